This is an optimization exercise on Yosys and OpenROAD, whose aim is small area, a short achievable clock period and few clock cycles per item, not a production implementation.
Where RTL was checked, it was by simulation tests only, not by an equivalence proof against the original.
Runs are listed by start time; runs that overlapped did not see each other's results, and the first one shown may already differ from the original design.
Not every run is shown, and edits may drop behaviour that the tests do not exercise.
For runs 2 to 9, 11 to 15, 23 to 26 and 28, only the layout was checked, not whether the RTL still works.

`flow/config.mk`:
```
export PLATFORM = sky130hd
export DESIGN_NAME = gf2_rank
export DESIGN_NICKNAME = gf2_rank
export VERILOG_FILES = /design/flow/design.v
export SDC_FILE = /design/flow/constraint.sdc
export NUM_CORES = 4
export LEC_CHECK = 0
export CAP_MARGIN = 20
export CORE_MARGIN = 2
export CORE_UTILIZATION = 30
export SLEW_MARGIN = 20
```
`flow/constraint.sdc`:
```
create_clock -name core_clock -period 12.0 [get_ports {clk}]
set_input_delay 2.4000 -clock core_clock [delete_from_list [all_inputs] [get_ports {clk}]]
set_output_delay 2.4000 -clock core_clock [all_outputs]
set_load 0.01 [all_outputs]
```
`flow/run.sh`:
```
#!/bin/bash
# synth_recipe.tcl (not shown) runs the flow's synth.tcl, then flattens the netlist and writes it again
# the make line also repeats each setting of config.mk as NAME=value (left out here)
make -C /OpenROAD-flow-scripts/flow DESIGN_CONFIG=/design/flow/config.mk WORK_HOME=/design/flow/orfs CLKGATE_MAP_FILE= SYNTH_SCRIPT=/design/flow/synth_recipe.tcl finish
```
`flow/design.v`:
```
module gf2_rank (
    input  wire         clk,
    input  wire         rst,
    input  wire         start,
    input  wire [4:0]   rows_in,
    input  wire [5:0]   cols_in,
    output wire         ready,
    input  wire         row_valid,
    input  wire [31:0]  row_in,       
    output wire         row_ready,
    output reg          done,
    output reg  [2:0]   err,
    output reg  [5:0]   rank_out
);
    localparam NMAX = 32;
    localparam KMAX = 16;
    localparam [2:0] E_NONE  = 3'd0;
    localparam [2:0] E_RANGE = 3'd3;
    localparam [1:0] S_IDLE = 2'd0;
    localparam [1:0] S_LOAD = 2'd1;
    localparam [1:0] S_ELIM = 2'd2;
    reg [1:0]      state;
    reg [4:0]      k_r;
    reg [5:0]      n_r;
    reg            bad_r;                  
    reg [4:0]      cnt;                    
    reg [4:0]      col;                    
    reg [4:0]      r;                      
    reg [NMAX-1:0] m [0:KMAX-1];
    reg [KMAX-1:0] used;                   
    assign ready     = (state == S_IDLE);
    assign row_ready = (state == S_LOAD);
    reg [NMAX-1:0] col_mask;
    integer b;
    always @(*)
        for (b = 0; b < NMAX; b = b + 1)
            col_mask[b] = (b < n_r);
    reg            found;
    reg [3:0]      piv;
    integer i;
    always @(*) begin
        found = 1'b0;
        piv   = 4'd0;
        for (i = KMAX - 1; i >= 0; i = i - 1) begin
            if (!used[i] && i < k_r && m[i][col]) begin
                found = 1'b1;
                piv   = i[3:0];
            end
        end
    end
    wire [NMAX-1:0] prow = m[piv];
    integer j;
    always @(posedge clk) begin
        if (rst) begin
            state <= S_IDLE;
            done  <= 1'b0;
            err   <= E_NONE;
            cnt   <= 5'd0;
            col   <= 5'd0;
            r     <= 5'd0;
        end else begin
            done <= 1'b0;
            case (state)
                S_IDLE: begin
                    if (start) begin
                        k_r   <= rows_in;
                        n_r   <= cols_in;
                        bad_r <= (rows_in > KMAX) || (cols_in > NMAX);
                        cnt   <= 5'd0;
                        col   <= 5'd0;
                        r     <= 5'd0;
                        used  <= {KMAX{1'b0}};
                        state <= (rows_in == 5'd0) ? S_ELIM : S_LOAD;
                    end
                end
                S_LOAD: begin
                    if (row_valid) begin
                        if (cnt < KMAX)
                            m[cnt[3:0]] <= row_in & col_mask;
                        cnt <= cnt + 5'd1;
                        if (cnt == k_r - 5'd1)
                            state <= S_ELIM;
                    end
                end
                S_ELIM: begin
                    if (bad_r) begin
                        state    <= S_IDLE;
                        done     <= 1'b1;
                        err      <= E_RANGE;
                        rank_out <= 6'd0;
                    end else begin
                        if (found) begin
                            for (j = 0; j < KMAX; j = j + 1)
                                if (j != piv && m[j][col])
                                    m[j] <= m[j] ^ prow;
                            used[piv] <= 1'b1;
                            r <= r + 5'd1;
                        end
                        col <= col + 5'd1;
                        if (col == NMAX - 1) begin
                            state    <= S_IDLE;
                            done     <= 1'b1;
                            err      <= E_NONE;
                            rank_out <= {1'b0, r} + {5'd0, found};
                        end
                    end
                end
                default: state <= S_IDLE;
            endcase
        end
    end
endmodule
```
==> results of run 1 <==
## registers in the layout, indices dropped and copies added (netlist names)
register and cells:
bad_r 1, cnt 5, col 5, done 1, err 1, k_r 5, m 512, n_r 6
r 5, rank_out 6, state 2, used 16
## stage by stage
step / utilization [%] / setup WS, ps
final: 33.4 / 4100
after global routing: 33.4 / 3890
after CTS: 33.4 / 4210
after detailed placement: 31.6 / 4220
after global placement: 31.6 / 4250
after floorplan: - / 6500
## layout make-up
class | instances | share of cell area (%)
multi-input cells | 2848 | 46.8
clock buffers | 88 | 4.53
clock inverters | 28 | 0.564
flip-flops and latches | 565 | 40.0
well taps | 1650 | 4.92
inverters | 23 | 0.224
repair buffers | 139 | 2.95
## path summary, 6_finish.rpt
check | from | to | slack, ps | depth (start not counted)
min reg2reg | err[0] | err[0] | 540 | 2
min | err[0] | err[0] | 540 | 2
max | col[0] | m[12][19] | 4100 | 15
max reg2reg | col[0] | m[12][19] | 4100 | 15
## worst register-to-register path, cell delays in order, from the launching register on
cell and delay (ps):
dfxtp_4 750, buf_4 530, mux4_1 710, a22o_1 390, a31oi_1 470, a221oi_1 320, nand2b_1 310, o2111ai_1 640
o21ai_4 160, inv_8 580, buf_4 850, mux2i_1 170, a22oi_1 370, nand4_2 790, xor2_1 430, o21ai_0 120
## metal layers
| layer | up-vias | share of wire, % | wire (microns) | GRT usage, % |
|---|---|---|---|---|
| met4 | 6 | 4.0 | 5760 | 8.04 |
| li1 | 13500 | - | - | - |
| met5 | - | 0.024 | 34 | 0 |
| met3 | 324 | 11 | 15800 | 3.79 |
| met1 | 15100 | 42 | 60400 | 30.6 |
| met2 | 2030 | 43 | 61700 | 32.0 |
## cells by family after synthesis
family                   count (synthesis)  share of synthesized area, %
AND/OR/NAND/NOR                       1002                          11.7
AO/OA/AOI/OAI                          975                          15.6
flip-flops                             565                          44.1
XOR/XNOR                               517                          11.9
buffers and inverters                  359                          4.72
multiplexers                           335                          11.4
adder cells (fa/ha/maj)                 18                         0.592
other                                    1                       0.00985
## cell usage after synthesis, types with 15 or more instances
library cell	number	area share, %
buf_2	37	0.49
nor2b_1	15	0.25
ha_1	18	0.59
xnor2_1	62	1.4
o21ai_0	440	5.8
a21oi_1	103	1.4
edfxtp_1	546	43
buf_4	69	1.4
dfxtp_1	19	1.0
a211oi_1	28	0.55
mux2i_1	243	6.4
inv_1	20	0.20
nand4_1	16	0.26
nand3_1	29	0.38
nor2_1	93	0.92
mux2_2	16	0.47
nand4_2	19	0.62
clkbuf_1	190	1.9
o211ai_1	19	0.37
xor2_1	455	10
o21ai_1	77	1.0
o21a_1	25	0.49
o31a_1	22	0.51
nand2_1	675	6.7
nor3_1	67	0.88
a22o_1	17	0.39
a22oi_1	131	2.6
mux4_2	62	3.7
and2_1	15	0.25
buf_1	21	0.21
==> summary.md, run 1 <==
| Metric | Value |
|---|---|
| DRC errors left | 0 |
| Async S/R FF share, synth | 0% |
| Final WL | 144000 microns |
| # port buffers | 57 |
| Critical Path AT | 8230 ps |
| Final Slew Violations | 0 |
| Final hold vios | 0 |
| CP required | 12330 ps |
| CTS tree | done |
| Slowest-stage cell, CP | nand4_2 |
| Initial antenna violation count | 5 |
| Synthesized area | 38100 sq um |
| CTS buffer count | 68 |
| Worst Path Buf+Inv | 3 |
| Max Clk Rate | 127 MHz |
| DP Cell Count | 5224 |
| Hold Path Class | reg2reg |
| Post-CTS Hold Buffers | 0 |
| RSZ-0062 raised after global routing | no |
| I/O pins | 59 |
| Post-DR vias/cell | 5.79 |
| Period utilisation layout | 65.8% |
| Outcome | finished clean |
| Mapped Avg Cell Area | 10.1 sq um |
| Nets | 3710 |
| Synth unique cells | 94 |
| # fillers | 12600 |
| Crit path kind | reg2reg |
| Max-slew headroom | 22.2% |
| Final setup vio count | 0 |
| Commonest non-fill, non-tap cell in the layout | nand2_1 |
| Htree depth | 3 |
| Starting density of the core | 30.3% |
| Die Y | 360 microns |
| Crit path time final | 7900 ps |
| Most frequent cells in the layout | nand2_1 (658), edfxtp_1 (546), xor2_1 (455), o21ai_0 (439), mux2i_1 (243) |
| Post-route cell area | 42000 sq um |
| Worst setup SP type | flop |
| Largest net degree at the start of global routing | 109 |
| Share of cells above drive strength 1 | 9.18% |
| Critical Path Fanout Max | 102 |
| Post-synth EDFFs | 546 |
| FF+latch count, synth | 565 |
| Drt wl/cell | 26.9 microns |
| Mapped Cells | 3772 |
| Routability cong. | 1.00 |
| Post-DP HPWL | 93600 microns |
| Post-route ant nets | 0 |
| Total grt overflow | 0 |
| N_diodes | 0 |
| Layout Area Growth over Synthesis | 10.2% |
| First-pass GRT wire length | 208000 microns |
| Seq. cell area | 16800 sq um |
| Via count | 30900 |
| Measured slew at the worst slew-check pin | 1160 ps |
| Delay-heaviest family, CP | compound AO/OA/AOI/OAI gates |
| # rows | 130 |
| Clock transition at the registers of the reported paths | 60 ps |
| Kind of end point of the critical path | flop |
| Vias in the first global route | 28600 |
| Core box area | 126000 sq um |
| Horiz. Die Dim | 360 microns |
| Root Driver | clkbuf_16 |
| Final instance count without filler cells | 5341 |
| Register area share after synthesis | 44.1% |
| Drt initial violations | 4915 |
| CTS Buffer Depth | 3 |
| Crit-path max cell delay | 790 ps |
| Fin Setup TNS | 0 ps |
| Ys Warns | 1 |
| Multi-input combinational cell area | 19600 sq um |
| Post-CTS setup buffer count | 0 |
| Main synth FF type | edfxtp_1 |
| Min Hold Slack | 543 ps |
| Most frequent CP cell | buf_4 |
| Num Clock Sinks | 565 |
| DR pass1 iterations | 6 |
| Max-Cap Viols | 0 |
| Setup Skew | 26.4 ps |
| Worst-Skew Late Latency | 630 ps |
| Worst path cell trace | buf_4 > mux4_1 > a22o_1 > a31oi_1 > a221oi_1 > nand2b_1 > o2111ai_1 > o21ai_4 > inv_8 > buf_4 > mux2i_1 > a22oi_1 > nand4_2 > xor2_1 > o21ai_0 |
| GRT Overall Usage | 21.4% |
| # resized after CTS | 0 |
| DIE AREA | 130000 sq um |
| Placement Cell Area | 39800 sq um |
Testbench counts, summed over its fixed seeds: cycles 39,644, items 960.
Power of run 1 is not shown: the default activity estimate is doubtful for this run.
==> run 2: changes to the inputs <==
==> flow/design.v (replaced) <==
module gf2_rank (
    input  wire         clk,
    input  wire         rst,
    input  wire         start,
    input  wire [4:0]   rows_in,
    input  wire [5:0]   cols_in,
    output wire         ready,
    input  wire         row_valid,
    input  wire [31:0]  row_in,       
    output wire         row_ready,
    output reg          done,
    output wire [2:0]   err,
    output wire [5:0]   rank_out
);
    localparam NMAX = 32;
    localparam [NMAX-1:0] CUT = (32'd1 << 3) | (32'd1 << 12) | (32'd1 << 22);
    reg        busy;                       
    reg        loading;                    
    reg  [4:0] rem;                        
    reg        bad_r;                      
    reg  [4:0] cnt;                        
    reg  [NMAX-1:0] valid;                 
    assign ready     = ~busy;
    assign row_ready = loading;
    assign err       = {1'b0, bad_r, bad_r};
    assign rank_out  = {1'b0, cnt};
    wire take      = row_valid & loading;
    wire take_last = take & (rem == 5'd1);
    wire [NMAX*(NMAX+1)-1:0] rbus;
    wire [NMAX:0] lbus, pbus, ebus;
    assign rbus[NMAX-1:0] = row_in;
    assign lbus[0] = take;
    assign pbus[0] = take;
    assign ebus[0] = take_last;
    genvar c;
    generate
        for (c = 0; c < NMAX; c = c + 1) begin : col
            wire [NMAX-1:0] rin;
            wire            lin, pin, ein;
            if (c > 0 && CUT[c]) begin : pipe
                reg [NMAX-1:0] r;
                reg            l, p, e;
                always @(posedge clk) begin
                    r <= rbus[NMAX*c +: NMAX];
                    if (rst) begin
                        l <= 1'b0;
                        p <= 1'b0;
                        e <= 1'b0;
                    end else begin
                        l <= lbus[c];
                        p <= pbus[c];
                        e <= ebus[c];
                    end
                end
                assign rin = r;
                assign lin = l;
                assign pin = p;
                assign ein = e;
            end else begin : thru
                assign rin = rbus[NMAX*c +: NMAX];
                assign lin = lbus[c];
                assign pin = pbus[c];
                assign ein = ebus[c];
            end
            reg  [NMAX-1:0] slot;
            wire [NMAX-1:0] hi  = ~((32'd2 << c) - 32'd1);
            wire            hit = rin[c];
            wire            put = lin & hit & ~valid[c];
            wire            red = hit & valid[c];
            always @(posedge clk)
                if (put)
                    slot <= rin & hi;
            assign rbus[NMAX*(c+1) +: NMAX] = rin ^ ({NMAX{red}} & slot & hi);
            assign lbus[c+1] = lin & ~(hit & ~valid[c]);
            assign pbus[c+1] = pin;
            assign ebus[c+1] = ein;
            always @(posedge clk)
                if (start)
                    valid[c] <= (cols_in <= c);
                else if (put)
                    valid[c] <= 1'b1;
        end
    endgenerate
    wire stored = pbus[NMAX] & ~lbus[NMAX];
    wire fin    = ebus[NMAX];
    always @(posedge clk) begin
        if (rst) begin
            busy    <= 1'b0;
            loading <= 1'b0;
            done    <= 1'b0;
        end else begin
            done <= (start && rows_in == 5'd0) || fin;
            if (start) begin
                busy    <= (rows_in != 5'd0);
                loading <= (rows_in != 5'd0);
            end else begin
                if (fin)
                    busy <= 1'b0;
                if (take_last)
                    loading <= 1'b0;
            end
        end
        if (start) begin
            rem   <= rows_in;
            bad_r <= (rows_in > 5'd16) || (cols_in > 6'd32);
        end else if (take) begin
            rem   <= rem - 5'd1;
        end
        if (start || bad_r)
            cnt <= 5'd0;
        else
            cnt <= cnt + {4'd0, stored};
    end
endmodule
==> summary.md, run 2 <==
| Metric | Value |
|---|---|
| CTS buffer count | 60 |
| Mapped Avg Cell Area | 11.9 sq um |
| Routability cong. | 0.792 |
| # port buffers | 56 |
| Drt initial violations | 903 |
| Largest net degree at the start of global routing | 62 |
| Max-Cap Viols | 0 |
| XOR/XNOR Fraction of Synth Area | 15.2% |
| CP required | 12250 ps |
| Root Driver | clkbuf_16 |
| Yosys top cell by area | edfxtp_1 |
| Initial antenna violation count | 0 |
| Worst R2R Path Depth | 15 |
| Share of cells above drive strength 1 | 9.05% |
| Synthesized area | 28500 sq um |
| Commonest non-fill, non-tap cell in the layout | edfxtp_1 |
| Register area share after synthesis | 61.6% |
| Period utilisation layout | 56.1% |
| Crit path time final | 6730 ps |
| First-pass GRT wire length | 81900 microns |
| Kind of end point of the critical path | flop |
| Max Clk Rate | 149 MHz |
| Post-DR vias/cell | 4.36 |
| Starting density of the core | 30.2% |
| Ys Warns | 1 |
| Post-synthesis compound-gate area fraction | 6.01% |
| Die Y | 312 microns |
| Worst-Skew Late Latency | 650 ps |
| Post-CTS Hold Buffers | 0 |
| DR pass1 iterations | 7 |
| Multi-input combinational cell area | 10500 sq um |
| Worst setup SP type | flop |
| Layout Area Growth over Synthesis | 14.6% |
| # fillers | 9199 |
| Nets | 2497 |
| Final WL | 48600 microns |
| Crit path kind | reg2reg |
| Cell with the most instances after synthesis | edfxtp_1 |
| Reg2Reg Setup Slack | 5270 ps |
| Via count | 16400 |
| Final hold vios | 0 |
| Final Slew Violations | 0 |
| FF+latch count, synth | 610 |
| RSZ-0062 raised after global routing | no |
| Post-synthesis mux area share | 0.917% |
| Total grt overflow | 0 |
| Main synth FF type | edfxtp_1 |
| Post-route ant nets | 0 |
| Core box area | 94600 sq um |
| I/O pins | 59 |
| # resized after CTS | 0 |
| CTS tree | done |
| Setup Skew | 36.4 ps |
| Final setup vio count | 0 |
| CTS Buffer Depth | 3 |
| Post-CTS setup buffer count | 0 |
| CP Launch Point | valid[12] |
| Max reg flops | 496 |
| Vias in the first global route | 16000 |
| Adder-cell share of the synthesized area | 0.175% |
| Min Hold Slack | 437 ps |
| Top cell type's share of synthesized area | 56.2% |
| Biggest regs | col.slot (496), col.pipe.r (59), valid (32) |
| Async S/R FF share, synth | 0% |
| Critical Path AT | 6980 ps |
| # rows | 113 |
| Largest family of logic cells by synthesized area | XOR/XNOR gates |
| Fin Setup TNS | 0 ps |
| Outcome | finished clean |
| Most frequent cells in the layout | edfxtp_1 (534), nand2_1 (496), xnor2_1 (402), nor2_1 (88), nand3_1 (77) |
| Horiz. Die Dim | 312 microns |
| Seq. cell area | 17600 sq um |
| Simple logic cell fraction of the synthesized area | 14.0% |
| Synth unique cells | 96 |
| Htree depth | 2 |
| Mapped Cells | 2390 |
| Critical Path Fanout Max | 16 |
| Top post-synthesis cells by area | edfxtp_1 (56%), xnor2_1 (12%), nand2_1 (6.5%) |
| Clock transition at the registers of the reported paths | 60 ps |
| Worst setup path endpoint | col[21].slot[25] |
| Num Clock Sinks | 610 |
| RR Endpoint | col[21].slot[25] |
| Hold Path Class | reg2reg |
| Reg with most FFs | col.slot |
| GRT Overall Usage | 9.97% |
| Post-synth EDFFs | 534 |
| DRC errors left | 0 |
| Measured slew at the worst slew-check pin | 1140 ps |
| Synth cell count leaders | edfxtp_1 (534), nand2_1 (496), xnor2_1 (402) |
| Drt wl/cell | 12.9 microns |
| DIE AREA | 97600 sq um |
| Post-DP HPWL | 34100 microns |
| Crit Reg-Reg Startpoint | valid[12] |
| Max-slew headroom | 23.2% |
run 2: cell count changes after synthesis, sizes merged, moves of 31 or more:
| cell | previous run | this run |
|---|---|---|
| xor2 | 455 | 77 |
| o21ai | 519 | 63 |
| clkbuf | 191 | 74 |
| nand2 | 675 | 497 |
| xnor2 | 62 | 407 |
| a22oi | 131 | 15 |
| a21oi | 103 | 39 |
| or2 | 3 | 34 |
| mux4 | 75 | 0 |
| buf | 143 | 17 |
| inv | 22 | 57 |
| nand3 | 31 | 77 |
| dfxtp | 19 | 76 |
| mux2i | 243 | 21 |
run 2: metal layers:
| metal | global-route usage, % | wire length [microns] |
|---|---|---|
| met5 | 0 | 0 |
| met4 | 2.78 | 1020 |
| met3 | 1.78 | 1840 |
| met2 | 15.8 | 21600 |
| met1 | 14.0 | 24200 |
run 2: worst min-delay path by stage:
stage / slack (ps) / to / startpoint / depth (start not counted)
2_1_floorplan: 410 / col[12].slot[13] / col[12].pipe.r[13] / 0
3_3_place_gp: 420 / col[12].pipe.e / col[3].pipe.e / 1
3_5_place_dp: 420 / col[12].pipe.e / col[3].pipe.e / 1
4_1_cts: 440 / col[22].pipe.e / col[12].pipe.e / 1
5_1_grt: 460 / col[3].slot[7] / col[3].pipe.r[7] / 0
6_report: 440 / col[22].pipe.e / col[12].pipe.e / 1
run 2: cell families after synthesis:
kind of cell,Yosys count
multiplexers,23
AO/OA/AOI/OAI,245
XOR/XNOR,484
flip-flops,610
other,1
adder cells (fa/ha/maj),4
AND/OR/NAND/NOR,875
buffers and inverters,148
run 2: layout make-up:
| cell class | instances | share of cell area (%) |
|---|---|---|
| flip-flops and latches | 610 | 53.7 |
| multi-input cells | 1633 | 32.1 |
| clock buffers | 88 | 5.53 |
| well taps | 1265 | 4.84 |
| repair buffers | 84 | 2.35 |
| clock inverters | 26 | 0.831 |
| inverters | 57 | 0.655 |
| diodes | 1 | 0.00766 |
run 2: worst max-delay path, stage by stage, from the launching register on:
cell	delay [ps]
edfxtp_1	500
and3_4	310
mux2i_4	340
xnor2_2	250
and2_1	540
a311oi_1	190
a32o_1	340
xnor2_2	260
nor2_1	670
a21oi_1	160
o2bb2ai_1	230
xor2_2	660
inv_2	190
nor4_4	740
o21bai_1	220
nor2_1	730
run 2: metrics by stage:
stage / worst slack, ps / cells / instance area (sq um) / utilization, %
finish: 5270 / 3764 / 32700 / 34.6
global route: 4620 / 3763 / 32700 / 34.6
CTS: 5180 / 3762 / 32700 / 34.5
detailed placement: 5240 / 3648 / 30600 / 32.3
global placement: 5360 / 3648 / 30600 / 32.3
floorplan: 6130 / 2391 / 28500 / -
Power of run 2 is not shown: the default activity estimate is doubtful for this run.
==> run 3: changes to the inputs <==
--- a/flow/design.v
+++ b/flow/design.v
@@ -13,7 +13,7 @@
     output wire [5:0]   rank_out
 );
     localparam NMAX = 32;
-    localparam [NMAX-1:0] CUT = (32'd1 << 3) | (32'd1 << 12) | (32'd1 << 22);
+    localparam [NMAX-1:0] CUT = (32'd1 << 3) | (32'd1 << 9) | (32'd1 << 15) | (32'd1 << 21) | (32'd1 << 27);
     reg        busy;                       
     reg        loading;                    
     reg  [4:0] rem;                        
==> summary.md, run 3 <==
| Metric | Value |
|---|---|
| Outcome | finished clean |
| Top post-synthesis cells by area | edfxtp_1 (54%), xnor2_1 (12%), dfxtp_1 (7.3%) |
| # fillers | 9565 |
| Top cell type's share of synthesized area | 54.2% |
| Mapped Avg Cell Area | 11.8 sq um |
| Post-CTS setup buffer count | 0 |
| Worst path cell trace | clkdlybuf4s50_1 > and2_2 > nand2_1 > xnor2_1 > and2_1 > buf_4 > nand2_1 > xnor2_1 > nor3_2 > buf_4 > or2_2 |
| Fin Setup TNS | 0 ps |
| FF+latch count, synth | 642 |
| N_diodes | 0 |
| I/O pins | 59 |
| Post-synth EDFFs | 534 |
| Synthesized area | 29600 sq um |
| Final Slew Violations | 0 |
| Num Clock Sinks | 642 |
| Simple logic cell fraction of the synthesized area | 13.4% |
| Mapped Cells | 2513 |
| Crit-path max cell delay | 550 ps |
| Post-synthesis mux area share | 0.812% |
| Max-slew headroom | 26.9% |
| Starting density of the core | 30.2% |
| Synth unique cells | 73 |
| Final WL | 52800 microns |
| Final hold vios | 0 |
| Period utilisation layout | 41.0% |
| Most frequent cells in the layout | nand2_1 (538), edfxtp_1 (534), xnor2_1 (416), dfxtp_1 (108), nor2_1 (92) |
| Reg with most FFs | col.slot |
| DIE AREA | 101000 sq um |
| Adder-cell share of the synthesized area | 0.169% |
| Min Hold Slack | 434 ps |
| Worst-Skew Late Latency | 650 ps |
| Commonest non-fill, non-tap cell in the layout | nand2_1 |
| # resized after CTS | 0 |
| Final core utilization | 34.5% |
| RSZ-0062 raised after global routing | no |
| DRC errors left | 0 |
| Yosys top cell by area | edfxtp_1 |
| Drt initial violations | 1064 |
| Main synth FF type | edfxtp_1 |
| First-pass GRT wire length | 88000 microns |
| Critical Path AT | 5320 ps |
| Measured slew at the worst slew-check pin | 1090 ps |
| CTS Buffer Depth | 3 |
| Share of cells above drive strength 1 | 9.35% |
| Routability cong. | 0.741 |
| Biggest regs | col.slot (496), col.pipe.r (85), valid (32) |
| Placement Cell Area | 31600 sq um |
| Core box area | 98000 sq um |
| Max Clk Rate | 203 MHz |
| GRT Overall Usage | 10.4% |
| Largest net degree at the start of global routing | 79 |
| CTS tree | done |
| Max-Cap Viols | 0 |
| Register area share after synthesis | 61.5% |
| CTS buffer count | 61 |
| # port buffers | 56 |
| Via count | 17100 |
| Delay-heaviest family, CP | simple AND/OR/NAND/NOR gates |
| Root Driver | clkbuf_16 |
| Post-route ant nets | 0 |
| Vias in the first global route | 16700 |
| Max reg flops | 496 |
| Drt wl/cell | 13.6 microns |
| Reg2Reg Setup Slack | 7360 ps |
| Hold Path Class | reg2reg |
| CP required | 12400 ps |
| Critical Path Fanout Max | 31 |
| Final setup vio count | 0 |
| Synth cell count leaders | nand2_1 (538), edfxtp_1 (534), xnor2_1 (416) |
| Post-route cell area | 33800 sq um |
| Post-DP HPWL | 35900 microns |
| Crit path kind | in2reg |
| Total grt overflow | 0 |
| Htree depth | 2 |
| Async S/R FF share, synth | 0% |
| Largest family of logic cells by synthesized area | XOR/XNOR gates |
| XOR/XNOR Fraction of Synth Area | 14.8% |
| Layout Area Growth over Synthesis | 14.1% |
| Kind of end point of the critical path | flop |
| Ys Warns | 1 |
| Nets | 2598 |
| Cell with the most instances after synthesis | nand2_1 |
| Worst Path Buf+Inv | 3 |
| Horiz. Die Dim | 318 microns |
| Die Y | 318 microns |
| Slowest-stage cell, CP | and2_2 |
| Crit path time final | 4910 ps |
| Clock transition at the registers of the reported paths | 60 ps |
| # rows | 115 |
| Post-DR vias/cell | 4.41 |
| Post-CTS Hold Buffers | 0 |
| DR pass1 iterations | 5 |
| Post-synthesis compound-gate area fraction | 6.85% |
| Initial antenna violation count | 2 |
| Worst setup SP type | primary input |
| Setup Skew | 25.5 ps |
-- run 3: cell types whose count changed after synthesis, sizes merged, moves of 25 or more --
cell   delta
nand2    +41
nand3    -28
a21oi    +35
o21ai    -25
dfxtp    +32
o22ai    +47
-- run 3: cells by family (layout without fill, tap and decap cells) --
logic type               Yosys count  after routing
multiplexers                      21             21
buffers and inverters            181            267
flip-flops                       642            642
other                              1              2
AO/OA/AOI/OAI                    280            280
XOR/XNOR                         496            496
adder cells (fa/ha/maj)            4              4
AND/OR/NAND/NOR                  888            888
-- run 3: path summary, 6_finish.rpt --
kind	start	endpoint	cells after the start
max	row_in[0]	valid[2]	11
min	col[3].pipe.p	col[9].pipe.p	1
max reg2reg	valid[3]	col[9].pipe.r[23]	11
min reg2reg	col[3].pipe.p	col[9].pipe.p	1
-- run 3: layout make-up --
type                            count  area, sq um  share of cell area [%]
Inverter                           67          251                   0.745
Clock inverter                     37          460                    1.36
Timing Repair Buffer               84          766                    2.27
Sequential cell                   642        18200                    53.9
Tap cell                         1287         1610                    4.77
Clock buffer                       79         1700                    5.03
Multi-Input combinational cell   1691        10800                    31.9
-- run 3: per-layer routing --
layer  track usage, %  share of wire [%]  routed length [microns]  vias to the layer above
met2             16.5                 45                    24000                      206
met4             3.07                2.0                     1080                        0
li1                 -                  -                        -                     8754
met1             14.6                 49                    26000                     8103
met5                0                  0                        0                        -
met3             1.75                3.4                     1770                       74
-- run 3: through the flow --
step	setup slack [ps]	std cells
4_1_cts	6600	3887
6_report	7090	3887
3_5_place_dp	5890	3771
2_1_floorplan	6130	2514
3_3_place_gp	5930	3771
5_1_grt	6770	3887
Power of run 3 is not shown: the default activity estimate is doubtful for this run.
==> run 4: changes to the inputs <==
==> flow/flow/run.sh (new file) <==
#!/bin/bash
set -euo pipefail
bash standard.sh SETUP_SLACK_MARGIN=8 finish > make_finish.log 2>&1
==> flow/standard.sh (new file) <==
#!/bin/bash
# synth_recipe.tcl (not shown) runs the flow's synth.tcl, then flattens the netlist and writes it again
# the make line also repeats each setting of config.mk as NAME=value (left out here)
make -C /OpenROAD-flow-scripts/flow DESIGN_CONFIG=/design/flow/config.mk WORK_HOME=/design/flow/orfs CLKGATE_MAP_FILE= SYNTH_SCRIPT=/design/flow/synth_recipe.tcl "${@:-finish}"
removed: flow/run.sh
==> summary.md, run 4 <==
| Metric | Value |
|---|---|
| # fillers | 9486 |
| Max reg flops | 496 |
| Largest net degree at the start of global routing | 79 |
| Synthesized area | 29600 sq um |
| Async S/R FF share, synth | 0% |
| DIE AREA | 101000 sq um |
| Period utilisation layout | 33.1% |
| Layout Area Growth over Synthesis | 16.1% |
| Worst-Skew Late Latency | 610 ps |
| CTS Buffer Depth | 3 |
| Core box area | 98000 sq um |
| XOR/XNOR Fraction of Synth Area | 14.8% |
| Routability cong. | 0.740 |
| FF+latch count, synth | 642 |
| Share of cells above drive strength 1 | 11.2% |
| Adder-cell share of the synthesized area | 0.169% |
| Horiz. Die Dim | 318 microns |
| Via count | 17500 |
| Reg2Reg Setup Slack | 8220 ps |
| Post-route ant nets | 0 |
| Max-slew headroom | 29.1% |
| Register area share after synthesis | 61.5% |
| DR pass1 iterations | 5 |
| DRC errors left | 0 |
| Mapped Avg Cell Area | 11.8 sq um |
| Crit path time final | 3970 ps |
| Root Driver | clkbuf_16 |
| Seq. cell area | 18200 sq um |
| Die Y | 318 microns |
| Drt wl/cell | 14.1 microns |
| Reg with most FFs | col.slot |
| Mapped Cells | 2513 |
| Outcome | finished clean |
| Post-DP HPWL | 36300 microns |
| Synth unique cells | 73 |
| Most frequent cells in the layout | nand2_1 (537), edfxtp_1 (534), xnor2_1 (412), dfxtp_1 (107), nor2_1 (92) |
| CTS buffer count | 66 |
| Yosys top cell by area | edfxtp_1 |
| Simple logic cell fraction of the synthesized area | 13.4% |
| Total grt overflow | 0 |
| Critical Path AT | 4290 ps |
| Final setup vio count | 0 |
| Multi-input combinational cell area | 11000 sq um |
| Biggest regs | col.slot (496), col.pipe.r (85), valid (32) |
| Post-synthesis mux area share | 0.812% |
| Final Slew Violations | 0 |
| CTS tree | done |
| Ys Warns | 1 |
| Synth cell count leaders | nand2_1 (538), edfxtp_1 (534), xnor2_1 (416) |
| Worst setup SP type | primary input |
| Max Clk Rate | 252 MHz |
| Setup Skew | 13.6 ps |
| CP required | 12320 ps |
| Max-Cap Viols | 0 |
| I/O pins | 59 |
| Crit path kind | in2reg |
| Critical Path Fanout Max | 19 |
| Commonest non-fill, non-tap cell in the layout | nand2_1 |
| Top post-synthesis cells by area | edfxtp_1 (54%), xnor2_1 (12%), dfxtp_1 (7.3%) |
| Starting density of the core | 30.2% |
| Main synth FF type | edfxtp_1 |
| Largest family of logic cells by synthesized area | XOR/XNOR gates |
| Min Hold Slack | 434 ps |
| Nets | 2629 |
| Num Clock Sinks | 642 |
| Post-DR vias/cell | 4.46 |
| GRT Overall Usage | 10.6% |
| Htree depth | 3 |
| Initial antenna violation count | 0 |
| RSZ-0062 raised after global routing | yes |
| Clock transition at the registers of the reported paths | 60 ps |
| First-pass GRT wire length | 89300 microns |
| Final WL | 55300 microns |
| Hold Path Class | reg2reg |
| Post-synth EDFFs | 534 |
| Cell with the most instances after synthesis | nand2_1 |
| # rows | 115 |
| # port buffers | 56 |
| Measured slew at the worst slew-check pin | 1060 ps |
| Post-synthesis compound-gate area fraction | 6.85% |
| Drt initial violations | 1045 |
| Top cell type's share of synthesized area | 54.2% |
| Vias in the first global route | 17100 |
| Final hold vios | 0 |
| Fin Setup TNS | 0 ps |
| Kind of end point of the critical path | flop |
-- run 4: cell types whose count changed in the layout (fill, tap and decap cells not counted), moves of 6 or more --
cell / previous run / this run
clkbuf_8: 2 / 9
buf_12: 0 / 9
buf_4: 28 / 35
clkinvlp_4: 6 / 0
-- run 4: logic make-up after synthesis --
| group | after synthesis |
|---|---|
| flip-flops | 642 |
| buffers and inverters | 181 |
| AO/OA/AOI/OAI | 280 |
| XOR/XNOR | 496 |
| AND/OR/NAND/NOR | 888 |
| multiplexers | 21 |
| adder cells (fa/ha/maj) | 4 |
| other | 1 |
-- run 4: stage by stage --
stage               std cells  setup WS, ps  instance area (sq um)  util (%)
finish                   3920          8030                  34300      35.0
global placement         3774          6610                  31600      32.3
detailed placement       3776          6590                  31700      32.3
global route             3919          7980                  34300      35.0
CTS                      3906          7950                  34100      34.8
floorplan                2514          7580                  29600         -
-- run 4: worst paths after layout --
path	from	endpoint	cells after the start
worst max-delay path	cols_in[5]	valid[1]	3
worst min-delay path	col[3].pipe.e	col[9].pipe.e	1
worst max register to register	valid[3]	col[8].slot[26]	10
worst min register to register	col[3].pipe.e	col[9].pipe.e	1
-- run 4: routing by layer --
metal  wire (microns)  track usage, %  vias up
met2            25500            17.1      257
li1                 -               -     8826
met1            26500            14.6     8311
met5                0               0        -
met3             1870            1.92       85
met4             1340            3.33        0
-- run 4: worst max-delay path, cell delays in order --
cell	delay [ps]
clkdlybuf4s50_1	760
or3_1	550
o31ai_1	570
-- run 4: area by class of cell --
cell class	instances	area share (%)
Tap cell	1287	4.69
Timing Repair Buffer	106	3.17
Inverter	67	0.732
Clock inverter	32	1.03
Sequential cell	642	53.0
Antenna cell	1	0.00729
Clock buffer	90	5.40
Multi-Input combinational cell	1695	32.0
-- run 4: repair_timing --
item / CTS / global route
cloned: 2 / 4
endpoints found under the setup margin: 189 / 157
hold buffers: 0 / 0
setup buffers: 6 / 9
hold endpoints to repair: 0 / 0
pin swaps: 1 / 4
gates resized for setup: 21 / 28
Power of run 4 is not shown: the default activity estimate is doubtful for this run.
==> run 5: changes to the inputs <==
--- a/flow/design.v
+++ b/flow/design.v
@@ -13,14 +13,17 @@
     output wire [5:0]   rank_out
 );
     localparam NMAX = 32;
-    localparam [NMAX-1:0] CUT = (32'd1 << 3) | (32'd1 << 9) | (32'd1 << 15) | (32'd1 << 21) | (32'd1 << 27);
-    reg        busy;                       
+    localparam [NMAX-1:0] CUT = (32'd1 << 2) | (32'd1 << 9) | (32'd1 << 15) | (32'd1 << 21) | (32'd1 << 27);
+    localparam FIRST = 2;              
     reg        loading;                    
     reg  [4:0] rem;                        
     reg        bad_r;                      
     reg  [4:0] cnt;                        
     reg  [NMAX-1:0] valid;                 
-    assign ready     = ~busy;
+    reg  [5:0] n_r;                        
+    reg        init;                       
+    reg        rdy;                        
+    assign ready     = rdy;
     assign row_ready = loading;
     assign err       = {1'b0, bad_r, bad_r};
     assign rank_out  = {1'b0, cnt};
@@ -74,33 +77,44 @@
             assign lbus[c+1] = lin & ~(hit & ~valid[c]);
             assign pbus[c+1] = pin;
             assign ebus[c+1] = ein;
-            always @(posedge clk)
-                if (start)
-                    valid[c] <= (cols_in <= c);
-                else if (put)
-                    valid[c] <= 1'b1;
+            if (c < FIRST) begin : v0
+                always @(posedge clk)
+                    if (start)
+                        valid[c] <= (cols_in <= c);
+                    else if (put)
+                        valid[c] <= 1'b1;
+            end else begin : v1
+                always @(posedge clk)
+                    if (init)
+                        valid[c] <= (n_r <= c);
+                    else if (put)
+                        valid[c] <= 1'b1;
+            end
         end
     endgenerate
     wire stored = pbus[NMAX] & ~lbus[NMAX];
     wire fin    = ebus[NMAX];
     always @(posedge clk) begin
         if (rst) begin
-            busy    <= 1'b0;
+            rdy     <= 1'b1;
             loading <= 1'b0;
             done    <= 1'b0;
+            init    <= 1'b0;
         end else begin
             done <= (start && rows_in == 5'd0) || fin;
+            init <= start;
             if (start) begin
-                busy    <= (rows_in != 5'd0);
+                rdy     <= (rows_in == 5'd0);
                 loading <= (rows_in != 5'd0);
             end else begin
                 if (fin)
-                    busy <= 1'b0;
+                    rdy <= 1'b1;
                 if (take_last)
                     loading <= 1'b0;
             end
         end
         if (start) begin
+            n_r   <= cols_in;
             rem   <= rows_in;
             bad_r <= (rows_in > 5'd16) || (cols_in > 6'd32);
         end else if (take) begin
==> flow/flow/run.sh (replaced) <==
#!/bin/bash
set -euo pipefail
bash standard.sh SETUP_SLACK_MARGIN=8.5 finish > make_finish.log 2>&1
==> summary.md, run 5 <==
| Metric | Value |
|---|---|
| Slowest-stage cell, CP | edfxtp_1 |
| # port buffers | 56 |
| Cell with the most instances after synthesis | edfxtp_1 |
| Layout Area Growth over Synthesis | 21.2% |
| Nets | 2617 |
| I/O pins | 59 |
| CP required | 9600 ps |
| N_diodes | 0 |
| FF+latch count, synth | 650 |
| Yosys top cell by area | edfxtp_1 |
| Final hold vios | 0 |
| Via count | 17600 |
| Horiz. Die Dim | 318 microns |
| Num Clock Sinks | 650 |
| Crit-path max cell delay | 420 ps |
| Crit path time final | 3640 ps |
| Drt wl/cell | 14.7 microns |
| Met3 Wirelength | 2090 microns |
| Clock transition at the registers of the reported paths | 60 ps |
| DP Cell Count | 3700 |
| Worst path cell trace | buf_2 |
| Worst Path Buf+Inv | 1 |
| Max-slew headroom | 37.2% |
| WL met2 | 26600 microns |
| Critical Path AT | 1240 ps |
| Biggest regs | col.slot (496), col.pipe.r (86), valid (32) |
| Die Y | 318 microns |
| Main synth FF type | edfxtp_1 |
| Multi-input combinational cell area | 11600 sq um |
| CTS Buffer Depth | 3 |
| Most frequent cells in the layout | edfxtp_1 (540), nand2_1 (515), xnor2_1 (389), dfxtp_1 (97), nand3_1 (82) |
| Largest net degree at the start of global routing | 52 |
| Max Clk Rate | 275 MHz |
| Fin Setup TNS | 0 ps |
| CTS tree | done |
| Seq. cell area | 18400 sq um |
| Starting density of the core | 30.2% |
| Core box area | 98100 sq um |
| DIE AREA | 101000 sq um |
| Period utilisation layout | 30.3% |
| RSZ-0062 raised after global routing | yes |
| Final instance count without filler cells | 3912 |
| Synth unique cells | 82 |
| Final Slew Violations | 0 |
| Post-DR vias/cell | 4.50 |
| Critical Path Fanout Max | 3 |
| Top post-synthesis cells by area | edfxtp_1 (55%), xnor2_1 (12%), dfxtp_1 (7.4%) |
| Vias in the first global route | 16800 |
| DR pass1 iterations | 5 |
| Hold Path Class | reg2reg |
| Reg with most FFs | col.slot |
| Ys Warns | 1 |
| Mapped Avg Cell Area | 12.1 sq um |
| Setup Skew | 47.3 ps |
| Max-Cap Viols | 0 |
| Final core utilization | 36.5% |
| Max reg flops | 496 |
| Final setup vio count | 0 |
| Highest metal used | met4 |
| Drt initial violations | 1066 |
| Synth cell count leaders | edfxtp_1 (540), nand2_1 (521), xnor2_1 (406) |
| Post-route ant nets | 0 |
| Top cell type's share of synthesized area | 54.8% |
| # rows | 115 |
| Worst-Skew Late Latency | 650 ps |
| Total grt overflow | 0 |
| Async S/R FF share, synth | 0% |
| Final WL | 57600 microns |
| Register area share after synthesis | 62.2% |
| GRT Overall Usage | 11.0% |
| Post-DP HPWL | 36600 microns |
| Crit path kind | reg2out |
| Initial antenna violation count | 2 |
| CTS buffer count | 72 |
| Routability cong. | 0.738 |
| Mapped Cells | 2438 |
| Met1 wire length | 27600 microns |
| Outcome | finished clean |
| Kind of end point of the critical path | output pin |
| Synthesized area | 29600 sq um |
| Share of cells above drive strength 1 | 16.6% |
| Measured slew at the worst slew-check pin | 942 ps |
| Worst setup SP type | flop |
| Delay-heaviest family, CP | flip-flops |
| First-pass GRT wire length | 90800 microns |
| # fillers | 9387 |
| Root Driver | clkbuf_16 |
| Post-synth EDFFs | 540 |
| Commonest non-fill, non-tap cell in the layout | edfxtp_1 |
| Post-CTS Hold Buffers | 0 |
| Htree depth | 3 |
| DRC errors left | 0 |
==> run 5: cell types whose count changed in the layout (fill, tap and decap cells not counted), sizes merged, moves of 21 or more <==
cell	delta
a21oi	-51
buf	+52
inv	-21
nand3	+34
nor2	-31
o211ai	+22
o22ai	-49
==> run 5: what timing repair did <==
action,in CTS,in global routing
gates cloned,9,7
endpoints found under the setup margin,315,221
pin swaps,18,33
hold endpoints to repair,0,0
setup buffers,32,31
gates resized for setup,134,99
==> run 5: cells by family (layout without fill, tap and decap cells) <==
logic type	count (synthesis)	in the layout	synth area share, %
other cells	1	2	0.0127
simple gates	858	866	13.0
flops	650	650	62.2
buf+inv	157	333	2.28
xor+xnor	495	496	14.8
fa+ha+maj	4	4	0.169
compound gates	232	233	6.03
mux	41	41	1.45
==> run 5: layout make-up <==
cell class	instances	share of cell area, %
clock inverters	39	1.20
multi-input cells	1642	32.4
flip-flops and latches	650	51.4
clock buffers	94	5.54
repair buffers	154	4.43
inverters	46	0.516
well taps	1287	4.49
==> run 5: path summary, 6_finish.rpt <==
| kind | startpoint | to | slack, ps | depth (start not counted) |
|---|---|---|---|---|
| worst min-delay path | col[9].pipe.e | col[15].pipe.e | 440 | 1 |
| worst max-delay path | bad_r | err[0] | 8360 | 1 |
| worst max register to register | valid[2] | col[8].slot[22] | 8490 | 13 |
| worst min register to register | col[9].pipe.e | col[15].pipe.e | 440 | 1 |
==> run 5: through the flow <==
stage	hold slack [ps]	instance area [sq um]	setup WS (ps)
6_report	439	35900	8360
3_5_place_dp	426	31800	6790
4_1_cts	441	34900	8300
2_1_floorplan	406	29800	8030
3_3_place_gp	419	31700	6870
5_1_grt	451	35900	8300
==> run 5: metal layers <==
metal	up-vias	track usage [%]
met5	-	0
met1	8469	15.4
met2	248	17.2
met3	87	1.91
met4	0	3.58
li1	8782	-
Power of run 5 is not shown: the default activity estimate is doubtful for this run.
==> run 6: changes to the inputs <==
--- a/flow/design.v
+++ b/flow/design.v
@@ -13,11 +13,12 @@
     output wire [5:0]   rank_out
 );
     localparam NMAX = 32;
-    localparam [NMAX-1:0] CUT = (32'd1 << 2) | (32'd1 << 9) | (32'd1 << 15) | (32'd1 << 21) | (32'd1 << 27);
-    localparam FIRST = 2;              
+    localparam [NMAX-1:0] CUT = (32'd1 << 3) | (32'd1 << 12) | (32'd1 << 22);
+    localparam FIRST = 3;              
     reg        loading;                    
     reg  [4:0] rem;                        
     reg        bad_r;                      
+    reg        bad_q;                      
     reg  [4:0] cnt;                        
     reg  [NMAX-1:0] valid;                 
     reg  [5:0] n_r;                        
@@ -25,7 +26,7 @@
     reg        rdy;                        
     assign ready     = rdy;
     assign row_ready = loading;
-    assign err       = {1'b0, bad_r, bad_r};
+    assign err       = {1'b0, bad_q, bad_q};
     assign rank_out  = {1'b0, cnt};
     wire take      = row_valid & loading;
     wire take_last = take & (rem == 5'd1);
@@ -96,23 +97,15 @@
     wire fin    = ebus[NMAX];
     always @(posedge clk) begin
         if (rst) begin
-            rdy     <= 1'b1;
-            loading <= 1'b0;
             done    <= 1'b0;
             init    <= 1'b0;
         end else begin
             done <= (start && rows_in == 5'd0) || fin;
             init <= start;
-            if (start) begin
-                rdy     <= (rows_in == 5'd0);
-                loading <= (rows_in != 5'd0);
-            end else begin
-                if (fin)
-                    rdy <= 1'b1;
-                if (take_last)
-                    loading <= 1'b0;
-            end
         end
+        rdy     <= rst | (start & (rows_in == 5'd0)) | (~start & (rdy | fin));
+        loading <= ~rst & ((start & (rows_in != 5'd0)) | (~start & loading & ~take_last));
+        bad_q   <= start ? ((rows_in > 5'd16) | (cols_in > 6'd32)) : bad_r;
         if (start) begin
             n_r   <= cols_in;
             rem   <= rows_in;
==> flow/flow/run.sh (replaced) <==
#!/bin/bash
set -euo pipefail
bash standard.sh SETUP_SLACK_MARGIN=8.5 "BUFFER_PORTS_ARGS=-buffer_cell sky130_fd_sc_hd__buf_2" finish > make_finish.log 2>&1
--- a/flow/config.mk
+++ b/flow/config.mk
@@ -7,5 +7,6 @@
 export LEC_CHECK = 0
 export CAP_MARGIN = 20
 export CORE_MARGIN = 2
-export CORE_UTILIZATION = 30
+export CORE_UTILIZATION = 50
+export CTS_BUF_LIST = sky130_fd_sc_hd__clkbuf_8
 export SLEW_MARGIN = 20
==> summary.md, run 6 <==
| Metric | Value |
|---|---|
| Vias in the first global route | 19500 |
| CP required | 12590 ps |
| Post-DP HPWL | 37900 microns |
| # port buffers | 56 |
| Main synth FF type | edfxtp_1 |
| Final WL | 69600 microns |
| Worst-Skew Late Latency | 710 ps |
| Total grt overflow | 0 |
| Final setup vio count | 0 |
| Commonest non-fill, non-tap cell in the layout | edfxtp_1 |
| Horiz. Die Dim | 243 microns |
| Final Slew Violations | 0 |
| Synth unique cells | 86 |
| Drt initial violations | 1102 |
| Worst R2R Path Depth | 19 |
| Yosys top cell by area | edfxtp_1 |
| Synthesized area | 28600 sq um |
| Critical Path Fanout Max | 6 |
| Num Clock Sinks | 618 |
| Fin Setup TNS | 0 ps |
| CTS tree | done |
| Max reg flops | 496 |
| Mapped Avg Cell Area | 12.0 sq um |
| Kind of end point of the critical path | flop |
| CTS buffer count | 103 |
| Reg with most FFs | col.slot |
| Worst Hold Depth | 1 |
| # fillers | 3786 |
| Post-synth EDFFs | 540 |
| # rows | 87 |
| Hold Path Class | reg2reg |
| Biggest regs | col.slot (496), col.pipe.r (59), valid (32) |
| Measured slew at the worst slew-check pin | 1110 ps |
| DR pass1 iterations | 5 |
| Top cell type's share of synthesized area | 56.6% |
| Top post-synthesis cells by area | edfxtp_1 (57%), xnor2_1 (12%), nand2_1 (6.5%) |
| FF+latch count, synth | 618 |
| Max-slew headroom | 26.1% |
| Post-route ant nets | 0 |
| CP Launch Point | valid[12] |
| Drt wl/cell | 19.4 microns |
| Ys Warns | 1 |
| Crit Reg-Reg Startpoint | valid[12] |
| RSZ-0062 raised after global routing | yes |
| I/O pins | 59 |
| Share of cells above drive strength 1 | 36.3% |
| Die Y | 243 microns |
| Core box area | 56500 sq um |
| Crit path time final | 4940 ps |
| DIE AREA | 59200 sq um |
| Setup Skew | 28.9 ps |
| Async S/R FF share, synth | 0% |
| Final hold vios | 0 |
| Htree depth | 3 |
| Max-Cap Viols | 0 |
| Mapped Cells | 2383 |
| Nets | 2802 |
| CTS Buffer Depth | 3 |
| Register area share after synthesis | 62.1% |
| GRT Overall Usage | 22.2% |
| Via count | 19200 |
| Largest net degree at the start of global routing | 33 |
| Hold path start | col[3].pipe.p |
| Most frequent cells in the layout | edfxtp_1 (540), nand2_1 (388), xnor2_1 (259), buf_4 (157), clkbuf_8 (117) |
| Layout Area Growth over Synthesis | 37.2% |
| Max Clk Rate | 203 MHz |
| Synth cell count leaders | edfxtp_1 (540), nand2_1 (493), xnor2_1 (403) |
| Worst setup SP type | flop |
| Period utilisation layout | 41.1% |
| First-pass GRT wire length | 105000 microns |
| Initial antenna violation count | 1 |
| Cell with the most instances after synthesis | edfxtp_1 |
| Critical Path AT | 5520 ps |
| Post-DR vias/cell | 5.35 |
| Crit path kind | reg2reg |
| Clock transition at the registers of the reported paths | 60 ps |
| Starting density of the core | 50.7% |
| Routability cong. | 0.844 |
| Outcome | finished clean |
| DRC errors left | 0 |
| Root Driver | clkbuf_8 |
run 6: cell types whose count changed after synthesis, sizes merged, moves of 14 or more:
cell,change
mux2i,-16
nor3,+16
nor2,+33
buf,-22
o211ai,-14
nand2,-27
a21o,+14
dfxtp,-32
run 6: layout make-up:
type / count / area (sq um) / share of cell area (%)
Antenna cell: 1 / 2.50 / 0.00637
Inverter: 51 / 191 / 0.487
Clock inverter: 68 / 364 / 0.926
Multi-Input combinational cell: 1637 / 14800 / 37.7
Clock buffer: 117 / 1610 / 4.10
Tap cell: 756 / 946 / 2.41
Sequential cell: 618 / 17800 / 45.3
Timing Repair Buffer: 340 / 3560 / 9.05
run 6: critical path, cell delays in order (launching register included):
cell      delay, ps
edfxtp_1        450
and3_4          280
mux2i_4         380
xor2_4          270
o211ai_1        230
a211oi_4        330
o211ai_1        130
buf_4           200
xnor2_4         210
buf_4           160
nor3_4           40
o311a_1         340
o311a_1         320
buf_4           150
nor3_4          250
nor4_2           90
buf_4           170
nor3b_1         140
or4_1           500
and3_1          150
run 6: worst paths after layout:
check / to / slack [ps]
hold reg to reg: col[12].pipe.p / 440
setup / recovery: col[22].pipe.r[30] / 7060
setup reg to reg: col[22].pipe.r[30] / 7060
hold / removal: col[12].pipe.p / 440
run 6: stage by stage:
step / instances / area (sq um) / setup WS [ps] / hold WS, ps / util (%)
after floorplan: 2384 / 30200 / 7300 / 406 / -
after global placement: 3128 / 31000 / 5320 / 425 / 54.9
after detailed placement: 3131 / 31100 / 5150 / 424 / 55.0
after CTS: 3510 / 37100 / 7200 / 439 / 65.7
after global routing: 3588 / 39300 / 6830 / 460 / 69.6
final: 3588 / 39300 / 7060 / 436 / 69.6
run 6: cell families after synthesis:
logic type	share of synthesized area, %
adder cells (fa/ha/maj)	0.175
other	0.0131
AND/OR/NAND/NOR	13.8
multiplexers	0.887
AO/OA/AOI/OAI	6.04
buffers and inverters	1.98
flip-flops	62.1
XOR/XNOR	15.0
run 6: per-layer routing:
metal  wire, microns  track usage (%)
met5               0                0
met1           27400             27.0
met4            1880             6.69
met3            2470             3.86
met2           37800             40.3
run 6: what timing repair did:
item,in CTS,in global routing
setup buffers,168,72
hold buffers,0,0
gates resized for setup,400,227
pin swaps,129,106
endpoints found under the setup margin,497,413
cloned,26,5
Power of run 6 is not shown: the default activity estimate is doubtful for this run.
==> run 7: changes to the inputs <==
==> flow/flow/run.sh (replaced) <==
#!/bin/bash
set -euo pipefail
bash standard.sh SETUP_SLACK_MARGIN=8.5 finish > make_finish.log 2>&1
--- a/flow/config.mk
+++ b/flow/config.mk
@@ -7,6 +7,5 @@
 export LEC_CHECK = 0
 export CAP_MARGIN = 20
 export CORE_MARGIN = 2
-export CORE_UTILIZATION = 50
-export CTS_BUF_LIST = sky130_fd_sc_hd__clkbuf_8
+export CORE_UTILIZATION = 30
 export SLEW_MARGIN = 20
==> summary.md, run 7 <==
| Metric | Value |
|---|---|
| Outcome | finished clean |
| Routability cong. | 0.753 |
| I/O pins | 59 |
| Core box area | 94900 sq um |
| Yosys top cell by area | edfxtp_1 |
| CTS Buffer Depth | 3 |
| Ys Warns | 1 |
| Initial antenna violation count | 0 |
| Max reg flops | 496 |
| DRC errors left | 0 |
| Share of cells above drive strength 1 | 34.9% |
| Post-synthesis compound-gate area fraction | 6.04% |
| Max-Cap Viols | 0 |
| Htree depth | 3 |
| Post-synth EDFFs | 540 |
| Crit path time final | 4840 ps |
| Async S/R FF share, synth | 0% |
| Largest family of logic cells by synthesized area | XOR/XNOR gates |
| Horiz. Die Dim | 313 microns |
| CTS buffer count | 69 |
| Top cell type's share of synthesized area | 56.6% |
| Final setup vio count | 0 |
| Post-synthesis mux area share | 0.887% |
| GRT Overall Usage | 12.3% |
| CTS tree | done |
| Nets | 2791 |
| Die Y | 313 microns |
| DIE AREA | 98000 sq um |
| Max Clk Rate | 206 MHz |
| # port buffers | 56 |
| First-pass GRT wire length | 97900 microns |
| Biggest regs | col.slot (496), col.pipe.r (59), valid (32) |
| DR pass1 iterations | 5 |
| XOR/XNOR Fraction of Synth Area | 15.0% |
| Adder-cell share of the synthesized area | 0.175% |
| FF+latch count, synth | 618 |
| Drt wl/cell | 15.9 microns |
| Mapped Cells | 2383 |
| Period utilisation layout | 40.4% |
| Post-CTS Hold Buffers | 0 |
| Layout Area Growth over Synthesis | 42.1% |
| Crit path kind | reg2reg |
| Worst R2R Path Depth | 21 |
| Fin Setup TNS | 0 ps |
| N_diodes | 0 |
| Hold path start | col[3].pipe.e |
| Via count | 18500 |
| Critical Path AT | 5360 ps |
| Starting density of the core | 30.2% |
| Post-DP HPWL | 35600 microns |
| RSZ-0062 raised after global routing | yes |
| Hold EP | col[12].pipe.e |
| Measured slew at the worst slew-check pin | 1410 ps |
| # rows | 113 |
| Kind of end point of the critical path | flop |
| Final Slew Violations | 0 |
| Hold Path Class | reg2reg |
| Worst setup SP type | flop |
| Setup Skew | 49.7 ps |
| Final WL | 64600 microns |
| Max-slew headroom | 5.01% |
| Commonest non-fill, non-tap cell in the layout | edfxtp_1 |
| Register area share after synthesis | 62.1% |
| Synthesized area | 28600 sq um |
| Reg with most FFs | col.slot |
| Total grt overflow | 0 |
| RR Endpoint | col[22].pipe.r[30] |
| Most frequent cells in the layout | edfxtp_1 (540), nand2_1 (379), xnor2_1 (265), buf_4 (150), buf_6 (101) |
| Top post-synthesis cells by area | edfxtp_1 (57%), xnor2_1 (12%), nand2_1 (6.5%) |
| # fillers | 8334 |
| Critical Path Fanout Max | 5 |
| Simple logic cell fraction of the synthesized area | 13.8% |
| Drt initial violations | 1120 |
| Final hold vios | 0 |
| Worst-Skew Late Latency | 630 ps |
| Reg2Reg Setup Slack | 7160 ps |
| Worst Hold Depth | 1 |
| Synth cell count leaders | edfxtp_1 (540), nand2_1 (493), xnor2_1 (403) |
| Largest net degree at the start of global routing | 40 |
| Mapped Avg Cell Area | 12.0 sq um |
| Vias in the first global route | 18400 |
| Main synth FF type | edfxtp_1 |
| Post-DR vias/cell | 4.55 |
| Num Clock Sinks | 618 |
| Root Driver | clkbuf_16 |
| CP required | 12520 ps |
| Crit Reg-Reg Startpoint | valid[12] |
| Cell with the most instances after synthesis | edfxtp_1 |
| Post-route ant nets | 0 |
| Clock transition at the registers of the reported paths | 60 ps |
| Synth unique cells | 86 |
-- run 7: cell counts after synthesis --
Identical to the previous run, type by type.
-- run 7: what timing repair did --
item | 4_1_cts | 5_1_grt
gates resized for setup | 484 | 240
pin swaps | 140 | 140
setup buffers | 191 | 69
endpoints found under the setup margin | 511 | 384
cloned | 25 | 8
hold endpoints to repair | 0 | 0
-- run 7: critical path, cell delays in order, from the launching register on --
cell and delay [ps]:
edfxtp_1 450, and3_4 250, buf_12 130, xor2_4 160, a31o_4 230, a211o_1 350
a211oi_4 320, o211ai_1 130, buf_4 190, xnor2_4 150, buf_6 130, o211ai_1 240
buf_4 190, a221oi_2 60, o311a_1 350, o21a_2 250, nor3b_4 230, buf_6 140
buf_6 120, a21boi_2 50, or4_1 460, and3_1 160
-- run 7: kinds of logic (layout without fill, tap and decap cells) --
| kind of cell | Yosys count | count (layout) |
|---|---|---|
| AND/OR/NAND/NOR | 876 | 888 |
| flip-flops | 618 | 618 |
| XOR/XNOR | 484 | 484 |
| AO/OA/AOI/OAI | 238 | 239 |
| buffers and inverters | 139 | 536 |
| multiplexers | 23 | 24 |
| adder cells (fa/ha/maj) | 4 | 4 |
| other | 1 | 2 |
-- run 7: layout make-up --
cell class / instances / area (sq um) / area share (%)
Inverter: 51 / 196 / 0.482
Multi-Input combinational cell: 1641 / 14900 / 36.7
Tap cell: 1265 / 1580 / 3.89
Clock inverter: 30 / 335 / 0.824
Timing Repair Buffer: 359 / 3940 / 9.68
Sequential cell: 618 / 17800 / 43.7
Clock buffer: 96 / 1910 / 4.69
-- run 7: how the worst max path moves through the flow --
stage,start,end,slack [ps],cells past startpoint
2_1_floorplan,valid[12],col[21].slot[22],7300,19
5_1_grt,valid[12],col[22].pipe.r[30],6970,20
6_report,valid[12],col[22].pipe.r[30],7160,21
3_5_place_dp,valid[3],valid[11],5590,17
4_1_cts,valid[22],cnt[4],7260,21
3_3_place_gp,valid[3],valid[11],5710,17
-- run 7: through the flow --
step	instances	worst slack [ps]	hold slack, ps	utilization [%]	cell area (sq um)
5_1_grt	4060	6970	451	42.9	40700
3_3_place_gp	3639	5710	418	33.7	32000
4_1_cts	3981	7260	437	40.7	38600
3_5_place_dp	3639	5590	423	33.7	32000
2_1_floorplan	2384	7300	406	-	30200
6_report	4060	7160	433	42.9	40700
-- run 7: per-layer routing --
layer / global-route usage [%] / vias to the layer above / share of wire [%]
met4: 3.23 / 0 / 1.9
li1: - / 9060 / -
met3: 1.87 / 89 / 3.0
met5: 0 / - / 0
met2: 21.8 / 299 / 53
met1: 15.5 / 9022 / 42
Power of run 7 is not shown: the default activity estimate is doubtful for this run.
==> run 8: changes to the inputs <==
--- a/flow/design.v
+++ b/flow/design.v
@@ -13,7 +13,7 @@
     output wire [5:0]   rank_out
 );
     localparam NMAX = 32;
-    localparam [NMAX-1:0] CUT = (32'd1 << 3) | (32'd1 << 12) | (32'd1 << 22);
+    localparam [NMAX-1:0] CUT = (32'd1 << 3) | (32'd1 << 10) | (32'd1 << 17) | (32'd1 << 24);
     localparam FIRST = 3;              
     reg        loading;                    
     reg  [4:0] rem;                        
@@ -116,6 +116,6 @@
         if (start || bad_r)
             cnt <= 5'd0;
         else
-            cnt <= cnt + {4'd0, stored};
+            cnt <= cnt ^ ({&cnt[3:0], &cnt[2:0], &cnt[1:0], cnt[0], 1'b1} & {5{stored}});
     end
 endmodule
==> flow/flow/run.sh (replaced) <==
#!/bin/bash
set -euo pipefail
bash standard.sh SETUP_SLACK_MARGIN=8.4 finish > make_finish.log 2>&1
==> summary.md, run 8 <==
| Metric | Value |
|---|---|
| Top post-synthesis cells by area | edfxtp_1 (58%), xnor2_1 (13%), dfxtp_1 (6.9%) |
| Post-DP HPWL | 34800 microns |
| Max Clk Rate | 252 MHz |
| Final setup vio count | 0 |
| Routability cong. | 0.736 |
| Async S/R FF share, synth | 0% |
| Post-route ant nets | 0 |
| Register area share after synthesis | 64.7% |
| Mapped Cells | 2226 |
| Largest net degree at the start of global routing | 45 |
| Biggest regs | col.slot (496), col.pipe.r (74), valid (32) |
| Period utilisation layout | 33.0% |
| Worst setup SP type | flop |
| Synth cell count leaders | edfxtp_1 (540), nand2_1 (470), xnor2_1 (419) |
| Max-Cap Viols | 0 |
| Vias in the first global route | 16600 |
| Core box area | 92900 sq um |
| Post-CTS Hold Buffers | 0 |
| Final Slew Violations | 0 |
| Via count | 16300 |
| Post-synth EDFFs | 540 |
| Crit path time final | 3960 ps |
| Worst Hold Depth | 1 |
| Clock transition at the registers of the reported paths | 60 ps |
| CP required | 12550 ps |
| CTS buffer count | 66 |
| Slowest-stage cell, CP | or4_1 |
| CP Launch Point | valid[24] |
| Ys Warns | 1 |
| Drt wl/cell | 14.7 microns |
| Share of cells above drive strength 1 | 22.4% |
| Post-DR vias/cell | 4.37 |
| GRT Overall Usage | 11.2% |
| Max reg flops | 496 |
| Max-slew headroom | 7.44% |
| Commonest non-fill, non-tap cell in the layout | edfxtp_1 |
| CTS tree | done |
| Final hold vios | 0 |
| Drt initial violations | 874 |
| Yosys top cell by area | edfxtp_1 |
| Most frequent cells in the layout | edfxtp_1 (540), nand2_1 (437), xnor2_1 (371), buf_4 (90), dfxtp_1 (84) |
| Outcome | finished clean |
| Starting density of the core | 30.2% |
| Final WL | 54700 microns |
| Main synth FF type | edfxtp_1 |
| Crit Reg-Reg Startpoint | valid[24] |
| First-pass GRT wire length | 86700 microns |
| RR Endpoint | cnt[0] |
| DIE AREA | 95800 sq um |
| Mapped Avg Cell Area | 12.6 sq um |
| Synthesized area | 28000 sq um |
| Setup Skew | 22.6 ps |
| Critical Path Fanout Max | 7 |
| Crit path kind | reg2reg |
| Die Y | 310 microns |
| Worst-Skew Late Latency | 610 ps |
| CTS Buffer Depth | 3 |
| Top cell type's share of synthesized area | 57.9% |
| Fin Setup TNS | 0 ps |
| Total grt overflow | 0 |
| Measured slew at the worst slew-check pin | 1390 ps |
| Crit-path max cell delay | 550 ps |
| Htree depth | 3 |
| Critical Path AT | 4510 ps |
| FF+latch count, synth | 636 |
| Synth unique cells | 88 |
| Initial antenna violation count | 0 |
| Nets | 2470 |
| N_diodes | 0 |
| Horiz. Die Dim | 310 microns |
| Hold Path Class | reg2reg |
| Most frequent CP cell | buf_4 |
| # rows | 112 |
| Root Driver | clkbuf_16 |
| Worst R2R Path Depth | 14 |
| Reg with most FFs | col.slot |
| Reg2Reg Setup Slack | 8040 ps |
| # port buffers | 56 |
| I/O pins | 59 |
| DRC errors left | 0 |
| Layout Area Growth over Synthesis | 26.0% |
| Worst path cell trace | and3_4 > buf_4 > mux2i_4 > xor2_4 > or4_1 > a22oi_1 > and3b_2 > buf_4 > a21oi_1 > xnor2_4 > a221oi_4 > nor2b_1 > ha_2 > and2_4 |
| Kind of end point of the critical path | flop |
| DR pass1 iterations | 8 |
| Min Hold Slack | 435 ps |
| Cell with the most instances after synthesis | edfxtp_1 |
| Worst setup path endpoint | cnt[0] |
| Num Clock Sinks | 636 |
| RSZ-0062 raised after global routing | yes |
-- run 8: changes by cell type after synthesis, moves of 12 or more --
cell / change
a21o_1: -15
and3_1: -12
clkbuf_1: -13
dfxtp_1: +18
inv_1: -19
nand2_1: -23
nand3_1: +18
nor2_1: -15
nor3_1: -17
o211a_1: -12
xnor2_1: +16
xor2_1: -13
-- run 8: how the worst min path moves through the flow --
stage | startpoint | endpoint | slack [ps]
after global placement | col[10].pipe.p | col[17].pipe.p | 420
after CTS | col[17].pipe.e | col[24].pipe.e | 440
final | col[17].pipe.p | col[24].pipe.p | 440
after detailed placement | col[17].pipe.e | col[24].pipe.e | 420
after floorplan | col[24].pipe.r[25] | col[24].slot[25] | 400
after global routing | col[17].pipe.p | col[24].pipe.p | 450
-- run 8: cell families (layout without fill, tap and decap cells) --
logic type	count (synthesis)	after routing	synth area share, %
simple gates	824	831	13.4
flops	636	636	64.7
xor+xnor	490	493	15.7
compound gates	131	132	3.21
buf+inv	113	343	1.68
mux	28	28	1.13
fa+ha+maj	3	3	0.134
other cells	1	2	0.0134
-- run 8: critical path, delay by kind of cell (launching register included) --
kind	cells	cell delay [ps]
buffers and inverters	2	290
AND/OR/NAND/NOR	5	1320
multiplexers	1	350
adder cells (fa/ha/maj)	1	320
flip-flops	1	430
XOR/XNOR	2	300
AO/OA/AOI/OAI	3	910
-- run 8: repair_timing --
action	CTS	global route
pin swaps	52	61
resized for setup	185	136
gates cloned	12	6
setup endpoints to repair	350	247
setup buffers	69	41
-- run 8: area by class of cell --
| cell class | count | area (sq um) |
|---|---|---|
| tap | 1254 | 1570 |
| timing repair buffer | 195 | 2010 |
| fill | 8681 | 57600 |
| multi-input combinational | 1489 | 11300 |
| inverter | 32 | 120 |
| clock buffer | 92 | 1800 |
| sequential | 636 | 18200 |
| clock inverter | 24 | 284 |
-- run 8: routing by layer --
metal,up-vias,GRT usage [%],routed length (microns)
met1,7861,14.3,24300
li1,8063,-,-
met2,275,18.9,27000
met5,-,0,0
met4,0,3.85,1370
met3,81,2.19,2080
-- run 8: stage by stage --
step	setup slack (ps)	std cells	cell area (sq um)	utilization, %
after floorplan	7620	2227	28600	-
after global placement	6250	3476	30500	32.8
after detailed placement	6080	3477	30500	32.8
after CTS	8060	3674	34100	36.7
after global routing	7910	3722	35300	38.0
final	8040	3722	35300	38.0
Power of run 8 is not shown: the default activity estimate is doubtful for this run.
==> run 9: changes to the inputs <==
--- a/flow/design.v
+++ b/flow/design.v
@@ -13,8 +13,8 @@
     output wire [5:0]   rank_out
 );
     localparam NMAX = 32;
-    localparam [NMAX-1:0] CUT = (32'd1 << 3) | (32'd1 << 10) | (32'd1 << 17) | (32'd1 << 24);
-    localparam FIRST = 3;              
+    localparam [NMAX-1:0] CUT = (32'd1 << 2) | (32'd1 << 11) | (32'd1 << 21);
+    localparam FIRST = 2;              
     reg        loading;                    
     reg  [4:0] rem;                        
     reg        bad_r;                      
==> summary.md, run 9 <==
| Metric | Value |
|---|---|
| Post-synthesis compound-gate area fraction | 6.07% |
| Cell with the most instances after synthesis | edfxtp_1 |
| Share of cells above drive strength 1 | 33.6% |
| Post-route ant nets | 0 |
| Yosys top cell by area | edfxtp_1 |
| Horiz. Die Dim | 314 microns |
| Crit path kind | reg2reg |
| Final Slew Violations | 0 |
| N_diodes | 0 |
| Via count | 17900 |
| DIE AREA | 98500 sq um |
| Top cell type's share of synthesized area | 56.3% |
| Top post-synthesis cells by area | edfxtp_1 (56%), xnor2_1 (12%), nand2_1 (6.9%) |
| Async S/R FF share, synth | 0% |
| First-pass GRT wire length | 93200 microns |
| RSZ-0062 raised after global routing | yes |
| Met1 wire length | 26900 microns |
| Synth unique cells | 111 |
| Nets | 2690 |
| Max reg flops | 496 |
| Layout Area Growth over Synthesis | 38.7% |
| # rows | 113 |
| Synthesized area | 28800 sq um |
| Adder-cell share of the synthesized area | 0.130% |
| DR pass1 iterations | 5 |
| Root Driver | clkbuf_16 |
| Kind of end point of the critical path | flop |
| Crit path time final | 4960 ps |
| Htree depth | 3 |
| Met3 Wirelength | 2330 microns |
| Starting density of the core | 30.3% |
| Outcome | finished clean |
| Mapped Cells | 2333 |
| Ys Warns | 1 |
| CTS Buffer Depth | 3 |
| Max-slew headroom | 39.6% |
| Drt wl/cell | 15.5 microns |
| CTS tree | done |
| Commonest non-fill, non-tap cell in the layout | edfxtp_1 |
| Mapped Avg Cell Area | 12.3 sq um |
| CP required | 12490 ps |
| Routability cong. | 0.765 |
| Die Y | 314 microns |
| Vias in the first global route | 17700 |
| XOR/XNOR Fraction of Synth Area | 15.6% |
| CTS buffer count | 69 |
| Drt initial violations | 1094 |
| Total grt overflow | 0 |
| Worst setup SP type | flop |
| WL met2 | 31100 microns |
| Post-DR vias/cell | 4.53 |
| Period utilisation layout | 41.3% |
| Measured slew at the worst slew-check pin | 906 ps |
| Synth cell count leaders | edfxtp_1 (540), nand2_1 (527), xnor2_1 (410) |
| Reg with most FFs | col.slot |
| Main synth FF type | edfxtp_1 |
| Critical Path AT | 5450 ps |
| Worst-Skew Late Latency | 620 ps |
| # fillers | 8480 |
| Setup WS pre-CTS | 5360 ps |
| Num Clock Sinks | 621 |
| FF+latch count, synth | 621 |
| Final WL | 61500 microns |
| Register area share after synthesis | 61.9% |
| Highest metal used | met4 |
| Final worst slack | 7040 ps |
| Seq. cell area | 17900 sq um |
| # port buffers | 56 |
| Post-DP HPWL | 35500 microns |
| Setup Skew | 27.7 ps |
| Max Clk Rate | 202 MHz |
| DRC errors left | 0 |
| Post-synthesis mux area share | 0.678% |
| Multi-input combinational cell area | 14500 sq um |
| Hold Path Class | reg2reg |
| Most frequent cells in the layout | edfxtp_1 (540), nand2_1 (432), xnor2_1 (285), buf_4 (136), xnor2_4 (85) |
| Clock transition at the registers of the reported paths | 60 ps |
| Critical Path Fanout Max | 6 |
| I/O pins | 59 |
| Final setup vio count | 0 |
| Fin Setup TNS | 0 ps |
| Largest family of logic cells by synthesized area | XOR/XNOR gates |
| Post-synth EDFFs | 540 |
| Initial antenna violation count | 0 |
| Biggest regs | col.slot (496), col.pipe.r (62), valid (32) |
| Final hold vios | 0 |
| Max-Cap Viols | 0 |
| Largest net degree at the start of global routing | 53 |
| Core box area | 95000 sq um |
| GRT Overall Usage | 11.6% |
| Simple logic cell fraction of the synthesized area | 13.6% |
run 9: cell types whose count changed after synthesis, moves of 15 or more:
cell,previous run,this run
dfxtp_1,96,81
nand2_1,470,527
nand3_1,96,42
nor2_1,84,68
o211ai_1,7,27
or2_2,29,45
run 9: worst paths after layout:
check | startpoint | end | slack, ps | cells past startpoint
hold reg to reg | col[2].pipe.e | col[11].pipe.e | 440 | 1
hold / removal | col[2].pipe.e | col[11].pipe.e | 440 | 1
setup / recovery | valid[21] | cnt[3] | 7040 | 19
setup reg to reg | valid[21] | cnt[3] | 7040 | 19
run 9: cells by family (layout without fill, tap and decap cells):
family	Yosys count	after routing
buffers and inverters	129	482
multiplexers	16	16
AO/OA/AOI/OAI	219	220
XOR/XNOR	487	487
AND/OR/NAND/NOR	857	865
flip-flops	621	621
adder cells (fa/ha/maj)	3	3
other	1	2
run 9: stage by stage:
| step | util, % | cell area, sq um | hold slack (ps) | cells |
|---|---|---|---|---|
| final | 42.0 | 39900 | 438 | 3961 |
| after global routing | 42.0 | 39900 | 456 | 3961 |
| after CTS | 39.2 | 37300 | 439 | 3875 |
| after detailed placement | 33.3 | 31600 | 425 | 3595 |
| after global placement | 33.3 | 31600 | 420 | 3594 |
| after floorplan | - | 29700 | 406 | 2334 |
run 9: final cells by class:
class,instances,area share [%]
Sequential cell,621,44.7
Tap cell,1265,3.96
Clock buffer,90,4.78
Multi-Input combinational cell,1593,36.3
Inverter,42,0.414
Clock inverter,37,1.44
Timing Repair Buffer,313,8.34
run 9: worst max-delay path: stages (launching register included):
cell	delay (ps)
edfxtp_1	430
and3_4	270
mux2i_4	310
xnor2_4	160
mux2_4	330
o211ai_4	340
xnor2_4	180
nor3b_4	420
buf_4	200
o2bb2ai_4	140
or2_4	210
inv_6	50
and3_4	180
a2111oi_4	350
xor3_1	320
o221ai_4	200
a31oi_4	80
buf_4	170
or3b_1	360
mux2i_1	130
run 9: routing by layer:
layer,vias to the layer above,GRT usage (%)
li1,8805,-
met1,8771,15.3
met2,284,19.5
met3,77,2.35
met4,0,2.62
met5,-,0
run 9: repair_timing:
item / 4_1_cts / 5_1_grt
hold buffers: 0 / 0
setup endpoints to repair: 432 / 352
gates cloned: 16 / 9
gates resized for setup: 351 / 332
setup buffers: 137 / 75
pin swaps: 99 / 147
Power of run 9 is not shown: the default activity estimate is doubtful for this run.
==> run 10: changes to the inputs <==
--- a/flow/design.v
+++ b/flow/design.v
@@ -18,7 +18,6 @@
     reg        loading;                    
     reg  [4:0] rem;                        
     reg        bad_r;                      
-    reg        bad_q;                      
     reg  [4:0] cnt;                        
     reg  [NMAX-1:0] valid;                 
     reg  [5:0] n_r;                        
@@ -26,7 +25,7 @@
     reg        rdy;                        
     assign ready     = rdy;
     assign row_ready = loading;
-    assign err       = {1'b0, bad_q, bad_q};
+    assign err       = {1'b0, bad_r, bad_r};
     assign rank_out  = {1'b0, cnt};
     wire take      = row_valid & loading;
     wire take_last = take & (rem == 5'd1);
@@ -97,15 +96,23 @@
     wire fin    = ebus[NMAX];
     always @(posedge clk) begin
         if (rst) begin
+            rdy     <= 1'b1;
+            loading <= 1'b0;
             done    <= 1'b0;
             init    <= 1'b0;
         end else begin
             done <= (start && rows_in == 5'd0) || fin;
             init <= start;
+            if (start) begin
+                rdy     <= (rows_in == 5'd0);
+                loading <= (rows_in != 5'd0);
+            end else begin
+                if (fin)
+                    rdy <= 1'b1;
+                if (take_last)
+                    loading <= 1'b0;
+            end
         end
-        rdy     <= rst | (start & (rows_in == 5'd0)) | (~start & (rdy | fin));
-        loading <= ~rst & ((start & (rows_in != 5'd0)) | (~start & loading & ~take_last));
-        bad_q   <= start ? ((rows_in > 5'd16) | (cols_in > 6'd32)) : bad_r;
         if (start) begin
             n_r   <= cols_in;
             rem   <= rows_in;
@@ -116,6 +123,6 @@
         if (start || bad_r)
             cnt <= 5'd0;
         else
-            cnt <= cnt ^ ({&cnt[3:0], &cnt[2:0], &cnt[1:0], cnt[0], 1'b1} & {5{stored}});
+            cnt <= cnt + {4'd0, stored};
     end
 endmodule
==> flow/flow/run.sh (replaced) <==
#!/bin/bash
set -euo pipefail
bash standard.sh SETUP_SLACK_MARGIN=8.5 finish > make_finish.log 2>&1
==> summary.md, run 10 <==
| Metric | Value |
|---|---|
| Reg2Reg Setup Slack | 6700 ps |
| Slowest-stage cell, CP | or4_4 |
| Critical Path AT | 5850 ps |
| Post-CTS Hold Buffers | 0 |
| Max-Cap Viols | 0 |
| Post-synth EDFFs | 540 |
| Setup Skew | 27.3 ps |
| Worst setup path endpoint | cnt[3] |
| Synth cell count leaders | edfxtp_1 (540), nand2_1 (485), xnor2_1 (432) |
| Kind of end point of the critical path | flop |
| Global routing usage on met3 | 2.76% |
| Worst-Skew Late Latency | 660 ps |
| # port buffers | 56 |
| Final core utilization | 42.8% |
| Crit Reg-Reg Startpoint | valid[21] |
| GRT Overall Usage | 12.7% |
| Synthesized area | 28400 sq um |
| FF+latch count, synth | 620 |
| Worst R2R Path Depth | 22 |
| Min Hold Slack | 441 ps |
| Die Y | 312 microns |
| Synth unique cells | 93 |
| Hold path start | col[2].pipe.p |
| Nets | 2655 |
| Root Driver | clkbuf_16 |
| Period utilisation layout | 44.2% |
| Register area share after synthesis | 62.6% |
| # rows | 112 |
| Biggest regs | col.slot (496), col.pipe.r (62), valid (32) |
| Drt wl/cell | 17.3 microns |
| Post-route ant nets | 0 |
| Core box area | 93600 sq um |
| Final setup vio count | 0 |
| Post-DR vias/cell | 4.64 |
| Routability cong. | 0.764 |
| Met2 usage | 22.3% |
| Largest net degree at the start of global routing | 56 |
| Mapped Avg Cell Area | 12.4 sq um |
| Layout Area Growth over Synthesis | 40.8% |
| Worst setup SP type | flop |
| CTS Buffer Depth | 3 |
| First-pass GRT wire length | 101000 microns |
| Critical Path Fanout Max | 8 |
| Top post-synthesis cells by area | edfxtp_1 (57%), xnor2_1 (13%), nand2_1 (6.4%) |
| Main synth FF type | edfxtp_1 |
| Max reg flops | 496 |
| Worst Hold Depth | 1 |
| Post-DP HPWL | 37200 microns |
| Max-slew headroom | 42.8% |
| CP required | 12550 ps |
| Vias in the first global route | 18800 |
| DR pass1 iterations | 5 |
| Clock transition at the registers of the reported paths | 60 ps |
| Met1 Usage GRT | 15.4% |
| Starting density of the core | 30.4% |
| Worst Path Buf+Inv | 2 |
| Horiz. Die Dim | 312 microns |
| Final WL | 67800 microns |
| I/O pins | 59 |
| Global routing's busiest layer | met2 |
| CTS buffer count | 61 |
| DIE AREA | 97300 sq um |
| Total grt overflow | 0 |
| Crit path time final | 5300 ps |
| DRC errors left | 0 |
| Mapped Cells | 2288 |
| Async S/R FF share, synth | 0% |
| Commonest non-fill, non-tap cell in the layout | edfxtp_1 |
| Worst path cell trace | and3_4 > mux2i_4 > xor2_4 > a311oi_2 > a211o_1 > xnor2_4 > inv_4 > xnor2_4 > or4_4 > and2_4 > nor4_4 > nor3_4 > xnor2_2 > xor2_1 > or3_1 > a21o_1 > a21boi_2 > ha_4 > buf_6 > nand3_2 > xor2_1 > nor3_1 |
| CP Launch Point | valid[21] |
| Initial antenna violation count | 7 |
| Top cell type's share of synthesized area | 57.0% |
| Worst path depth | 22 |
| Ys Warns | 1 |
| RSZ-0062 raised after global routing | yes |
| Htree depth | 2 |
| Crit-path max cell delay | 560 ps |
| Crit path kind | reg2reg |
| Drt initial violations | 1187 |
| Outcome | finished clean |
| Measured slew at the worst slew-check pin | 855 ps |
| Delay-heaviest family, CP | simple AND/OR/NAND/NOR gates |
| Via count | 18200 |
| CTS tree | done |
| Cell with the most instances after synthesis | edfxtp_1 |
| Yosys top cell by area | edfxtp_1 |
| Hold Path Class | reg2reg |
| Final hold vios | 0 |
| Share of cells above drive strength 1 | 33.0% |
| Num Clock Sinks | 620 |
| Max Clk Rate | 189 MHz |
| Most frequent cells in the layout | edfxtp_1 (540), nand2_1 (388), xnor2_1 (303), buf_4 (115) |
| Final Slew Violations | 0 |
| RR Endpoint | cnt[3] |
| Fin Setup TNS | 0 ps |
| Reg with most FFs | col.slot |
## run 10: cell count changes in the layout (fill, tap and decap cells not counted), sizes merged, moves of 14 or more
cell   previous run  this run
xor2             60        46
or2              50        33
nand2           529       486
buf             250       267
nand3            43        63
xnor2           424       441
## run 10: logic make-up (layout without fill, tap and decap cells)
family                     Yosys count  after routing  synth area share (%)
and+or+nand+nor                    800            814                  12.7
buffers and inverters              135            489                  1.91
muxes                               19             19                 0.757
AOI/OAI and AO/OA                  221            221                  6.22
other                                1              3                0.0132
DFF                                620            620                  62.6
adders and majority gates            4              4                 0.176
xor gates and xnor gates           488            488                  15.6
## run 10: worst min path at each step
stage	endpoint	slack (ps)
2_1_floorplan	col[11].slot[12]	400
3_3_place_gp	col[11].pipe.e	420
3_5_place_dp	col[11].pipe.p	430
4_1_cts	col[11].pipe.p	440
5_1_grt	col[2].slot[25]	460
6_report	col[11].pipe.p	440
## run 10: area by class of cell
cell class / instances / area (sq um)
fill: 8240 / 53500
sequential: 620 / 17800
multi-input combinational: 1548 / 14700
timing repair buffer: 322 / 3720
clock buffer: 87 / 1760
tap: 1254 / 1570
clock inverter: 29 / 298
inverter: 51 / 201
antenna: 1 / 2.50
## run 10: per-stage QoR
stage | area, sq um | setup WS [ps] | cells
after detailed placement | 31700 | 5530 | 3537
after CTS | 38100 | 6740 | 3847
final | 40100 | 6700 | 3912
after global routing | 40100 | 6450 | 3911
after floorplan | 29900 | 7110 | 2289
after global placement | 31700 | 5660 | 3535
## run 10: worst reg2reg max path, cell delays in order, from the launching register on
cell	delay [ps]
edfxtp_1	430
and3_4	260
mux2i_4	330
xor2_4	320
a311oi_2	90
a211o_1	350
xnor2_4	270
inv_4	90
xnor2_4	160
or4_4	560
and2_4	200
nor4_4	270
nor3_4	90
xnor2_2	150
xor2_1	170
or3_1	380
a21o_1	190
a21boi_2	230
ha_4	190
buf_6	90
nand3_2	70
xor2_1	170
nor3_1	190
## run 10: what timing repair did
item / in CTS / in global routing
setup endpoints to repair: 505 / 374
resized for setup: 487 / 207
pin swaps: 182 / 137
gates cloned: 29 / 4
setup buffers: 165 / 59
## run 10: per-layer routing
| metal | share of wire [%] | wire length (microns) | vias to the layer above |
|---|---|---|---|
| li1 | - | - | 8664 |
| met1 | 41 | 27500 | 8965 |
| met2 | 52 | 34900 | 394 |
| met3 | 4.7 | 3210 | 133 |
| met4 | 3.0 | 2030 | 14 |
| met5 | 0.21 | 141 | - |
Testbench counts for the RTL of run 10, summed over its fixed seeds: cycles 11,804, items 960.
Power of run 10 is not shown: the default activity estimate is doubtful for this run.
==> run 11: changes to the inputs <==
--- a/flow/design.v
+++ b/flow/design.v
@@ -13,20 +13,22 @@
     output wire [5:0]   rank_out
 );
     localparam NMAX = 32;
-    localparam [NMAX-1:0] CUT = (32'd1 << 2) | (32'd1 << 11) | (32'd1 << 21);
-    localparam FIRST = 2;              
+    localparam [NMAX-1:0] CUT = (32'd1 << 4) | (32'd1 << 11) | (32'd1 << 18) | (32'd1 << 25);
+    localparam FIRST = 4;              
     reg        loading;                    
     reg  [4:0] rem;                        
     reg        bad_r;                      
+    reg        bad_q;                      
     reg  [4:0] cnt;                        
+    reg  [4:0] rank_q;                     
     reg  [NMAX-1:0] valid;                 
     reg  [5:0] n_r;                        
     reg        init;                       
     reg        rdy;                        
     assign ready     = rdy;
     assign row_ready = loading;
-    assign err       = {1'b0, bad_r, bad_r};
-    assign rank_out  = {1'b0, cnt};
+    assign err       = {1'b0, bad_q, bad_q};
+    assign rank_out  = {1'b0, rank_q};
     wire take      = row_valid & loading;
     wire take_last = take & (rem == 5'd1);
     wire [NMAX*(NMAX+1)-1:0] rbus;
@@ -94,25 +96,24 @@
     endgenerate
     wire stored = pbus[NMAX] & ~lbus[NMAX];
     wire fin    = ebus[NMAX];
+    wire [4:0] cnt_1 = start ? 5'd0 : cnt + 5'd1;
+    wire [4:0] cnt_0 = start ? 5'd0 : cnt;
+    wire [4:0] cnt_n = stored ? cnt_1 : cnt_0;
+    wire       clr   = start | bad_r;
+    wire [4:0] rnk_1 = clr ? 5'd0 : cnt + 5'd1;
+    wire [4:0] rnk_0 = clr ? 5'd0 : cnt;
+    wire [4:0] rnk_n = stored ? rnk_1 : rnk_0;
     always @(posedge clk) begin
         if (rst) begin
-            rdy     <= 1'b1;
-            loading <= 1'b0;
             done    <= 1'b0;
             init    <= 1'b0;
         end else begin
             done <= (start && rows_in == 5'd0) || fin;
             init <= start;
-            if (start) begin
-                rdy     <= (rows_in == 5'd0);
-                loading <= (rows_in != 5'd0);
-            end else begin
-                if (fin)
-                    rdy <= 1'b1;
-                if (take_last)
-                    loading <= 1'b0;
-            end
         end
+        rdy     <= rst | (start & (rows_in == 5'd0)) | (~start & (rdy | fin));
+        loading <= ~rst & ((start & (rows_in != 5'd0)) | (~start & loading & ~take_last));
+        bad_q   <= start ? ((rows_in > 5'd16) | (cols_in > 6'd32)) : bad_r;
         if (start) begin
             n_r   <= cols_in;
             rem   <= rows_in;
@@ -120,9 +121,7 @@
         end else if (take) begin
             rem   <= rem - 5'd1;
         end
-        if (start || bad_r)
-            cnt <= 5'd0;
-        else
-            cnt <= cnt + {4'd0, stored};
+        cnt    <= cnt_n;
+        rank_q <= rnk_n;
     end
 endmodule
==> flow/flow/run.sh (replaced) <==
#!/bin/bash
set -euo pipefail
bash standard.sh SETUP_SLACK_MARGIN=8.35 finish > make_finish.log 2>&1
==> summary.md, run 11 <==
| Metric | Value |
|---|---|
| Register area share after synthesis | 63.1% |
| I/O pins | 59 |
| Biggest regs | col.slot (496), col.pipe.r (70), valid (32) |
| Crit-path max cell delay | 270 ps |
| Commonest non-fill, non-tap cell in the layout | edfxtp_1 |
| Final hold vios | 0 |
| Synthesized area | 28900 sq um |
| N_diodes | 0 |
| Async S/R FF share, synth | 0% |
| Worst Hold Depth | 1 |
| Synth unique cells | 79 |
| Final setup vio count | 0 |
| Routability cong. | 0.734 |
| Mapped Avg Cell Area | 12.4 sq um |
| CTS buffer count | 70 |
| Max-slew headroom | 30.1% |
| DIE AREA | 98700 sq um |
| Core box area | 95200 sq um |
| FF+latch count, synth | 637 |
| Worst Path Buf+Inv | 4 |
| Simple logic cell fraction of the synthesized area | 13.3% |
| Die Y | 314 microns |
| Hold Path Class | reg2reg |
| Yosys top cell by area | edfxtp_1 |
| Nets | 2535 |
| Top cell type's share of synthesized area | 56.7% |
| Num Clock Sinks | 637 |
| Critical Path Fanout Max | 5 |
| Root Driver | clkbuf_16 |
| Delay-heaviest family, CP | simple AND/OR/NAND/NOR gates |
| Share of cells above drive strength 1 | 19.6% |
| First-pass GRT wire length | 92300 microns |
| Adder-cell share of the synthesized area | 0.130% |
| Layout Area Growth over Synthesis | 24.4% |
| DRC errors left | 0 |
| Initial antenna violation count | 0 |
| Post-DR vias/cell | 4.49 |
| Worst R2R Path Depth | 16 |
| Setup Skew | 31.6 ps |
| Via count | 17100 |
| Vias in the first global route | 16900 |
| Drt initial violations | 927 |
| Post-synth EDFFs | 545 |
| Mapped Cells | 2331 |
| Worst-Skew Late Latency | 620 ps |
| Measured slew at the worst slew-check pin | 1040 ps |
| XOR/XNOR Fraction of Synth Area | 15.1% |
| Drt wl/cell | 15.2 microns |
| GRT Overall Usage | 11.6% |
| Critical Path AT | 4380 ps |
| Fin Setup TNS | 0 ps |
| Seq. cell area | 18200 sq um |
| Max reg flops | 496 |
| Slowest-stage cell, CP | or2_2 |
| Largest net degree at the start of global routing | 47 |
| Horiz. Die Dim | 314 microns |
| Crit path time final | 4010 ps |
| # port buffers | 56 |
| Top post-synthesis cells by area | edfxtp_1 (57%), xnor2_1 (13%), dfxtp_1 (6.4%) |
| Worst setup SP type | primary input |
| Post-synthesis mux area share | 2.44% |
| Period utilisation layout | 33.4% |
| RSZ-0062 raised after global routing | yes |
| CP required | 12370 ps |
| Crit path kind | in2reg |
| Reg with most FFs | col.slot |
| Final WL | 57900 microns |
| Max-Cap Viols | 0 |
| Cell with the most instances after synthesis | edfxtp_1 |
| DR pass1 iterations | 5 |
| Most frequent cells in the layout | edfxtp_1 (545), nand2_1 (389), xnor2_1 (368), nand3_1 (130), buf_4 (88) |
| Htree depth | 3 |
| Synth cell count leaders | edfxtp_1 (545), nand2_1 (426), xnor2_1 (423) |
| Multi-input combinational cell area | 11600 sq um |
| Clock transition at the registers of the reported paths | 60 ps |
| Kind of end point of the critical path | flop |
| Ys Warns | 1 |
| Worst path depth | 14 |
| Post-route ant nets | 0 |
| Post-synthesis compound-gate area fraction | 3.69% |
| Post-DP HPWL | 35700 microns |
| # fillers | 8919 |
| Max Clk Rate | 250 MHz |
| Starting density of the core | 30.3% |
| Worst path cell trace | buf_12 > nand3_4 > xnor2_4 > and2_4 > nand2_4 > xor2_4 > nor2_4 > buf_12 > nand2_8 > xor2_4 > nor4_4 > buf_6 > buf_12 > or2_2 |
| Outcome | finished clean |
| # rows | 113 |
| Total grt overflow | 0 |
| Most frequent CP cell | buf_12 |
| Main synth FF type | edfxtp_1 |
| Final Slew Violations | 0 |
| CTS Buffer Depth | 3 |
| CTS tree | done |
| Largest family of logic cells by synthesized area | XOR/XNOR gates |
## run 11: cell types whose count changed in the layout (fill, tap and decap cells not counted), sizes merged, moves of 13 or more
| cell | change |
|---|---|
| nand3 | +71 |
| buf | -139 |
| nand3b | +13 |
| mux2i | +49 |
| xnor2 | -13 |
| o211ai | -13 |
| nand2 | -60 |
| xor2 | +21 |
| and2 | -16 |
| a21oi | -20 |
## run 11: cells by family after synthesis
group           after synthesis
xor+xnor                    493
other cells                   1
buf+inv                     149
simple gates                827
compound gates              153
mux                          68
fa+ha+maj                     3
flops                       637
## run 11: per-layer routing
metal | share of wire, % | up-vias | global-route usage (%)
li1 | - | 8433 | -
met1 | 45 | 8341 | 14.9
met2 | 50 | 231 | 19.8
met3 | 3.4 | 81 | 2.17
met4 | 2.0 | 0 | 3.37
met5 | 0 | - | 0
## run 11: layout make-up
type,instances,share of cell area (%)
Clock buffer,93,5.38
Clock inverter,36,1.19
Inverter,36,0.383
Multi-Input combinational cell,1554,32.4
Sequential cell,637,50.7
Tap cell,1265,4.41
Timing Repair Buffer,186,5.49
## run 11: metrics by stage
step	worst slack, ps	utilization, %	hold WS (ps)	instance area [sq um]	cells
floorplan	7020	-	406	29200	2332
finish	7990	37.7	438	35900	3807
global placement	5380	32.6	415	31000	3568
CTS	8050	36.4	438	34600	3751
global route	7960	37.7	455	35900	3807
detailed placement	5320	32.6	425	31100	3569
## run 11: repair_timing
item / CTS / global route
cloned: 12 / 6
hold buffers: 0 / 0
setup buffers: 41 / 50
endpoints found under the setup margin: 355 / 265
gates resized for setup: 152 / 160
pin swaps: 27 / 69
## run 11: worst reg2reg max path: cells and delay by family (launching register included)
kind,cells,cell delay (ps)
AO/OA/AOI/OAI,4,880
AND/OR/NAND/NOR,4,760
multiplexers,1,260
XOR/XNOR,2,290
flip-flops,1,450
buffers and inverters,5,690
## run 11: worst paths after layout
kind,from,end,slack [ps]
setup reg to reg,valid[4],col[10].slot[18],8380
setup / recovery,row_in[0],valid[3],7990
hold reg to reg,col[18].pipe.p,col[25].pipe.p,440
hold / removal,col[18].pipe.p,col[25].pipe.p,440
Power of run 11 is not shown: the default activity estimate is doubtful for this run.
==> run 12: changes to the inputs <==
==> flow/flow/run.sh (replaced) <==
#!/bin/bash
set -euo pipefail
bash standard.sh SETUP_SLACK_MARGIN=8.35 "BUFFER_PORTS_ARGS=-buffer_cell sky130_fd_sc_hd__buf_2" finish > make_finish.log 2>&1
--- a/flow/config.mk
+++ b/flow/config.mk
@@ -7,5 +7,6 @@
 export LEC_CHECK = 0
 export CAP_MARGIN = 20
 export CORE_MARGIN = 2
-export CORE_UTILIZATION = 30
+export CORE_UTILIZATION = 50
+export CTS_BUF_LIST = sky130_fd_sc_hd__clkbuf_8
 export SLEW_MARGIN = 20
==> summary.md, run 12 <==
| Metric | Value |
|---|---|
| Final worst slack | 8120 ps |
| Most frequent cells in the layout | edfxtp_1 (545), nand2_1 (401), xnor2_1 (380), nand3_1 (132), clkbuf_8 (129) |
| Cell with the most instances after synthesis | edfxtp_1 |
| Reg with most FFs | col.slot |
| RR Endpoint | col[10].slot[24] |
| DIE AREA | 59700 sq um |
| Routability cong. | 0.785 |
| Post-DR vias/cell | 5.13 |
| Max reg flops | 496 |
| Critical Path Fanout Max | 7 |
| Top post-synthesis cells by area | edfxtp_1 (57%), xnor2_1 (13%), dfxtp_1 (6.4%) |
| CTS Buffer Depth | 3 |
| DRC errors left | 0 |
| Async S/R FF share, synth | 0% |
| Multi-input combinational cell area | 11600 sq um |
| Layout Area Growth over Synthesis | 20.6% |
| Starting density of the core | 50.3% |
| Reg2Reg Setup Slack | 8360 ps |
| Synth cell count leaders | edfxtp_1 (545), nand2_1 (426), xnor2_1 (423) |
| Worst setup SP type | primary input |
| Measured slew at the worst slew-check pin | 1070 ps |
| Mapped Cells | 2331 |
| Post-route cell area | 34800 sq um |
| Nets | 2562 |
| Max-Cap Viols | 0 |
| DR pass1 iterations | 5 |
| Htree depth | 3 |
| Root Driver | clkbuf_8 |
| Main synth FF type | edfxtp_1 |
| Fin Setup TNS | 0 ps |
| Placement Cell Area | 30100 sq um |
| Synth unique cells | 79 |
| Final Slew Violations | 0 |
| Top cell type's share of synthesized area | 56.7% |
| Initial antenna violation count | 3 |
| # port buffers | 56 |
| Seq. cell area | 18200 sq um |
| Die Y | 244 microns |
| Worst R2R Path Depth | 14 |
| Kind of end point of the critical path | flop |
| Mapped Avg Cell Area | 12.4 sq um |
| Post-route ant nets | 0 |
| Horiz. Die Dim | 244 microns |
| Core box area | 57400 sq um |
| Final core utilization | 60.7% |
| Setup Skew | 34.2 ps |
| Yosys top cell by area | edfxtp_1 |
| Final setup vio count | 0 |
| Max-slew headroom | 28.1% |
| FF+latch count, synth | 637 |
| Commonest non-fill, non-tap cell in the layout | edfxtp_1 |
| Vias in the first global route | 17800 |
| # fillers | 4468 |
| CTS buffer count | 106 |
| Worst Hold Depth | 1 |
| GRT Overall Usage | 19.2% |
| Hold Path Class | reg2reg |
| First-pass GRT wire length | 92400 microns |
| CP Launch Point | row_in[0] |
| Critical Path AT | 4310 ps |
| Num Clock Sinks | 637 |
| I/O pins | 59 |
| Total grt overflow | 0 |
| Final hold vios | 0 |
| Period utilisation layout | 32.3% |
| Post-DP HPWL | 35300 microns |
| Max Clk Rate | 258 MHz |
| Share of cells above drive strength 1 | 22.1% |
| Via count | 17300 |
| Worst-Skew Late Latency | 710 ps |
| Biggest regs | col.slot (496), col.pipe.r (70), valid (32) |
| CTS tree | done |
| RSZ-0062 raised after global routing | yes |
| Crit path kind | in2reg |
| Register area share after synthesis | 63.1% |
| Hold path start | col[11].pipe.e |
| Ys Warns | 1 |
| Clock transition at the registers of the reported paths | 60 ps |
| Hold EP | col[18].pipe.e |
| Crit Reg-Reg Startpoint | valid[4] |
| # rows | 88 |
| Drt initial violations | 944 |
| Final WL | 57300 microns |
| Setup WS pre-CTS | 6410 ps |
| Drt wl/cell | 17.0 microns |
| Outcome | finished clean |
| Post-synth EDFFs | 545 |
| CP required | 12430 ps |
| Synthesized area | 28900 sq um |
| Crit path time final | 3880 ps |
| Largest net degree at the start of global routing | 47 |
## run 12: cell types whose count changed in the layout (fill, tap and decap cells not counted), moves of 8 or more
cell and change:
buf_2 +53, clkinv_2 +8, inv_1 +18, nand2_1 +12, clkinv_1 +9, clkdlybuf4s50_1 -41, clkbuf_8 +124, xnor2_1 +12
clkbuf_1 -16, nand2_4 -15, clkbuf_16 -74, xnor2_2 -12
## run 12: final cells by class
class	instances	share of cell area [%]
Multi-Input combinational cell	1555	33.2
Timing Repair Buffer	176	4.69
Clock buffer	129	5.10
Sequential cell	637	52.3
Clock inverter	71	1.47
Antenna cell	3	0.0216
Inverter	36	0.396
Tap cell	765	2.75
## run 12: routing by layer
metal / vias to the layer above / wire length [microns] / global-route usage [%]
li1: 8495 / - / -
met1: 8439 / 24300 / 23.6
met2: 247 / 29700 / 34.0
met3: 110 / 1820 / 3.56
met4: 0 / 1470 / 6.60
met5: - / 0 / 0
## run 12: kinds of logic (layout without fill, tap and decap cells)
family          Yosys count  after routing  synth area share, %
simple gates            827            833                 13.3
flops                   637            637                 63.1
xor+xnor                493            496                 15.1
compound gates          153            153                 3.69
buf+inv                 149            412                 2.25
mux                      68             68                 2.44
fa+ha+maj                 3              3                0.130
other cells               1              5               0.0130
## run 12: worst max-delay path by stage
stage          slack (ps)          endpoint  depth (start not counted)
3_3_place_gp         6160  col[4].pipe.r[8]                         14
6_report             8120   col[3].slot[12]                         15
2_1_floorplan        7020          valid[3]                         10
4_1_cts              8200   col[3].slot[31]                         15
5_1_grt              8080   col[3].slot[24]                         15
3_5_place_dp         6410          valid[3]                         14
## run 12: timing repair
item,in CTS,in global routing
gates cloned,14,4
endpoints found under the setup margin,318,278
setup buffers,51,34
endpoints found under the hold margin,0,0
pin swaps,50,37
hold buffers,0,0
gates resized for setup,128,128
## run 12: stage by stage
| step | cells | hold WS, ps |
|---|---|---|
| final | 3372 | 436 |
| after floorplan | 2332 | 406 |
| after global routing | 3371 | 455 |
| after CTS | 3331 | 437 |
| after detailed placement | 3066 | 420 |
| after global placement | 3066 | 416 |
## run 12: critical path: stages
cell     delay, ps
buf_8           80
nand3_4         70
xnor2_2        170
and2_4         180
buf_12         110
nand2_8         60
xor2_4         160
nor2_4         150
buf_12         120
nand2_8         50
xor2_4         170
nor4_4         160
buf_6          150
buf_8          130
buf_16         130
Power of run 12 is not shown: the default activity estimate is doubtful for this run.
==> run 13: changes to the inputs <==
--- a/flow/design.v
+++ b/flow/design.v
@@ -13,8 +13,8 @@
     output wire [5:0]   rank_out
 );
     localparam NMAX = 32;
-    localparam [NMAX-1:0] CUT = (32'd1 << 4) | (32'd1 << 11) | (32'd1 << 18) | (32'd1 << 25);
-    localparam FIRST = 4;              
+    localparam [NMAX-1:0] CUT = (32'd1 << 3) | (32'd1 << 10) | (32'd1 << 18) | (32'd1 << 25);
+    localparam FIRST = 3;              
     reg        loading;                    
     reg  [4:0] rem;                        
     reg        bad_r;                      
@@ -31,12 +31,14 @@
     assign rank_out  = {1'b0, rank_q};
     wire take      = row_valid & loading;
     wire take_last = take & (rem == 5'd1);
+    wire flush     = rst | start;
     wire [NMAX*(NMAX+1)-1:0] rbus;
     wire [NMAX:0] lbus, pbus, ebus;
     assign rbus[NMAX-1:0] = row_in;
     assign lbus[0] = take;
     assign pbus[0] = take;
     assign ebus[0] = take_last;
+    wire [NMAX-1:0] fin_v, now_v, pre_v;
     genvar c;
     generate
         for (c = 0; c < NMAX; c = c + 1) begin : col
@@ -47,7 +49,7 @@
                 reg            l, p, e;
                 always @(posedge clk) begin
                     r <= rbus[NMAX*c +: NMAX];
-                    if (rst) begin
+                    if (flush) begin
                         l <= 1'b0;
                         p <= 1'b0;
                         e <= 1'b0;
@@ -92,17 +94,58 @@
                     else if (put)
                         valid[c] <= 1'b1;
             end
+            if (c >= FIRST && (c == NMAX - 1 || CUT[c+1])) begin : cend
+                wire sel;
+                if (c == NMAX - 1)
+                    assign sel = (n_r > lo(c));
+                else if (lo(c) == FIRST)
+                    assign sel = (n_r <= c + 1);
+                else
+                    assign sel = (n_r > lo(c)) & (n_r <= c + 1);
+                wire lq, pq;
+                if (c == NMAX - 1) begin : stat
+                    reg l, p;
+                    always @(posedge clk)
+                        if (flush) begin
+                            l <= 1'b0;
+                            p <= 1'b0;
+                        end else begin
+                            l <= lbus[c+1];
+                            p <= pbus[c+1];
+                        end
+                    assign lq = l;
+                    assign pq = p;
+                end else begin : nxt
+                    assign lq = col[c+1].pipe.l;
+                    assign pq = col[c+1].pipe.p;
+                end
+                assign fin_v[c] = sel & ebus[c+1];
+                assign now_v[c] = sel & pbus[c+1] & ~lbus[c+1];
+                assign pre_v[c] = sel & pq & ~lq;
+            end else begin : cmid
+                assign fin_v[c] = 1'b0;
+                assign now_v[c] = 1'b0;
+                assign pre_v[c] = 1'b0;
+            end
         end
     endgenerate
-    wire stored = pbus[NMAX] & ~lbus[NMAX];
-    wire fin    = ebus[NMAX];
-    wire [4:0] cnt_1 = start ? 5'd0 : cnt + 5'd1;
-    wire [4:0] cnt_0 = start ? 5'd0 : cnt;
-    wire [4:0] cnt_n = stored ? cnt_1 : cnt_0;
+    function integer lo;
+        input integer c;
+        integer i;
+        begin
+            lo = 0;
+            for (i = 1; i <= c; i = i + 1)
+                if (CUT[i])
+                    lo = i;
+        end
+    endfunction
+    wire fin = |fin_v;                     
+    wire now = |now_v;                     
+    wire pre = |pre_v;                     
     wire       clr   = start | bad_r;
-    wire [4:0] rnk_1 = clr ? 5'd0 : cnt + 5'd1;
-    wire [4:0] rnk_0 = clr ? 5'd0 : cnt;
-    wire [4:0] rnk_n = stored ? rnk_1 : rnk_0;
+    wire [4:0] acc   = cnt + {4'd0, pre};
+    wire [4:0] rnk_1 = clr ? 5'd0 : acc + 5'd1;
+    wire [4:0] rnk_0 = clr ? 5'd0 : acc;
     always @(posedge clk) begin
         if (rst) begin
             done    <= 1'b0;
@@ -121,7 +164,7 @@
         end else if (take) begin
             rem   <= rem - 5'd1;
         end
-        cnt    <= cnt_n;
-        rank_q <= rnk_n;
+        cnt    <= start ? 5'd0 : acc;
+        rank_q <= now ? rnk_1 : rnk_0;
     end
 endmodule
==> summary.md, run 13 <==
| Metric | Value |
|---|---|
| Share of cells above drive strength 1 | 22.7% |
| CP required | 12390 ps |
| Synth unique cells | 92 |
| GRT Overall Usage | 18.2% |
| Post-synth EDFFs | 540 |
| Critical Path AT | 4410 ps |
| Final Slew Violations | 0 |
| Root Driver | clkbuf_8 |
| Reg with most FFs | col.slot |
| CTS tree | done |
| Crit path kind | reg2reg |
| Die Y | 244 microns |
| Horiz. Die Dim | 244 microns |
| FF+latch count, synth | 641 |
| Hold Path Class | reg2reg |
| First-pass GRT wire length | 87700 microns |
| Drt initial violations | 843 |
| Kind of end point of the critical path | flop |
| DR pass1 iterations | 7 |
| Ys Warns | 1 |
| Nets | 2589 |
| Post-CTS Hold Buffers | 0 |
| Worst setup SP type | flop |
| Final hold vios | 0 |
| Max-slew headroom | 41.1% |
| Htree depth | 3 |
| Measured slew at the worst slew-check pin | 881 ps |
| Initial antenna violation count | 0 |
| Synth cell count leaders | edfxtp_1 (540), nand2_1 (509), xnor2_1 (456) |
| Main synth FF type | edfxtp_1 |
| Worst-Skew Late Latency | 680 ps |
| Num Clock Sinks | 641 |
| Yosys top cell by area | edfxtp_1 |
| Synthesized area | 28700 sq um |
| Period utilisation layout | 33.5% |
| Layout Area Growth over Synthesis | 20.9% |
| # port buffers | 56 |
| Fin Setup TNS | 0 ps |
| Final WL | 54500 microns |
| Most frequent cells in the layout | edfxtp_1 (540), nand2_1 (477), xnor2_1 (393), clkbuf_8 (122), buf_4 (97) |
| # fillers | 4496 |
| Setup Skew | 27.6 ps |
| Mapped Avg Cell Area | 12.4 sq um |
| Outcome | finished clean |
| Core box area | 56600 sq um |
| Crit path time final | 4020 ps |
| Register area share after synthesis | 63.5% |
| Cell with the most instances after synthesis | edfxtp_1 |
| Largest net degree at the start of global routing | 54 |
| Max Clk Rate | 249 MHz |
| Biggest regs | col.slot (496), col.pipe.r (72), valid (32) |
| Top post-synthesis cells by area | edfxtp_1 (56%), xnor2_1 (14%), dfxtp_1 (7.0%) |
| DRC errors left | 0 |
| I/O pins | 59 |
| RSZ-0062 raised after global routing | yes |
| DIE AREA | 59400 sq um |
| Mapped Cells | 2321 |
| Starting density of the core | 50.7% |
| CTS buffer count | 105 |
| Max reg flops | 496 |
| Post-route ant nets | 0 |
| Commonest non-fill, non-tap cell in the layout | edfxtp_1 |
| Drt wl/cell | 16.1 microns |
| N_diodes | 0 |
| Via count | 17100 |
| Post-DR vias/cell | 5.07 |
| Vias in the first global route | 17400 |
| Total grt overflow | 0 |
| Clock transition at the registers of the reported paths | 60 ps |
| Post-DP HPWL | 35100 microns |
| Critical Path Fanout Max | 5 |
| Async S/R FF share, synth | 0% |
| Min Hold Slack | 443 ps |
| Final setup vio count | 0 |
| Max-Cap Viols | 0 |
| # rows | 87 |
| Top cell type's share of synthesized area | 56.5% |
| Routability cong. | 0.806 |
| Reg2Reg Setup Slack | 7980 ps |
| CTS Buffer Depth | 3 |
## run 13: layer usage
metal  vias to the layer above  share of wire, %  track usage, %
met5                         -                 0               0
met4                         0               2.3            5.45
met3                        94               3.4            3.69
met2                       267                52            32.3
met1                      8292                42            22.3
li1                       8496                 -               -
## run 13: path summary, 6_finish.rpt
check,startpoint,endpoint,depth (start not counted)
worst max-delay path,valid[10],col[17].slot[21],15
worst min-delay path,col[3].pipe.r[24],col[3].slot[24],0
worst max register to register,valid[10],col[17].slot[21],15
worst min register to register,col[3].pipe.r[24],col[3].slot[24],0
## run 13: cell type report
class	instances	area, sq um	area share [%]
clock inverter	74	375	1.08
sequential	641	18300	52.6
tap	756	946	2.72
inverter	45	169	0.486
clock buffer	122	1680	4.84
multi-input combinational	1560	11800	33.9
timing repair buffer	184	1540	4.43
## run 13: worst max-delay path, cell delays in order, from the launching register on
cell and delay [ps]:
edfxtp_1 410, and3_4 260, mux2i_4 310, xor2_4 120, or4_4 530, and4_4 230, nor4_4 290, xnor2_2 140
buf_4 160, o21ai_4 170, and3_4 250, nor2b_2 170, o21ai_2 80, a211oi_4 350, buf_6 160, buf_16 100
## run 13: kinds of logic (layout without fill, tap and decap cells)
group / Yosys count / in the layout / synth area share, %
xor+xnor: 500 / 500 / 15.4
simple gates: 841 / 850 / 13.6
buf+inv: 130 / 425 / 1.82
compound gates: 178 / 178 / 4.45
fa+ha+maj: 5 / 5 / 0.218
flops: 641 / 641 / 63.5
other cells: 1 / 2 / 0.0131
mux: 25 / 25 / 0.980
## run 13: stage by stage
step	area, sq um	util, %	cells	worst slack [ps]
floorplan	29100	-	2322	7620
global placement	30100	53.2	3068	7090
detailed placement	30100	53.2	3068	6900
CTS	33300	58.8	3326	8000
global route	34700	61.3	3382	7820
finish	34700	61.3	3382	7980
## run 13: what timing repair did
action | in CTS | in global routing
setup buffers | 53 | 52
gates cloned | 9 | 4
pin swaps | 27 | 74
setup endpoints to repair | 310 | 207
resized for setup | 105 | 151
Power of run 13 is not shown: the default activity estimate is doubtful for this run.
==> run 14: changes to the inputs <==
--- a/flow/design.v
+++ b/flow/design.v
@@ -13,7 +13,7 @@
     output wire [5:0]   rank_out
 );
     localparam NMAX = 32;
-    localparam [NMAX-1:0] CUT = (32'd1 << 3) | (32'd1 << 10) | (32'd1 << 18) | (32'd1 << 25);
+    localparam [NMAX-1:0] CUT = (32'd1 << 3) | (32'd1 << 9) | (32'd1 << 15) | (32'd1 << 21) | (32'd1 << 27);
     localparam FIRST = 3;              
     reg        loading;                    
     reg  [4:0] rem;                        
==> summary.md, run 14 <==
| Metric | Value |
|---|---|
| Layout Area Growth over Synthesis | 13.2% |
| Min Hold Slack | 445 ps |
| Top post-synthesis cells by area | edfxtp_1 (56%), xnor2_1 (14%), dfxtp_1 (8.1%) |
| FF+latch count, synth | 657 |
| Worst setup SP type | flop |
| Root Driver | clkbuf_8 |
| Kind of end point of the critical path | flop |
| Reg2Reg Setup Slack | 8400 ps |
| CP required | 12560 ps |
| Final WL | 49300 microns |
| Die Y | 244 microns |
| Nets | 2462 |
| Critical Path AT | 4160 ps |
| Measured slew at the worst slew-check pin | 870 ps |
| Yosys top cell by area | edfxtp_1 |
| Core box area | 56600 sq um |
| CTS tree | done |
| Post-CTS Hold Buffers | 0 |
| Synthesized area | 28800 sq um |
| Horiz. Die Dim | 244 microns |
| Final setup vio count | 0 |
| CTS buffer count | 109 |
| Clock transition at the registers of the reported paths | 60 ps |
| Max reg flops | 496 |
| Period utilisation layout | 30.0% |
| Crit path time final | 3600 ps |
| Setup Skew | 31.9 ps |
| Biggest regs | col.slot (496), col.pipe.r (85), valid (32) |
| Fin Setup TNS | 0 ps |
| Mapped Cells | 2290 |
| Post-synth EDFFs | 540 |
| Starting density of the core | 50.8% |
| # rows | 87 |
| Routability cong. | 0.766 |
| I/O pins | 59 |
| RR Endpoint | rank_q[4] |
| Worst R2R Path Depth | 11 |
| Reg with most FFs | col.slot |
| Total grt overflow | 0 |
| Post-DP HPWL | 33800 microns |
| Max Clk Rate | 277 MHz |
| Synth unique cells | 89 |
| Mapped Avg Cell Area | 12.6 sq um |
| Synth cell count leaders | edfxtp_1 (540), nand2_1 (515), xnor2_1 (460) |
| Critical Path Fanout Max | 13 |
| RSZ-0062 raised after global routing | yes |
| Hold EP | col[3].slot[28] |
| Drt initial violations | 833 |
| Via count | 16200 |
| Crit Reg-Reg Startpoint | n_r[2] |
| Final hold vios | 0 |
| Hold path start | col[3].pipe.r[28] |
| Ys Warns | 1 |
| Top cell type's share of synthesized area | 56.4% |
| Largest net degree at the start of global routing | 52 |
| Num Clock Sinks | 657 |
| Htree depth | 3 |
| Outcome | finished clean |
| Register area share after synthesis | 64.5% |
| DIE AREA | 59500 sq um |
| First-pass GRT wire length | 82900 microns |
| Hold Path Class | reg2reg |
| GRT Overall Usage | 17.0% |
| Final Slew Violations | 0 |
| DRC errors left | 0 |
| Drt wl/cell | 15.1 microns |
| Worst Hold Depth | 0 |
| # port buffers | 56 |
| Share of cells above drive strength 1 | 16.0% |
| Max-Cap Viols | 0 |
| Max-slew headroom | 42.0% |
| Commonest non-fill, non-tap cell in the layout | edfxtp_1 |
| Post-route ant nets | 0 |
| Async S/R FF share, synth | 0% |
| CTS Buffer Depth | 3 |
| Vias in the first global route | 16600 |
| Worst-Skew Late Latency | 700 ps |
| DR pass1 iterations | 5 |
| Cell with the most instances after synthesis | edfxtp_1 |
| Crit path kind | reg2reg |
| Post-DR vias/cell | 4.97 |
| Most frequent cells in the layout | edfxtp_1 (540), nand2_1 (492), xnor2_1 (454), clkbuf_8 (127), dfxtp_1 (114) |
| Main synth FF type | edfxtp_1 |
| Initial antenna violation count | 0 |
## run 14: critical path, cell delays in order, from the launching register on
cell and delay, ps:
edfxtp_1 580, o21ai_0 690, nor3b_1 130, o21ai_0 230, nand4_1 200, ha_1 260
ha_1 210, xnor2_1 470, nor2_1 110, nand4_1 160, o221ai_2 110, a311o_1 320
## run 14: layout make-up
cell class,count,area (sq um)
multi-input combinational,1512,10100
timing repair buffer,91,581
clock inverter,81,468
clock buffer,127,1750
sequential,657,18600
fill,4689,24000
tap,756,946
antenna,1,2.50
inverter,39,146
## run 14: worst max path at each step
stage / slack [ps] / startpoint / cells past startpoint / to
6_report: 8400 / n_r[2] / 11 / rank_q[4]
2_1_floorplan: 7620 / row_in[0] / 8 / valid[2]
4_1_cts: 8320 / valid[15] / 11 / valid[20]
3_3_place_gp: 7230 / row_in[0] / 10 / valid[2]
5_1_grt: 8130 / n_r[1] / 11 / rank_q[4]
3_5_place_dp: 7190 / row_in[0] / 10 / valid[2]
## run 14: stage by stage
step	cells	worst slack, ps	instance area, sq um	util [%]
2_1_floorplan	2291	7620	29000	-
3_3_place_gp	3040	7230	30000	53.0
3_5_place_dp	3040	7190	30000	53.0
4_1_cts	3256	8320	32300	57.1
5_1_grt	3263	8130	32600	57.5
6_report	3264	8400	32600	57.5
## run 14: logic make-up after synthesis
| kind of cell | after synthesis | share of synthesized area (%) |
|---|---|---|
| mux | 24 | 0.913 |
| compound gates | 151 | 3.94 |
| other cells | 1 | 0.0130 |
| fa+ha+maj | 5 | 0.217 |
| flops | 657 | 64.5 |
| xor+xnor | 500 | 15.4 |
| buf+inv | 125 | 1.93 |
| simple gates | 827 | 13.1 |
## run 14: metal layers
| metal | GRT usage, % | vias to the layer above | wire length (microns) |
|---|---|---|---|
| met5 | 0 | - | 0 |
| li1 | - | 8131 | - |
| met3 | 3.49 | 100 | 1930 |
| met4 | 5.77 | 0 | 1290 |
| met1 | 21.4 | 7723 | 21500 |
| met2 | 29.1 | 282 | 24600 |
## run 14: repair_timing
action | in CTS | in global routing
endpoints found under the setup margin | 210 | 155
gates cloned | 3 | 0
setup buffers | 5 | 7
resized for setup | 24 | 28
pin swaps | 2 | 3
Power of run 14 is not shown: the default activity estimate is doubtful for this run.
==> run 15: changes to the inputs <==
--- a/flow/design.v
+++ b/flow/design.v
@@ -13,7 +13,7 @@
     output wire [5:0]   rank_out
 );
     localparam NMAX = 32;
-    localparam [NMAX-1:0] CUT = (32'd1 << 3) | (32'd1 << 9) | (32'd1 << 15) | (32'd1 << 21) | (32'd1 << 27);
+    localparam [NMAX-1:0] CUT = (32'd1 << 3) | (32'd1 << 10) | (32'd1 << 17) | (32'd1 << 24);
     localparam FIRST = 3;              
     reg        loading;                    
     reg  [4:0] rem;                        
@@ -83,16 +83,10 @@
             assign ebus[c+1] = ein;
             if (c < FIRST) begin : v0
                 always @(posedge clk)
-                    if (start)
-                        valid[c] <= (cols_in <= c);
-                    else if (put)
-                        valid[c] <= 1'b1;
+                    valid[c] <= (start & (cols_in <= c)) | (~start & (valid[c] | put));
             end else begin : v1
                 always @(posedge clk)
-                    if (init)
-                        valid[c] <= (n_r <= c);
-                    else if (put)
-                        valid[c] <= 1'b1;
+                    valid[c] <= (init & (n_r <= c)) | (~init & (valid[c] | put));
             end
             if (c >= FIRST && (c == NMAX - 1 || CUT[c+1])) begin : cend
                 wire sel;
==> summary.md, run 15 <==
| Metric | Value |
|---|---|
| Crit path time final | 3990 ps |
| Clock transition at the registers of the reported paths | 50 ps |
| Reg with most FFs | col.slot |
| Routability cong. | 0.770 |
| DRC errors left | 0 |
| Period utilisation layout | 33.2% |
| Post-DP HPWL | 33900 microns |
| # port buffers | 56 |
| Initial antenna violation count | 1 |
| Final instance count without filler cells | 3352 |
| Horiz. Die Dim | 242 microns |
| CTS Buffer Depth | 3 |
| Nets | 2554 |
| Main synth FF type | edfxtp_1 |
| CP required | 12600 ps |
| FF+latch count, synth | 643 |
| DP Cell Count | 3071 |
| CTS buffer count | 106 |
| Post-synth EDFFs | 508 |
| Fin Setup TNS | 0 ps |
| Reg2Reg Setup Slack | 8010 ps |
| Setup Skew | 40.7 ps |
| Max-Cap Viols | 0 |
| Vias in the first global route | 17200 |
| Worst setup SP type | flop |
| Top cell type's share of synthesized area | 53.9% |
| Die Y | 242 microns |
| Max reg flops | 496 |
| Mapped Avg Cell Area | 12.2 sq um |
| Share of cells above drive strength 1 | 19.2% |
| Core box area | 56200 sq um |
| Critical Path Fanout Max | 6 |
| Drt initial violations | 840 |
| Layout Area Growth over Synthesis | 17.2% |
| Worst-Skew Late Latency | 680 ps |
| Min Hold Slack | 448 ps |
| Final Slew Violations | 0 |
| Met1 Usage GRT | 22.6% |
| Final setup vio count | 0 |
| Kind of end point of the critical path | flop |
| Final hold vios | 0 |
| Crit path kind | reg2reg |
| Num Clock Sinks | 643 |
| Async S/R FF share, synth | 0% |
| Yosys top cell by area | edfxtp_1 |
| Hold Path Class | reg2reg |
| Critical Path AT | 4580 ps |
| Top post-synthesis cells by area | edfxtp_1 (54%), xnor2_1 (14%), dfxtp_1 (9.6%) |
| Post-DR vias/cell | 5.01 |
| Post-CTS Hold Buffers | 0 |
| GRT Overall Usage | 18.1% |
| DIE AREA | 58500 sq um |
| Root Driver | clkbuf_8 |
| Largest net degree at the start of global routing | 37 |
| Global routing usage on met3 | 3.50% |
| Outcome | finished clean |
| # rows | 87 |
| Measured slew at the worst slew-check pin | 1060 ps |
| Drt wl/cell | 15.6 microns |
| Synthesized area | 28300 sq um |
| Final WL | 52100 microns |
| Biggest regs | col.slot (496), col.pipe.r (74), valid (32) |
| RSZ-0062 raised after global routing | yes |
| Max Clk Rate | 251 MHz |
| CTS tree | done |
| Met2 usage | 31.9% |
| Cell with the most instances after synthesis | nand2_1 |
| Global routing's busiest layer | met2 |
| Ys Warns | 1 |
| Most frequent cells in the layout | edfxtp_1 (508), nand2_1 (481), xnor2_1 (444), clkbuf_8 (128), dfxtp_1 (120) |
| Via count | 16800 |
| Total grt overflow | 0 |
| Mapped Cells | 2320 |
| Synth cell count leaders | nand2_1 (513), edfxtp_1 (508), xnor2_1 (462) |
| I/O pins | 59 |
| Htree depth | 3 |
| Max-slew headroom | 29.1% |
| Commonest non-fill, non-tap cell in the layout | edfxtp_1 |
| Post-route ant nets | 0 |
| First-pass GRT wire length | 87000 microns |
| Register area share after synthesis | 63.5% |
| Synth unique cells | 89 |
| Starting density of the core | 50.4% |
| DR pass1 iterations | 5 |
## run 15: changes by cell type in the layout (fill, tap and decap cells not counted), moves of 9 or more
cell | before | now
xnor2_1 | 454 | 444
a21oi_1 | 12 | 27
buf_4 | 32 | 71
or2_2 | 36 | 4
edfxtp_1 | 540 | 508
xor2_1 | 31 | 17
o22ai_1 | 1 | 15
xnor2_2 | 6 | 18
and2_1 | 32 | 22
nand2_1 | 492 | 481
nor2_1 | 46 | 78
inv_1 | 88 | 98
mux2i_1 | 16 | 7
## run 15: final timing paths
kind | from | cells past startpoint | to
max reg2reg | col[24].pipe.r[24] | 14 | rank_q[2]
max | col[24].pipe.r[24] | 14 | rank_q[2]
min reg2reg | col[3].pipe.r[16] | 0 | col[3].slot[16]
min | col[3].pipe.r[16] | 0 | col[3].slot[16]
## run 15: timing repair
action | 4_1_cts | 5_1_grt
pin swaps | 37 | 19
endpoints found under the setup margin | 290 | 220
hold endpoints to repair | 0 | 0
cloned | 10 | 1
gates resized for setup | 101 | 44
setup buffers | 52 | 16
## run 15: worst max-delay path, cell delays in order (launching register included)
cell,delay [ps]
dfxtp_4,380
and3_4,240
mux2i_4,330
xor2_4,150
or4_4,440
a31o_4,270
and3_4,200
nor2_4,180
nor4_4,50
or4_4,550
and4_1,230
a311o_2,420
o21ai_2,180
buf_4,130
mux2i_1,170
## run 15: kinds of logic (layout without fill, tap and decap cells)
logic type | after synthesis | in the layout | synth area share (%)
other | 1 | 3 | 0.0133
adders and majority gates | 5 | 5 | 0.221
buffers and inverters | 135 | 401 | 1.99
xor gates and xnor gates | 499 | 499 | 15.7
muxes | 18 | 18 | 0.681
and+or+nand+nor | 824 | 832 | 13.0
DFF | 643 | 643 | 63.5
AOI/OAI and AO/OA | 195 | 195 | 4.87
## run 15: metrics by stage
step | worst slack (ps) | cell area [sq um] | util (%)
6_report | 8010 | 33100 | 59.0
5_1_grt | 7810 | 33100 | 59.0
4_1_cts | 8050 | 32800 | 58.3
3_5_place_dp | 7150 | 29600 | 52.7
3_3_place_gp | 7200 | 29600 | 52.7
2_1_floorplan | 8100 | 28600 | -
## run 15: area by class of cell
cell class / count / area (sq um)
repair buffers: 145 / 1090
inverters: 55 / 206
well taps: 756 / 946
fillers: 4667 / 23000
clock buffers: 128 / 1760
flip-flops and latches: 643 / 18000
clock inverters: 73 / 393
diodes: 1 / 2.50
multi-input cells: 1551 / 10800
## run 15: layer usage
layer	vias up	part of all wire, %
met5	-	0
met4	0	1.7
met3	78	3.4
met2	227	51
met1	8104	44
li1	8376	-
Power of run 15 is not shown: the default activity estimate is doubtful for this run.
==> run 16: changes to the inputs <==
--- a/flow/design.v
+++ b/flow/design.v
@@ -13,7 +13,7 @@
     output wire [5:0]   rank_out
 );
     localparam NMAX = 32;
-    localparam [NMAX-1:0] CUT = (32'd1 << 3) | (32'd1 << 10) | (32'd1 << 17) | (32'd1 << 24);
+    localparam [NMAX-1:0] CUT = (32'd1 << 3) | (32'd1 << 9) | (32'd1 << 15) | (32'd1 << 21) | (32'd1 << 27);
     localparam FIRST = 3;              
     reg        loading;                    
     reg  [4:0] rem;                        
==> summary.md, run 16 <==
| Metric | Value |
|---|---|
| Biggest regs | col.slot (496), col.pipe.r (85), valid (32) |
| GRT Overall Usage | 17.4% |
| Setup Skew | 33.5 ps |
| Kind of end point of the critical path | flop |
| Worst R2R Path Depth | 11 |
| Yosys top cell by area | edfxtp_1 |
| Largest net degree at the start of global routing | 52 |
| Layout Area Growth over Synthesis | 12.6% |
| CTS buffer count | 106 |
| Top post-synthesis cells by area | edfxtp_1 (53%), xnor2_1 (14%), dfxtp_1 (10%) |
| CP required | 12390 ps |
| Outcome | finished clean |
| Top cell type's share of synthesized area | 53.0% |
| Post-DP HPWL | 33900 microns |
| Post-synthesis compound-gate area fraction | 4.49% |
| Crit-path max cell delay | 330 ps |
| # fillers | 4765 |
| Commonest non-fill, non-tap cell in the layout | edfxtp_1 |
| DRC errors left | 0 |
| Mapped Avg Cell Area | 12.4 sq um |
| Async S/R FF share, synth | 0% |
| Reg with most FFs | col.slot |
| Drt initial violations | 893 |
| Htree depth | 3 |
| Final WL | 50800 microns |
| Total grt overflow | 0 |
| Final hold vios | 0 |
| Delay-heaviest family, CP | simple AND/OR/NAND/NOR gates |
| Initial antenna violation count | 1 |
| Worst path depth | 9 |
| Hold Path Class | reg2reg |
| Min Hold Slack | 442 ps |
| DP Cell Count | 3074 |
| Max-Cap Viols | 0 |
| Worst path cell trace | buf_4 > and2_4 > nand2_2 > xnor2_4 > and2_4 > nand2_2 > xnor2_4 > and3_4 > buf_12 |
| Worst Hold Depth | 0 |
| Adder-cell share of the synthesized area | 0.217% |
| Critical Path AT | 4000 ps |
| First-pass GRT wire length | 84500 microns |
| Final core utilization | 57.2% |
| I/O pins | 59 |
| Synth unique cells | 94 |
| Crit path kind | in2reg |
| Drt wl/cell | 15.4 microns |
| Nets | 2493 |
| Post-synth EDFFs | 508 |
| Final Slew Violations | 0 |
| Worst-Skew Late Latency | 700 ps |
| Post-synthesis mux area share | 0.952% |
| Max-slew headroom | 41.9% |
| DIE AREA | 59500 sq um |
| Cell with the most instances after synthesis | nand2_1 |
| Crit path time final | 3610 ps |
| Critical Path Fanout Max | 15 |
| Max reg flops | 496 |
| # port buffers | 56 |
| Root Driver | clkbuf_8 |
| Simple logic cell fraction of the synthesized area | 12.9% |
| Largest family of logic cells by synthesized area | XOR/XNOR gates |
| Core box area | 56600 sq um |
| Period utilisation layout | 30.1% |
| Reg2Reg Setup Slack | 8520 ps |
| Most frequent cells in the layout | edfxtp_1 (508), nand2_1 (497), xnor2_1 (455), dfxtp_1 (145), clkbuf_8 (130) |
| RSZ-0062 raised after global routing | yes |
| Share of cells above drive strength 1 | 14.6% |
| Vias in the first global route | 16800 |
| DR pass1 iterations | 6 |
| Num Clock Sinks | 657 |
| Register area share after synthesis | 63.4% |
| FF+latch count, synth | 657 |
| CTS Buffer Depth | 3 |
| Post-route ant nets | 0 |
| Worst Path Buf+Inv | 2 |
| Final setup vio count | 0 |
| Ys Warns | 1 |
| Fin Setup TNS | 0 ps |
| Die Y | 244 microns |
| Slowest-stage cell, CP | xnor2_4 |
| Final instance count without filler cells | 3292 |
| Post-DR vias/cell | 5.03 |
| Synth cell count leaders | nand2_1 (510), edfxtp_1 (508), xnor2_1 (461) |
| Via count | 16600 |
| Starting density of the core | 50.8% |
| Synthesized area | 28800 sq um |
| Max Clk Rate | 277 MHz |
| # rows | 87 |
| Mapped Cells | 2328 |
| Main synth FF type | edfxtp_1 |
| CTS tree | done |
| Measured slew at the worst slew-check pin | 869 ps |
| Clock transition at the registers of the reported paths | 60 ps |
| XOR/XNOR Fraction of Synth Area | 15.9% |
| Worst setup SP type | primary input |
| Routability cong. | 0.783 |
| Horiz. Die Dim | 244 microns |
## run 16: path summary, 6_finish.rpt
check | endpoint | start
worst max-delay path | col[2].slot[21] | row_in[0]
worst min-delay path | col[15].slot[21] | col[15].pipe.r[21]
worst max register to register | rank_q[1] | valid[3]
worst min register to register | col[15].slot[21] | col[15].pipe.r[21]
## run 16: area by class of cell
class | count | area, sq um | area share, %
Timing Repair Buffer | 87 | 561 | 1.73
Multi-Input combinational cell | 1544 | 10300 | 31.9
Clock buffer | 130 | 1790 | 5.52
Clock inverter | 72 | 359 | 1.11
Antenna cell | 1 | 2.50 | 0.00772
Inverter | 45 | 169 | 0.521
Sequential cell | 657 | 18200 | 56.3
Tap cell | 756 | 946 | 2.92
## run 16: per-layer routing
metal  wire (microns)  global-route usage (%)  vias to the layer above
li1                 -                       -                     8243
met1            22600                    22.4                     7967
met2            25100                    29.5                      255
met3             2010                    3.66                       88
met4             1130                    5.36                        0
met5                0                       0                        -
## run 16: worst reg2reg max path, stage by stage, from the launching register on
cell and delay, ps:
dfxtp_1 520, and3_4 310, mux2i_4 320, xor2_4 300
nor2_1 130, xnor2_2 210, nand2b_1 210, xnor2_1 330
a2bb2oi_1 360, o2111ai_4 220, o31ai_1 320, a21oi_1 120
## run 16: through the flow
step                      instance area [sq um]  setup slack, ps
after floorplan                           29000             8120
final                                     32400             8390
after CTS                                 32200             8360
after global placement                    29900             7220
after global routing                      32400             8270
after detailed placement                  29900             7170
## run 16: cells by family after synthesis
kind of cell	Yosys count
adder cells (fa/ha/maj)	5
AO/OA/AOI/OAI	184
buffers and inverters	134
flip-flops	657
other	1
multiplexers	22
AND/OR/NAND/NOR	822
XOR/XNOR	503
## run 16: what timing repair did
action | in CTS | in global routing
gates cloned | 6 | 0
setup buffers | 8 | 1
pin swaps | 5 | 3
hold buffers | 0 | 0
setup endpoints to repair | 147 | 174
resized for setup | 18 | 29
Testbench counts for the RTL of run 16, summed over its fixed seeds: cycles 12,029, items 960.
Power of run 16 is not shown: the default activity estimate is doubtful for this run.
==> run 17: changes to the inputs <==
--- a/flow/config.mk
+++ b/flow/config.mk
@@ -9,4 +9,6 @@
 export CORE_MARGIN = 2
 export CORE_UTILIZATION = 50
 export CTS_BUF_LIST = sky130_fd_sc_hd__clkbuf_8
+export CTS_CLUSTER_DIAMETER = 50
+export CTS_CLUSTER_SIZE = 20
 export SLEW_MARGIN = 20
==> summary.md, run 17 <==
| Metric | Value |
|---|---|
| Outcome | finished clean |
| Ys Warns | 1 |
| Largest net degree at the start of global routing | 52 |
| Core box area | 56600 sq um |
| Yosys top cell by area | edfxtp_1 |
| Main synth FF type | edfxtp_1 |
| CTS Buffer Depth | 3 |
| DR pass1 iterations | 5 |
| RSZ-0062 raised after global routing | yes |
| FF+latch count, synth | 657 |
| Clock transition at the registers of the reported paths | 110 ps |
| Crit-path max cell delay | 310 ps |
| Nets | 2442 |
| Min Hold Slack | 458 ps |
| Reg2Reg Setup Slack | 8560 ps |
| Post-route ant nets | 0 |
| Htree depth | 2 |
| Critical Path AT | 3990 ps |
| Worst R2R Path Depth | 11 |
| Root Driver | clkbuf_8 |
| I/O pins | 59 |
| Final Slew Violations | 0 |
| Worst Path Buf+Inv | 2 |
| Die Y | 244 microns |
| Synth cell count leaders | nand2_1 (510), edfxtp_1 (508), xnor2_1 (461) |
| CTS tree | done |
| DIE AREA | 59500 sq um |
| Met3 Wirelength | 1780 microns |
| Via count | 16200 |
| Max Clk Rate | 279 MHz |
| Drt wl/cell | 15.5 microns |
| Top post-synthesis cells by area | edfxtp_1 (53%), xnor2_1 (14%), dfxtp_1 (10%) |
| Multi-input combinational cell area | 10300 sq um |
| Mapped Cells | 2328 |
| Most frequent cells in the layout | edfxtp_1 (508), nand2_1 (497), xnor2_1 (455), dfxtp_1 (139), nor2_1 (70) |
| Kind of end point of the critical path | flop |
| Post-DP HPWL | 33900 microns |
| Critical Path Fanout Max | 15 |
| Crit Reg-Reg Startpoint | valid[9] |
| Reg with most FFs | col.slot |
| Final WL | 49600 microns |
| Met1 wire length | 22300 microns |
| Vias in the first global route | 16300 |
| CP Launch Point | row_in[0] |
| Cell with the most instances after synthesis | nand2_1 |
| Synthesized area | 28800 sq um |
| Fin Setup TNS | 0 ps |
| Biggest regs | col.slot (496), col.pipe.r (85), valid (32) |
| Worst setup SP type | primary input |
| Final setup vio count | 0 |
| Seq. cell area | 18300 sq um |
| Top cell type's share of synthesized area | 53.0% |
| Synth unique cells | 94 |
| Crit path kind | in2reg |
| Measured slew at the worst slew-check pin | 890 ps |
| CP required | 12400 ps |
| Final core utilization | 55.8% |
| Max reg flops | 496 |
| DRC errors left | 0 |
| RR Endpoint | col[14].slot[25] |
| Starting density of the core | 50.8% |
| Initial antenna violation count | 1 |
| Async S/R FF share, synth | 0% |
| Setup Skew | 23.9 ps |
| First-pass GRT wire length | 82900 microns |
| Delay-heaviest family, CP | simple AND/OR/NAND/NOR gates |
| Mapped Avg Cell Area | 12.4 sq um |
| Period utilisation layout | 29.9% |
| Max-Cap Viols | 0 |
| Highest metal used | met4 |
| Total grt overflow | 0 |
| Hold Path Class | reg2reg |
| Share of cells above drive strength 1 | 13.5% |
| Post-synth EDFFs | 508 |
| Hold EP | col[3].slot[17] |
| Worst-Skew Late Latency | 690 ps |
| Worst path cell trace | clkbuf_4 > and2_4 > nand2_2 > xnor2_4 > and2_4 > nand2_2 > xnor2_4 > and3_4 > buf_12 |
| Drt initial violations | 810 |
| WL met2 | 24600 microns |
| Post-CTS Hold Buffers | 0 |
| Post-DR vias/cell | 5.09 |
| Worst Hold Depth | 0 |
| Max-slew headroom | 40.7% |
| Routability cong. | 0.783 |
| Register area share after synthesis | 63.4% |
| Final hold vios | 0 |
| Layout Area Growth over Synthesis | 9.83% |
| Hold path start | col[3].pipe.r[17] |
| # rows | 87 |
| # port buffers | 56 |
| CTS buffer count | 56 |
| # fillers | 4806 |
| Crit path time final | 3590 ps |
| Slowest-stage cell, CP | xnor2_4 |
| Num Clock Sinks | 657 |
| Horiz. Die Dim | 244 microns |
| GRT Overall Usage | 16.9% |
| Commonest non-fill, non-tap cell in the layout | edfxtp_1 |
## run 17: changes by cell type in the layout (fill, tap and decap cells not counted), sizes merged
cell and change:
and3 -1, buf -1, bufinv +3, clkbuf -72
clkinvlp +4, inv -32
## run 17: timing repair
| action | CTS | global route |
|---|---|---|
| endpoints found under the setup margin | 148 | 171 |
| gates cloned | 5 | 0 |
| setup buffers | 8 | 1 |
| pin swaps | 5 | 3 |
| resized for setup | 19 | 33 |
## run 17: layout make-up
cell class / count / area share, %
Sequential cell: 657 / 57.7
Multi-Input combinational cell: 1543 / 32.7
Clock buffer: 57 / 2.48
Antenna cell: 1 / 0.00792
Tap cell: 756 / 2.99
Clock inverter: 47 / 1.79
Inverter: 45 / 0.534
Timing Repair Buffer: 87 / 1.77
## run 17: cell families (layout without fill, tap and decap cells)
logic type      count (synthesis)  in the layout  synth area share (%)
compound gates                184            184                  4.49
flops                         657            657                  63.4
simple gates                  822            827                  12.9
xor+xnor                      503            503                  15.9
fa+ha+maj                       5              5                 0.217
buf+inv                       134            236                  2.16
other cells                     1              3                0.0130
mux                            22             22                 0.952
## run 17: how the worst max path moves through the flow
stage                                     to  slack (ps)  cells past startpoint
after floorplan            col[3].pipe.r[21]        8120                     11
after global placement     col[3].pipe.r[17]        7220                     10
after detailed placement    col[3].pipe.r[7]        7170                     10
after CTS                   col[14].slot[25]        8350                     11
after global routing      col[27].pipe.r[29]        8330                     11
final                        col[2].slot[27]        8410                      9
## run 17: routing by layer
| layer | global-route usage, % | up-vias |
|---|---|---|
| met1 | 22.3 | 7844 |
| met2 | 29.0 | 227 |
| met3 | 2.92 | 70 |
| li1 | - | 8106 |
| met4 | 4.30 | 0 |
| met5 | 0 | - |
## run 17: per-stage QoR
step                std cells  worst slack [ps]  cell area (sq um)
global route             3193              8330              31600
global placement         3073              7220              29900
CTS                      3191              8350              31500
detailed placement       3074              7170              29900
finish                   3193              8410              31600
floorplan                2329              8120              29000
## run 17: worst register-to-register path: stages, from the launching register on
cell      delay [ps]
dfxtp_2          410
and3_2           310
mux2i_4          310
xor2_1           160
or4_1            550
a21o_1           210
xor2_1           180
nand3b_4         190
xor2_4           250
nand2b_1         120
nor3_2           210
buf_6            230
Power of run 17 is not shown: the default activity estimate is doubtful for this run.
==> run 18: changes to the inputs <==
--- a/flow/config.mk
+++ b/flow/config.mk
@@ -9,6 +9,6 @@
 export CORE_MARGIN = 2
 export CORE_UTILIZATION = 50
 export CTS_BUF_LIST = sky130_fd_sc_hd__clkbuf_8
-export CTS_CLUSTER_DIAMETER = 50
-export CTS_CLUSTER_SIZE = 20
+export CTS_CLUSTER_DIAMETER = 80
+export CTS_CLUSTER_SIZE = 16
 export SLEW_MARGIN = 20
==> summary.md, run 18 <==
| Metric | Value |
|---|---|
| Hold Path Class | reg2reg |
| Synthesized area | 28800 sq um |
| Final Slew Violations | 0 |
| Commonest non-fill, non-tap cell in the layout | edfxtp_1 |
| Drt initial violations | 838 |
| Routability cong. | 0.783 |
| Num Clock Sinks | 657 |
| Synth unique cells | 94 |
| Final WL | 49900 microns |
| Top post-synthesis cells by area | edfxtp_1 (53%), xnor2_1 (14%), dfxtp_1 (10%) |
| Cell with the most instances after synthesis | nand2_1 |
| Horiz. Die Dim | 244 microns |
| Fin Setup TNS | 0 ps |
| Share of cells above drive strength 1 | 11.5% |
| Die Y | 244 microns |
| Main synth FF type | edfxtp_1 |
| Critical Path Fanout Max | 10 |
| Seq. cell area | 18200 sq um |
| # fillers | 4873 |
| Final hold vios | 0 |
| Drt wl/cell | 15.7 microns |
| Most frequent cells in the layout | edfxtp_1 (508), nand2_1 (497), xnor2_1 (454), dfxtp_1 (142), inv_1 (79) |
| Outcome | finished clean |
| Max reg flops | 496 |
| Layout Area Growth over Synthesis | 8.11% |
| Largest net degree at the start of global routing | 52 |
| RR Endpoint | rank_q[1] |
| Biggest regs | col.slot (496), col.pipe.r (85), valid (32) |
| # rows | 87 |
| Period utilisation layout | 30.1% |
| Max-slew headroom | 41.6% |
| Synth cell count leaders | nand2_1 (510), edfxtp_1 (508), xnor2_1 (461) |
| Reg with most FFs | col.slot |
| DRC errors left | 0 |
| Mapped Cells | 2328 |
| Setup Skew | 26.9 ps |
| I/O pins | 59 |
| Final setup vio count | 0 |
| Crit path kind | in2reg |
| Kind of end point of the critical path | flop |
| DR pass1 iterations | 5 |
| Total grt overflow | 0 |
| GRT Overall Usage | 17.0% |
| CTS buffer count | 47 |
| Post-route ant nets | 0 |
| Register area share after synthesis | 63.4% |
| Initial antenna violation count | 1 |
| Via count | 16100 |
| CTS tree | done |
| Mapped Avg Cell Area | 12.4 sq um |
| Worst-Skew Late Latency | 670 ps |
| Post-DR vias/cell | 5.08 |
| DIE AREA | 59500 sq um |
| Max Clk Rate | 277 MHz |
| CTS Buffer Depth | 3 |
| Measured slew at the worst slew-check pin | 876 ps |
| CP Launch Point | row_in[0] |
| First-pass GRT wire length | 83000 microns |
| Core box area | 56600 sq um |
| Ys Warns | 1 |
| Starting density of the core | 50.8% |
| RSZ-0062 raised after global routing | no |
| Clock transition at the registers of the reported paths | 100 ps |
| # port buffers | 56 |
| Yosys top cell by area | edfxtp_1 |
| Post-CTS Hold Buffers | 0 |
| Root Driver | clkbuf_8 |
| Reg2Reg Setup Slack | 8570 ps |
| Worst R2R Path Depth | 11 |
| Htree depth | 2 |
| Max-Cap Viols | 0 |
| Vias in the first global route | 16200 |
| Crit Reg-Reg Startpoint | valid[21] |
| Critical Path AT | 4150 ps |
| Worst setup SP type | primary input |
| Top cell type's share of synthesized area | 53.0% |
| CP required | 12540 ps |
| Worst setup path endpoint | col[3].pipe.r[27] |
| Post-DP HPWL | 33900 microns |
| Async S/R FF share, synth | 0% |
| Nets | 2435 |
| FF+latch count, synth | 657 |
| Post-synth EDFFs | 508 |
| Final instance count without filler cells | 3178 |
| Crit path time final | 3610 ps |
| Multi-input combinational cell area | 10300 sq um |
| DP Cell Count | 3074 |
==> run 18: cell types whose count changed in the layout (fill, tap and decap cells not counted), moves of 2 or more <==
cell / previous run / this run
inv_1: 45 / 79
dfxtp_1: 139 / 142
clkinv_8: 5 / 1
clkbuf_8: 57 / 47
inv_6: 7 / 2
bufinv_16: 5 / 0
inv_8: 8 / 1
inv_12: 3 / 0
clkinv_4: 7 / 0
and3_4: 3 / 5
dfxtp_2: 9 / 6
clkinvlp_4: 6 / 0
clkinv_2: 4 / 1
==> run 18: kinds of logic (layout without fill, tap and decap cells) <==
kind of cell | after synthesis | in the layout | share of synthesized area (%)
adders and majority gates | 5 | 5 | 0.217
xor gates and xnor gates | 503 | 503 | 15.9
buffers and inverters | 134 | 220 | 2.16
AOI/OAI and AO/OA | 184 | 184 | 4.49
DFF | 657 | 657 | 63.4
muxes | 22 | 22 | 0.952
other | 1 | 3 | 0.0130
and+or+nand+nor | 822 | 828 | 12.9
==> run 18: how the worst min path moves through the flow <==
stage                       start                to  slack [ps]  depth (start not counted)
5_1_grt         col[3].pipe.r[27]   col[3].slot[27]         450                          0
3_5_place_dp   col[15].pipe.r[24]  col[15].slot[24]         440                          0
3_3_place_gp   col[15].pipe.r[24]  col[15].slot[24]         440                          0
4_1_cts         col[3].pipe.r[27]   col[3].slot[27]         430                          0
2_1_floorplan  col[15].pipe.r[16]  col[15].slot[16]         410                          0
6_report        col[3].pipe.r[27]   col[3].slot[27]         440                          0
==> run 18: per-layer routing <==
metal	up-vias	GRT usage [%]	wire length, microns
li1	8071	-	-
met5	-	0	0
met3	60	2.61	1760
met1	7799	22.6	22400
met2	211	29.1	24800
met4	0	4.41	899
==> run 18: worst max-delay path, stage by stage <==
cell and delay [ps]:
clkbuf_4 180, and2_4 160, nand2_2 80, xnor2_4 170, and2_4 160, nand2_2 80, xnor2_4 330, and2_4 250
buf_12 160, nand2_4 50, xnor2_1 110
==> run 18: cell type report <==
class / count / area share, %
Clock buffer: 47 / 2.08
Inverter: 45 / 0.543
Multi-Input combinational cell: 1544 / 33.2
Clock inverter: 40 / 0.583
Sequential cell: 657 / 58.6
Timing Repair Buffer: 88 / 1.87
Antenna cell: 1 / 0.00804
Tap cell: 756 / 3.04
==> run 18: per-stage QoR <==
| stage | util, % | hold WS, ps | setup slack [ps] | area (sq um) |
|---|---|---|---|---|
| 4_1_cts | 54.7 | 434 | 8340 | 31000 |
| 3_5_place_dp | 52.8 | 438 | 7170 | 29900 |
| 6_report | 55.0 | 436 | 8390 | 31100 |
| 5_1_grt | 55.0 | 451 | 8330 | 31100 |
| 2_1_floorplan | - | 406 | 8120 | 29000 |
| 3_3_place_gp | 52.8 | 437 | 7220 | 29900 |
==> run 18: what timing repair did <==
| action | CTS | global route |
|---|---|---|
| pin swaps | 5 | 3 |
| gates resized for setup | 19 | 30 |
| gates cloned | 6 | 0 |
| setup buffers | 9 | 1 |
| setup endpoints to repair | 148 | 168 |
Power of run 18 is not shown: the default activity estimate is doubtful for this run.
==> run 19: changes to the inputs <==
--- a/flow/config.mk
+++ b/flow/config.mk
@@ -7,7 +7,7 @@
 export LEC_CHECK = 0
 export CAP_MARGIN = 20
 export CORE_MARGIN = 2
-export CORE_UTILIZATION = 50
+export CORE_UTILIZATION = 65
 export CTS_BUF_LIST = sky130_fd_sc_hd__clkbuf_8
 export CTS_CLUSTER_DIAMETER = 80
 export CTS_CLUSTER_SIZE = 16
==> summary.md, run 19 <==
| Metric | Value |
|---|---|
| Outcome | finished clean |
| Critical Path Fanout Max | 12 |
| Post-route cell area | 30900 sq um |
| Cell with the most instances after synthesis | nand2_1 |
| CP required | 12390 ps |
| Final Slew Violations | 0 |
| Ys Warns | 1 |
| Placement Cell Area | 29700 sq um |
| Reg with most FFs | col.slot |
| Final setup vio count | 0 |
| Total grt overflow | 0 |
| Async S/R FF share, synth | 0% |
| I/O pins | 59 |
| Worst Hold Depth | 0 |
| RR Endpoint | rank_q[0] |
| Register area share after synthesis | 63.4% |
| Max Clk Rate | 276 MHz |
| Share of cells above drive strength 1 | 11.7% |
| Biggest regs | col.slot (496), col.pipe.r (85), valid (32) |
| Initial antenna violation count | 1 |
| Mapped Avg Cell Area | 12.4 sq um |
| # rows | 77 |
| Post-DP HPWL | 34100 microns |
| Worst setup path endpoint | col[2].slot[14] |
| Post-CTS Hold Buffers | 0 |
| Post-synth EDFFs | 508 |
| Min Hold Slack | 448 ps |
| CTS Buffer Depth | 3 |
| Die Y | 214 microns |
| Fin Setup TNS | 0 ps |
| DIE AREA | 46000 sq um |
| Starting density of the core | 65.5% |
| Largest net degree at the start of global routing | 52 |
| # port buffers | 56 |
| Max-Cap Viols | 0 |
| Max reg flops | 496 |
| Synth cell count leaders | nand2_1 (510), edfxtp_1 (508), xnor2_1 (461) |
| Crit Reg-Reg Startpoint | col[3].pipe.r[3] |
| Setup Skew | 25.6 ps |
| Post-DR vias/cell | 5.40 |
| CP Launch Point | row_in[0] |
| Worst-Skew Late Latency | 660 ps |
| Yosys top cell by area | edfxtp_1 |
| Vias in the first global route | 16600 |
| GRT Overall Usage | 22.3% |
| Most frequent cells in the layout | edfxtp_1 (508), nand2_1 (497), xnor2_1 (455), dfxtp_1 (141), inv_1 (79) |
| Reg2Reg Setup Slack | 8520 ps |
| Drt wl/cell | 16.6 microns |
| DRC errors left | 0 |
| Main synth FF type | edfxtp_1 |
| Num Clock Sinks | 657 |
| Root Driver | clkbuf_8 |
| Post-route ant nets | 0 |
| Hold Path Class | reg2reg |
| Core box area | 43900 sq um |
| Final WL | 50000 microns |
| Final hold vios | 0 |
| Horiz. Die Dim | 214 microns |
| First-pass GRT wire length | 83600 microns |
| FF+latch count, synth | 657 |
| RSZ-0062 raised after global routing | no |
| Crit path time final | 3620 ps |
| CTS buffer count | 47 |
| Period utilisation layout | 30.2% |
| Top cell type's share of synthesized area | 53.0% |
| Hold path start | col[15].pipe.r[23] |
| Layout Area Growth over Synthesis | 7.51% |
| Nets | 2433 |
| Via count | 16300 |
| Drt initial violations | 991 |
| Measured slew at the worst slew-check pin | 989 ps |
| Top post-synthesis cells by area | edfxtp_1 (53%), xnor2_1 (14%), dfxtp_1 (10%) |
| Worst R2R Path Depth | 11 |
| Kind of end point of the critical path | flop |
| Htree depth | 2 |
| Clock transition at the registers of the reported paths | 110 ps |
| Max-slew headroom | 33.6% |
| DR pass1 iterations | 5 |
| Synth unique cells | 94 |
| Worst setup SP type | primary input |
| Routability cong. | 0.811 |
| Commonest non-fill, non-tap cell in the layout | edfxtp_1 |
| Critical Path AT | 4010 ps |
| Crit path kind | in2reg |
| CTS tree | done |
| Synthesized area | 28800 sq um |
| Mapped Cells | 2328 |
## run 19: kinds of logic after synthesis
group | count (synthesis) | share of synthesized area, %
AND/OR/NAND/NOR | 822 | 12.9
flip-flops | 657 | 63.4
XOR/XNOR | 503 | 15.9
AO/OA/AOI/OAI | 184 | 4.49
buffers and inverters | 134 | 2.16
multiplexers | 22 | 0.952
adder cells (fa/ha/maj) | 5 | 0.217
other | 1 | 0.0130
## run 19: through the flow
| step | instances | util, % | worst slack (ps) |
|---|---|---|---|
| global placement | 2907 | 67.5 | 7160 |
| finish | 3013 | 70.4 | 8380 |
| global route | 3013 | 70.4 | 8310 |
| CTS | 3009 | 70.0 | 8340 |
| detailed placement | 2907 | 67.5 | 7100 |
| floorplan | 2329 | - | 8120 |
## run 19: worst min path at each step
| stage | slack [ps] | endpoint |
|---|---|---|
| floorplan | 410 | col[15].slot[16] |
| global placement | 440 | col[27].pipe.e |
| detailed placement | 440 | col[15].slot[23] |
| CTS | 450 | col[15].slot[23] |
| global route | 470 | col[9].slot[28] |
| finish | 450 | col[15].slot[23] |
## run 19: cell type report
class                           instances  area, sq um
Clock buffer                           48          661
Timing Repair Buffer                   86          582
Antenna cell                            1         2.50
Fill cell                            3225        13000
Inverter                               45          169
Multi-Input combinational cell       1544        10400
Tap cell                              592          741
Sequential cell                       657        18300
Clock inverter                         40          169
## run 19: critical path, stage by stage
cell and delay (ps):
buf_6 120, and2_4 160, nand2_2 80, xnor2_4 180, and2_4 170, nand2_2 80
xnor2_4 350, and3_4 290, buf_12 150
## run 19: repair_timing
item | 4_1_cts | 5_1_grt
endpoints found under the setup margin | 149 | 207
gates cloned | 6 | 0
setup buffers | 8 | 3
gates resized for setup | 25 | 33
pin swaps | 5 | 4
## run 19: routing by layer
layer	share of wire, %	up-vias	wire [microns]	global-route usage [%]
li1	-	8068	-	-
met5	0	-	0	0
met4	1.7	0	836	5.46
met2	51	195	25700	39.8
met3	2.7	61	1350	2.68
met1	44	7949	22100	29.1
Power of run 19 is not shown: the default activity estimate is doubtful for this run.
==> run 20: changes to the inputs <==
==> flow/flow/run.sh (replaced) <==
#!/bin/bash
set -euo pipefail
bash standard.sh SETUP_SLACK_MARGIN=8.5 "BUFFER_PORTS_ARGS=-buffer_cell sky130_fd_sc_hd__buf_2" finish > make_finish.log 2>&1
--- a/flow/config.mk
+++ b/flow/config.mk
@@ -7,8 +7,8 @@
 export LEC_CHECK = 0
 export CAP_MARGIN = 20
 export CORE_MARGIN = 2
-export CORE_UTILIZATION = 65
-export CTS_BUF_LIST = sky130_fd_sc_hd__clkbuf_8
+export CORE_UTILIZATION = 50
+export CTS_BUF_LIST = sky130_fd_sc_hd__clkbuf_16
 export CTS_CLUSTER_DIAMETER = 80
-export CTS_CLUSTER_SIZE = 16
+export CTS_CLUSTER_SIZE = 30
 export SLEW_MARGIN = 20
==> summary.md, run 20 <==
| Metric | Value |
|---|---|
| Worst R2R Path Depth | 12 |
| Num Clock Sinks | 657 |
| Placement Cell Area | 29800 sq um |
| Simple logic cell fraction of the synthesized area | 12.9% |
| DIE AREA | 59500 sq um |
| Outcome | finished clean |
| Crit-path max cell delay | 390 ps |
| Ys Warns | 1 |
| Drt wl/cell | 15.5 microns |
| Final Slew Violations | 0 |
| Final hold vios | 0 |
| Multi-input combinational cell area | 10500 sq um |
| Root Driver | clkbuf_16 |
| Reg2Reg Setup Slack | 8620 ps |
| Critical Path AT | 3800 ps |
| I/O pins | 59 |
| Hold Path Class | reg2reg |
| Final WL | 49000 microns |
| Mapped Avg Cell Area | 12.4 sq um |
| Crit path kind | in2reg |
| Top cell type's share of synthesized area | 53.0% |
| Post-DP HPWL | 33500 microns |
| Worst-Skew Late Latency | 580 ps |
| Initial antenna violation count | 0 |
| Clock transition at the registers of the reported paths | 100 ps |
| Horiz. Die Dim | 244 microns |
| Worst setup SP type | primary input |
| Kind of end point of the critical path | flop |
| Max-Cap Viols | 0 |
| Adder-cell share of the synthesized area | 0.217% |
| Delay-heaviest family, CP | simple AND/OR/NAND/NOR gates |
| Biggest regs | col.slot (496), col.pipe.r (85), valid (32) |
| Synth unique cells | 94 |
| XOR/XNOR Fraction of Synth Area | 15.9% |
| # fillers | 4663 |
| Nets | 2432 |
| Reg with most FFs | col.slot |
| Commonest non-fill, non-tap cell in the layout | edfxtp_1 |
| Post-synth EDFFs | 508 |
| Max Clk Rate | 284 MHz |
| Share of cells above drive strength 1 | 13.1% |
| RR Endpoint | rank_q[0] |
| # port buffers | 56 |
| Critical Path Fanout Max | 7 |
| Drt initial violations | 987 |
| DRC errors left | 0 |
| Post-route ant nets | 0 |
| Post-route cell area | 31700 sq um |
| Synth cell count leaders | nand2_1 (510), edfxtp_1 (508), xnor2_1 (461) |
| Mapped Cells | 2328 |
| Post-synthesis mux area share | 0.952% |
| Post-synthesis compound-gate area fraction | 4.49% |
| RSZ-0062 raised after global routing | yes |
| CTS Buffer Depth | 3 |
| # rows | 87 |
| Max reg flops | 496 |
| Register area share after synthesis | 63.4% |
| Vias in the first global route | 16100 |
| CTS tree | done |
| Hold EP | col[3].slot[19] |
| CTS buffer count | 36 |
| Worst Path Buf+Inv | 1 |
| Final core utilization | 56.0% |
| DR pass1 iterations | 5 |
| Period utilisation layout | 29.3% |
| Layout Area Growth over Synthesis | 10.2% |
| Crit path time final | 3520 ps |
| CP required | 12280 ps |
| FF+latch count, synth | 657 |
| Worst path cell trace | buf_12 > and2_4 > nand2_4 > xnor2_4 > and2_4 > nand2_4 > xnor2_4 > and3_2 |
| Post-DR vias/cell | 5.05 |
| Via count | 16000 |
| Starting density of the core | 50.8% |
| Yosys top cell by area | edfxtp_1 |
| Seq. cell area | 18300 sq um |
| Synthesized area | 28800 sq um |
| GRT Overall Usage | 16.7% |
| Measured slew at the worst slew-check pin | 987 ps |
| Async S/R FF share, synth | 0% |
| Max-slew headroom | 34.1% |
| Setup Skew | 17.2 ps |
| Cell with the most instances after synthesis | nand2_1 |
| Fin Setup TNS | 0 ps |
| Crit Reg-Reg Startpoint | col[21].slot[22] |
| Final setup vio count | 0 |
| Largest net degree at the start of global routing | 52 |
| Final instance count without filler cells | 3162 |
| Worst Hold Depth | 0 |
| First-pass GRT wire length | 81800 microns |
| Top post-synthesis cells by area | edfxtp_1 (53%), xnor2_1 (14%), dfxtp_1 (10%) |
| Hold path start | col[3].pipe.r[19] |
| Core box area | 56600 sq um |
| Htree depth | 2 |
| Largest family of logic cells by synthesized area | XOR/XNOR gates |
| Total grt overflow | 0 |
| Slowest-stage cell, CP | and3_2 |
| Routability cong. | 0.796 |
| DP Cell Count | 3074 |
| Die Y | 244 microns |
| Most frequent cells in the layout | edfxtp_1 (508), nand2_1 (498), xnor2_1 (451), dfxtp_1 (136), nor2_1 (71) |
| Main synth FF type | edfxtp_1 |
## run 20: worst max-delay path by stage
stage / slack, ps / endpoint / from / depth (start not counted)
final: 8480 / col[2].slot[18] / row_in[0] / 8
after global routing: 8420 / rank_q[0] / valid[27] / 11
after CTS: 8470 / rank_q[0] / valid[3] / 11
after detailed placement: 6680 / col[3].pipe.r[6] / row_in[0] / 10
after global placement: 6780 / col[3].pipe.r[27] / row_in[0] / 10
after floorplan: 8120 / col[3].pipe.r[21] / row_in[0] / 11
## run 20: layout make-up
cell class | count | share of cell area [%]
clock inverter | 26 | 0.900
multi-input combinational | 1544 | 33.0
inverter | 45 | 0.533
sequential | 657 | 57.6
antenna | 1 | 0.00789
clock buffer | 37 | 2.92
tap | 756 | 2.98
timing repair buffer | 96 | 2.06
## run 20: metrics by stage
stage          hold slack, ps  setup slack (ps)
2_1_floorplan             406              8120
5_1_grt                   466              8420
3_3_place_gp              437              6780
3_5_place_dp              438              6680
6_report                  457              8480
4_1_cts                   460              8470
## run 20: timing repair
action / CTS / global route
endpoints found under the setup margin: 192 / 215
setup buffers: 11 / 7
gates resized for setup: 45 / 50
cloned: 6 / 0
pin swaps: 10 / 18
hold buffers: 0 / 0
## run 20: cells by family after synthesis
| family | after synthesis |
|---|---|
| fa+ha+maj | 5 |
| buf+inv | 134 |
| other cells | 1 |
| simple gates | 822 |
| xor+xnor | 503 |
| compound gates | 184 |
| flops | 657 |
| mux | 22 |
## run 20: layer usage
layer / track usage (%) / up-vias / routed length, microns
met2: 29.3 / 188 / 24300
met3: 2.63 / 70 / 1630
met4: 4.02 / 0 / 1030
li1: - / 8078 / -
met5: 0 / - / 0
met1: 21.6 / 7636 / 22100
Power of run 20 is not shown: the default activity estimate is doubtful for this run.
==> run 21: changes to the inputs <==
--- a/flow/config.mk
+++ b/flow/config.mk
@@ -10,5 +10,5 @@
 export CORE_UTILIZATION = 50
 export CTS_BUF_LIST = sky130_fd_sc_hd__clkbuf_16
 export CTS_CLUSTER_DIAMETER = 80
-export CTS_CLUSTER_SIZE = 30
+export CTS_CLUSTER_SIZE = 20
 export SLEW_MARGIN = 20
==> summary.md, run 21 <==
| Metric | Value |
|---|---|
| Mapped Cells | 2328 |
| CTS tree | done |
| CP Launch Point | row_in[0] |
| Cell with the most instances after synthesis | nand2_1 |
| Crit Reg-Reg Startpoint | col[21].slot[22] |
| Largest family of logic cells by synthesized area | XOR/XNOR gates |
| Drt wl/cell | 15.5 microns |
| Horiz. Die Dim | 244 microns |
| Synth cell count leaders | nand2_1 (510), edfxtp_1 (508), xnor2_1 (461) |
| DIE AREA | 59500 sq um |
| Setup Skew | 17.7 ps |
| Post-CTS Hold Buffers | 0 |
| Post-DR vias/cell | 5.02 |
| Main synth FF type | edfxtp_1 |
| Biggest regs | col.slot (496), col.pipe.r (85), valid (32) |
| Ys Warns | 1 |
| DR pass1 iterations | 5 |
| RR Endpoint | rank_q[0] |
| Reg2Reg Setup Slack | 8670 ps |
| Mapped Avg Cell Area | 12.4 sq um |
| Nets | 2444 |
| Final hold vios | 0 |
| Worst setup SP type | primary input |
| RSZ-0062 raised after global routing | yes |
| Max-Cap Viols | 0 |
| Via count | 16000 |
| Seq. cell area | 18300 sq um |
| # port buffers | 56 |
| CP required | 12320 ps |
| Total grt overflow | 0 |
| Simple logic cell fraction of the synthesized area | 12.9% |
| Most frequent cells in the layout | edfxtp_1 (508), nand2_1 (494), xnor2_1 (448), dfxtp_1 (135), nor2_1 (71) |
| Final WL | 49300 microns |
| Critical Path Fanout Max | 8 |
| GRT Overall Usage | 16.8% |
| Worst R2R Path Depth | 13 |
| Max Clk Rate | 282 MHz |
| Final Slew Violations | 0 |
| CTS buffer count | 40 |
| DRC errors left | 0 |
| Initial antenna violation count | 0 |
| Post-synthesis mux area share | 0.952% |
| Htree depth | 2 |
| Layout Area Growth over Synthesis | 10.6% |
| Post-synthesis compound-gate area fraction | 4.49% |
| Die Y | 244 microns |
| FF+latch count, synth | 657 |
| Hold path start | col[3].pipe.r[21] |
| Routability cong. | 0.796 |
| CTS Buffer Depth | 3 |
| Synth unique cells | 94 |
| Crit path kind | in2reg |
| Root Driver | clkbuf_16 |
| Worst setup path endpoint | col[2].slot[24] |
| Multi-input combinational cell area | 10500 sq um |
| Worst-Skew Late Latency | 590 ps |
| # rows | 87 |
| Clock transition at the registers of the reported paths | 80 ps |
| Period utilisation layout | 29.5% |
| XOR/XNOR Fraction of Synth Area | 15.9% |
| Post-DP HPWL | 33500 microns |
| Yosys top cell by area | edfxtp_1 |
| Critical Path AT | 3860 ps |
| Core box area | 56600 sq um |
| Crit path time final | 3550 ps |
| Register area share after synthesis | 63.4% |
| Synthesized area | 28800 sq um |
| Kind of end point of the critical path | flop |
| Largest net degree at the start of global routing | 52 |
| Reg with most FFs | col.slot |
| Post-synth EDFFs | 508 |
| Commonest non-fill, non-tap cell in the layout | edfxtp_1 |
| Starting density of the core | 50.8% |
| Async S/R FF share, synth | 0% |
| Fin Setup TNS | 0 ps |
| Top post-synthesis cells by area | edfxtp_1 (53%), xnor2_1 (14%), dfxtp_1 (10%) |
| Drt initial violations | 943 |
| First-pass GRT wire length | 82200 microns |
| Hold Path Class | reg2reg |
| Max-slew headroom | 35.3% |
| Outcome | finished clean |
| Share of cells above drive strength 1 | 13.3% |
| Num Clock Sinks | 657 |
| Post-route ant nets | 0 |
| Top cell type's share of synthesized area | 53.0% |
| # fillers | 4670 |
| Final setup vio count | 0 |
| Adder-cell share of the synthesized area | 0.217% |
| Measured slew at the worst slew-check pin | 970 ps |
| Vias in the first global route | 16100 |
| I/O pins | 59 |
| Max reg flops | 496 |
## run 21: cell counts after synthesis
Identical to the previous run, type by type.
## run 21: cells by family after synthesis
| group | after synthesis |
|---|---|
| xor gates and xnor gates | 503 |
| DFF | 657 |
| adders and majority gates | 5 |
| other | 1 |
| and+or+nand+nor | 822 |
| muxes | 22 |
| buffers and inverters | 134 |
| AOI/OAI and AO/OA | 184 |
## run 21: worst min path at each step
stage                  endpoint  depth (start not counted)  slack (ps)
6_report        col[3].slot[21]                          0         450
3_5_place_dp    col[3].slot[11]                          0         440
2_1_floorplan  col[15].slot[16]                          0         410
3_3_place_gp   col[15].slot[21]                          0         440
5_1_grt         col[3].slot[20]                          0         460
4_1_cts          col[27].pipe.e                          1         460
## run 21: repair_timing
item,4_1_cts,5_1_grt
pin swaps,8,22
setup buffers,10,15
resized for setup,51,58
cloned,7,0
setup endpoints to repair,184,170
## run 21: worst max-delay path, stage by stage
cell and delay [ps]:
buf_12 70, and2_4 150, nand2_4 60, xnor2_4 170
and2_4 180, nand2_4 60, xnor2_4 320, and3_4 290
buf_12 140
## run 21: final cells by class
cell class                 instances  area share, %
antenna                            1        0.00786
clock buffer                      41           3.22
tap                              756           2.97
timing repair buffer             103           2.29
multi-input combinational       1545           33.1
sequential                       657           57.3
clock inverter                    31          0.562
inverter                          45          0.531
## run 21: through the flow
| stage | util, % | instance area (sq um) | hold slack (ps) | instances | setup slack, ps |
|---|---|---|---|---|---|
| after floorplan | - | 28900 | 406 | 2329 | 8120 |
| after global placement | 52.7 | 29800 | 437 | 3073 | 6780 |
| after detailed placement | 52.7 | 29800 | 438 | 3074 | 6680 |
| after CTS | 55.5 | 31400 | 457 | 3163 | 8500 |
| after global routing | 56.2 | 31800 | 463 | 3178 | 8430 |
| final | 56.2 | 31800 | 453 | 3179 | 8450 |
## run 21: per-layer routing
layer,up-vias,wire [microns],track usage (%)
met1,7658,22500,21.8
met3,55,1350,2.18
met2,167,24600,29.6
li1,8091,-,-
met5,-,0,0
met4,0,907,4.27
Power of run 21 is not shown: the default activity estimate is doubtful for this run.
==> run 22: changes to the inputs <==
==> flow/flow/run.sh (replaced) <==
#!/bin/bash
set -euo pipefail
bash standard.sh SETUP_SLACK_MARGIN=8.45 "BUFFER_PORTS_ARGS=-buffer_cell sky130_fd_sc_hd__buf_2" finish > make_finish.log 2>&1
--- a/flow/config.mk
+++ b/flow/config.mk
@@ -8,7 +8,7 @@
 export CAP_MARGIN = 20
 export CORE_MARGIN = 2
 export CORE_UTILIZATION = 50
-export CTS_BUF_LIST = sky130_fd_sc_hd__clkbuf_16
+export CTS_BUF_LIST = sky130_fd_sc_hd__clkbuf_8
 export CTS_CLUSTER_DIAMETER = 80
-export CTS_CLUSTER_SIZE = 20
+export CTS_CLUSTER_SIZE = 16
 export SLEW_MARGIN = 20
==> summary.md, run 22 <==
| Metric | Value |
|---|---|
| Outcome | finished clean |
| Hold path start | col[15].pipe.r[21] |
| Mapped Cells | 2328 |
| Share of cells above drive strength 1 | 12.2% |
| Drt wl/cell | 15.5 microns |
| # rows | 87 |
| CTS Buffer Depth | 3 |
| Register area share after synthesis | 63.4% |
| Post-route cell area | 31300 sq um |
| Vias in the first global route | 16300 |
| Clock transition at the registers of the reported paths | 100 ps |
| Final setup vio count | 0 |
| Slowest-stage cell, CP | dfxtp_4 |
| Cell with the most instances after synthesis | nand2_1 |
| DRC errors left | 0 |
| Kind of end point of the critical path | output pin |
| Starting density of the core | 50.8% |
| Measured slew at the worst slew-check pin | 944 ps |
| Root Driver | clkbuf_8 |
| Fin Setup TNS | 0 ps |
| Most frequent cells in the layout | edfxtp_1 (508), nand2_1 (507), xnor2_1 (452), dfxtp_1 (130), inv_1 (78) |
| # fillers | 4750 |
| N_diodes | 0 |
| Synth cell count leaders | nand2_1 (510), edfxtp_1 (508), xnor2_1 (461) |
| DIE AREA | 59500 sq um |
| CTS tree | done |
| Nets | 2442 |
| First-pass GRT wire length | 82600 microns |
| Reg2Reg Setup Slack | 8670 ps |
| Critical Path Fanout Max | 2 |
| Commonest non-fill, non-tap cell in the layout | edfxtp_1 |
| Setup Skew | 44.1 ps |
| Drt initial violations | 1037 |
| Yosys top cell by area | edfxtp_1 |
| Post-DP HPWL | 33400 microns |
| CP Launch Point | loading |
| Mapped Avg Cell Area | 12.4 sq um |
| CP required | 9600 ps |
| Worst Path Buf+Inv | 1 |
| Num Clock Sinks | 657 |
| RSZ-0062 raised after global routing | yes |
| Post-route ant nets | 0 |
| Main synth FF type | edfxtp_1 |
| Routability cong. | 0.800 |
| Worst path depth | 1 |
| CTS buffer count | 47 |
| Die Y | 244 microns |
| Delay-heaviest family, CP | flip-flops |
| RR Endpoint | rank_q[0] |
| Worst-Skew Late Latency | 680 ps |
| Initial antenna violation count | 1 |
| Max-slew headroom | 36.9% |
| Synthesized area | 28800 sq um |
| Placement Cell Area | 29800 sq um |
| Post-CTS Hold Buffers | 0 |
| Worst Hold Depth | 0 |
| Final hold vios | 0 |
| Crit Reg-Reg Startpoint | col[21].slot[22] |
| Final WL | 49300 microns |
| Synth unique cells | 94 |
| Horiz. Die Dim | 244 microns |
| Post-synth EDFFs | 508 |
| Worst setup SP type | flop |
| GRT Overall Usage | 16.9% |
| Htree depth | 2 |
| Largest net degree at the start of global routing | 52 |
| Worst setup path endpoint | row_ready |
| Core box area | 56600 sq um |
| Via count | 16000 |
| I/O pins | 59 |
| Crit path time final | 3530 ps |
| Post-DR vias/cell | 5.03 |
| # port buffers | 56 |
| Hold Path Class | reg2reg |
| Layout Area Growth over Synthesis | 8.60% |
| Max Clk Rate | 283 MHz |
| Worst R2R Path Depth | 11 |
| Max-Cap Viols | 0 |
| Worst path cell trace | buf_6 |
| Final Slew Violations | 0 |
| Crit-path max cell delay | 360 ps |
| Ys Warns | 1 |
| DR pass1 iterations | 5 |
| Top cell type's share of synthesized area | 53.0% |
| Async S/R FF share, synth | 0% |
| Max reg flops | 496 |
| Total grt overflow | 0 |
| Critical Path AT | 1130 ps |
| Biggest regs | col.slot (496), col.pipe.r (85), valid (32) |
| Top post-synthesis cells by area | edfxtp_1 (53%), xnor2_1 (14%), dfxtp_1 (10%) |
| FF+latch count, synth | 657 |
| Reg with most FFs | col.slot |
| Period utilisation layout | 29.4% |
| Crit path kind | reg2out |
-- run 22: worst min path at each step --
stage                        to  slack [ps]
2_1_floorplan  col[15].slot[16]         410
3_3_place_gp   col[15].slot[21]         440
3_5_place_dp    col[3].slot[19]         440
4_1_cts        col[15].slot[21]         450
5_1_grt         col[9].slot[24]         470
6_report       col[15].slot[21]         450
-- run 22: cells by family (layout without fill, tap and decap cells) --
group	Yosys count	count (layout)	share of synthesized area [%]
AND/OR/NAND/NOR	822	830	12.9
flip-flops	657	657	63.4
XOR/XNOR	503	504	15.9
AO/OA/AOI/OAI	184	184	4.49
buffers and inverters	134	224	2.16
multiplexers	22	22	0.952
adder cells (fa/ha/maj)	5	5	0.217
other	1	2	0.0130
-- run 22: cell type report --
cell class	count	area (sq um)	area share (%)
Clock inverter	39	174	0.556
Tap cell	756	946	3.03
Inverter	45	169	0.540
Timing Repair Buffer	92	629	2.01
Multi-Input combinational cell	1547	10400	33.3
Sequential cell	657	18300	58.4
Clock buffer	48	661	2.11
-- run 22: worst register-to-register path, cell delays in order, from the launching register on --
cell       delay, ps
edfxtp_1         530
or2_2            360
a31oi_1          260
o31a_1           220
o2111a_1         310
o21ai_1          150
xnor2_2          210
o32ai_1          140
a2111oi_4        380
o2111ai_4        220
o31a_1           320
nor3_1           140
-- run 22: stage by stage --
step | hold WS [ps] | util, % | instances | setup slack, ps
global placement | 437 | 52.7 | 3072 | 6830
floorplan | 406 | - | 2329 | 8120
detailed placement | 439 | 52.7 | 3072 | 6680
finish | 452 | 55.2 | 3184 | 8470
global route | 467 | 55.2 | 3184 | 8380
CTS | 452 | 54.7 | 3173 | 8390
-- run 22: repair_timing --
action	in CTS	in global routing
gates resized for setup	41	43
gates cloned	8	1
pin swaps	7	3
setup endpoints to repair	190	245
setup buffers	6	9
-- run 22: metal layers --
| metal | track usage [%] | wire length, microns | vias to the layer above |
|---|---|---|---|
| met1 | 21.6 | 22000 | 7647 |
| met3 | 2.58 | 1510 | 75 |
| met5 | 0 | 16 | - |
| li1 | - | - | 8082 |
| met2 | 29.4 | 24400 | 208 |
| met4 | 5.42 | 1370 | 2 |
Power of run 22 is not shown: the default activity estimate is doubtful for this run.
==> run 23: changes to the inputs <==
--- a/flow/design.v
+++ b/flow/design.v
@@ -13,7 +13,7 @@
     output wire [5:0]   rank_out
 );
     localparam NMAX = 32;
-    localparam [NMAX-1:0] CUT = (32'd1 << 3) | (32'd1 << 9) | (32'd1 << 15) | (32'd1 << 21) | (32'd1 << 27);
+    localparam [NMAX-1:0] CUT = (32'd1 << 3) | (32'd1 << 9) | (32'd1 << 16) | (32'd1 << 23) | (32'd1 << 30);
     localparam FIRST = 3;              
     reg        loading;                    
     reg  [4:0] rem;                        
==> summary.md, run 23 <==
| Metric | Value |
|---|---|
| Outcome | finished clean |
| Post-DP HPWL | 33100 microns |
| First-pass GRT wire length | 82300 microns |
| Worst Hold Depth | 0 |
| Vias in the first global route | 16300 |
| FF+latch count, synth | 651 |
| Hold Path Class | reg2reg |
| Core box area | 56200 sq um |
| Num Clock Sinks | 651 |
| Critical Path AT | 1150 ps |
| Kind of end point of the critical path | output pin |
| Post-route cell area | 31600 sq um |
| Worst path depth | 1 |
| Final WL | 49300 microns |
| Total grt overflow | 0 |
| GRT Overall Usage | 16.9% |
| # fillers | 4711 |
| # rows | 87 |
| Async S/R FF share, synth | 0% |
| Crit path kind | reg2out |
| Crit path time final | 3550 ps |
| Nets | 2452 |
| Seq. cell area | 18200 sq um |
| Routability cong. | 0.767 |
| DR pass1 iterations | 5 |
| Period utilisation layout | 29.6% |
| DIE AREA | 58500 sq um |
| Drt wl/cell | 15.5 microns |
| Multi-input combinational cell area | 10600 sq um |
| Starting density of the core | 50.4% |
| CTS Buffer Depth | 3 |
| Critical Path Fanout Max | 2 |
| Synth cell count leaders | edfxtp_1 (508), nand2_1 (498), xnor2_1 (455) |
| Drt initial violations | 852 |
| Most frequent cells in the layout | edfxtp_1 (508), nand2_1 (494), xnor2_1 (442), dfxtp_1 (125), inv_1 (75) |
| I/O pins | 59 |
| Die Y | 242 microns |
| Final setup vio count | 0 |
| # port buffers | 56 |
| Synthesized area | 28300 sq um |
| Max-slew headroom | 33.7% |
| Reg with most FFs | col.slot |
| Delay-heaviest family, CP | flip-flops |
| Mapped Cells | 2310 |
| Top cell type's share of synthesized area | 53.9% |
| Crit-path max cell delay | 360 ps |
| Max Clk Rate | 282 MHz |
| DRC errors left | 0 |
| Mapped Avg Cell Area | 12.2 sq um |
| Final Slew Violations | 0 |
| Setup Skew | 40.5 ps |
| Fin Setup TNS | 0 ps |
| Largest net degree at the start of global routing | 54 |
| Worst Path Buf+Inv | 1 |
| Register area share after synthesis | 64.0% |
| Max-Cap Viols | 0 |
| Main synth FF type | edfxtp_1 |
| Ys Warns | 1 |
| Commonest non-fill, non-tap cell in the layout | edfxtp_1 |
| Initial antenna violation count | 0 |
| Post-route ant nets | 0 |
| Placement Cell Area | 29400 sq um |
| Yosys top cell by area | edfxtp_1 |
| Htree depth | 2 |
| Horiz. Die Dim | 242 microns |
| Cell with the most instances after synthesis | edfxtp_1 |
| Final hold vios | 0 |
| CTS buffer count | 46 |
| Top post-synthesis cells by area | edfxtp_1 (54%), xnor2_1 (14%), dfxtp_1 (10%) |
| Share of cells above drive strength 1 | 14.1% |
| Biggest regs | col.slot (496), col.pipe.r (79), valid (32) |
| Post-DR vias/cell | 5.06 |
| Synth unique cells | 81 |
| N_diodes | 0 |
| RSZ-0062 raised after global routing | yes |
| Via count | 16200 |
| CTS tree | done |
| Measured slew at the worst slew-check pin | 991 ps |
| Worst setup SP type | flop |
| Root Driver | clkbuf_8 |
| Layout Area Growth over Synthesis | 11.7% |
| Max reg flops | 496 |
| Worst-Skew Late Latency | 670 ps |
| CP required | 9600 ps |
| Slowest-stage cell, CP | dfxtp_4 |
| Worst path cell trace | buf_6 |
| Post-synth EDFFs | 508 |
| Clock transition at the registers of the reported paths | 110 ps |
| Worst R2R Path Depth | 14 |
[run 23: layer usage]
layer / up-vias / share of wire, % / global-route usage, %
li1: 8130 / - / -
met1: 7765 / 44 / 21.5
met2: 205 / 51 / 29.9
met3: 70 / 3.4 / 2.57
met4: 0 / 2.3 / 4.77
met5: - / 0 / 0
[run 23: path summary, 6_finish.rpt]
check | from | to | slack, ps
setup / recovery | loading | row_ready | 8450
hold reg to reg | col[3].pipe.r[6] | col[3].slot[6] | 450
hold / removal | col[3].pipe.r[6] | col[3].slot[6] | 450
setup reg to reg | valid[16] | rank_q[1] | 8490
[run 23: kinds of logic after synthesis]
group	count (synthesis)	share of synthesized area [%]
xor gates and xnor gates	495	15.7
AOI/OAI and AO/OA	195	4.70
muxes	15	0.597
buffers and inverters	135	2.01
other	1	0.0133
adders and majority gates	5	0.221
and+or+nand+nor	813	12.7
DFF	651	64.0
[run 23: layout make-up]
| type | instances | share of cell area, % |
|---|---|---|
| flip-flops and latches | 651 | 57.5 |
| multi-input cells | 1534 | 33.5 |
| well taps | 756 | 2.99 |
| repair buffers | 126 | 2.98 |
| clock buffers | 47 | 2.05 |
| clock inverters | 38 | 0.495 |
| inverters | 41 | 0.487 |
[run 23: stage by stage]
| step | instances | hold slack, ps | worst slack, ps | util [%] |
|---|---|---|---|---|
| after CTS | 3168 | 452 | 8370 | 55.2 |
| after global routing | 3193 | 469 | 8290 | 56.3 |
| final | 3193 | 447 | 8450 | 56.3 |
| after detailed placement | 3046 | 438 | 6700 | 52.3 |
| after global placement | 3046 | 436 | 6870 | 52.3 |
| after floorplan | 2311 | 403 | 8150 | - |
[run 23: timing repair]
action | 4_1_cts | 5_1_grt
setup buffers | 30 | 21
gates resized for setup | 94 | 71
endpoints found under the hold margin | 0 | 0
pin swaps | 29 | 26
hold buffers | 0 | 0
gates cloned | 7 | 3
setup endpoints to repair | 273 | 219
Power of run 23 is not shown: the default activity estimate is doubtful for this run.
==> run 24: changes to the inputs <==
--- a/flow/design.v
+++ b/flow/design.v
@@ -13,7 +13,7 @@
     output wire [5:0]   rank_out
 );
     localparam NMAX = 32;
-    localparam [NMAX-1:0] CUT = (32'd1 << 3) | (32'd1 << 9) | (32'd1 << 16) | (32'd1 << 23) | (32'd1 << 30);
+    localparam [NMAX-1:0] CUT = (32'd1 << 3) | (32'd1 << 9) | (32'd1 << 15) | (32'd1 << 22) | (32'd1 << 29);
     localparam FIRST = 3;              
     reg        loading;                    
     reg  [4:0] rem;                        
==> summary.md, run 24 <==
| Metric | Value |
|---|---|
| Measured slew at the worst slew-check pin | 926 ps |
| Post-synthesis mux area share | 0.634% |
| Cell with the most instances after synthesis | nand2_1 |
| Drt initial violations | 966 |
| CTS Buffer Depth | 3 |
| Crit-path max cell delay | 580 ps |
| Biggest regs | col.slot (496), col.pipe.r (82), valid (32) |
| Max reg flops | 496 |
| Starting density of the core | 50.4% |
| RSZ-0062 raised after global routing | yes |
| # port buffers | 56 |
| # rows | 87 |
| Top cell type's share of synthesized area | 54.0% |
| Slowest-stage cell, CP | or4b_4 |
| Synth cell count leaders | nand2_1 (536), edfxtp_1 (508), xnor2_1 (465) |
| Htree depth | 2 |
| Routability cong. | 0.790 |
| Largest net degree at the start of global routing | 42 |
| Max Clk Rate | 279 MHz |
| Adder-cell share of the synthesized area | 0.222% |
| Top post-synthesis cells by area | edfxtp_1 (54%), xnor2_1 (14%), dfxtp_1 (10%) |
| Final instance count without filler cells | 3230 |
| DIE AREA | 58400 sq um |
| Post-CTS Hold Buffers | 0 |
| Kind of end point of the critical path | flop |
| Crit path kind | reg2reg |
| Clock transition at the registers of the reported paths | 110 ps |
| Worst-Skew Late Latency | 690 ps |
| Simple logic cell fraction of the synthesized area | 12.9% |
| I/O pins | 59 |
| Hold Path Class | reg2reg |
| FF+latch count, synth | 654 |
| Most frequent CP cell | xor2_4 |
| Final setup vio count | 0 |
| Main synth FF type | edfxtp_1 |
| Worst path cell trace | and3_4 > mux2i_4 > xor2_4 > or4_4 > nand4_1 > nor3b_4 > nand2_2 > xor2_4 > o31ai_4 > or4b_4 > or3_1 > nand3_1 |
| N_diodes | 0 |
| Root Driver | clkbuf_8 |
| Layout Area Growth over Synthesis | 12.1% |
| Final hold vios | 0 |
| Synth unique cells | 76 |
| Setup Skew | 55.9 ps |
| Num Clock Sinks | 654 |
| Post-synth EDFFs | 508 |
| Synthesized area | 28200 sq um |
| Reg with most FFs | col.slot |
| DP Cell Count | 3064 |
| DR pass1 iterations | 5 |
| Core box area | 56100 sq um |
| Critical Path Fanout Max | 5 |
| Post-route ant nets | 0 |
| Fin Setup TNS | 0 ps |
| Worst setup SP type | flop |
| Post-DR vias/cell | 5.08 |
| Max-Cap Viols | 0 |
| Critical Path AT | 4200 ps |
| Via count | 16400 |
| Most frequent cells in the layout | nand2_1 (532), edfxtp_1 (508), xnor2_1 (448), dfxtp_1 (127), inv_1 (77) |
| Initial antenna violation count | 0 |
| Async S/R FF share, synth | 0% |
| Max-slew headroom | 37.9% |
| Largest family of logic cells by synthesized area | XOR/XNOR gates |
| Yosys top cell by area | edfxtp_1 |
| Horiz. Die Dim | 242 microns |
| XOR/XNOR Fraction of Synth Area | 15.5% |
| Final WL | 50800 microns |
| GRT Overall Usage | 17.3% |
| Die Y | 242 microns |
| Nets | 2488 |
| CTS tree | done |
| Mapped Cells | 2320 |
| First-pass GRT wire length | 83800 microns |
| Register area share after synthesis | 64.4% |
| Drt wl/cell | 15.7 microns |
| Crit path time final | 3590 ps |
| Period utilisation layout | 29.9% |
| Final Slew Violations | 0 |
| Mapped Avg Cell Area | 12.2 sq um |
| Ys Warns | 1 |
| Post-synthesis compound-gate area fraction | 4.46% |
| Commonest non-fill, non-tap cell in the layout | nand2_1 |
| Post-DP HPWL | 33200 microns |
| Total grt overflow | 0 |
| Vias in the first global route | 16600 |
| Share of cells above drive strength 1 | 14.1% |
| CP required | 12610 ps |
| CTS buffer count | 46 |
| Outcome | finished clean |
| DRC errors left | 0 |
-- run 24: per-stage QoR --
step / hold slack (ps) / utilization, % / setup slack (ps) / cell area (sq um)
after floorplan: 403 / - / 8110 / 28400
after global routing: 476 / 56.5 / 8260 / 31700
final: 457 / 56.5 / 8410 / 31700
after detailed placement: 440 / 52.4 / 6720 / 29400
after CTS: 459 / 55.5 / 8390 / 31100
after global placement: 437 / 52.4 / 6800 / 29400
-- run 24: area by class of cell --
type / instances / area [sq um]
inverter: 41 / 154
multi-input combinational: 1552 / 10500
fill: 4634 / 24400
sequential: 654 / 18200
timing repair buffer: 141 / 1030
tap: 756 / 946
clock buffer: 47 / 647
clock inverter: 39 / 156
-- run 24: cell families after synthesis --
kind of cell	Yosys count
and+or+nand+nor	826
DFF	654
xor gates and xnor gates	496
AOI/OAI and AO/OA	193
buffers and inverters	128
muxes	17
adders and majority gates	5
other	1
-- run 24: repair_timing --
action                                  in CTS  in global routing
endpoints found under the hold margin        0                  0
pin swaps                                   32                 19
endpoints found under the setup margin     278                199
setup buffers                               43                 22
cloned                                      10                  4
resized for setup                          100                 54
-- run 24: final timing paths --
| path | start | to | slack, ps | cells after the start |
|---|---|---|---|---|
| setup / recovery | col[3].slot[4] | rank_q[2] | 8410 | 12 |
| hold / removal | col[22].pipe.e | col[29].pipe.e | 460 | 1 |
| setup reg to reg | col[3].slot[4] | rank_q[2] | 8410 | 12 |
| hold reg to reg | col[22].pipe.e | col[29].pipe.e | 460 | 1 |
-- run 24: layer usage --
layer  track usage [%]  routed length (microns)  vias up  part of all wire, %
li1                  -                        -     8184                    -
met1              21.7                    21900     7958                   43
met2              31.2                    26400      202                   52
met3              2.08                     1360       67                  2.7
met4              5.06                     1060        0                  2.1
met5                 0                        0        -                    0
-- run 24: worst max-delay path: cells and delay by family, from the launching register on --
kind / cells / cell delay [ps]
AND/OR/NAND/NOR: 8 / 2230
XOR/XNOR: 2 / 420
multiplexers: 1 / 340
flip-flops: 1 / 390
AO/OA/AOI/OAI: 1 / 110
Power of run 24 is not shown: the default activity estimate is doubtful for this run.
==> run 25: changes to the inputs <==
--- a/flow/design.v
+++ b/flow/design.v
@@ -13,8 +13,8 @@
     output wire [5:0]   rank_out
 );
     localparam NMAX = 32;
-    localparam [NMAX-1:0] CUT = (32'd1 << 3) | (32'd1 << 9) | (32'd1 << 15) | (32'd1 << 22) | (32'd1 << 29);
-    localparam FIRST = 3;              
+    localparam [NMAX-1:0] CUT = (32'd1 << 2) | (32'd1 << 8) | (32'd1 << 14) | (32'd1 << 21) | (32'd1 << 28);
+    localparam FIRST = 2;              
     reg        loading;                    
     reg  [4:0] rem;                        
     reg        bad_r;                      
==> flow/flow/run.sh (replaced) <==
#!/bin/bash
set -euo pipefail
bash standard.sh SETUP_SLACK_MARGIN=8.55 "BUFFER_PORTS_ARGS=-buffer_cell sky130_fd_sc_hd__buf_2" finish > make_finish.log 2>&1
--- a/flow/config.mk
+++ b/flow/config.mk
@@ -8,7 +8,7 @@
 export CAP_MARGIN = 20
 export CORE_MARGIN = 2
 export CORE_UTILIZATION = 50
-export CTS_BUF_LIST = sky130_fd_sc_hd__clkbuf_8
+export CTS_BUF_LIST = sky130_fd_sc_hd__clkbuf_16
 export CTS_CLUSTER_DIAMETER = 80
-export CTS_CLUSTER_SIZE = 16
+export CTS_CLUSTER_SIZE = 30
 export SLEW_MARGIN = 20
==> summary.md, run 25 <==
| Metric | Value |
|---|---|
| Crit path time final | 3460 ps |
| Post-synth EDFFs | 508 |
| Total grt overflow | 0 |
| RSZ-0062 raised after global routing | yes |
| Crit path kind | reg2reg |
| GRT Overall Usage | 19.1% |
| Biggest regs | col.slot (496), col.pipe.r (87), valid (32) |
| Setup Skew | 28.7 ps |
| Routability cong. | 0.856 |
| Synth unique cells | 88 |
| I/O pins | 59 |
| Period utilisation layout | 28.8% |
| Reg2Reg Setup Slack | 8540 ps |
| CTS Buffer Depth | 3 |
| Root Driver | clkbuf_16 |
| Drt wl/cell | 17.9 microns |
| Vias in the first global route | 16900 |
| Worst R2R Path Depth | 14 |
| Hold Path Class | reg2reg |
| Async S/R FF share, synth | 0% |
| Main synth FF type | edfxtp_1 |
| Hold EP | col[8].slot[13] |
| Top cell type's share of synthesized area | 53.6% |
| Critical Path AT | 3930 ps |
| Ys Warns | 1 |
| Mapped Avg Cell Area | 12.3 sq um |
| Synth cell count leaders | nand2_1 (509), edfxtp_1 (508), xnor2_1 (461) |
| Nets | 2476 |
| Mapped Cells | 2318 |
| Max-slew headroom | 34.6% |
| Share of cells above drive strength 1 | 15.9% |
| Final setup vio count | 0 |
| CP required | 12460 ps |
| Post-DR vias/cell | 5.17 |
| Final Slew Violations | 0 |
| Drt initial violations | 914 |
| Yosys top cell by area | edfxtp_1 |
| Layout Area Growth over Synthesis | 13.9% |
| Worst Hold Depth | 0 |
| RR Endpoint | rank_q[1] |
| Crit Reg-Reg Startpoint | col[21].slot[22] |
| Outcome | finished clean |
| Horiz. Die Dim | 243 microns |
| Commonest non-fill, non-tap cell in the layout | edfxtp_1 |
| # rows | 87 |
| CTS buffer count | 34 |
| Initial antenna violation count | 0 |
| Kind of end point of the critical path | flop |
| Via count | 16600 |
| Max Clk Rate | 289 MHz |
| Post-CTS Hold Buffers | 0 |
| Cell with the most instances after synthesis | nand2_1 |
| Starting density of the core | 50.5% |
| Htree depth | 2 |
| Final hold vios | 0 |
| Hold path start | col[8].pipe.r[13] |
| DIE AREA | 58800 sq um |
| Largest net degree at the start of global routing | 32 |
| First-pass GRT wire length | 90400 microns |
| Fin Setup TNS | 0 ps |
| Max-Cap Viols | 0 |
| Post-route ant nets | 0 |
| Post-DP HPWL | 39000 microns |
| FF+latch count, synth | 659 |
| Reg with most FFs | col.slot |
| Worst setup SP type | flop |
| Most frequent cells in the layout | edfxtp_1 (508), nand2_1 (506), xnor2_1 (441), dfxtp_1 (129), buf_4 (78) |
| Register area share after synthesis | 64.2% |
| Worst-Skew Late Latency | 590 ps |
| Core box area | 56400 sq um |
| Top post-synthesis cells by area | edfxtp_1 (54%), xnor2_1 (14%), dfxtp_1 (11%) |
| Num Clock Sinks | 659 |
| Final WL | 57300 microns |
| Die Y | 243 microns |
| CTS tree | done |
| Clock transition at the registers of the reported paths | 110 ps |
| Synthesized area | 28500 sq um |
| DR pass1 iterations | 5 |
| DRC errors left | 0 |
| Critical Path Fanout Max | 5 |
| Max reg flops | 496 |
| # port buffers | 56 |
| Measured slew at the worst slew-check pin | 971 ps |
-- run 25: cell type report --
cell class / count / area, sq um
tap: 756 / 946
timing repair buffer: 149 / 1150
inverter: 44 / 168
fill: 4692 / 24000
clock buffer: 38 / 951
antenna: 2 / 5.00
sequential: 659 / 18300
clock inverter: 24 / 215
multi-input combinational: 1536 / 10700
-- run 25: worst max path at each step --
stage                              end  slack (ps)          startpoint
finish                       rank_q[1]        8540    col[21].slot[22]
global route                 rank_q[1]        8380  col[21].pipe.r[21]
CTS                          row_ready        8520             loading
detailed placement     col[7].slot[24]        7350            valid[2]
global placement    col[14].pipe.r[30]        7400            valid[8]
floorplan              col[1].slot[10]        7990           row_in[0]
-- run 25: stage by stage --
step / hold WS, ps / setup slack (ps) / area (sq um) / cells / utilization [%]
floorplan: 403 / 7990 / 28600 / 2319 / -
detailed placement: 440 / 7350 / 29600 / 3067 / 52.5
global route: 474 / 8380 / 32400 / 3206 / 57.5
global placement: 436 / 7400 / 29600 / 3067 / 52.5
CTS: 459 / 8520 / 31700 / 3173 / 56.3
finish: 462 / 8540 / 32400 / 3208 / 57.5
-- run 25: what timing repair did --
action                     4_1_cts  5_1_grt
resized for setup              143       77
cloned                           6        5
setup endpoints to repair      282      193
pin swaps                       23       33
setup buffers                   38       28
-- run 25: per-layer routing --
| metal | GRT usage [%] | vias to the layer above | share of wire, % |
|---|---|---|---|
| met2 | 36.0 | 223 | 54 |
| met4 | 5.07 | 0 | 2.0 |
| met3 | 2.08 | 65 | 2.7 |
| li1 | - | 8157 | - |
| met1 | 23.2 | 8129 | 42 |
| met5 | 0 | - | 0 |
-- run 25: cells by family after synthesis --
group                      count (synthesis)  share of synthesized area (%)
adders and majority gates                  5                          0.220
DFF                                      659                           64.2
and+or+nand+nor                          815                           12.9
xor gates and xnor gates                 494                           15.3
muxes                                     17                          0.668
buffers and inverters                    131                           1.95
other                                      1                         0.0132
AOI/OAI and AO/OA                        196                           4.77
-- run 25: worst max-delay path: stages, from the launching register on --
cell,delay (ps)
edfxtp_1,430
and3_4,250
xnor2_2,160
or3_4,390
a211o_1,330
a211o_1,320
a21oi_2,200
o21a_1,220
o21ai_2,80
nor4b_4,140
buf_4,170
nor4_4,190
buf_4,180
a31oi_1,80
a41o_1,210
Power of run 25 is not shown: the default activity estimate is doubtful for this run.
==> run 26: changes to the inputs <==
--- a/flow/design.v
+++ b/flow/design.v
@@ -13,7 +13,7 @@
     output wire [5:0]   rank_out
 );
     localparam NMAX = 32;
-    localparam [NMAX-1:0] CUT = (32'd1 << 2) | (32'd1 << 8) | (32'd1 << 14) | (32'd1 << 21) | (32'd1 << 28);
+    localparam [NMAX-1:0] CUT = (32'd1 << 2) | (32'd1 << 8) | (32'd1 << 14) | (32'd1 << 20) | (32'd1 << 26);
     localparam FIRST = 2;              
     reg        loading;                    
     reg  [4:0] rem;                        
==> summary.md, run 26 <==
| Metric | Value |
|---|---|
| Outcome | finished clean |
| Setup Skew | 24.8 ps |
| Main synth FF type | edfxtp_1 |
| Layout Area Growth over Synthesis | 11.2% |
| Yosys top cell by area | edfxtp_1 |
| I/O pins | 59 |
| Max Clk Rate | 290 MHz |
| DIE AREA | 59500 sq um |
| Commonest non-fill, non-tap cell in the layout | nand2_1 |
| Die Y | 244 microns |
| Synthesized area | 28800 sq um |
| Worst R2R Path Depth | 13 |
| Most frequent cells in the layout | nand2_1 (518), edfxtp_1 (508), xnor2_1 (453), dfxtp_1 (136), nor2_1 (78) |
| Synth cell count leaders | nand2_1 (520), edfxtp_1 (508), xnor2_1 (462) |
| Share of cells above drive strength 1 | 13.0% |
| Final hold vios | 0 |
| Synth unique cells | 86 |
| # rows | 87 |
| Reg with most FFs | col.slot |
| Horiz. Die Dim | 244 microns |
| Post-route cell area | 32000 sq um |
| DR pass1 iterations | 7 |
| CP required | 12460 ps |
| Top cell type's share of synthesized area | 53.0% |
| RSZ-0062 raised after global routing | yes |
| Via count | 16200 |
| Final WL | 48900 microns |
| Largest net degree at the start of global routing | 53 |
| Crit-path max cell delay | 500 ps |
| Delay-heaviest family, CP | simple AND/OR/NAND/NOR gates |
| Post-DR vias/cell | 5.06 |
| DRC errors left | 0 |
| CTS tree | done |
| Final instance count without filler cells | 3208 |
| Final Slew Violations | 0 |
| Total grt overflow | 0 |
| Slowest-stage cell, CP | or4_4 |
| Async S/R FF share, synth | 0% |
| First-pass GRT wire length | 82400 microns |
| Period utilisation layout | 28.8% |
| # fillers | 4675 |
| Biggest regs | col.slot (496), col.pipe.r (90), valid (32) |
| Root Driver | clkbuf_16 |
| Max-slew headroom | 36.3% |
| Worst-Skew Late Latency | 590 ps |
| CTS Buffer Depth | 3 |
| Ys Warns | 1 |
| Max reg flops | 496 |
| N_diodes | 0 |
| Num Clock Sinks | 662 |
| Vias in the first global route | 16500 |
| Worst Path Buf+Inv | 1 |
| Max-Cap Viols | 0 |
| Routability cong. | 0.840 |
| Fin Setup TNS | 0 ps |
| Worst setup SP type | flop |
| Drt wl/cell | 15.3 microns |
| CTS buffer count | 36 |
| Clock transition at the registers of the reported paths | 110 ps |
| Hold Path Class | reg2reg |
| Mapped Cells | 2359 |
| # port buffers | 56 |
| Top post-synthesis cells by area | edfxtp_1 (53%), xnor2_1 (14%), dfxtp_1 (11%) |
| Placement Cell Area | 29900 sq um |
| Kind of end point of the critical path | flop |
| Drt initial violations | 1082 |
| Post-synth EDFFs | 508 |
| Htree depth | 2 |
| Post-DP HPWL | 34100 microns |
| Crit path time final | 3450 ps |
| Crit path kind | reg2reg |
| GRT Overall Usage | 16.6% |
| Initial antenna violation count | 0 |
| Worst path cell trace | buf_4 > o211ai_1 > a32o_4 > nor2_8 > mux2i_4 > xnor2_4 > and4_4 > or3_4 > or4_4 > o311a_4 > nand3_4 > mux2i_1 > nor3_1 |
| Post-route ant nets | 0 |
| DP Cell Count | 3103 |
| Measured slew at the worst slew-check pin | 946 ps |
| Core box area | 56700 sq um |
| Critical Path Fanout Max | 6 |
| Starting density of the core | 50.8% |
| Mapped Avg Cell Area | 12.2 sq um |
| Critical Path AT | 3910 ps |
| Register area share after synthesis | 63.7% |
| Nets | 2476 |
| Worst path depth | 13 |
| Worst Hold Depth | 0 |
| FF+latch count, synth | 662 |
| Final setup vio count | 0 |
| Cell with the most instances after synthesis | nand2_1 |
run 26: cell types whose count changed after synthesis, sizes merged, moves of 7 or more:
cell,before,now
nand2,510,521
a211oi,3,12
a21oi,29,37
buf,29,37
nor2b,24,16
a22oi,16,9
nor2,77,84
run 26: per-stage QoR:
step / util [%] / worst slack (ps) / hold WS, ps
6_report: 56.5 / 8550 / 460
3_5_place_dp: 52.7 / 7510 / 439
5_1_grt: 56.5 / 8390 / 472
2_1_floorplan: - / 7990 / 406
4_1_cts: 55.6 / 8500 / 462
3_3_place_gp: 52.6 / 7620 / 436
run 26: final timing paths:
kind / startpoint / endpoint / slack [ps]
setup / recovery: col[14].slot[15] / rank_q[1] / 8550
hold / removal: col[2].pipe.r[21] / col[2].slot[21] / 460
setup reg to reg: col[14].slot[15] / rank_q[1] / 8550
hold reg to reg: col[2].pipe.r[21] / col[2].slot[21] / 460
run 26: worst register-to-register path: cells and delay by family (launching register included):
kind                      cells  cell delay, ps
AOI/OAI and AO/OA             3             600
xor gates and xnor gates      1             140
buffers and inverters         1             160
DFF                           1             490
muxes                         2             530
and+or+nand+nor               6            1410
run 26: layout make-up:
type | count | area [sq um] | share of cell area, %
inverter | 47 | 176 | 0.551
timing repair buffer | 114 | 837 | 2.61
multi-input combinational | 1563 | 10400 | 32.6
clock buffer | 38 | 951 | 2.97
sequential | 662 | 18400 | 57.4
tap | 756 | 946 | 2.95
clock inverter | 28 | 297 | 0.926
run 26: kinds of logic (layout without fill, tap and decap cells):
group                      after synthesis  in the layout  share of synthesized area [%]
muxes                                   22             22                          0.847
and+or+nand+nor                        831            835                           12.9
DFF                                    662            662                           63.7
xor gates and xnor gates               502            503                           15.6
buffers and inverters                  140            227                           2.15
adders and majority gates                5              5                          0.217
AOI/OAI and AO/OA                      196            196                           4.58
other                                    1              2                         0.0130
run 26: timing repair:
item | 4_1_cts | 5_1_grt
pin swaps | 7 | 21
hold endpoints to repair | 0 | 0
endpoints found under the setup margin | 318 | 266
setup buffers | 17 | 16
hold buffers | 0 | 0
cloned | 4 | 2
gates resized for setup | 52 | 73
run 26: layer usage:
layer / wire, microns / global-route usage [%] / part of all wire (%) / vias to the layer above
met5: 0 / 0 / 0 / -
met1: 22000 / 22.1 / 45 / 7751
met3: 1810 / 2.63 / 3.7 / 60
li1: - / - / - / 8207
met2: 24200 / 28.0 / 49 / 225
met4: 934 / 4.75 / 1.9 / 0
Power of run 26 is not shown: the default activity estimate is doubtful for this run.
==> run 27: changes to the inputs <==
--- a/flow/design.v
+++ b/flow/design.v
@@ -13,8 +13,8 @@
     output wire [5:0]   rank_out
 );
     localparam NMAX = 32;
-    localparam [NMAX-1:0] CUT = (32'd1 << 2) | (32'd1 << 8) | (32'd1 << 14) | (32'd1 << 20) | (32'd1 << 26);
-    localparam FIRST = 2;              
+    localparam [NMAX-1:0] CUT = (32'd1 << 3) | (32'd1 << 9) | (32'd1 << 15) | (32'd1 << 21) | (32'd1 << 27);
+    localparam FIRST = 3;              
     reg        loading;                    
     reg  [4:0] rem;                        
     reg        bad_r;                      
==> flow/run.sh (new file) <==
#!/bin/bash
# synth_recipe.tcl (not shown) runs the flow's synth.tcl, then flattens the netlist and writes it again
# the make line also repeats each setting of config.mk as NAME=value (left out here)
make -C /OpenROAD-flow-scripts/flow DESIGN_CONFIG=/design/flow/config.mk WORK_HOME=/design/flow/orfs CLKGATE_MAP_FILE= SYNTH_SCRIPT=/design/flow/synth_recipe.tcl finish
--- a/flow/config.mk
+++ b/flow/config.mk
@@ -8,7 +8,8 @@
 export CAP_MARGIN = 20
 export CORE_MARGIN = 2
 export CORE_UTILIZATION = 50
-export CTS_BUF_LIST = sky130_fd_sc_hd__clkbuf_16
+export CTS_BUF_LIST = sky130_fd_sc_hd__clkbuf_8
 export CTS_CLUSTER_DIAMETER = 80
-export CTS_CLUSTER_SIZE = 30
+export CTS_CLUSTER_SIZE = 16
+export SETUP_SLACK_MARGIN = 5
 export SLEW_MARGIN = 20
removed: flow/flow/run.sh
removed: flow/standard.sh
==> summary.md, run 27 <==
| Metric | Value |
|---|---|
| Share of cells above drive strength 1 | 6.81% |
| Vias in the first global route | 16100 |
| Mapped Cells | 2328 |
| Clock transition at the registers of the reported paths | 100 ps |
| DP Cell Count | 3074 |
| Ys Warns | 1 |
| Crit path time final | 5140 ps |
| Reg with most FFs | col.slot |
| Num Clock Sinks | 657 |
| RSZ-0062 raised after global routing | no |
| Outcome | finished clean |
| Via count | 15900 |
| CP required | 12540 ps |
| Max-slew headroom | 32.0% |
| Slowest-stage cell, CP | and2_2 |
| Post-synth EDFFs | 508 |
| Post-CTS setup buffer count | 0 |
| Critical Path AT | 5680 ps |
| Post-route ant nets | 0 |
| CTS Buffer Depth | 3 |
| Async S/R FF share, synth | 0% |
| Setup Skew | 31.1 ps |
| First-pass GRT wire length | 81900 microns |
| # fillers | 4799 |
| CP Launch Point | row_in[0] |
| Post-DP HPWL | 34200 microns |
| Horiz. Die Dim | 244 microns |
| Largest net degree at the start of global routing | 52 |
| DR pass1 iterations | 5 |
| Final hold vios | 0 |
| Starting density of the core | 50.8% |
| Max-Cap Viols | 0 |
| CTS tree | done |
| Main synth FF type | edfxtp_1 |
| GRT Overall Usage | 16.6% |
| Root Driver | clkbuf_8 |
| N_diodes | 0 |
| CTS buffer count | 48 |
| Final instance count without filler cells | 3163 |
| Crit path kind | in2reg |
| Post-DR vias/cell | 5.04 |
| Total grt overflow | 0 |
| Cell with the most instances after synthesis | nand2_1 |
| Core box area | 56600 sq um |
| Period utilisation layout | 42.8% |
| DIE AREA | 59500 sq um |
| DRC errors left | 0 |
| Synth cell count leaders | nand2_1 (510), edfxtp_1 (508), xnor2_1 (461) |
| Worst setup SP type | primary input |
| FF+latch count, synth | 657 |
| Kind of end point of the critical path | flop |
| Worst path cell trace | clkdlybuf4s50_1 > and2_0 > buf_4 > nand2_1 > xnor2_1 > and2_2 > nand2_1 > xnor2_1 > and2_2 > nand2_1 > xnor2_1 |
| Critical Path Fanout Max | 31 |
| Nets | 2420 |
| Biggest regs | col.slot (496), col.pipe.r (85), valid (32) |
| Max Clk Rate | 195 MHz |
| # rows | 87 |
| Htree depth | 2 |
| Measured slew at the worst slew-check pin | 1020 ps |
| Crit-path max cell delay | 640 ps |
| Hold path start | col[9].pipe.r[15] |
| Most frequent cells in the layout | nand2_1 (510), edfxtp_1 (508), xnor2_1 (461), dfxtp_1 (148), inv_1 (78) |
| Final WL | 48700 microns |
| Post-CTS Hold Buffers | 0 |
| Top cell type's share of synthesized area | 53.0% |
| # resized after CTS | 0 |
| Synth unique cells | 94 |
| Hold Path Class | reg2reg |
| Max reg flops | 496 |
| Top post-synthesis cells by area | edfxtp_1 (53%), xnor2_1 (14%), dfxtp_1 (10%) |
| Drt wl/cell | 15.4 microns |
| Layout Area Growth over Synthesis | 7.51% |
| Register area share after synthesis | 63.4% |
| Mapped Avg Cell Area | 12.4 sq um |
| Die Y | 244 microns |
| Initial antenna violation count | 0 |
| Worst-Skew Late Latency | 670 ps |
| Min Hold Slack | 442 ps |
| Commonest non-fill, non-tap cell in the layout | nand2_1 |
| Final Slew Violations | 0 |
| # port buffers | 56 |
| I/O pins | 59 |
| Crit Reg-Reg Startpoint | valid[15] |
| Fin Setup TNS | 0 ps |
| Final setup vio count | 0 |
| Yosys top cell by area | edfxtp_1 |
| Routability cong. | 0.785 |
| Drt initial violations | 801 |
| Synthesized area | 28800 sq um |
## run 27: metal layers
metal	track usage, %	routed length [microns]
met4	4.16	903
met1	21.6	21900
met2	29.3	24400
met3	2.45	1480
met5	0	0
## run 27: critical path: cells and delay by family
family | cells | cell delay (ps)
XOR/XNOR | 3 | 570
AND/OR/NAND/NOR | 6 | 1820
buffers and inverters | 2 | 880
## run 27: cell type report
| class | count | area, sq um | share of cell area (%) |
|---|---|---|---|
| clock buffers | 51 | 702 | 2.27 |
| multi-input cells | 1538 | 9990 | 32.3 |
| clock inverters | 38 | 170 | 0.550 |
| well taps | 756 | 946 | 3.06 |
| repair buffers | 78 | 726 | 2.35 |
| flip-flops and latches | 657 | 18200 | 58.9 |
| inverters | 45 | 169 | 0.546 |
## run 27: path summary, 6_finish.rpt
path / endpoint / slack [ps] / cells after the start
worst max register to register: col[20].slot[30] / 7860 / 9
worst max-delay path: col[3].pipe.r[18] / 6860 / 11
worst min-delay path: col[9].slot[15] / 440 / 0
worst min register to register: col[9].slot[15] / 440 / 0
## run 27: stage by stage
step / utilization, % / worst slack (ps) / instance area [sq um]
after detailed placement: 53.1 / 6160 / 30100
after floorplan: - / 6660 / 28800
after global placement: 53.1 / 5330 / 30000
final: 54.7 / 6860 / 30900
after CTS: 54.6 / 6860 / 30900
after global routing: 54.7 / 6550 / 30900
## run 27: logic make-up after synthesis
logic type	count (synthesis)	synth area share, %
AO/OA/AOI/OAI	184	4.49
XOR/XNOR	503	15.9
adder cells (fa/ha/maj)	5	0.217
buffers and inverters	134	2.16
flip-flops	657	63.4
multiplexers	22	0.952
other	1	0.0130
AND/OR/NAND/NOR	822	12.9
Testbench counts for the RTL of run 27, summed over its fixed seeds: cycles 12,029, items 960.
Power of run 27 is not shown: the default activity estimate is doubtful for this run.
==> run 28: changes to the inputs <==
--- a/flow/design.v
+++ b/flow/design.v
@@ -13,7 +13,7 @@
     output wire [5:0]   rank_out
 );
     localparam NMAX = 32;
-    localparam [NMAX-1:0] CUT = (32'd1 << 3) | (32'd1 << 9) | (32'd1 << 15) | (32'd1 << 21) | (32'd1 << 27);
+    localparam [NMAX-1:0] CUT = (32'd1 << 3) | (32'd1 << 10) | (32'd1 << 17) | (32'd1 << 24);
     localparam FIRST = 3;              
     reg        loading;                    
     reg  [4:0] rem;                        
==> flow/flow/run.sh (new file) <==
#!/bin/bash
set -euo pipefail
bash standard.sh SETUP_SLACK_MARGIN=8.45 "BUFFER_PORTS_ARGS=-buffer_cell sky130_fd_sc_hd__buf_2" finish > make_finish.log 2>&1
==> flow/standard.sh (new file) <==
#!/bin/bash
# synth_recipe.tcl (not shown) runs the flow's synth.tcl, then flattens the netlist and writes it again
# the make line also repeats each setting of config.mk as NAME=value (left out here)
make -C /OpenROAD-flow-scripts/flow DESIGN_CONFIG=/design/flow/config.mk WORK_HOME=/design/flow/orfs CLKGATE_MAP_FILE= SYNTH_SCRIPT=/design/flow/synth_recipe.tcl "${@:-finish}"
--- a/flow/config.mk
+++ b/flow/config.mk
@@ -11,5 +11,4 @@
 export CTS_BUF_LIST = sky130_fd_sc_hd__clkbuf_8
 export CTS_CLUSTER_DIAMETER = 80
 export CTS_CLUSTER_SIZE = 16
-export SETUP_SLACK_MARGIN = 5
 export SLEW_MARGIN = 20
removed: flow/run.sh
==> summary.md, run 28 <==
| Metric | Value |
|---|---|
| Final WL | 54400 microns |
| Final setup vio count | 0 |
| Fin Setup TNS | 0 ps |
| Adder-cell share of the synthesized area | 0.221% |
| Yosys top cell by area | edfxtp_1 |
| Layout Area Growth over Synthesis | 18.1% |
| Initial antenna violation count | 1 |
| DR pass1 iterations | 5 |
| Outcome | finished clean |
| RR Endpoint | rank_q[4] |
| Most frequent cells in the layout | edfxtp_1 (508), nand2_1 (413), xnor2_1 (377), dfxtp_1 (116), inv_1 (86) |
| CTS tree | done |
| Post-synthesis mux area share | 0.681% |
| Routability cong. | 0.769 |
| CTS Buffer Depth | 3 |
| Crit path time final | 3920 ps |
| Main synth FF type | edfxtp_1 |
| Starting density of the core | 50.4% |
| CTS buffer count | 46 |
| # port buffers | 56 |
| Top post-synthesis cells by area | edfxtp_1 (54%), xnor2_1 (14%), dfxtp_1 (9.6%) |
| Post-route ant nets | 0 |
| FF+latch count, synth | 643 |
| Kind of end point of the critical path | flop |
| RSZ-0062 raised after global routing | yes |
| Drt initial violations | 887 |
| Synthesized area | 28300 sq um |
| Num Clock Sinks | 643 |
| Largest net degree at the start of global routing | 43 |
| DP Cell Count | 3071 |
| Critical Path Fanout Max | 6 |
| CP required | 12600 ps |
| Via count | 16800 |
| Synth unique cells | 89 |
| Horiz. Die Dim | 242 microns |
| Max reg flops | 496 |
| Die Y | 242 microns |
| Synth cell count leaders | nand2_1 (513), edfxtp_1 (508), xnor2_1 (462) |
| Post-synth EDFFs | 508 |
| Period utilisation layout | 32.7% |
| Share of cells above drive strength 1 | 23.0% |
| Mapped Cells | 2320 |
| Simple logic cell fraction of the synthesized area | 13.0% |
| Critical Path AT | 4510 ps |
| Worst R2R Path Depth | 14 |
| Htree depth | 2 |
| Reg with most FFs | col.slot |
| Final instance count without filler cells | 3266 |
| Total grt overflow | 0 |
| Final hold vios | 0 |
| Multi-input combinational cell area | 12000 sq um |
| Post-synthesis compound-gate area fraction | 4.87% |
| Mapped Avg Cell Area | 12.2 sq um |
| XOR/XNOR Fraction of Synth Area | 15.7% |
| Ys Warns | 1 |
| Worst Hold Depth | 0 |
| GRT Overall Usage | 18.1% |
| Setup Skew | 38.7 ps |
| Clock transition at the registers of the reported paths | 100 ps |
| Max Clk Rate | 255 MHz |
| Post-DP HPWL | 34000 microns |
| DIE AREA | 58500 sq um |
| # fillers | 4538 |
| Nets | 2523 |
| Measured slew at the worst slew-check pin | 1070 ps |
| Worst setup SP type | flop |
| Largest family of logic cells by synthesized area | XOR/XNOR gates |
| Drt wl/cell | 16.7 microns |
| I/O pins | 59 |
| Hold EP | col[3].slot[14] |
| Core box area | 56200 sq um |
| Crit path kind | reg2reg |
| Worst-Skew Late Latency | 680 ps |
| Seq. cell area | 18000 sq um |
| Reg2Reg Setup Slack | 8080 ps |
| CP Launch Point | col[24].slot[25] |
| Final Slew Violations | 0 |
| First-pass GRT wire length | 87100 microns |
| DRC errors left | 0 |
| Vias in the first global route | 17000 |
| Hold Path Class | reg2reg |
| # rows | 87 |
| Hold path start | col[3].pipe.r[14] |
| Root Driver | clkbuf_8 |
| Post-DR vias/cell | 5.15 |
| Commonest non-fill, non-tap cell in the layout | edfxtp_1 |
| Crit Reg-Reg Startpoint | col[24].slot[25] |
| Cell with the most instances after synthesis | nand2_1 |
| Max-slew headroom | 28.6% |
| Top cell type's share of synthesized area | 53.9% |
| Biggest regs | col.slot (496), col.pipe.r (74), valid (32) |
| Async S/R FF share, synth | 0% |
| Register area share after synthesis | 63.5% |
| Max-Cap Viols | 0 |
run 28: critical path, cell delays in order (launching register included):
cell and delay (ps):
edfxtp_1 390, and3_4 230, mux2i_4 330, xor2_4 150, or4_4 440, a31o_4 270
and3_4 210, nor2_4 160, nor4_4 60, or4_4 510, and4_1 200, a311o_2 410
o21ai_2 200, o21ai_0 130, a21boi_1 170
run 28: repair_timing:
action	in CTS	in global routing
cloned	14	7
endpoints found under the setup margin	353	216
setup buffers	64	23
hold buffers	0	0
pin swaps	86	62
gates resized for setup	163	204
run 28: cell families (layout without fill, tap and decap cells):
logic type,count (synthesis),count (layout)
AO/OA/AOI/OAI,195,195
XOR/XNOR,499,499
adder cells (fa/ha/maj),5,5
buffers and inverters,135,311
flip-flops,643,643
multiplexers,18,18
other,1,3
AND/OR/NAND/NOR,824,836
run 28: how the worst max path moves through the flow:
stage,endpoint,slack [ps]
floorplan,col[3].pipe.r[21],8080
global placement,col[3].pipe.r[9],6950
detailed placement,col[3].pipe.r[8],6920
CTS,rank_q[4],8100
global route,rank_q[4],7890
finish,rank_q[4],8080
run 28: area by class of cell:
cell class | count | area share [%]
Tap cell | 756 | 2.83
Antenna cell | 1 | 0.00749
Multi-Input combinational cell | 1555 | 35.8
Sequential cell | 643 | 53.9
Clock buffer | 46 | 1.90
Timing Repair Buffer | 170 | 4.45
Inverter | 55 | 0.618
Clock inverter | 40 | 0.509
run 28: layer usage:
| layer | up-vias | routed length [microns] | global-route usage [%] |
|---|---|---|---|
| met3 | 94 | 1810 | 2.55 |
| met4 | 0 | 1880 | 6.54 |
| li1 | 8268 | - | - |
| met1 | 8215 | 23000 | 22.6 |
| met5 | - | 0 | 0 |
| met2 | 237 | 27700 | 32.2 |
run 28: metrics by stage:
stage	util, %	setup slack (ps)	hold WS [ps]	area (sq um)
after global routing	59.5	7890	464	33400
after detailed placement	53.1	6920	439	29800
after global placement	53.1	6950	435	29800
final	59.5	8080	453	33400
after CTS	57.0	8100	454	32000
after floorplan	-	8080	406	28900
Power of run 28 is not shown: the default activity estimate is doubtful for this run.

[re-timing with driven ports]
No port has a modelled driver above. Below, the same layouts with a new extraction and two added sets of constraints. Step 1: set_driving_cell puts a clkbuf_16 on clk and a buf_2 on each other input, an assumption about the parent block. Step 2 moves the port delays by t, midway between the first and last clock arrival at a register: inputs arrive t later, outputs are due t later. That takes back most of the time a late clock gives input paths. a / b / c = ideal / step 1 / step 2; a / b = the first two.
run | shift t [ns] | setup WS [ns] | hold slack, ns | worst setup path after step 2 | worst data-port slew with drivers (ns)
run 1 | 0.684 | 4.102 / 4.102 / 4.102 | 0.543 / 0.543 / 0.543 | register to register | 0.06
run 2 | 0.688 | 5.272 / 5.272 / 5.272 | 0.437 / 0.437 / 0.437 | register to register | 0.09
run 3 | 0.704 | 7.085 / 7.084 / 6.381 | 0.434 / 0.434 / 0.434 | input to register | 0.07
run 4 | 0.669 | 8.027 / 8.004 / 7.391 | 0.434 / 0.434 / 0.434 | input to register | 0.08
run 5 | 0.690 | 8.365 / 8.300 / 7.916 | 0.439 / 0.439 / 0.439 | input to register | 0.07
run 6 | 0.752 | 7.063 / 7.063 / 7.063 | 0.436 / 0.436 / 0.436 | register to register | 0.06
run 7 | 0.669 | 7.157 / 7.157 / 7.157 | 0.433 / 0.433 / 0.433 | register to register | 0.08
run 8 | 0.661 | 8.037 / 8.037 / 7.740 | 0.435 / 0.435 / 0.435 | input to register | 0.08
run 9 | 0.665 | 7.043 / 7.043 / 7.043 | 0.438 / 0.438 / 0.438 | register to register | 0.05
run 10 | 0.714 | 6.700 / 6.700 / 6.700 | 0.441 / 0.441 / 0.441 | register to register | 0.18
run 11 | 0.674 | 7.994 / 7.997 / 7.322 | 0.438 / 0.438 / 0.438 | input to register | 0.09
run 12 | 0.758 | 8.122 / 8.130 / 7.371 | 0.436 / 0.436 / 0.436 | input to register | 0.05
run 13 | 0.726 | 7.983 / 7.983 / 7.649 | 0.443 / 0.443 / 0.443 | input to register | 0.03
run 14 | 0.736 | 8.395 / 8.384 / 7.688 | 0.445 / 0.445 / 0.445 | input to register | 0.04
run 15 | 0.725 | 8.014 / 8.014 / 7.730 | 0.448 / 0.448 / 0.448 | input to register | 0.04
run 16 | 0.738 | 8.385 / 8.376 / 7.679 | 0.442 / 0.442 / 0.442 | input to register | 0.03
run 17 | 0.734 | 8.410 / 8.385 / 7.708 | 0.458 / 0.458 / 0.458 | input to register | 0.03
run 18 | 0.714 | 8.387 / 8.396 / 7.707 | 0.436 / 0.436 / 0.436 | input to register | 0.03
run 19 | 0.703 | 8.381 / 8.389 / 7.686 | 0.448 / 0.448 / 0.448 | input to register | 0.05
run 20 | 0.638 | 8.480 / 8.477 / 7.848 | 0.457 / 0.457 / 0.457 | input to register | 0.07
run 21 | 0.641 | 8.454 / 8.439 / 7.798 | 0.453 / 0.453 / 0.453 | input to register | 0.07
run 22 | 0.710 | 8.470 / 8.414 / 7.833 | 0.452 / 0.452 / 0.452 | input to register | 0.04
run 23 | 0.710 | 8.452 / 8.395 / 7.834 | 0.447 / 0.447 / 0.447 | input to register | 0.04
run 24 | 0.712 | 8.411 / 8.405 / 7.826 | 0.457 / 0.457 / 0.457 | input to register | 0.04
run 25 | 0.637 | 8.540 / 8.488 / 7.936 | 0.462 / 0.462 / 0.462 | input to register | 0.09
run 26 | 0.634 | 8.550 / 8.496 / 8.017 | 0.460 / 0.460 / 0.460 | input to register | 0.04
run 27 | 0.704 | 6.862 / 6.890 / 6.186 | 0.442 / 0.442 / 0.442 | input to register | 0.05
run 28 | 0.718 | 8.081 / 8.081 / 7.835 | 0.453 / 0.453 / 0.453 | input to register | 0.04
After both steps setup and hold are still met in every run listed. The setup slack of run 12, which loses most, moves by +0.008 ns with the drivers and by -0.751 ns with both steps.
